This design comes from an exercise in tuning for small area, a short achievable clock period and few clock cycles on the open sky130 flow, not from production work. Where RTL was checked, it was by simulation tests only, not by an equivalence proof against the original. Runs are listed by start time; runs that overlapped did not see each other's results, and the first one shown may already differ from the original design. Some runs may be left out. An edit can pass the tests and still lose a function that they never use. The RTL of runs 4, 8, 9, 14, 16, 17, 19 and 20 was laid out without a check of its function.

<file path="design/flow/run.sh">
#!/bin/bash
# synth_recipe.tcl (not shown) runs the flow's synth.tcl, then flattens the netlist and writes it again
# the make line also repeats each setting of config.mk as NAME=value (left out here)
make -C /OpenROAD-flow-scripts/flow DESIGN_CONFIG=/design/flow/config.mk WORK_HOME=/design/flow/orfs CLKGATE_MAP_FILE= SYNTH_SCRIPT=/design/flow/synth_recipe.tcl finish
</file>
<file path="design/flow/config.mk">
export PLATFORM = sky130hd
export DESIGN_NAME = piu
export DESIGN_NICKNAME = piu
export VERILOG_FILES = /design/flow/design.v
export SDC_FILE = /design/flow/constraint.sdc
export NUM_CORES = 4
export LEC_CHECK = 0
export CAP_MARGIN = 20
export CORE_MARGIN = 2
export CORE_UTILIZATION = 40
export SLEW_MARGIN = 20
</file>
<file path="design/flow/constraint.sdc">
create_clock -name core_clock -period 10.0 [get_ports {clk}]
set_input_delay 2.0000 -clock core_clock [delete_from_list [all_inputs] [get_ports {clk}]]
set_output_delay 2.0000 -clock core_clock [all_outputs]
set_load 0.01 [all_outputs]
</file>
<file path="design/flow/design.v">
module piu_div (
    input  wire        clk,
    input  wire        rst,
    input  wire        start,
    input  wire [31:0] dividend,
    input  wire [6:0]  divisor,
    output reg         busy,
    output reg  [31:0] quo,
    output reg  [6:0]  rem
);
    reg [5:0]  count;
    reg [6:0]  dsr;
    wire [7:0] trial = {rem, quo[31]};
    wire       fits  = trial >= {1'b0, dsr};
    wire [7:0] diff  = trial - {1'b0, dsr};
    always @(posedge clk) begin
        if (rst) begin
            busy  <= 1'b0;
            count <= 6'd0;
            quo   <= 32'd0;
            rem   <= 7'd0;
            dsr   <= 7'd1;
        end else if (start) begin
            busy  <= 1'b1;
            count <= 6'd32;
            quo   <= dividend;
            rem   <= 7'd0;
            dsr   <= divisor;
        end else if (busy) begin
            rem   <= fits ? diff[6:0] : trial[6:0];
            quo   <= {quo[30:0], fits};
            count <= count - 6'd1;
            if (count == 6'd1)
                busy <= 1'b0;
        end
    end
endmodule
module piu (
    input  wire        clk,
    input  wire        rst,
    input  wire        req_valid,
    input  wire        req_write,
    input  wire [2:0]  req_addr,
    input  wire [31:0] req_wdata,
    output wire        req_ready,
    output reg         rsp_valid,
    output reg  [31:0] rsp_data,
    output wire        mem_en,
    output wire [10:0] mem_addr,
    input  wire [63:0] mem_rdata
);
    localparam A_PLEN = 3'd0, A_DLEN = 3'd1, A_WIDTH = 3'd2, A_IDX = 3'd3,
               A_RESULT = 3'd4, A_STATUS = 3'd5, A_CTRL = 3'd6, A_CMD = 3'd7;
    localparam E_ILLCMD = 4'd1, E_PLEN = 4'd2, E_WIDTH = 4'd3, E_TRUNC = 4'd4,
               E_RANGE = 4'd5, E_NOFIELD = 4'd6;
    localparam OP_NOP = 4'h0, OP_CLR = 4'h1, OP_WIDTHBS = 4'h2, OP_WIDTHBIO = 4'h3,
               OP_LINBS = 4'h4, OP_LINBIO = 4'h5, OP_EXTPAD = 4'h6, OP_EXTSPAN = 4'h7,
               OP_GETBS = 4'h8, OP_GETBIO = 4'h9, OP_CHKPAL = 4'hA, OP_HMGET = 4'hC,
               OP_HMLEN = 4'hD;
    localparam S_IDLE      = 4'd0,
               S_START     = 4'd1,
               S_DIV       = 4'd2,
               S_RD_A      = 4'd3,
               S_WAIT_A    = 4'd4,
               S_RD_B      = 4'd5,
               S_WAIT_B    = 4'd6,
               S_SCAN_RD   = 4'd7,
               S_SCAN_WAIT = 4'd8,
               S_HM_CHECK  = 4'd9;
    localparam K_PAD = 2'd0, K_SPAN = 2'd1, K_HMGET = 2'd2, K_HMLEN = 2'd3;
    reg [31:0] plen;
    reg [11:0] dlen;
    reg [5:0]  width;
    reg [31:0] idx;
    reg [31:0] result;
    reg [3:0]  st_err;
    reg        st_valid, st_absent, st_spanned;
    reg        genfull;
    reg [3:0]  state;
    reg [1:0]  kind;
    reg        do_chk;       
    reg [10:0] word_a;       
    reg [5:0]  shamt;        
    reg [5:0]  lo_bits;      
    reg        crosses;      
    reg [31:0] lo_part;      
    reg [10:0] scan_addr;
    reg [14:0] hm_len;
    assign req_ready = (state == S_IDLE);
    assign mem_en   = (state == S_RD_A) || (state == S_RD_B) || (state == S_SCAN_RD);
    assign mem_addr = (state == S_SCAN_RD) ? scan_addr :
                      (state == S_RD_B)    ? word_a + 11'd1 : word_a;
    wire accept = req_valid && req_ready;
    wire [31:0] cmd = req_wdata;
    wire [3:0]  op  = cmd[31:28];
    function [5:0] bitlen;
        input [31:0] n;
        integer i;
        begin
            bitlen = 6'd0;
            for (i = 0; i < 32; i = i + 1)
                if (n[i]) bitlen = i[5:0] + 6'd1;
        end
    endfunction
    function [6:0] fields_per_word;
        input [5:0] w;
        begin
            case (w)
                6'd1:  fields_per_word = 7'd64;
                6'd2:  fields_per_word = 7'd32;
                6'd3:  fields_per_word = 7'd21;
                6'd4:  fields_per_word = 7'd16;
                6'd5:  fields_per_word = 7'd12;
                6'd6:  fields_per_word = 7'd10;
                6'd7:  fields_per_word = 7'd9;
                6'd8:  fields_per_word = 7'd8;
                6'd9:  fields_per_word = 7'd7;
                6'd10: fields_per_word = 7'd6;
                6'd11: fields_per_word = 7'd5;
                6'd12: fields_per_word = 7'd5;
                6'd13, 6'd14, 6'd15, 6'd16: fields_per_word = 7'd4;
                6'd17, 6'd18, 6'd19, 6'd20, 6'd21: fields_per_word = 7'd3;
                default: fields_per_word = 7'd2;
            endcase
        end
    endfunction
    function [31:0] mask;
        input [5:0] w;
        begin
            mask = (w >= 6'd32) ? 32'hFFFF_FFFF : ((32'd1 << w) - 32'd1);
        end
    endfunction
    wire fmt_c   = (op == OP_LINBS) || (op == OP_LINBIO) || (op == OP_GETBS) || (op == OP_GETBIO);
    wire illegal = (op == 4'hB) || (op == 4'hE) || (op == 4'hF) ||
                   (fmt_c ? (cmd[27:12] != 16'd0) : (cmd[27:0] != 28'd0));
    wire [3:0]  cx = cmd[3:0];
    wire [3:0]  cy = cmd[11:8];
    wire [3:0]  cz = cmd[7:4];
    wire [11:0] lin_bs  = {cy, cz, cx};
    wire [5:0]  lin_bio = {cy[3:2], cz[3:2], cx[3:2]};
    wire [5:0]  wbio = bitlen(plen - 32'd1);
    wire [5:0]  wbs  = (wbio < 6'd4) ? 6'd4 : wbio;
    wire        width_ok_pad  = (width >= 6'd1) && (width <= 6'd32);
    wire        width_ok_span = (width <= 6'd32);
    wire [37:0] bitpos     = width * idx;
    wire [31:0] span_word  = bitpos[37:6];
    wire [5:0]  span_start = bitpos[5:0];
    wire [6:0]  span_room  = 7'd64 - {1'b0, span_start};
    wire        span_cross = span_room < {1'b0, width};
    wire        span_trunc = (span_word >= {20'd0, dlen}) ||
                             (span_cross && (span_word + 32'd1 >= {20'd0, dlen}));
    reg         div_start;
    reg  [31:0] div_dividend;
    reg  [6:0]  div_divisor;
    wire        div_busy;
    wire [31:0] div_quo;
    wire [6:0]  div_rem;
    piu_div u_div (
        .clk      (clk),
        .rst      (rst),
        .start    (div_start),
        .dividend (div_dividend),
        .divisor  (div_divisor),
        .busy     (div_busy),
        .quo      (div_quo),
        .rem      (div_rem)
    );
    always @(*) begin
        div_start    = 1'b0;
        div_dividend = idx;
        div_divisor  = fields_per_word(width);
        if (state == S_START && kind == K_PAD && width_ok_pad)
            div_start = 1'b1;
        if (state == S_HM_CHECK && kind == K_HMGET && idx < {17'd0, hm_len}) begin
            div_start   = 1'b1;
            div_divisor = 7'd7;
        end
    end
    wire [63:0] shifted_a  = mem_rdata >> shamt;
    wire [31:0] pad_value  = shifted_a[31:0] & mask(width);
    wire [8:0]  hm_field   = shifted_a[8:0];
    wire [31:0] hm_height  = {23'd0, hm_field} - 32'd65;
    wire [5:0]  hi_bits    = width - lo_bits;
    wire [31:0] span_value = (lo_part | ((mem_rdata[31:0] & mask(hi_bits)) << lo_bits)) & mask(width);
    reg  [2:0] hm_top;
    integer j;
    always @(*) begin
        hm_top = 3'd0;
        for (j = 0; j < 7; j = j + 1)
            if (mem_rdata[9*j +: 9] != 9'd0) hm_top = j[2:0] + 3'd1;
    end
    wire [14:0] scan_len = ({4'd0, scan_addr} * 15'd7) + {12'd0, hm_top};
    reg [31:0] csr_rdata;
    always @(*) begin
        case (req_addr)
            A_PLEN:   csr_rdata = plen;
            A_DLEN:   csr_rdata = {20'd0, dlen};
            A_WIDTH:  csr_rdata = {26'd0, width};
            A_IDX:    csr_rdata = idx;
            A_RESULT: csr_rdata = result;
            A_STATUS: csr_rdata = {25'd0, st_spanned, st_absent, st_valid, st_err};
            A_CTRL:   csr_rdata = {31'd0, genfull};
            default:  csr_rdata = 32'd0;
        endcase
    end
    task set_status(input [3:0] e, input v, input a, input s);
        begin
            st_err     <= e;
            st_valid   <= v;
            st_absent  <= a;
            st_spanned <= s;
        end
    endtask
    task finish_extract(input [31:0] v, input s);
        begin
            result <= v;
            if (do_chk && v >= plen)
                set_status(E_RANGE, 1'b0, 1'b0, 1'b0);
            else
                set_status(4'd0, 1'b1, 1'b0, s);
            state <= S_IDLE;
        end
    endtask
    always @(posedge clk) begin
        if (rst) begin
            plen       <= 32'd0;
            dlen       <= 12'd0;
            width      <= 6'd0;
            idx        <= 32'd0;
            result     <= 32'd0;
            st_err     <= 4'd0;
            st_valid   <= 1'b0;
            st_absent  <= 1'b0;
            st_spanned <= 1'b0;
            genfull    <= 1'b0;
            state      <= S_IDLE;
            kind       <= K_PAD;
            do_chk     <= 1'b0;
            word_a     <= 11'd0;
            shamt      <= 6'd0;
            lo_bits    <= 6'd0;
            crosses    <= 1'b0;
            lo_part    <= 32'd0;
            scan_addr  <= 11'd0;
            hm_len     <= 15'd0;
            rsp_valid  <= 1'b0;
            rsp_data   <= 32'd0;
        end else begin
            rsp_valid <= 1'b0;
            case (state)
            S_IDLE: begin
                if (accept && !req_write) begin
                    rsp_valid <= 1'b1;
                    rsp_data  <= csr_rdata;
                end
                if (accept && req_write) begin
                    case (req_addr)
                    A_PLEN:  plen    <= req_wdata;
                    A_DLEN:  dlen    <= (req_wdata > 32'd2048) ? 12'd2048 : req_wdata[11:0];
                    A_WIDTH: width   <= (req_wdata > 32'd63) ? 6'd63 : req_wdata[5:0];
                    A_IDX:   idx     <= req_wdata;
                    A_CTRL:  genfull <= req_wdata[0];
                    A_CMD: begin
                        do_chk <= 1'b0;
                        if (illegal) begin
                            set_status(E_ILLCMD, 1'b0, 1'b0, 1'b0);
                        end else begin
                            case (op)
                            OP_NOP: ;
                            OP_CLR: begin
                                plen    <= 32'd0;
                                dlen    <= 12'd0;
                                width   <= 6'd0;
                                idx     <= 32'd0;
                                result  <= 32'd0;
                                genfull <= 1'b0;
                                set_status(4'd0, 1'b0, 1'b0, 1'b0);
                            end
                            OP_WIDTHBS, OP_WIDTHBIO: begin
                                if (plen == 32'd0) begin
                                    set_status(E_PLEN, 1'b0, 1'b0, 1'b0);
                                end else begin
                                    width <= (op == OP_WIDTHBS) ? wbs : wbio;
                                    set_status(4'd0, 1'b0, 1'b0, 1'b0);
                                end
                            end
                            OP_LINBS: begin
                                idx <= {20'd0, lin_bs};
                                set_status(4'd0, 1'b0, 1'b0, 1'b0);
                            end
                            OP_LINBIO: begin
                                idx <= {26'd0, lin_bio};
                                set_status(4'd0, 1'b0, 1'b0, 1'b0);
                            end
                            OP_CHKPAL: begin
                                if (result >= plen)
                                    set_status(E_RANGE, 1'b0, 1'b0, 1'b0);
                                else
                                    st_err <= 4'd0;
                            end
                            OP_EXTPAD: begin
                                kind  <= K_PAD;
                                state <= S_START;
                            end
                            OP_EXTSPAN: begin
                                kind  <= K_SPAN;
                                state <= S_START;
                            end
                            OP_GETBS, OP_GETBIO: begin
                                if (plen == 32'd0) begin
                                    set_status(E_PLEN, 1'b0, 1'b0, 1'b0);
                                end else if (dlen == 12'd0) begin
                                    result <= 32'd0;
                                    set_status(4'd0, 1'b1, 1'b1, 1'b0);
                                end else begin
                                    if (op == OP_GETBS) begin
                                        width <= wbs;
                                        idx   <= {20'd0, lin_bs};
                                        kind  <= K_PAD;
                                    end else begin
                                        width <= wbio;
                                        idx   <= {26'd0, lin_bio};
                                        kind  <= K_SPAN;
                                    end
                                    do_chk <= 1'b1;
                                    state  <= S_START;
                                end
                            end
                            OP_HMGET, OP_HMLEN: begin
                                if (!genfull) begin
                                    set_status(4'd0, 1'b0, 1'b1, 1'b0);
                                end else begin
                                    kind  <= (op == OP_HMGET) ? K_HMGET : K_HMLEN;
                                    state <= S_START;
                                end
                            end
                            default: ;
                            endcase
                        end
                    end
                    default: ;   
                    endcase
                end
            end
            S_START: begin
                case (kind)
                K_PAD: begin
                    if (!width_ok_pad) begin
                        set_status(E_WIDTH, 1'b0, 1'b0, 1'b0);
                        state <= S_IDLE;
                    end else begin
                        state <= S_DIV;    
                    end
                end
                K_SPAN: begin
                    if (!width_ok_span) begin
                        set_status(E_WIDTH, 1'b0, 1'b0, 1'b0);
                        state <= S_IDLE;
                    end else if (span_trunc) begin
                        set_status(E_TRUNC, 1'b0, 1'b0, 1'b0);
                        state <= S_IDLE;
                    end else begin
                        word_a  <= span_word[10:0];
                        shamt   <= span_start;
                        lo_bits <= span_room[5:0];
                        crosses <= span_cross;
                        state   <= S_RD_A;
                    end
                end
                default: begin   
                    if (dlen == 12'd0) begin
                        hm_len <= 15'd0;
                        state  <= S_HM_CHECK;
                    end else begin
                        scan_addr <= dlen[10:0] - 11'd1;
                        state     <= S_SCAN_RD;
                    end
                end
                endcase
            end
            S_DIV: begin
                if (!div_busy) begin
                    if (kind == K_PAD) begin
                        if (div_quo >= {20'd0, dlen}) begin
                            set_status(E_TRUNC, 1'b0, 1'b0, 1'b0);
                            state <= S_IDLE;
                        end else begin
                            word_a <= div_quo[10:0];
                            shamt  <= div_rem[5:0] * width;
                            state  <= S_RD_A;
                        end
                    end else begin
                        word_a <= div_quo[10:0];
                        shamt  <= div_rem[5:0] * 6'd9;
                        state  <= S_RD_A;
                    end
                end
            end
            S_RD_A: begin
                state    <= S_WAIT_A;
            end
            S_WAIT_A: begin
                case (kind)
                K_PAD: finish_extract(pad_value, 1'b0);
                K_SPAN: begin
                    if (crosses) begin
                        lo_part <= shifted_a[31:0];
                        state   <= S_RD_B;
                    end else begin
                        finish_extract(pad_value, 1'b0);
                    end
                end
                default: begin
                    result <= hm_height;
                    set_status(4'd0, 1'b1, 1'b0, 1'b0);
                    state  <= S_IDLE;
                end
                endcase
            end
            S_RD_B: begin
                state    <= S_WAIT_B;
            end
            S_WAIT_B: begin
                finish_extract(span_value, 1'b1);
            end
            S_SCAN_RD: begin
                state    <= S_SCAN_WAIT;
            end
            S_SCAN_WAIT: begin
                if (hm_top != 3'd0) begin
                    hm_len <= scan_len;
                    state  <= S_HM_CHECK;
                end else if (scan_addr == 11'd0) begin
                    hm_len <= 15'd0;
                    state  <= S_HM_CHECK;
                end else begin
                    scan_addr <= scan_addr - 11'd1;
                    state     <= S_SCAN_RD;
                end
            end
            S_HM_CHECK: begin
                if (kind == K_HMLEN) begin
                    result <= {17'd0, hm_len};
                    set_status(4'd0, 1'b1, 1'b0, 1'b0);
                    state  <= S_IDLE;
                end else if (idx >= {17'd0, hm_len}) begin
                    set_status(E_NOFIELD, 1'b0, 1'b0, 1'b0);
                    state <= S_IDLE;
                end else begin
                    state <= S_DIV;    
                end
            end
            default: state <= S_IDLE;
            endcase
        end
    end
endmodule
</file>
==> results of run 1 <==
==> final timing paths <==
check / end / cells after the start / startpoint
setup reg to reg: lo_bits[5]$_SDFFE_PP0P_ / 24 / width[4]$_SDFFE_PP0P_
hold / removal: rsp_data[0]$_SDFFE_PP0P_ / 2 / rsp_data[0]$_SDFFE_PP0P_
setup / recovery: lo_bits[5]$_SDFFE_PP0P_ / 24 / width[4]$_SDFFE_PP0P_
hold reg to reg: rsp_data[0]$_SDFFE_PP0P_ / 2 / rsp_data[0]$_SDFFE_PP0P_
==> final cells by class <==
type                    count  area [um^2]  share of cell area [%]
multi-input cells        3913        28180                   69.93
repair buffers            225         2088                   5.182
flip-flops and latches    303         6083                   15.09
clock buffers              52         1139                   2.825
inverters                 280         1051                   2.608
clock inverters            19        272.8                  0.6768
well taps                1186         1484                   3.682
==> cells by family after synthesis <==
| group | share of synthesized area [%] |
|---|---|
| AO/OA/AOI/OAI | 22.70 |
| buffers and inverters | 6.672 |
| AND/OR/NAND/NOR | 24.71 |
| multiplexers | 10.24 |
| adder cells (fa/ha/maj) | 16.77 |
| XOR/XNOR | 2.366 |
| flip-flops | 16.55 |
==> placed cells by master (no fill, tap or decap), types with 147 or more instances in the layout <==
| cell | count |
|---|---|
| and2_1 | 178 |
| dfxtp_1 | 293 |
| ha_1 | 267 |
| o21ai_0 | 257 |
| clkdlybuf4s50_1 | 147 |
| nand3_1 | 161 |
| nand2_1 | 534 |
| nor3_1 | 156 |
| nor2_1 | 488 |
| inv_1 | 269 |
| a21oi_1 | 354 |
==> critical path, delay by kind of cell (launching register included) <==
family | cells | cell delay (ns)
simple gates | 8 | 2.65
buf+inv | 2 | 0.58
xor+xnor | 1 | 0.14
compound gates | 7 | 1.89
mux | 1 | 0.23
flops | 1 | 0.88
fa+ha+maj | 5 | 2.25
==> sequential cells by signal, indices dropped and copies added, names as in the netlist, 2 cells and up, named ones only <==
signal and cells:
state 4, lo_bits 6, lo_part 32, shamt 6, plen 32, u_div.count 6, word_a 11, u_div.quo 32
result 32, u_div.dsr 7, width 6, kind 2, rsp_data 32, u_div.rem 7, st_err 3, idx 32
hm_len 15, scan_addr 11, dlen 12
==> metrics by stage <==
step / instance area (um^2) / setup slack (ns) / hold slack (ns)
after floorplan: 36640 / 2.696 / 0.4332
after global placement: 38850 / 1.584 / 0.4426
after detailed placement: 38870 / 1.492 / 0.4506
after CTS: 40280 / 1.436 / 0.4611
after global routing: 40300 / 0.7986 / 0.4800
final: 40300 / 1.254 / 0.4636
==> routing by layer <==
metal / vias up / routed length (um) / track usage [%]
li1: 17364 / - / -
met1: 18303 / 64750 / 44.24
met3: 296 / 15170 / 5.734
met2: 2028 / 61060 / 44.73
met4: 2 / 5659 / 10.48
met5: - / 13 / 0
==> flow_metrics.env, run 1 <==
export IMPL_cp_common_cell="fa_1"
export IMPL_syn_cell_area_um2=36640
export IMPL_tns_ns=0
export IMPL_syn_nets=5352
export IMPL_critPathMaxFanout=19
export IMPL_rsz_0062_raised_after_global_routing="no"
export IMPL_number_of_global_route_vias_before_repair=35041
export IMPL_path_class_of_the_lowest_slack_min_delay_path="flop to flop"
export IMPL_initial_core_utilization_pct=40.16
export IMPL_core_um2=91250
export IMPL_cap_viol_max_count=0
export IMPL_start_kind="flop"
export IMPL_htree_num_levels=2
export IMPL_pin_count_of_the_biggest_net_entering_global_routing=123
export IMPL_min_period_ns=8.746
export IMPL_vias=37993
export IMPL_quantity_of_i_o_buffers_inserted_on_ports=148
export IMPL_firstDrtPassIters=6
export IMPL_cts_sinks=303
export IMPL_synth_avg_cell_area_um2=7.568
export IMPL_synth_sequential_area_ratio_pct=16.55
export IMPL_final_hold_violation_count=0
export IMPL_cell_type_with_the_largest_total_area_after_synthesis="dfxtp_1"
export IMPL_synth_top_cells_by_count="535 x nand2_1, 491 x nor2_1, 355 x a21oi_1"
export IMPL_nNetsFinal=5273
export IMPL_gr_usage_all_layers_pct=30.42
export IMPL_outcome="no timing/DRC/antenna violations"
export IMPL_crit_type="flop to flop"
export IMPL_clk_pin_slew_ns=0.06
export IMPL_r2r_slack_ns=1.25
export IMPL_cts_tree="done"
export IMPL_post_layout_nonfiller_instances=5978
export IMPL_synth_edf_count=0
export IMPL_wire_per_inst_um=24.53
export IMPL_detailedRoute_firstIterationViolations=5240
export IMPL_ys_warn_count=2
export IMPL_postLayoutCoreUtil_pct=44.17
export IMPL_quantity_of_gates_resized_following_cts=0
export IMPL_top_area_cells_in_the_synthesized_netlist="dfxtp_1 17%, ha_1 9.1%, fa_1 7.6%"
export IMPL_cp_arrival_ns=9.25
export IMPL_fp_dieW_um=306.7
export IMPL_route_final_wire_length_mm=146.6
export IMPL_die_h_um=306.7
export IMPL_dp_cell_count=5906
export IMPL_die_footprint_um2=94050
export IMPL_clock_latency_ns=0.59
export IMPL_cts_root_buffer="clkbuf_16"
export IMPL_count_leader_synth="nand2_1"
export IMPL_worst_clock_skew_ns=0.03659
export IMPL_postSynth_topFlopCell="dfxtp_1"
export IMPL_max_slew_worst_pin_slew_ns=1.137
export IMPL_critPathCaptureType="flop"
export IMPL_area_growth_pct=9.981
export IMPL_finalSetupViolations=0
export IMPL_timing_max_transition_violations_final=0
export IMPL_drtAntennaViolNets=0
export IMPL_post_synth_cell_types=105
export IMPL_post_synth_inst_count=4842
export IMPL_max_stage_delay_ns=0.88
export IMPL_residual_drc_count=0
export IMPL_yosys_reg_bits=303
export IMPL_maxClockFrequency_mhz=114.3
export IMPL_hpwlAfterDp_mm=113.8
export IMPL_fillers=9235
export IMPL_cts_path_max_buffers=3
export IMPL_synthDominantCellAreaShare_pct=16.55
export IMPL_gp_congestion=1.015
export IMPL_average_via_count_per_standard_cell=6.355
export IMPL_period_share_pct=87.46
export IMPL_worst_endpoint_required_time_ns=10.51
export IMPL_drive_gt1_share_pct=7.074
export IMPL_cts_hold_fix_buffers=0
export IMPL_post_synth_arst_share_pct=0
export IMPL_num_antenna_cells=0
export IMPL_grt_first_pass_wirelength_mm=221.8
export IMPL_critPathSlowestCell="dfxtp_1"
export IMPL_ioPinCount=149
export IMPL_number_of_antenna_violations_at_the_first_check_in_global_routing=2
export IMPL_tritoncts_num_buffers=40
export IMPL_grt_overflow_total=0
export IMPL_cts_setup_buffers=0
export IMPL_crit_path_cell_trace="buf_4, and2_1, fa_1, fa_1, fa_1, ha_1, and3_1, nand2_1, a21oi_1, o211ai_1, inv_1, and4_1, nand2_1, xnor2_1, ha_1, a21o_1, a21oi_1, o21ai_0, a221o_1, nor4_1, o2111a_2, and3_1, or2_1, mux2i_1"
export IMPL_placement_rows=111
export IMPL_max_slew_margin_rel_pct=23.69
Testbench counts, summed over its fixed seeds: cycles 73,395.
Power of run 1 is not shown: the default activity estimate is doubtful for this run.
==> run 2: changes to the inputs <==
==> design/flow/design.v (replaced) <==
module piu_div (
    input  wire        clk,
    input  wire        rst,
    input  wire        start,
    input  wire [31:0] dividend,
    input  wire [6:0]  divisor,
    output reg         busy,
    output reg  [31:0] quo,
    output reg  [6:0]  rem
);
    reg [5:0]  count;
    reg [6:0]  dsr;
    wire [7:0] trial = {rem, quo[31]};
    wire       fits  = trial >= {1'b0, dsr};
    wire [7:0] diff  = trial - {1'b0, dsr};
    always @(posedge clk) begin
        if (rst) begin
            busy  <= 1'b0;
            count <= 6'd0;
            quo   <= 32'd0;
            rem   <= 7'd0;
            dsr   <= 7'd1;
        end else if (start) begin
            busy  <= 1'b1;
            count <= 6'd32;
            quo   <= dividend;
            rem   <= 7'd0;
            dsr   <= divisor;
        end else if (busy) begin
            rem   <= fits ? diff[6:0] : trial[6:0];
            quo   <= {quo[30:0], fits};
            count <= count - 6'd1;
            if (count == 6'd1)
                busy <= 1'b0;
        end
    end
endmodule
module piu (
    input  wire        clk,
    input  wire        rst,
    input  wire        req_valid,
    input  wire        req_write,
    input  wire [2:0]  req_addr,
    input  wire [31:0] req_wdata,
    output wire        req_ready,
    output reg         rsp_valid,
    output reg  [31:0] rsp_data,
    output wire        mem_en,
    output wire [10:0] mem_addr,
    input  wire [63:0] mem_rdata
);
    localparam A_PLEN = 3'd0, A_DLEN = 3'd1, A_WIDTH = 3'd2, A_IDX = 3'd3,
               A_RESULT = 3'd4, A_STATUS = 3'd5, A_CTRL = 3'd6, A_CMD = 3'd7;
    localparam N_ST = 11;
    localparam S_IDLE = 0,    
               S_DIV  = 1,    
               S_PRD  = 2,    
               S_SMUL = 3,    
               S_SRD  = 4,    
               S_HRD  = 5,    
               S_HSC  = 6,    
               S_HPRD = 7,    
               S_DATA = 8,    
               S_DAT2 = 9,    
               S_FIN  = 10;   
    reg [31:0] plen;
    reg [11:0] dlen;
    reg [5:0]  width;
    reg [31:0] idx;
    reg [31:0] result;
    reg [6:0]  st;
    reg        genfull;
    reg [N_ST-1:0] s;
    reg        rdy;
    reg        chk;         
    reg        hm;          
    reg        hmlen;       
    reg        xw;       
    reg [19:0] dq;          
    reg [5:0]  rem;         
    reg [2:0]  dcnt;        
    reg [1:0]  chunk;       
    reg [10:0] ma;          
    reg [5:0]  sh;          
    reg [2:0]  top;         
    reg [2:0]  rd_sel;
    assign req_ready = rdy;
    always @(*) begin
        case (rd_sel)
            A_PLEN:   rsp_data = plen;
            A_DLEN:   rsp_data = {20'd0, dlen};
            A_WIDTH:  rsp_data = {26'd0, width};
            A_IDX:    rsp_data = idx;
            A_RESULT: rsp_data = result;
            A_STATUS: rsp_data = {25'd0, st};
            A_CTRL:   rsp_data = {31'd0, genfull};
            default:  rsp_data = 32'd0;
        endcase
    end
    function [5:0] bitlen;
        input [31:0] n;
        integer i;
        begin
            bitlen = 6'd0;
            for (i = 0; i < 32; i = i + 1)
                if (n[i]) bitlen = i[5:0] + 6'd1;
        end
    endfunction
    function [6:0] fields_per_word;
        input [5:0] w;
        begin
            case (w)
                6'd1:  fields_per_word = 7'd64;
                6'd2:  fields_per_word = 7'd32;
                6'd3:  fields_per_word = 7'd21;
                6'd4:  fields_per_word = 7'd16;
                6'd5:  fields_per_word = 7'd12;
                6'd6:  fields_per_word = 7'd10;
                6'd7:  fields_per_word = 7'd9;
                6'd8:  fields_per_word = 7'd8;
                6'd9:  fields_per_word = 7'd7;
                6'd10: fields_per_word = 7'd6;
                6'd11: fields_per_word = 7'd5;
                6'd12: fields_per_word = 7'd5;
                6'd13, 6'd14, 6'd15, 6'd16: fields_per_word = 7'd4;
                6'd17, 6'd18, 6'd19, 6'd20, 6'd21: fields_per_word = 7'd3;
                default: fields_per_word = 7'd2;
            endcase
        end
    endfunction
    wire        acc   = req_valid & rdy;
    wire        wr    = acc & req_write;
    wire        cmdw  = wr & (req_addr == A_CMD);
    wire [3:0]  op    = req_wdata[31:28];
    wire        fmt_c = (op == 4'h4) | (op == 4'h5) | (op == 4'h8) | (op == 4'h9);
    wire        hi_nz = |req_wdata[27:12];
    wire        lo_nz = |req_wdata[11:0];
    wire        ill   = (op == 4'hB) | (op == 4'hE) | (op == 4'hF) | hi_nz | (~fmt_c & lo_nz);
    wire [11:0] lin_bs  = req_wdata[11:0];
    wire [5:0]  lin_bio = {req_wdata[11:10], req_wdata[7:6], req_wdata[3:2]};
    wire        plen_z = (plen == 32'd0);
    wire        dlen_z = (dlen == 12'd0);
    wire [5:0]  wbio   = bitlen(plen - 32'd1);
    wire [5:0]  wbs    = (wbio < 6'd4) ? 6'd4 : wbio;
    wire        wpad_bad  = (width == 6'd0) | (width > 6'd32);
    wire        wspan_bad = (width > 6'd32);
    wire        idx_big   = |idx[31:17];
    reg  [19:0] dq_ld;
    reg  [2:0]  dcnt_ld;
    always @(*) begin
        if (idx[16:12] == 5'd0)  begin dq_ld = {idx[11:0], 8'd0}; dcnt_ld = 3'd3; end
        else if (!idx[16])       begin dq_ld = {idx[15:0], 4'd0}; dcnt_ld = 3'd4; end
        else                     begin dq_ld = {3'd0, idx[16:0]}; dcnt_ld = 3'd5; end
    end
    wire [6:0] dvs = hm ? 7'd7 : fields_per_word(width);
    reg  [19:0] dq_n;
    reg  [5:0]  rem_n;
    reg  [6:0]  t;
    reg  [7:0]  df;
    integer k;
    always @(*) begin
        dq_n  = dq;
        rem_n = rem;
        for (k = 0; k < 4; k = k + 1) begin
            t     = {rem_n, dq_n[19]};
            df    = {1'b0, t} - {1'b0, dvs};
            dq_n  = {dq_n[18:0], ~df[7]};
            rem_n = df[7] ? t[5:0] : df[5:0];
        end
    end
    wire dbusy = (dcnt != 3'd0);
    reg [5:0] mul_a, mul_b;
    always @(*) begin
        mul_a = width;
        mul_b = rem;
        if (s[S_HPRD]) mul_a = 6'd9;
        if (s[S_SMUL]) begin
            case (chunk)
                2'd0:    mul_b = idx[5:0];
                2'd1:    mul_b = idx[11:6];
                default: mul_b = {1'b0, idx[16:12]};
            endcase
        end
    end
    wire [11:0] prod = mul_a * mul_b;
    wire [6:0]  send    = {1'b0, sh} + {1'b0, width};
    wire        scross  = send > 7'd64;
    wire [17:0] slast   = {1'b0, dq[16:0]} + {17'd0, scross};
    wire        strunc  = slast >= {6'd0, dlen};
    wire        povf    = dq >= {8'd0, dlen};
    wire [14:0] hm_l    = {ma, top} - {4'd0, ma};
    wire        hm_out  = idx >= {17'd0, hm_l};
    reg  [2:0] wtop;
    integer j;
    always @(*) begin
        wtop = 3'd0;
        for (j = 0; j < 7; j = j + 1)
            if (mem_rdata[9*j +: 9] != 9'd0) wtop = j[2:0] + 3'd1;
    end
    wire [127:0] dbl = {mem_rdata, mem_rdata};
    wire [31:0]  rot = dbl[sh +: 32];
    wire [5:0]   fw  = hm ? 6'd9 : width;
    reg  [31:0]  fmask, lomask;
    integer b;
    always @(*) begin
        for (b = 0; b < 32; b = b + 1) begin
            fmask[b]  = (b < fw);
            lomask[b] = ({1'b0, sh} + b) < 7'd64;
        end
    end
    wire [31:0] ext1 = rot & fmask & lomask;
    wire [31:0] ext2 = rot & fmask & ~lomask;
    wire [9:0]  hmv = {1'b0, result[8:0]} - 10'd65;
    assign mem_en   = s[S_PRD] | s[S_SRD] | s[S_HRD] | (s[S_HPRD] & ~dbusy) | (s[S_DATA] & xw);
    assign mem_addr = (s[S_PRD] | s[S_SRD] | s[S_HPRD]) ? dq[10:0] : ma;
    reg [N_ST-1:0] ns;
    always @(posedge clk) begin
        if (rst) begin
            plen    <= 32'd0;
            dlen    <= 12'd0;
            width   <= 6'd0;
            idx     <= 32'd0;
            result  <= 32'd0;
            st      <= 7'd0;
            genfull <= 1'b0;
            s       <= 11'd1;
            rdy     <= 1'b1;
            chk     <= 1'b0;
            hm      <= 1'b0;
            hmlen   <= 1'b0;
            xw   <= 1'b0;
            dq      <= 20'd0;
            rem     <= 6'd0;
            dcnt    <= 3'd0;
            chunk   <= 2'd0;
            ma      <= 11'd0;
            sh      <= 6'd0;
            top     <= 3'd0;
            rd_sel  <= 3'd0;
            rsp_valid <= 1'b0;
            ns = 11'd1;
        end else begin
            ns = s;
            rsp_valid <= acc & ~req_write;
            if (acc) rd_sel <= req_addr;
            if (dbusy) begin
                dq   <= dq_n;
                rem  <= rem_n;
                dcnt <= dcnt - 3'd1;
            end
            if (s[S_DIV]) begin
                if (dcnt == 3'd1) ns = 11'd1 << S_PRD;
            end
            if (s[S_PRD]) begin
                sh <= prod[5:0];
                if (povf) begin
                    st <= 7'h04;
                    ns = 11'd1 << S_IDLE;
                end else begin
                    ns = 11'd1 << S_DATA;
                end
            end
            if (s[S_SMUL]) begin
                if (chunk == 2'd0) begin
                    sh <= prod[5:0];
                    dq <= {14'd0, prod[11:6]};
                end else if (chunk == 2'd1) begin
                    dq <= dq + {8'd0, prod};
                end else begin
                    dq <= dq + {2'd0, prod, 6'd0};
                end
                chunk <= chunk + 2'd1;
                if (chunk == 2'd2 ||
                    (chunk == 2'd1 && idx[16:12] == 5'd0) ||
                    (chunk == 2'd0 && idx[16:6] == 11'd0))
                    ns = 11'd1 << S_SRD;
            end
            if (s[S_SRD]) begin
                xw <= scross;
                ma    <= dq[10:0] + 11'd1;
                if (strunc) begin
                    st <= 7'h04;
                    ns = 11'd1 << S_IDLE;
                end else begin
                    ns = 11'd1 << S_DATA;
                end
            end
            if (s[S_HRD]) begin
                ns = 11'd1 << S_HSC;
            end
            if (s[S_HSC]) begin
                top <= wtop;
                if (wtop != 3'd0 || ma == 11'd0)
                    ns = hmlen ? (11'd1 << S_FIN) : (11'd1 << S_HPRD);
                else begin
                    ma <= ma - 11'd1;
                    ns = 11'd1 << S_HRD;
                end
            end
            if (s[S_HPRD]) begin
                if (!dbusy) begin
                    sh <= prod[5:0];
                    if (hm_out) begin
                        st <= 7'h06;
                        ns = 11'd1 << S_IDLE;
                    end else begin
                        ns = 11'd1 << S_DATA;
                    end
                end
            end
            if (s[S_DATA]) begin
                result <= ext1;
                st     <= {xw, 2'b01, 4'd0};
                if (xw) ns = 11'd1 << S_DAT2;
                else if (chk | hm) ns = 11'd1 << S_FIN;
                else ns = 11'd1 << S_IDLE;
            end
            if (s[S_DAT2]) begin
                result <= result | ext2;
                ns = chk ? (11'd1 << S_FIN) : (11'd1 << S_IDLE);
            end
            if (s[S_FIN]) begin
                ns = 11'd1 << S_IDLE;
                if (hmlen) begin
                    result <= {17'd0, hm_l};
                    st     <= 7'h10;
                end else if (hm) begin
                    result <= {{22{hmv[9]}}, hmv};
                end else if (chk) begin
                    if (result >= plen) st <= 7'h05;
                    else st[3:0] <= 4'd0;
                end
            end
            if (wr) begin
                case (req_addr)
                A_PLEN:  plen    <= req_wdata;
                A_DLEN:  dlen    <= (req_wdata > 32'd2048) ? 12'd2048 : req_wdata[11:0];
                A_WIDTH: width   <= (|req_wdata[31:6]) ? 6'd63 : req_wdata[5:0];
                A_IDX:   idx     <= req_wdata;
                A_CTRL:  genfull <= req_wdata[0];
                default: ;
                endcase
            end
            if (cmdw) begin
                chk   <= 1'b0;
                hm    <= 1'b0;
                hmlen <= 1'b0;
                xw <= 1'b0;
                chunk <= 2'd0;
                if (ill) begin
                    st <= 7'h01;
                end else begin
                    case (op)
                    4'h1: begin
                        plen    <= 32'd0;
                        dlen    <= 12'd0;
                        width   <= 6'd0;
                        idx     <= 32'd0;
                        result  <= 32'd0;
                        genfull <= 1'b0;
                        st      <= 7'h00;
                    end
                    4'h2, 4'h3: begin
                        if (plen_z) st <= 7'h02;
                        else begin
                            width <= (op == 4'h2) ? wbs : wbio;
                            st    <= 7'h00;
                        end
                    end
                    4'h4: begin idx <= {20'd0, lin_bs};  st <= 7'h00; end
                    4'h5: begin idx <= {26'd0, lin_bio}; st <= 7'h00; end
                    4'h6: begin
                        if (wpad_bad) st <= 7'h03;
                        else if (idx_big) st <= 7'h04;
                        else begin
                            dq   <= dq_ld;
                            rem  <= 6'd0;
                            dcnt <= dcnt_ld;
                            ns = 11'd1 << S_DIV;
                        end
                    end
                    4'h7: begin
                        if (wspan_bad) st <= 7'h03;
                        else if (idx_big && width != 6'd0) st <= 7'h04;
                        else ns = 11'd1 << S_SMUL;
                    end
                    4'h8: begin
                        if (plen_z) st <= 7'h02;
                        else if (dlen_z) begin result <= 32'd0; st <= 7'h30; end
                        else begin
                            width <= wbs;
                            idx   <= {20'd0, lin_bs};
                            chk   <= 1'b1;
                            dq    <= {lin_bs, 8'd0};
                            rem   <= 6'd0;
                            dcnt  <= 3'd3;
                            ns = 11'd1 << S_DIV;
                        end
                    end
                    4'h9: begin
                        if (plen_z) st <= 7'h02;
                        else if (dlen_z) begin result <= 32'd0; st <= 7'h30; end
                        else begin
                            width <= wbio;
                            idx   <= {26'd0, lin_bio};
                            chk   <= 1'b1;
                            ns = 11'd1 << S_SMUL;
                        end
                    end
                    4'hA: begin
                        chk <= 1'b1;
                        ns = 11'd1 << S_FIN;
                    end
                    4'hC, 4'hD: begin
                        if (!genfull) st <= 7'h20;
                        else begin
                            hm    <= (op == 4'hC);
                            hmlen <= (op == 4'hD);
                            top   <= 3'd0;
                            if (op == 4'hC) begin
                                dq   <= dq_ld;
                                rem  <= 6'd0;
                                dcnt <= dcnt_ld;
                            end
                            if (dlen_z) begin
                                ma <= 11'd0;
                                ns = (op == 4'hD) ? (11'd1 << S_FIN) : (11'd1 << S_HPRD);
                            end else begin
                                ma <= dlen[10:0] - 11'd1;
                                ns = 11'd1 << S_HRD;
                            end
                        end
                    end
                    default: ;
                    endcase
                end
            end
            s   <= ns;
            rdy <= ns[S_IDLE] | ns[S_FIN];
        end
    end
endmodule
==> run 2 against run 1 <==
Still clean on timing, DRC and antenna; area after synthesis is 33% lower; clock skew fell by 0.020 ns; core utilization rose by 0.74 points; first-iteration DRC count shrank 42%; register-to-register slack worse by 0.12 ns; synthesized cell count shrank 29%; non-clock buffer count fell by 13; critical path depth up 19; flip-flop and latch count is 103 lower; cell area is 33% lower; routed wire length fell by 33%; sequential share of layout area is 0.31 points lower; critical path type unchanged.
==> flow_metrics.env, run 2 <==
export IMPL_outcome="no timing/DRC/antenna violations"
export IMPL_average_via_count_per_standard_cell=6.264
export IMPL_hpwlAfterDp_mm=74.87
export IMPL_gp_congestion=0.9734
export IMPL_hold_depth=2
export IMPL_syn_cell_area_um2=24540
export IMPL_number_of_antenna_violations_at_the_first_check_in_global_routing=1
export IMPL_worst_endpoint_required_time_ns=10.39
export IMPL_synth_sequential_area_ratio_pct=16.32
export IMPL_layout_cells_most_common_list="465 x nand2_1, 335 x nor2_1, 310 x a21oi_1"
export IMPL_tritoncts_num_buffers=17
export IMPL_min_period_ns=8.865
export IMPL_cts_hold_fix_buffers=0
export IMPL_number_of_global_route_vias_before_repair=24398
export IMPL_initial_core_utilization_pct=40.58
export IMPL_htree_num_levels=4
export IMPL_reg_top3="idx (32), plen (32), result (32)"
export IMPL_detailedRoute_firstIterationViolations=3056
export IMPL_hold_path_startpoint="st[3]$_SDFF_PP0_"
export IMPL_r2r_worst_path_cells=43
export IMPL_clock_latency_ns=0.48
export IMPL_cell_type_with_the_largest_total_area_after_synthesis="dfxtp_1"
export IMPL_rr_startpoint="hm$_SDFFE_PP0P_"
export IMPL_layout_cells_most_common="nand2_1"
export IMPL_post_synth_arst_share_pct=0
export IMPL_tns_ns=0
export IMPL_critPathSlowestCell="or3_1"
export IMPL_route_final_wire_length_mm=98.04
export IMPL_critPathLaunch="hm$_SDFFE_PP0P_"
export IMPL_synthDominantCellAreaShare_pct=16.32
export IMPL_quantity_of_i_o_buffers_inserted_on_ports=148
export IMPL_post_synth_inst_count=3438
export IMPL_final_hold_violation_count=0
export IMPL_max_slew_margin_rel_pct=23.47
export IMPL_synth_avg_cell_area_um2=7.137
export IMPL_critPathMaxFanout=10
export IMPL_finalSetupViolations=0
export IMPL_max_stage_delay_ns=0.54
export IMPL_synth_edf_count=0
export IMPL_yosys_reg_bits=200
export IMPL_cp_common_cell="o21ai_0"
export IMPL_dp_cell_count=4189
export IMPL_rsz_0062_raised_after_global_routing="no"
export IMPL_crit_type="flop to flop"
export IMPL_cts_sinks=200
export IMPL_die_h_um=251.7
export IMPL_timing_max_transition_violations_final=0
export IMPL_maxClockFrequency_mhz=112.8
export IMPL_gr_usage_all_layers_pct=30.26
export IMPL_cts_tree="done"
export IMPL_max_slew_worst_pin_slew_ns=1.119
export IMPL_start_kind="flop"
export IMPL_cts_path_max_buffers=2
export IMPL_ys_warn_count=1
export IMPL_cts_setup_buffers=0
export IMPL_syn_nets=3745
export IMPL_area_growth_pct=10.67
export IMPL_fp_dieW_um=251.7
export IMPL_post_synth_cell_types=93
export IMPL_critPathCaptureType="flop"
export IMPL_vias=26447
export IMPL_worst_clock_skew_ns=0.01698
export IMPL_core_um2=60470
export IMPL_worst_hold_slack_ns=0.4446
export IMPL_die_footprint_um2=63340
export IMPL_grt_first_pass_wirelength_mm=148.9
export IMPL_top_area_cells_in_the_synthesized_netlist="dfxtp_1 16%, ha_1 9.1%, nand2_1 7.1%"
export IMPL_clk_pin_slew_ns=0.08
export IMPL_grt_overflow_total=0
export IMPL_count_leader_synth="nand2_1"
export IMPL_cp_arrival_ns=9.25
export IMPL_drive_gt1_share_pct=7.967
export IMPL_wire_per_inst_um=23.22
export IMPL_quantity_of_gates_resized_following_cts=0
export IMPL_cts_root_buffer="clkbuf_16"
export IMPL_period_share_pct=88.65
export IMPL_pin_count_of_the_biggest_net_entering_global_routing=76
export IMPL_path_class_of_the_lowest_slack_min_delay_path="flop to flop"
export IMPL_ioPinCount=149
export IMPL_residual_drc_count=0
export IMPL_post_layout_nonfiller_instances=4222
export IMPL_placement_rows=90
export IMPL_cap_viol_max_count=0
export IMPL_firstDrtPassIters=6
export IMPL_drtAntennaViolNets=0
export IMPL_postSynth_topFlopCell="dfxtp_1"
export IMPL_nNetsFinal=3733
export IMPL_synth_top_cells_by_count="466 x nand2_1, 336 x nor2_1, 310 x a21oi_1"
-- run 2: layout make-up --
type                       instances  area, um^2
tap                              782       978.4
antenna                            1       2.502
inverter                         186       700.7
multi-input combinational       2809       18910
sequential                       200        4015
fill                            6163       33310
clock inverter                    14       163.9
timing repair buffer             212        1957
clock buffer                      18       429.2
-- run 2: per-layer routing --
metal  global-route usage (%)  part of all wire (%)
met5                        0                 0.011
met4                    12.76                   4.5
met3                    5.086                   8.4
met2                    47.35                    44
met1                    41.09                    43
-- run 2: final timing paths --
kind	end	slack (ns)
setup / recovery	rem[1]$_SDFF_PP0_	1.14
hold reg to reg	st[3]$_SDFF_PP0_	0.44
setup reg to reg	rem[1]$_SDFF_PP0_	1.14
hold / removal	st[3]$_SDFF_PP0_	0.44
-- run 2: worst max-delay path, delay by kind of cell (launching register included) --
family	cells	cell delay, ns
and+or+nand+nor	7	1.33
adders and majority gates	4	1.05
muxes	1	0.31
buffers and inverters	5	0.64
DFF	1	0.32
AOI/OAI and AO/OA	26	5.12
-- run 2: per-stage QoR --
| step | instance area, um^2 | utilization [%] | setup WS (ns) |
|---|---|---|---|
| detailed placement | 26550 | 43.91 | 0.6704 |
| global placement | 26550 | 43.91 | 0.7214 |
| CTS | 27140 | 44.89 | 0.6154 |
| finish | 27160 | 44.91 | 1.135 |
| floorplan | 24540 | - | 1.124 |
| global route | 27150 | 44.91 | 0.07159 |
-- run 2: cells by family after synthesis --
| family | synth area share, % |
|---|---|
| xor+xnor | 3.105 |
| simple gates | 23.22 |
| compound gates | 25.47 |
| mux | 13.99 |
| buf+inv | 6.741 |
| fa+ha+maj | 11.17 |
| flops | 16.32 |
Testbench counts for the RTL of run 2, summed over its fixed seeds: cycles 19,028.
Power of run 2 is not shown: the default activity estimate is doubtful for this run.
==> run 3: changes to the inputs <==
--- a/design/flow/config.mk
+++ b/design/flow/config.mk
@@ -5,6 +5,7 @@
 export SDC_FILE = /design/flow/constraint.sdc
 export NUM_CORES = 4
 export LEC_CHECK = 0
+export ABC_AREA = 1
 export CAP_MARGIN = 20
 export CORE_MARGIN = 2
 export CORE_UTILIZATION = 40
==> run 3 against run 2 <==
Area after synthesis fell by 3.5%; hold slack improved by 0.030 ns; count of clock-buffer cells in the layout rose by 1; core utilization barely moved; routed wire length rose by 3.7%; largest cell class unchanged; critical endpoint is now dq[0]$_SDFF_PP0_; non-clock buffer count fell by 22.
==> flow_metrics.env, run 3 <==
export IMPL_multiInputGateArea_um2=17090
export IMPL_synth_edf_count=0
export IMPL_count_leader_synth="nand2_1"
export IMPL_max_stage_delay_ns=0.56
export IMPL_worst_clock_skew_ns=0.02366
export IMPL_number_of_global_route_vias_before_repair=24879
export IMPL_pin_count_of_the_biggest_net_entering_global_routing=92
export IMPL_cp_common_cell="a21oi_1"
export IMPL_outcome="no timing/DRC/antenna violations"
export IMPL_tritoncts_num_buffers=17
export IMPL_start_kind="flop"
export IMPL_cts_setup_buffers=0
export IMPL_average_via_count_per_standard_cell=5.901
export IMPL_vias=27369
export IMPL_clock_latency_ns=0.52
export IMPL_rr_startpoint="width[5]$_SDFF_PP0_"
export IMPL_fillers=6405
export IMPL_cap_viol_max_count=0
export IMPL_synth_avg_cell_area_um2=6.229
export IMPL_grt_first_pass_wirelength_mm=153.0
export IMPL_cts_hold_fix_buffers=0
export IMPL_cts_tree="done"
export IMPL_post_synth_inst_count=3802
export IMPL_worst_endpoint_required_time_ns=10.40
export IMPL_fp_dieW_um=247.3
export IMPL_die_h_um=247.3
export IMPL_post_synth_cell_types=77
export IMPL_quantity_of_gates_resized_following_cts=0
export IMPL_htree_num_levels=4
export IMPL_path_class_of_the_lowest_slack_min_delay_path="flop to flop"
export IMPL_critPathSlowestCell="a21oi_1"
export IMPL_synthDominantCellAreaShare_pct=16.91
export IMPL_cell_type_with_the_largest_total_area_after_synthesis="dfxtp_1"
export IMPL_r2r_slack_ns=1.47
export IMPL_nNetsFinal=4157
export IMPL_wire_per_inst_um=21.91
export IMPL_reg_top3="idx (32), plen (32), result (32)"
export IMPL_critPathMaxFanout=12
export IMPL_tns_ns=0
export IMPL_place_ws_ns=1.573
export IMPL_firstDrtPassIters=6
export IMPL_hold_depth=2
export IMPL_finalSetupViolations=0
export IMPL_maxClockFrequency_mhz=117.2
export IMPL_grt_overflow_total=0
export IMPL_drive_gt1_share_pct=4.064
export IMPL_top_area_cells_in_the_synthesized_netlist="dfxtp_1 17%, nand2_1 13%, ha_1 9.5%"
export IMPL_cts_path_max_buffers=2
export IMPL_syn_cell_area_um2=23680
export IMPL_timing_max_transition_violations_final=0
export IMPL_critPathCaptureType="flop"
export IMPL_post_synth_arst_share_pct=0
export IMPL_placement_rows=89
export IMPL_final_hold_violation_count=0
export IMPL_route_final_wire_length_mm=101.6
export IMPL_yosys_reg_bits=200
export IMPL_layout_cells_most_common_list="800 x nand2_1, 493 x inv_1, 393 x o21ai_0"
export IMPL_min_period_ns=8.534
export IMPL_layout_cells_most_common="nand2_1"
export IMPL_r2r_end="dq[0]$_SDFF_PP0_"
export IMPL_detailedRoute_firstIterationViolations=3347
export IMPL_synth_top_cells_by_count="801 x nand2_1, 495 x inv_1, 394 x o21ai_0"
export IMPL_cts_root_buffer="clkbuf_16"
export IMPL_syn_nets=4109
export IMPL_ys_warn_count=1
export IMPL_max_slew_margin_rel_pct=24.13
export IMPL_ioPinCount=149
export IMPL_clk_pin_slew_ns=0.08
export IMPL_setup_ws_ns=1.466
export IMPL_hpwlAfterDp_mm=80.60
export IMPL_hold_path_sink="top[2]$_SDFF_PP0_"
export IMPL_area_growth_pct=11.57
export IMPL_postSynth_topFlopCell="dfxtp_1"
export IMPL_rsz_0062_raised_after_global_routing="no"
export IMPL_core_um2=58800
export IMPL_cts_sinks=200
export IMPL_gr_usage_all_layers_pct=32.74
export IMPL_max_slew_worst_pin_slew_ns=1.135
export IMPL_hold_path_startpoint="top[2]$_SDFF_PP0_"
export IMPL_critPathLaunch="width[5]$_SDFF_PP0_"
export IMPL_period_share_pct=85.34
export IMPL_drtAntennaViolNets=0
export IMPL_residual_drc_count=0
export IMPL_crit_type="flop to flop"
export IMPL_die_footprint_um2=61170
export IMPL_r2r_worst_path_cells=45
export IMPL_gp_congestion=0.9897
export IMPL_number_of_antenna_violations_at_the_first_check_in_global_routing=0
export IMPL_cp_arrival_ns=8.93
export IMPL_ff_latch_area_um2=4008
export IMPL_synth_sequential_area_ratio_pct=16.91
export IMPL_initial_core_utilization_pct=40.28
export IMPL_quantity_of_i_o_buffers_inserted_on_ports=148
-- run 3: logic make-up after synthesis --
family / Yosys count / share of synthesized area, %
simple gates: 1506 / 27.13
flops: 200 / 16.91
compound gates: 1030 / 26.26
fa+ha+maj: 204 / 11.57
buf+inv: 683 / 11.07
xor+xnor: 102 / 3.804
mux: 77 / 3.255
-- run 3: critical path: cells and delay by family (launching register included) --
kind	cells	cell delay, ns
AOI/OAI and AO/OA	24	4.70
buffers and inverters	11	1.38
and+or+nand+nor	6	0.68
DFF	1	0.30
adders and majority gates	4	1.34
-- run 3: per-stage QoR --
stage          hold WS, ns  std cells  cell area, um^2  util (%)
3_3_place_gp        0.4647       4604            25830     43.93
2_1_floorplan       0.4412       3802            23680         -
3_5_place_dp        0.4623       4604            25830     43.94
6_report            0.4746       4638            26420     44.94
4_1_cts             0.4727       4636            26420     44.93
5_1_grt             0.5012       4636            26420     44.93
-- run 3: per-layer routing --
layer | vias to the layer above | share of wire (%) | GRT usage [%]
li1 | 13089 | - | -
met1 | 12699 | 45 | 46.79
met2 | 1399 | 42 | 48.67
met3 | 182 | 10 | 7.054
met4 | 0 | 3.2 | 10.14
met5 | - | 0 | 0
-- run 3: layout make-up --
type                       count  area share [%]
antenna                        2         0.01894
clock buffer                  19           1.676
clock inverter                13          0.5257
inverter                     522           7.497
multi-input combinational   2919           64.67
sequential                   200           15.17
tap                          773           3.661
timing repair buffer         190           6.782
-- run 3: how the worst max path moves through the flow --
stage,to,slack (ns),cells after the start
after floorplan,rem[1]$_SDFF_PP0_,3.00,43
after global placement,dq[0]$_SDFF_PP0_,1.69,45
after detailed placement,dq[0]$_SDFF_PP0_,1.57,45
after CTS,dq[0]$_SDFF_PP0_,1.51,45
after global routing,dq[0]$_SDFF_PP0_,0.52,45
final,dq[0]$_SDFF_PP0_,1.47,45
Power of run 3 is not shown: the default activity estimate is doubtful for this run.
==> run 4: changes to the inputs <==
==> design/flow/design.v (replaced) <==
module piu_div #(parameter STEPS = 2) (
    input  wire [17:0] dq_i,
    input  wire [5:0]  rem_i,
    input  wire [6:0]  d,
    input  wire [4:0]  cnt,
    output reg  [17:0] dq_o,
    output reg  [5:0]  rem_o,
    output wire        last
);
    reg [6:0] t;
    reg [7:0] df;
    integer k;
    always @(*) begin
        dq_o  = dq_i;
        rem_o = rem_i;
        for (k = 0; k < STEPS; k = k + 1) begin
            t     = {rem_o, dq_o[17]};
            df    = {1'b0, t} - {1'b0, d};
            dq_o  = {dq_o[16:0], ~df[7]};
            rem_o = df[7] ? t[5:0] : df[5:0];
        end
    end
    assign last = (cnt <= STEPS);
endmodule
module piu (
    input  wire        clk,
    input  wire        rst,
    input  wire        req_valid,
    input  wire        req_write,
    input  wire [2:0]  req_addr,
    input  wire [31:0] req_wdata,
    output wire        req_ready,
    output reg         rsp_valid,
    output reg  [31:0] rsp_data,
    output wire        mem_en,
    output wire [10:0] mem_addr,
    input  wire [63:0] mem_rdata
);
    localparam A_PLEN = 3'd0, A_DLEN = 3'd1, A_WIDTH = 3'd2, A_IDX = 3'd3,
               A_RESULT = 3'd4, A_STATUS = 3'd5, A_CTRL = 3'd6, A_CMD = 3'd7;
    localparam S_IDLE = 0,    
               S_DIV  = 1,    
               S_PRD  = 2,    
               S_SMUL = 3,    
               S_SRD  = 4,    
               S_HRD  = 5,    
               S_HSC  = 6,    
               S_HPRD = 7,    
               S_DATA = 8,    
               S_DAT2 = 9,    
               S_FIN  = 10;   
    localparam NS = 11;
    reg [31:0] plen;
    reg [11:0] dlen;
    reg [5:0]  width;
    reg [31:0] idx;
    reg [31:0] result;
    reg [6:0]  st;
    reg        genfull;
    reg [NS-1:0] s;
    reg        rdy;
    reg        chk;         
    reg        hm;          
    reg        hml;         
    reg        xw;          
    reg        p2;          
    reg [17:0] dq;          
    reg [5:0]  rem;         
    reg [1:0]  chunk;       
    reg [10:0] ma;          
    reg [5:0]  sh;          
    reg [2:0]  top;         
    reg [2:0]  rd_sel;
    assign req_ready = rdy;
    always @(*) begin
        case (rd_sel)
            A_PLEN:   rsp_data = plen;
            A_DLEN:   rsp_data = {20'd0, dlen};
            A_WIDTH:  rsp_data = {26'd0, width};
            A_IDX:    rsp_data = idx;
            A_RESULT: rsp_data = result;
            A_STATUS: rsp_data = {25'd0, st};
            A_CTRL:   rsp_data = {31'd0, genfull};
            default:  rsp_data = 32'd0;
        endcase
    end
    reg [5:0] wbio;
    integer i;
    always @(*) begin
        wbio = 6'd0;
        for (i = 0; i < 32; i = i + 1)
            if (plen[i]) wbio = (plen & ((32'd1 << i) - 32'd1)) != 32'd0 ? i[5:0] + 6'd1 : i[5:0];
    end
    wire [5:0] wbs = (wbio < 6'd4) ? 6'd4 : wbio;
    function [2:0] pshift;    
        input [5:0] w;
        begin
            if (w == 6'd4) pshift = 3'd4;
            else if (w == 6'd8) pshift = 3'd3;
            else if (w >= 6'd13 && w <= 6'd16) pshift = 3'd2;
            else if (w >= 6'd22 && w <= 6'd32) pshift = 3'd1;
            else pshift = 3'd0;
        end
    endfunction
    wire        acc   = req_valid & rdy;
    wire        wr    = acc & req_write;
    wire        cmdw  = wr & (req_addr == A_CMD);
    wire [3:0]  op    = req_wdata[31:28];
    wire        fmt_c = (op == 4'h4) | (op == 4'h5) | (op == 4'h8) | (op == 4'h9);
    wire        hi_nz = |req_wdata[27:12];
    wire        lo_nz = |req_wdata[11:0];
    wire        ill   = (op == 4'hB) | (op == 4'hE) | (op == 4'hF) | hi_nz | (~fmt_c & lo_nz);
    wire        go    = cmdw & ~ill;
    wire [11:0] lin_bs  = req_wdata[11:0];
    wire [5:0]  lin_bio = {req_wdata[11:10], req_wdata[7:6], req_wdata[3:2]};
    wire        plen_z = (plen == 32'd0);
    wire        dlen_z = (dlen == 12'd0);
    wire        wpad_bad  = (width == 6'd0) | (width > 6'd32);
    wire        wspan_bad = (width > 6'd32);
    wire        idx_big   = |idx[31:17];
    wire        idx_hmbig = (idx >= 32'd14336);    
    wire [2:0]  ps_bs = pshift(wbs);
    wire [2:0]  ps_w  = pshift(width);
    wire [2:0]  ps    = pshift(width);             
    reg  [6:0] fpw;
    always @(*) begin
        case (width)
            6'd1:  fpw = 7'd64;  6'd2:  fpw = 7'd32;  6'd3:  fpw = 7'd21;
            6'd4:  fpw = 7'd16;  6'd5:  fpw = 7'd12;  6'd6:  fpw = 7'd10;
            6'd7:  fpw = 7'd9;   6'd8:  fpw = 7'd8;   6'd9:  fpw = 7'd7;
            6'd10: fpw = 7'd6;   6'd11: fpw = 7'd5;   6'd12: fpw = 7'd5;
            6'd13, 6'd14, 6'd15, 6'd16: fpw = 7'd4;
            6'd17, 6'd18, 6'd19, 6'd20, 6'd21: fpw = 7'd3;
            default: fpw = 7'd2;
        endcase
    end
    wire [17:0] dv_q;
    wire [5:0]  dv_r;
    wire        dv_last;
    reg  [4:0]  dcnt;       
    piu_div #(.STEPS(2)) u_div (
        .dq_i (dq), .rem_i (rem), .d (fpw), .cnt (dcnt),
        .dq_o (dv_q), .rem_o (dv_r), .last (dv_last)
    );
    wire [5:0] p2r = idx[5:0] & ~(6'h3F << ps);           
    wire [5:0] mul_a = s[S_HPRD] ? 6'd9 : width;
    reg  [5:0] mul_b;
    always @(*) begin
        if (s[S_SMUL]) begin
            case (chunk)
                2'd0:    mul_b = idx[5:0];
                2'd1:    mul_b = idx[11:6];
                default: mul_b = {1'b0, idx[16:12]};
            endcase
        end else if (s[S_PRD] & p2) mul_b = p2r;
        else mul_b = rem;
    end
    wire [11:0] prod = mul_a * mul_b;
    wire [17:0] addend = s[S_SRD] ? 18'd1 : (chunk == 2'd1) ? {6'd0, prod} : {prod, 6'd0};
    wire [17:0] dsum   = dq + addend;
    wire [17:0] pq     = p2 ? {1'b0, idx[16:0] >> ps} : dq;      
    wire [6:0]  send   = {1'b0, sh} + {1'b0, width};
    wire        scross = send > 7'd64;
    wire [17:0] cw     = s[S_SRD] ? (scross ? dsum : dq) : pq;
    wire        wovf   = (cw >= {6'd0, dlen});
    wire [13:0] q7 = idx[13:0] / 14'd7;
    wire [2:0]  r7 = idx[13:0] % 14'd7;
    wire [14:0] hm_l   = {ma, top} - {4'd0, ma};
    wire        hm_out = (idx[31:15] != 17'd0) | (idx[14:0] >= hm_l);
    reg  [2:0] wtop;
    integer j;
    always @(*) begin
        wtop = 3'd0;
        for (j = 0; j < 7; j = j + 1)
            if (mem_rdata[9*j +: 9] != 9'd0) wtop = j[2:0] + 3'd1;
    end
    wire [63:0] r5 = sh[5] ? {mem_rdata[31:0], mem_rdata[63:32]} : mem_rdata;
    wire [63:0] r4 = sh[4] ? {r5[15:0], r5[63:16]} : r5;
    wire [63:0] r3 = sh[3] ? {r4[7:0],  r4[63:8]}  : r4;
    wire [63:0] r2 = sh[2] ? {r3[3:0],  r3[63:4]}  : r3;
    wire [63:0] r1 = sh[1] ? {r2[1:0],  r2[63:2]}  : r2;
    wire [31:0] rot = sh[0] ? {r1[0], r1[31:1]} : r1[31:0];
    wire [5:0]  fw = hm ? 6'd9 : width;
    reg  [31:0] fmask, lomask;
    integer b;
    always @(*) begin
        for (b = 0; b < 32; b = b + 1) begin
            fmask[b]  = (b < fw);
            lomask[b] = ({1'b0, sh} + b) < 7'd64;
        end
    end
    wire [31:0] emask = fmask & (s[S_DAT2] ? ~lomask : lomask);
    wire [31:0] ext   = (rot & emask) | (result & {32{s[S_DAT2]}});
    wire [9:0]  hmv = {1'b0, result[8:0]} - 10'd65;
    assign mem_en   = s[S_PRD] | s[S_SRD] | s[S_HRD] | s[S_HPRD] | (s[S_DATA] & xw);
    assign mem_addr = s[S_HRD] ? ma : (s[S_PRD] ? pq[10:0] : dq[10:0]);
    reg [NS-1:0] ns;
    reg          rdy_n;
    always @(*) begin
        ns = s;
        if (s[S_DIV] & dv_last)            ns = 1 << S_PRD;
        if (s[S_PRD])                      ns = wovf ? (1 << S_IDLE) : (1 << S_DATA);
        if (s[S_SMUL] & ((chunk == 2'd2) | ((chunk == 2'd1) & (idx[16:12] == 5'd0)) |
                         ((chunk == 2'd0) & (idx[16:6] == 11'd0))))
                                           ns = 1 << S_SRD;
        if (s[S_SRD])                      ns = wovf ? (1 << S_IDLE) : (1 << S_DATA);
        if (s[S_HRD])                      ns = 1 << S_HSC;
        if (s[S_HSC])                      ns = (wtop != 3'd0 || ma == 11'd0) ?
                                                (hml ? (1 << S_FIN) : (1 << S_HPRD)) : (1 << S_HRD);
        if (s[S_HPRD])                     ns = hm_out ? (1 << S_IDLE) : (1 << S_DATA);
        if (s[S_DATA])                     ns = xw ? (1 << S_DAT2) : ((chk | hm) ? (1 << S_FIN) : (1 << S_IDLE));
        if (s[S_DAT2])                     ns = chk ? (1 << S_FIN) : (1 << S_IDLE);
        if (s[S_FIN])                      ns = 1 << S_IDLE;
        if (go) begin
            case (op)
            4'h6: ns = (wpad_bad | idx_big) ? (1 << S_IDLE) :
                       (ps_w != 3'd0) ? (1 << S_PRD) : (1 << S_DIV);
            4'h7: ns = (wspan_bad | (idx_big & (width != 6'd0))) ? (1 << S_IDLE) : (1 << S_SMUL);
            4'h8: ns = (plen_z | dlen_z) ? (1 << S_IDLE) : (ps_bs != 3'd0) ? (1 << S_PRD) : (1 << S_DIV);
            4'h9: ns = (plen_z | dlen_z) ? (1 << S_IDLE) : (1 << S_SMUL);
            4'hA: ns = 1 << S_FIN;
            4'hC: ns = (~genfull | dlen_z | idx_hmbig) ? (1 << S_IDLE) : (1 << S_HRD);
            4'hD: ns = ~genfull ? (1 << S_IDLE) : dlen_z ? (1 << S_FIN) : (1 << S_HRD);
            default: ;
            endcase
        end
        rdy_n = ns[S_IDLE] | ns[S_FIN] |
                (ns[S_DATA] & ~chk & ~hm & ~(s[S_SRD] & scross)) |
                (ns[S_DAT2] & ~chk);
    end
    wire op_gbs = go & (op == 4'h8) & ~plen_z & ~dlen_z;
    wire op_gbi = go & (op == 4'h9) & ~plen_z & ~dlen_z;
    wire op_clr = go & (op == 4'h1);
    always @(posedge clk) begin
        if (rst) begin
            plen    <= 32'd0;
            dlen    <= 12'd0;
            width   <= 6'd0;
            idx     <= 32'd0;
            genfull <= 1'b0;
        end else begin
            if (op_clr) begin
                plen    <= 32'd0;
                dlen    <= 12'd0;
                genfull <= 1'b0;
            end else if (wr) begin
                if (req_addr == A_PLEN) plen <= req_wdata;
                if (req_addr == A_DLEN) dlen <= (req_wdata > 32'd2048) ? 12'd2048 : req_wdata[11:0];
                if (req_addr == A_CTRL) genfull <= req_wdata[0];
            end
            if (op_clr) width <= 6'd0;
            else if (wr & (req_addr == A_WIDTH)) width <= (|req_wdata[31:6]) ? 6'd63 : req_wdata[5:0];
            else if (op_gbs | (go & (op == 4'h2) & ~plen_z)) width <= wbs;
            else if (op_gbi | (go & (op == 4'h3) & ~plen_z)) width <= wbio;
            if (op_clr) idx <= 32'd0;
            else if (wr & (req_addr == A_IDX)) idx <= req_wdata;
            else if (op_gbs | (go & (op == 4'h4))) idx <= {20'd0, lin_bs};
            else if (op_gbi | (go & (op == 4'h5))) idx <= {26'd0, lin_bio};
        end
    end
    always @(posedge clk) begin
        if (rst) begin
            result  <= 32'd0;
            st      <= 7'd0;
        end else begin
            if (op_clr | (go & (op == 4'h8 || op == 4'h9) & ~plen_z & dlen_z)) result <= 32'd0;
            else if (s[S_DATA] | s[S_DAT2]) result <= ext;
            else if (s[S_FIN] & hml) result <= {17'd0, hm_l};
            else if (s[S_FIN] & hm) result <= {{22{hmv[9]}}, hmv};
            if ((s[S_PRD] | s[S_SRD]) & wovf) st <= 7'h04;
            else if (s[S_HPRD] & hm_out) st <= 7'h06;
            else if (s[S_DATA]) st <= {xw, 2'b01, 4'd0};
            else if (s[S_FIN] & hml) st <= 7'h10;
            else if (s[S_FIN] & chk) st <= (result >= plen) ? 7'h05 : {st[6:4], 4'd0};
            if (cmdw) begin
                if (ill) st <= 7'h01;
                else case (op)
                    4'h1, 4'h4, 4'h5: st <= 7'h00;
                    4'h2, 4'h3: st <= plen_z ? 7'h02 : 7'h00;
                    4'h6: if (wpad_bad) st <= 7'h03; else if (idx_big) st <= 7'h04;
                    4'h7: if (wspan_bad) st <= 7'h03; else if (idx_big & (width != 6'd0)) st <= 7'h04;
                    4'h8, 4'h9: if (plen_z) st <= 7'h02; else if (dlen_z) st <= 7'h30;
                    4'hC: if (~genfull) st <= 7'h20; else if (dlen_z | idx_hmbig) st <= 7'h06;
                    4'hD: if (~genfull) st <= 7'h20; else if (dlen_z) st <= 7'h10;
                    default: ;
                endcase
            end
        end
    end
    always @(posedge clk) begin
        if (rst) begin
            s         <= 1 << S_IDLE;
            rdy       <= 1'b1;
            rsp_valid <= 1'b0;
            rd_sel    <= 3'd0;
            chk       <= 1'b0;
            hm        <= 1'b0;
            hml       <= 1'b0;
            xw        <= 1'b0;
            p2        <= 1'b0;
            dq        <= 18'd0;
            rem       <= 6'd0;
            dcnt      <= 5'd0;
            chunk     <= 2'd0;
            ma        <= 11'd0;
            sh        <= 6'd0;
            top       <= 3'd0;
        end else begin
            s         <= ns;
            rdy       <= rdy_n;
            rsp_valid <= acc & ~req_write;
            if (acc) rd_sel <= req_addr;
            if (cmdw) begin
                chk   <= (op == 4'h8) | (op == 4'h9) | (op == 4'hA);
                hm    <= (op == 4'hC);
                hml   <= (op == 4'hD);
                xw    <= 1'b0;
                chunk <= 2'd0;
                p2    <= (op == 4'h8) ? (ps_bs != 3'd0) : (ps_w != 3'd0);
                top   <= 3'd0;
                ma    <= dlen_z ? 11'd0 : dlen[10:0] - 11'd1;
                if (op == 4'h8) begin
                    dq   <= {lin_bs, 6'd0};
                    dcnt <= 5'd12;
                end else if (op == 4'hC) begin
                    dq   <= {4'd0, q7};
                    dcnt <= 5'd0;
                end else if (idx[16:12] == 5'd0) begin
                    dq   <= {idx[11:0], 6'd0};
                    dcnt <= 5'd12;
                end else begin
                    dq   <= {1'b0, idx[16:0]};
                    dcnt <= 5'd18;
                end
                rem <= (op == 4'hC) ? {3'd0, r7} : 6'd0;
            end else begin
                if (s[S_DIV]) begin
                    dq   <= dv_q;
                    rem  <= dv_r;
                    dcnt <= dcnt - 5'd2;
                end
                if (s[S_SMUL]) begin
                    chunk <= chunk + 2'd1;
                    if (chunk == 2'd0) begin
                        sh <= prod[5:0];
                        dq <= {12'd0, prod[11:6]};
                    end else begin
                        dq <= dsum;
                    end
                end
                if (s[S_PRD] | s[S_HPRD]) sh <= prod[5:0];
                if (s[S_SRD]) begin
                    xw <= scross;
                    dq <= dsum;
                end
                if (s[S_HSC]) begin
                    top <= wtop;
                    if (wtop == 3'd0 && ma != 11'd0) ma <= ma - 11'd1;
                end
            end
        end
    end
endmodule
==> run 4 against run 3 <==
Critical path depth grew 2; synthesized cell count shrank 4.9%; cell area shrank 7.3%; worst setup slack lost 0.37 ns; non-clock buffer count is the same; via count shrank 4.9%; clock skew shrank 0.0056 ns; register-to-register slack lost 0.37 ns; maximum frequency shrank 4.2%; first-iteration DRC count shrank 2.4%; routed wire length shrank 3.4%; largest cell class unchanged.
==> flow_metrics.env, run 4 <==
export IMPL_outcome="no timing/DRC/antenna violations"
export IMPL_gr_usage_all_layers_pct=34.03
export IMPL_gp_congestion=1.049
export IMPL_timing_max_transition_violations_final=0
export IMPL_clock_latency_ns=0.52
export IMPL_route_final_wire_length_mm=98.22
export IMPL_max_slew_worst_pin_slew_ns=0.9612
export IMPL_nNetsFinal=3935
export IMPL_ys_warn_count=2
export IMPL_initial_core_utilization_pct=40.44
export IMPL_grt_overflow_total=0
export IMPL_cts_setup_buffers=0
export IMPL_die_h_um=237.3
export IMPL_num_antenna_cells=0
export IMPL_rsz_0062_raised_after_global_routing="no"
export IMPL_synthDominantCellAreaShare_pct=18.40
export IMPL_crit_type="flop to flop"
export IMPL_cts_root_buffer="clkbuf_16"
export IMPL_finalSetupViolations=0
export IMPL_path_class_of_the_lowest_slack_min_delay_path="flop to flop"
export IMPL_number_of_antenna_violations_at_the_first_check_in_global_routing=0
export IMPL_maxClockFrequency_mhz=112.3
export IMPL_synth_sequential_area_ratio_pct=18.40
export IMPL_residual_drc_count=0
export IMPL_critPathSlowestCell="nor4_1"
export IMPL_placement_rows=85
export IMPL_worst_endpoint_required_time_ns=10.44
export IMPL_min_period_ns=8.907
export IMPL_tritoncts_num_buffers=17
export IMPL_vias=26028
export IMPL_cap_viol_max_count=0
export IMPL_top_area_cells_in_the_synthesized_netlist="dfxtp_1 18%, nand2_1 13%, o21ai_0 8.3%"
export IMPL_syn_nets=3881
export IMPL_post_placement_cell_area_um2=23860
export IMPL_period_share_pct=89.07
export IMPL_syn_cell_area_um2=21760
export IMPL_design_area_um2=24490
export IMPL_layout_cells_most_common_list="751 x nand2_1, 465 x inv_1, 403 x nor2_1"
export IMPL_post_synth_arst_share_pct=0
export IMPL_r2r_worst_path_cells=47
export IMPL_yosys_reg_bits=200
export IMPL_cp_common_cell="nand2_1"
export IMPL_final_hold_violation_count=0
export IMPL_drtAntennaViolNets=0
export IMPL_cts_tree="done"
export IMPL_cts_hold_fix_buffers=0
export IMPL_count_leader_synth="nand2_1"
export IMPL_hold_depth=2
export IMPL_htree_num_levels=4
export IMPL_worst_clock_skew_ns=0.01801
export IMPL_synth_edf_count=0
export IMPL_postSynth_topFlopCell="dfxtp_1"
export IMPL_critPathMaxFanout=10
export IMPL_layout_cells_most_common="nand2_1"
export IMPL_hold_path_startpoint="st[3]$_SDFF_PP0_"
export IMPL_ioPinCount=149
export IMPL_wire_per_inst_um=22.43
export IMPL_reg_top3="idx (32), plen (32), result (32)"
export IMPL_fillers=5837
export IMPL_fp_dieW_um=237.3
export IMPL_grt_first_pass_wirelength_mm=145.1
export IMPL_detailedRoute_firstIterationViolations=3266
export IMPL_synth_top_cells_by_count="753 x nand2_1, 465 x inv_1, 403 x nor2_1"
export IMPL_number_of_global_route_vias_before_repair=23055
export IMPL_max_slew_margin_rel_pct=35.68
export IMPL_dp_cell_count=4347
export IMPL_quantity_of_gates_resized_following_cts=0
export IMPL_core_um2=53810
export IMPL_drive_gt1_share_pct=3.856
export IMPL_hpwlAfterDp_mm=77.84
export IMPL_rr_startpoint="width[5]$_SDFFE_PP0N_"
export IMPL_pin_count_of_the_biggest_net_entering_global_routing=79
export IMPL_cts_path_max_buffers=2
export IMPL_post_synth_cell_types=60
export IMPL_critPathCaptureType="flop"
export IMPL_max_stage_delay_ns=0.55
export IMPL_die_footprint_um2=56290
export IMPL_area_growth_pct=12.54
export IMPL_postLayoutCoreUtil_pct=45.52
export IMPL_r2r_end="st[0]$_SDFF_PP0_"
export IMPL_cts_sinks=200
export IMPL_firstDrtPassIters=6
export IMPL_clk_pin_slew_ns=0.09
export IMPL_quantity_of_i_o_buffers_inserted_on_ports=148
export IMPL_post_synth_inst_count=3616
export IMPL_cp_arrival_ns=9.35
export IMPL_average_via_count_per_standard_cell=5.944
export IMPL_hold_path_sink="st[3]$_SDFF_PP0_"
export IMPL_start_kind="flop"
export IMPL_synth_avg_cell_area_um2=6.019
export IMPL_post_layout_nonfiller_instances=4379
export IMPL_tns_ns=0
export IMPL_cell_type_with_the_largest_total_area_after_synthesis="dfxtp_1"
export IMPL_r2r_slack_ns=1.09
==> run 4: worst max path at each step <==
stage                     cells past startpoint             startpoint               end
after CTS                                    47  width[5]$_SDFFE_PP0N_  st[0]$_SDFF_PP0_
after detailed placement                     47  width[5]$_SDFFE_PP0N_  st[0]$_SDFF_PP0_
after global routing                         48  width[5]$_SDFFE_PP0N_  st[0]$_SDFF_PP0_
final                                        47  width[5]$_SDFFE_PP0N_  st[0]$_SDFF_PP0_
after floorplan                              48  width[5]$_SDFFE_PP0N_  st[0]$_SDFF_PP0_
after global placement                       47  width[5]$_SDFFE_PP0N_  st[0]$_SDFF_PP0_
==> run 4: layout make-up <==
cell class              instances  area, um^2  area share, %
clock buffers                  18       439.2          1.793
flip-flops and latches        200        4005          16.35
repair buffers                190        1797          7.335
clock inverters                14       196.4         0.8020
well taps                     696       870.8          3.555
multi-input cells            2778       15370          62.76
inverters                     483        1813          7.402
==> run 4: critical path, delay by kind of cell (launching register included) <==
| family | cells | cell delay (ns) |
|---|---|---|
| AOI/OAI and AO/OA | 14 | 1.89 |
| xor gates and xnor gates | 2 | 0.50 |
| adders and majority gates | 6 | 2.47 |
| buffers and inverters | 6 | 0.62 |
| DFF | 1 | 0.45 |
| and+or+nand+nor | 19 | 2.91 |
==> run 4: layer usage <==
layer	share of wire, %	vias to the layer above	track usage (%)
li1	-	12434	-
met3	9.9	202	7.003
met1	44	11980	47.60
met4	4.7	2	15.55
met2	41	1410	49.93
met5	0.023	-	0.3463
==> run 4: metrics by stage <==
step,worst slack [ns],hold slack [ns]
2_1_floorplan,2.730,0.4290
3_3_place_gp,1.555,0.4493
3_5_place_dp,1.383,0.4491
4_1_cts,1.326,0.4604
5_1_grt,0.4658,0.4823
6_report,1.093,0.4654
==> run 4: cells by family (layout without fill, tap and decap cells) <==
logic type | count (synthesis) | after routing | synth area share (%)
simple gates | 1502 | 1502 | 28.84
xor+xnor | 67 | 67 | 2.696
fa+ha+maj | 162 | 162 | 10.07
buf+inv | 638 | 705 | 11.08
flops | 200 | 200 | 18.40
compound gates | 1026 | 1026 | 27.95
mux | 21 | 21 | 0.9658
Power of run 4 is not shown: the default activity estimate is doubtful for this run.
==> run 5: changes to the inputs <==
==> design/flow/design.v (replaced) <==
module piu_div #(parameter STEPS = 2) (
    input  wire [17:0] dq_i,
    input  wire [5:0]  rem_i,
    input  wire [6:0]  d,
    output reg  [17:0] dq_o,
    output reg  [5:0]  rem_o
);
    reg [6:0] t;
    reg [7:0] df;
    integer k;
    always @(*) begin
        dq_o  = dq_i;
        rem_o = rem_i;
        for (k = 0; k < STEPS; k = k + 1) begin
            t     = {rem_o, dq_o[17]};
            df    = {1'b0, t} - {1'b0, d};
            dq_o  = {dq_o[16:0], ~df[7]};
            rem_o = df[7] ? t[5:0] : df[5:0];
        end
    end
endmodule
module piu (
    input  wire        clk,
    input  wire        rst,
    input  wire        req_valid,
    input  wire        req_write,
    input  wire [2:0]  req_addr,
    input  wire [31:0] req_wdata,
    output wire        req_ready,
    output reg         rsp_valid,
    output reg  [31:0] rsp_data,
    output wire        mem_en,
    output wire [10:0] mem_addr,
    input  wire [63:0] mem_rdata
);
    localparam A_PLEN = 3'd0, A_DLEN = 3'd1, A_WIDTH = 3'd2, A_IDX = 3'd3,
               A_RESULT = 3'd4, A_STATUS = 3'd5, A_CTRL = 3'd6, A_CMD = 3'd7;
    localparam S_IDLE = 0,    
               S_DIV  = 1,    
               S_PRD  = 2,    
               S_SMUL = 3,    
               S_SACC = 4,    
               S_SRD  = 5,    
               S_HRD  = 6,    
               S_HSC  = 7,    
               S_HPRD = 8,    
               S_DATA = 9,    
               S_DAT2 = 10,   
               S_FIN  = 11;   
    localparam NS = 12;
    reg [31:0] plen;
    reg [11:0] dlen;
    reg [5:0]  width;
    reg [31:0] idx;
    reg [31:0] result;
    reg [6:0]  st;
    reg        genfull;
    reg [5:0]  wb;
    reg [NS-1:0] s;
    reg        rdy;
    reg        chk;         
    reg        hm;          
    reg        hml;         
    reg        xw;          
    reg        p2;          
    reg [2:0]  ps;          
    reg [17:0] dq;          
    reg [5:0]  rem;         
    reg [3:0]  dcnt;        
    reg [1:0]  chunk;       
    reg [10:0] ma;          
    reg [5:0]  sh;          
    reg [2:0]  top;         
    reg [2:0]  rd_sel;
    assign req_ready = rdy;
    always @(*) begin
        case (rd_sel)
            A_PLEN:   rsp_data = plen;
            A_DLEN:   rsp_data = {20'd0, dlen};
            A_WIDTH:  rsp_data = {26'd0, width};
            A_IDX:    rsp_data = idx;
            A_RESULT: rsp_data = result;
            A_STATUS: rsp_data = {25'd0, st};
            A_CTRL:   rsp_data = {31'd0, genfull};
            default:  rsp_data = 32'd0;
        endcase
    end
    function [5:0] bitlen;
        input [31:0] n;
        integer i;
        begin
            bitlen = 6'd0;
            for (i = 0; i < 32; i = i + 1)
                if (n[i]) bitlen = i[5:0] + 6'd1;
        end
    endfunction
    wire [5:0] wbio = wb;
    wire [5:0] wbs  = (wb < 6'd4) ? 6'd4 : wb;
    function [2:0] pshift;
        input [5:0] w;
        begin
            if (w == 6'd4) pshift = 3'd4;
            else if (w == 6'd8) pshift = 3'd3;
            else if (w >= 6'd13 && w <= 6'd16) pshift = 3'd2;
            else if (w >= 6'd22 && w <= 6'd32) pshift = 3'd1;
            else pshift = 3'd0;
        end
    endfunction
    wire        acc   = req_valid & rdy;
    wire        wr    = acc & req_write;
    wire        cmdw  = wr & (req_addr == A_CMD);
    wire [3:0]  op    = req_wdata[31:28];
    wire        fmt_c = (op == 4'h4) | (op == 4'h5) | (op == 4'h8) | (op == 4'h9);
    wire        hi_nz = |req_wdata[27:12];
    wire        lo_nz = |req_wdata[11:0];
    wire        ill   = (op == 4'hB) | (op == 4'hE) | (op == 4'hF) | hi_nz | (~fmt_c & lo_nz);
    wire        go    = cmdw & ~ill;
    wire [11:0] lin_bs  = req_wdata[11:0];
    wire [5:0]  lin_bio = {req_wdata[11:10], req_wdata[7:6], req_wdata[3:2]};
    wire        plen_z    = (plen == 32'd0);
    wire        dlen_z    = (dlen == 12'd0);
    wire        wpad_bad  = (width == 6'd0) | (width > 6'd32);
    wire        wspan_bad = (width > 6'd32);
    wire        idx_big   = |idx[31:17];
    wire        idx_hmbig = (idx >= 32'd14336);    
    wire        getok     = ~plen_z & ~dlen_z;
    wire [2:0]  ps_bs = pshift(wbs);
    wire [2:0]  ps_w  = pshift(width);
    reg  [6:0] fpw;
    always @(*) begin
        case (width)
            6'd1:  fpw = 7'd64;  6'd2:  fpw = 7'd32;  6'd3:  fpw = 7'd21;
            6'd4:  fpw = 7'd16;  6'd5:  fpw = 7'd12;  6'd6:  fpw = 7'd10;
            6'd7:  fpw = 7'd9;   6'd8:  fpw = 7'd8;   6'd9:  fpw = 7'd7;
            6'd10: fpw = 7'd6;   6'd11: fpw = 7'd5;   6'd12: fpw = 7'd5;
            6'd13, 6'd14, 6'd15, 6'd16: fpw = 7'd4;
            6'd17, 6'd18, 6'd19, 6'd20, 6'd21: fpw = 7'd3;
            default: fpw = 7'd2;
        endcase
    end
    wire [17:0] dv_q;
    wire [5:0]  dv_r;
    piu_div #(.STEPS(2)) u_div (.dq_i(dq), .rem_i(rem), .d(fpw), .dq_o(dv_q), .rem_o(dv_r));
    reg [17:0] d7_q;
    reg [2:0]  d7_r;
    reg [3:0]  t7;
    integer k;
    always @(*) begin
        d7_q = dq;
        d7_r = rem[2:0];
        for (k = 0; k < 7; k = k + 1) begin
            t7   = {d7_r, d7_q[17]};
            d7_q = {d7_q[16:0], (t7 >= 4'd7)};
            d7_r = (t7 >= 4'd7) ? t7[2:0] + 3'd1 : t7[2:0];    
        end
    end
    wire [5:0]  p2r   = idx[5:0] & ~(6'h3F << ps);    
    reg  [5:0]  mul_b;
    always @(*) begin
        if (s[S_SMUL]) begin
            case (chunk)
                2'd0:    mul_b = idx[5:0];
                2'd1:    mul_b = idx[11:6];
                default: mul_b = {1'b0, idx[16:12]};
            endcase
        end else mul_b = p2 ? p2r : rem;
    end
    wire [11:0] prod = width * mul_b;
    wire [11:0] tmp  = {ma[5:0], rem};
    wire [17:0] acc_sum = dq + (chunk == 2'd1 ? {6'd0, tmp} : {tmp, 6'd0});
    wire [17:0] pq     = p2 ? {1'b0, idx[16:0] >> ps} : dq;    
    wire        povf   = pq >= {6'd0, dlen};
    wire [6:0]  send   = {1'b0, sh} + {1'b0, width};
    wire        scross = send > 7'd64;
    wire [11:0] dlm1   = dlen - 12'd1;
    wire        strunc = (dq >= {6'd0, dlen}) | (scross & (dq >= {6'd0, dlm1}));
    wire [10:0] q7     = dq[10:0];
    wire [2:0]  r7     = rem[2:0];
    wire        hm_out = (q7 > ma) | ((q7 == ma) & (r7 >= top));
    wire [14:0] hm_l   = {ma, top} - {4'd0, ma};
    reg  [2:0] wtop;
    integer j;
    always @(*) begin
        wtop = 3'd0;
        for (j = 0; j < 7; j = j + 1)
            if (mem_rdata[9*j +: 9] != 9'd0) wtop = j[2:0] + 3'd1;
    end
    wire [63:0] r5 = sh[5] ? {mem_rdata[31:0], mem_rdata[63:32]} : mem_rdata;
    wire [63:0] r4 = sh[4] ? {r5[15:0], r5[63:16]} : r5;
    wire [63:0] r3 = sh[3] ? {r4[7:0],  r4[63:8]}  : r4;
    wire [63:0] r2 = sh[2] ? {r3[3:0],  r3[63:4]}  : r3;
    wire [63:0] r1 = sh[1] ? {r2[1:0],  r2[63:2]}  : r2;
    wire [31:0] rot = sh[0] ? {r1[0], r1[31:1]} : r1[31:0];
    wire [5:0]  fw = hm ? 6'd9 : width;
    wire [4:0]  nsh = ~sh[4:0];
    reg  [31:0] fmask, lomask;
    integer b;
    always @(*) begin
        for (b = 0; b < 32; b = b + 1) begin
            fmask[b]  = fw[5] | (b < fw[4:0]);
            lomask[b] = ~sh[5] | (b <= nsh);         
        end
    end
    wire [31:0] emask = fmask & (s[S_DAT2] ? ~lomask : lomask);
    wire [31:0] ext   = (rot & emask) | (result & {32{s[S_DAT2]}});
    wire [9:0]  hmv = {1'b0, result[8:0]} - 10'd65;
    assign mem_en   = s[S_PRD] | s[S_SRD] | s[S_HRD] | s[S_HPRD] | (s[S_DATA] & xw);
    assign mem_addr = s[S_PRD] ? pq[10:0] : ((s[S_SRD] | s[S_HPRD]) ? dq[10:0] : ma);
    wire smul_done = (chunk == 2'd0) & (idx[16:6] == 11'd0);
    wire sacc_done = (chunk == 2'd2) | (idx[16:12] == 5'd0);
    wire hsc_done  = (wtop != 3'd0) | (ma == 11'd0);
    reg [NS-1:0] ns;
    always @(*) begin
        ns = s;
        if (s[S_DIV] & (dcnt == 4'd1)) ns = 1 << S_PRD;
        if (s[S_PRD])  ns = povf ? (1 << S_IDLE) : (1 << S_DATA);
        if (s[S_SMUL]) ns = smul_done ? (1 << S_SRD) : (chunk == 2'd0) ? (1 << S_SMUL) : (1 << S_SACC);
        if (s[S_SACC]) ns = sacc_done ? (1 << S_SRD) : (1 << S_SMUL);
        if (s[S_SRD])  ns = strunc ? (1 << S_IDLE) : (1 << S_DATA);
        if (s[S_HRD])  ns = 1 << S_HSC;
        if (s[S_HSC])  ns = hsc_done ? (hml ? (1 << S_FIN) : (1 << S_HPRD)) : (1 << S_HRD);
        if (s[S_HPRD]) ns = hm_out ? (1 << S_IDLE) : (1 << S_DATA);
        if (s[S_DATA]) ns = xw ? (1 << S_DAT2) : ((chk | hm) ? (1 << S_FIN) : (1 << S_IDLE));
        if (s[S_DAT2]) ns = chk ? (1 << S_FIN) : (1 << S_IDLE);
        if (s[S_FIN])  ns = 1 << S_IDLE;
        if (go) begin
            case (op)
            4'h6: ns = (wpad_bad | idx_big) ? (1 << S_IDLE) : (ps_w != 3'd0) ? (1 << S_PRD) : (1 << S_DIV);
            4'h7: ns = (wspan_bad | (idx_big & (width != 6'd0))) ? (1 << S_IDLE) : (1 << S_SMUL);
            4'h8: ns = ~getok ? (1 << S_IDLE) : (ps_bs != 3'd0) ? (1 << S_PRD) : (1 << S_DIV);
            4'h9: ns = ~getok ? (1 << S_IDLE) : (1 << S_SMUL);
            4'hA: ns = 1 << S_FIN;
            4'hC: ns = (~genfull | dlen_z | idx_hmbig) ? (1 << S_IDLE) : (1 << S_HRD);
            4'hD: ns = ~genfull ? (1 << S_IDLE) : dlen_z ? (1 << S_FIN) : (1 << S_HRD);
            default: ;
            endcase
        end
    end
    wire rdy_n = (ns[S_IDLE] | ns[S_FIN] |
                  (ns[S_DATA] & ~chk & ~hm & ~(s[S_SRD] & scross)) |
                  (ns[S_DAT2] & ~chk)) & ~(wr & (req_addr == A_PLEN));
    wire op_clr = go & (op == 4'h1);
    always @(posedge clk) begin
        wb <= bitlen(plen - 32'd1);
        if (rst) begin
            plen    <= 32'd0;
            dlen    <= 12'd0;
            width   <= 6'd0;
            idx     <= 32'd0;
            genfull <= 1'b0;
            result  <= 32'd0;
            st      <= 7'd0;
        end else begin
            if (op_clr) begin
                plen    <= 32'd0;
                dlen    <= 12'd0;
                genfull <= 1'b0;
            end else if (wr) begin
                if (req_addr == A_PLEN) plen <= req_wdata;
                if (req_addr == A_DLEN) dlen <= (req_wdata > 32'd2048) ? 12'd2048 : req_wdata[11:0];
                if (req_addr == A_CTRL) genfull <= req_wdata[0];
            end
            if (op_clr) width <= 6'd0;
            else if (wr & (req_addr == A_WIDTH)) width <= (|req_wdata[31:6]) ? 6'd63 : req_wdata[5:0];
            else if (go & (((op == 4'h8) & getok) | ((op == 4'h2) & ~plen_z))) width <= wbs;
            else if (go & (((op == 4'h9) & getok) | ((op == 4'h3) & ~plen_z))) width <= wbio;
            if (op_clr) idx <= 32'd0;
            else if (wr & (req_addr == A_IDX)) idx <= req_wdata;
            else if (go & (((op == 4'h8) & getok) | (op == 4'h4))) idx <= {20'd0, lin_bs};
            else if (go & (((op == 4'h9) & getok) | (op == 4'h5))) idx <= {26'd0, lin_bio};
            if (op_clr | (go & ((op == 4'h8) | (op == 4'h9)) & ~plen_z & dlen_z)) result <= 32'd0;
            else if (s[S_DATA] | s[S_DAT2]) result <= ext;
            else if (s[S_FIN] & hml) result <= {17'd0, hm_l};
            else if (s[S_FIN] & hm) result <= {{22{hmv[9]}}, hmv};
            if (s[S_PRD] & povf) st <= 7'h04;
            else if (s[S_SRD] & strunc) st <= 7'h04;
            else if (s[S_HPRD] & hm_out) st <= 7'h06;
            else if (s[S_DATA]) st <= {xw, 2'b01, 4'd0};
            else if (s[S_FIN] & hml) st <= 7'h10;
            else if (s[S_FIN] & chk) st <= (result >= plen) ? 7'h05 : {st[6:4], 4'd0};
            if (cmdw) begin
                if (ill) st <= 7'h01;
                else case (op)
                    4'h1, 4'h4, 4'h5: st <= 7'h00;
                    4'h2, 4'h3: st <= plen_z ? 7'h02 : 7'h00;
                    4'h6: if (wpad_bad) st <= 7'h03; else if (idx_big) st <= 7'h04;
                    4'h7: if (wspan_bad) st <= 7'h03; else if (idx_big & (width != 6'd0)) st <= 7'h04;
                    4'h8, 4'h9: if (plen_z) st <= 7'h02; else if (dlen_z) st <= 7'h30;
                    4'hC: if (~genfull) st <= 7'h20; else if (dlen_z | idx_hmbig) st <= 7'h06;
                    4'hD: if (~genfull) st <= 7'h20; else if (dlen_z) st <= 7'h10;
                    default: ;
                endcase
            end
        end
    end
    always @(posedge clk) begin
        if (rst) begin
            s         <= 1 << S_IDLE;
            rdy       <= 1'b1;
            rsp_valid <= 1'b0;
        end else begin
            s         <= ns;
            rdy       <= rdy_n;
            rsp_valid <= acc & ~req_write;
        end
    end
    always @(posedge clk) begin
        if (acc) rd_sel <= req_addr;
        if (cmdw) begin
            chk   <= (op == 4'h8) | (op == 4'h9) | (op == 4'hA);
            hm    <= (op == 4'hC);
            hml   <= (op == 4'hD);
            xw    <= 1'b0;
            chunk <= 2'd0;
            ps    <= (op == 4'h8) ? ps_bs : ps_w;
            p2    <= (op == 4'h8) ? (ps_bs != 3'd0) : (ps_w != 3'd0);
            top   <= 3'd0;
            ma    <= dlen_z ? 11'd0 : dlm1[10:0];
            rem   <= 6'd0;
            if (op == 4'h8) begin
                dq   <= {lin_bs, 6'd0};
                dcnt <= 4'd6;
            end else if (op == 4'hC) begin
                dq   <= {idx[13:0], 4'd0};
                dcnt <= 4'd2;
            end else if (idx[16:12] == 5'd0) begin
                dq   <= {idx[11:0], 6'd0};
                dcnt <= 4'd6;
            end else begin
                dq   <= {1'b0, idx[16:0]};
                dcnt <= 4'd9;
            end
        end else begin
            if (s[S_DIV]) begin
                dq   <= dv_q;
                rem  <= dv_r;
                dcnt <= dcnt - 4'd1;
            end
            if ((s[S_HRD] | s[S_HSC]) & (dcnt != 4'd0)) begin
                dq   <= d7_q;
                rem  <= {3'd0, d7_r};
                dcnt <= dcnt - 4'd1;
            end
            if (s[S_PRD]) sh <= prod[5:0];
            if (s[S_HPRD]) sh <= {r7, 3'd0} + {3'd0, r7};
            if (s[S_SMUL]) begin
                if (chunk == 2'd0) begin
                    sh    <= prod[5:0];
                    dq    <= {12'd0, prod[11:6]};
                    chunk <= 2'd1;
                end else begin
                    ma[5:0] <= prod[11:6];
                    rem     <= prod[5:0];
                end
            end
            if (s[S_SACC]) begin
                dq    <= acc_sum;
                chunk <= 2'd2;
            end
            if (s[S_SRD]) begin
                xw <= scross;
                ma <= dq[10:0] + 11'd1;
            end
            if (s[S_HSC]) begin
                top <= wtop;
                if (~hsc_done) ma <= ma - 11'd1;
            end
        end
    end
endmodule
==> run 5 against run 4 <==
Highest routed layer is now met4; register-to-register slack improved by 2.7 ns; synthesized cell count grew 2.7%; cell area grew 6.4%; flip-flop and latch count grew 10; global-route usage decreased by 1.4 points; non-clock buffer count unchanged.
==> flow_metrics.env, run 5 <==
export IMPL_critPathCaptureType="flop"
export IMPL_ioPinCount=149
export IMPL_nNetsFinal=4070
export IMPL_layout_cells_most_common_list="805 x nand2_1, 436 x inv_1, 429 x nor2_1"
export IMPL_path_class_of_the_lowest_slack_min_delay_path="flop to flop"
export IMPL_setup_ws_ns=3.803
export IMPL_residual_drc_count=0
export IMPL_yosys_reg_bits=210
export IMPL_num_antenna_cells=0
export IMPL_synth_avg_cell_area_um2=6.180
export IMPL_synthDominantCellAreaShare_pct=16.57
export IMPL_reg_top3="idx (32), plen (32), result (32)"
export IMPL_synth_top_cells_by_count="805 x nand2_1, 436 x inv_1, 430 x nor2_1"
export IMPL_initial_core_utilization_pct=40.56
export IMPL_average_via_count_per_standard_cell=5.876
export IMPL_layout_cells_most_common="nand2_1"
export IMPL_die_h_um=243.6
export IMPL_rsz_0062_raised_after_global_routing="no"
export IMPL_maxClockFrequency_mhz=161.4
export IMPL_tns_ns=0
export IMPL_hold_path_sink="rsp_valid$_SDFF_PP0_"
export IMPL_cts_sinks=210
export IMPL_synth_sequential_area_ratio_pct=19.18
export IMPL_top_area_cells_in_the_synthesized_netlist="dfxtp_1 17%, nand2_1 13%, ha_1 9.3%"
export IMPL_min_period_ns=6.197
export IMPL_post_synth_inst_count=3715
export IMPL_cp_arrival_ns=6.65
export IMPL_r2r_slack_ns=3.80
export IMPL_max_slew_margin_rel_pct=27.79
export IMPL_syn_cell_area_um2=22960
export IMPL_grt_overflow_total=0
export IMPL_max_slew_worst_pin_slew_ns=1.079
export IMPL_cts_hold_fix_buffers=0
export IMPL_tritoncts_num_buffers=26
export IMPL_placement_rows=87
export IMPL_detailedRoute_firstIterationViolations=3197
export IMPL_start_kind="flop"
export IMPL_post_layout_nonfiller_instances=4549
export IMPL_crit_type="flop to flop"
export IMPL_place_ws_ns=3.951
export IMPL_cap_viol_max_count=0
export IMPL_hpwlAfterDp_mm=79.27
export IMPL_cts_root_buffer="clkbuf_16"
export IMPL_worst_clock_skew_ns=0.03125
export IMPL_period_share_pct=61.97
export IMPL_drtAntennaViolNets=0
export IMPL_route_final_wire_length_mm=100.3
export IMPL_cts_tree="done"
export IMPL_clock_latency_ns=0.58
export IMPL_quantity_of_i_o_buffers_inserted_on_ports=148
export IMPL_ys_warn_count=2
export IMPL_firstDrtPassIters=6
export IMPL_finalSetupViolations=0
export IMPL_gr_usage_all_layers_pct=32.62
export IMPL_die_footprint_um2=59330
export IMPL_area_growth_pct=13.54
export IMPL_cts_path_max_buffers=3
export IMPL_rr_startpoint="p2$_DFFE_PP_"
export IMPL_post_synth_arst_share_pct=0
export IMPL_clk_pin_slew_ns=0.07
export IMPL_fp_dieW_um=243.6
export IMPL_critPathMaxFanout=17
export IMPL_number_of_antenna_violations_at_the_first_check_in_global_routing=1
export IMPL_cell_type_with_the_largest_total_area_after_synthesis="dfxtp_1"
export IMPL_quantity_of_gates_resized_following_cts=0
export IMPL_number_of_global_route_vias_before_repair=24550
export IMPL_worst_endpoint_required_time_ns=10.46
export IMPL_final_hold_violation_count=0
export IMPL_pin_count_of_the_biggest_net_entering_global_routing=91
export IMPL_count_leader_synth="nand2_1"
export IMPL_hold_path_startpoint="rdy$_SDFF_PP1_"
export IMPL_dp_cell_count=4500
export IMPL_wire_per_inst_um=22.04
export IMPL_gp_congestion=1.065
export IMPL_timing_max_transition_violations_final=0
export IMPL_drive_gt1_share_pct=4.561
export IMPL_hold_depth=2
export IMPL_r2r_worst_path_cells=26
export IMPL_r2r_end="ma[4]$_DFF_P_"
export IMPL_grt_first_pass_wirelength_mm=150.1
export IMPL_core_um2=56600
export IMPL_synth_edf_count=20
export IMPL_post_synth_cell_types=72
export IMPL_syn_nets=4011
export IMPL_vias=26728
export IMPL_postSynth_topFlopCell="dfxtp_1"
export IMPL_htree_num_levels=1
export IMPL_outcome="no timing/DRC/antenna violations"
export IMPL_cts_setup_buffers=0
run 5: cell count changes after synthesis, moves of 20 or more:
| cell | previous run | this run |
|---|---|---|
| nand2_1 | 753 | 805 |
| ha_1 | 140 | 171 |
| edfxtp_1 | 0 | 20 |
| inv_1 | 465 | 436 |
| nand3_1 | 157 | 124 |
| nor2_1 | 403 | 430 |
run 5: worst max-delay path by stage:
stage | startpoint | endpoint | slack (ns) | cells after the start
floorplan | chunk[1]$_SDFFE_PP0P_ | ma[4]$_DFF_P_ | 5.25 | 26
global placement | req_valid | rdy$_SDFF_PP1_ | 4.12 | 22
detailed placement | p2$_DFFE_PP_ | ma[4]$_DFF_P_ | 3.95 | 26
CTS | p2$_DFFE_PP_ | ma[4]$_DFF_P_ | 3.92 | 26
global route | p2$_DFFE_PP_ | ma[4]$_DFF_P_ | 3.36 | 26
finish | p2$_DFFE_PP_ | ma[4]$_DFF_P_ | 3.80 | 26
run 5: critical path: stages, from the launching register on:
cell and delay, ns:
edfxtp_1 0.71, clkinv_1 0.61, nor2_1 0.46, inv_1 0.25, o21ai_0 0.22, o22ai_1 0.13
nand2_1 0.20, inv_1 0.11, nand2_1 0.10, fa_1 0.41, fa_1 0.47, fa_1 0.54
inv_1 0.04, ha_1 0.34, a21oi_1 0.16, nand2_1 0.09, a21oi_1 0.14, nor2_1 0.07
nor2_1 0.09, nor2_1 0.06, o21ai_0 0.14, nand2_1 0.09, xor2_1 0.16, o21ai_0 0.18
o211ai_1 0.14, nand3_1 0.10, o21ai_0 0.08
run 5: area by class of cell:
cell class	count	area, um^2
inverters	467	1754
well taps	756	945.9
flip-flops and latches	210	4404
repair buffers	190	1794
clock buffers	34	797.0
multi-input cells	2879	16220
fillers	6146	30540
clock inverters	13	156.4
run 5: metal layers:
metal	GRT usage, %	part of all wire (%)
met5	0	0
met4	12.34	4.3
met3	6.092	10
met2	50.24	43
met1	45.05	43
run 5: logic make-up after synthesis:
logic type,after synthesis,synth area share (%)
compound gates,1020,26.39
xor+xnor,82,3.128
fa+ha+maj,193,11.24
buf+inv,626,10.31
flops,210,19.18
mux,17,0.7412
simple gates,1567,29.00
run 5: metrics by stage:
| step | hold WS (ns) | util (%) | cell area (um^2) |
|---|---|---|---|
| 4_1_cts | 0.4650 | 46.03 | 26060 |
| 3_5_place_dp | 0.4556 | 44.35 | 25100 |
| 3_3_place_gp | 0.4491 | 44.35 | 25100 |
| 2_1_floorplan | 0.4363 | - | 22960 |
| 5_1_grt | 0.4953 | 46.05 | 26070 |
| 6_report | 0.4665 | 46.05 | 26070 |
Testbench counts for the RTL of run 5, summed over its fixed seeds: cycles 18,215.
Power of run 5 is not shown: the default activity estimate is doubtful for this run.
==> run 6: changes to the inputs <==
--- a/design/flow/config.mk
+++ b/design/flow/config.mk
@@ -9,4 +9,7 @@
 export CAP_MARGIN = 20
 export CORE_MARGIN = 2
 export CORE_UTILIZATION = 40
+export GPL_TIMING_DRIVEN = 1
+export SETUP_SLACK_MARGIN = 5
 export SLEW_MARGIN = 20
+export TNS_END_PERCENT = 100
==> run 6 against run 5 <==
Still clean; die area unchanged; cell area is 4.1% higher; synthesized cell count stayed put; via count up 1.5%; sequential share of layout area shrank 0.57 points; maximum frequency increased by 23%; routed wire length increased by 1.8%; first-iteration DRC count about the same; hold slack improved by 0.0044 ns; count of clock-buffer cells in the layout is the same; critical endpoint is now mem_addr[6]; largest cell class unchanged.
==> flow_metrics.env, run 6 <==
export IMPL_drt_met1_wl_mm=43.71
export IMPL_maxUsedRoutingLayer="met4"
export IMPL_detailedRoute_firstIterationViolations=3198
export IMPL_cap_viol_max_count=0
export IMPL_post_synth_arst_share_pct=0
export IMPL_firstDrtPassIters=6
export IMPL_area_growth_pct=18.16
export IMPL_cts_sinks=210
export IMPL_outcome="no timing/DRC/antenna violations"
export IMPL_post_placement_cell_area_um2=25100
export IMPL_place_ws_ns=3.951
export IMPL_ys_warn_count=2
export IMPL_post_synth_cell_types=72
export IMPL_postSynth_topFlopCell="dfxtp_1"
export IMPL_rsz_0062_raised_after_global_routing="yes"
export IMPL_core_um2=56600
export IMPL_post_synth_inst_count=3715
export IMPL_number_of_global_route_vias_before_repair=24673
export IMPL_cp_common_cell="buf_4"
export IMPL_start_kind="flop"
export IMPL_grt_overflow_total=0
export IMPL_design_area_um2=27130
export IMPL_hpwlAfterDp_mm=79.27
export IMPL_final_hold_violation_count=0
export IMPL_residual_drc_count=0
export IMPL_vias=27141
export IMPL_average_via_count_per_standard_cell=5.880
export IMPL_synth_avg_cell_area_um2=6.180
export IMPL_htree_num_levels=1
export IMPL_gp_congestion=1.065
export IMPL_num_antenna_cells=0
export IMPL_synth_top_cells_by_count="805 x nand2_1, 436 x inv_1, 430 x nor2_1"
export IMPL_wire_per_inst_um=22.11
export IMPL_cts_root_buffer="clkbuf_16"
export IMPL_tritoncts_num_buffers=26
export IMPL_placement_rows=87
export IMPL_critPathSlowestCell="clkdlybuf4s50_1"
export IMPL_die_footprint_um2=59330
export IMPL_critPathCaptureType="output port"
export IMPL_met2RoutedLength_mm=43.19
export IMPL_max_stage_delay_ns=0.54
export IMPL_synthDominantCellAreaShare_pct=16.57
export IMPL_gr_usage_all_layers_pct=32.86
export IMPL_synth_sequential_area_ratio_pct=19.18
export IMPL_quantity_of_i_o_buffers_inserted_on_ports=148
export IMPL_nNetsFinal=4137
export IMPL_layout_cells_most_common_list="791 x nand2_1, 424 x inv_1, 416 x nor2_1"
export IMPL_syn_nets=4011
export IMPL_max_slew_margin_rel_pct=17.45
export IMPL_min_period_ns=5.023
export IMPL_finalSetupViolations=0
export IMPL_die_h_um=243.6
export IMPL_syn_cell_area_um2=22960
export IMPL_drive_gt1_share_pct=8.497
export IMPL_yosys_reg_bits=210
export IMPL_period_share_pct=50.23
export IMPL_max_slew_worst_pin_slew_ns=1.227
export IMPL_initial_core_utilization_pct=40.56
export IMPL_fp_dieW_um=243.6
export IMPL_maxClockFrequency_mhz=199.1
export IMPL_worst_endpoint_required_time_ns=8.00
export IMPL_grt_first_pass_wirelength_mm=151.4
export IMPL_tns_ns=0
export IMPL_cts_hold_fix_buffers=0
export IMPL_crit_type="flop to output port"
export IMPL_count_leader_synth="nand2_1"
export IMPL_number_of_antenna_violations_at_the_first_check_in_global_routing=2
export IMPL_ioPinCount=149
export IMPL_cp_arrival_ns=3.02
export IMPL_route_final_wire_length_mm=102.1
export IMPL_layout_cells_most_common="nand2_1"
export IMPL_critPathMaxFanout=6
export IMPL_pin_count_of_the_biggest_net_entering_global_routing=91
export IMPL_cts_path_max_buffers=3
export IMPL_drtAntennaViolNets=0
export IMPL_timing_max_transition_violations_final=0
export IMPL_cell_type_with_the_largest_total_area_after_synthesis="dfxtp_1"
export IMPL_crit_path_cell_trace="buf_4, clkinvlp_4, buf_4, buf_4, o21ai_0, o221ai_2, nand2_1, o311ai_0, clkdlybuf4s50_1"
export IMPL_top_area_cells_in_the_synthesized_netlist="dfxtp_1 17%, nand2_1 13%, ha_1 9.3%"
export IMPL_path_class_of_the_lowest_slack_min_delay_path="flop to flop"
export IMPL_dr_wl_met3_mm=10.49
export IMPL_cts_tree="done"
export IMPL_clk_pin_slew_ns=0.07
export IMPL_worst_clock_skew_ns=0.03041
export IMPL_clock_latency_ns=0.58
export IMPL_reg_top3="idx (32), plen (32), result (32)"
export IMPL_synth_edf_count=20
export IMPL_setup_ws_ns=4.977
[run 6: cell counts after synthesis]
No cell type changed its count.
[run 6: metrics by stage]
stage / hold slack, ns / util [%] / std cells
detailed placement: 0.4556 / 44.35 / 4500
global route: 0.4953 / 47.92 / 4616
CTS: 0.4650 / 46.64 / 4563
floorplan: 0.4363 / - / 3715
global placement: 0.4491 / 44.35 / 4500
finish: 0.4710 / 47.92 / 4616
[run 6: cells by family (layout without fill, tap and decap cells)]
| group | Yosys count | in the layout | synth area share, % |
|---|---|---|---|
| AOI/OAI and AO/OA | 1020 | 1020 | 26.39 |
| buffers and inverters | 626 | 771 | 10.31 |
| and+or+nand+nor | 1567 | 1567 | 29.00 |
| xor gates and xnor gates | 82 | 82 | 3.128 |
| DFF | 210 | 210 | 19.18 |
| adders and majority gates | 193 | 193 | 11.24 |
| muxes | 17 | 17 | 0.7412 |
[run 6: layer usage]
layer | up-vias | global-route usage, %
li1 | 12970 | -
met1 | 12523 | 45.41
met2 | 1407 | 50.28
met3 | 241 | 6.147
met4 | 0 | 13.07
met5 | - | 0
[run 6: worst max-delay path, delay by kind of cell (launching register included)]
family                 cells  cell delay (ns)
AO/OA/AOI/OAI              3             0.79
AND/OR/NAND/NOR            1             0.13
buffers and inverters      5             1.15
flip-flops                 1             0.38
[run 6: layout make-up]
type / instances / area (um^2)
clock buffer: 34 / 797.0
clock inverter: 13 / 156.4
fill: 6077 / 29480
inverter: 467 / 1792
multi-input combinational: 2879 / 16610
sequential: 210 / 4428
tap: 756 / 945.9
timing repair buffer: 256 / 2389
timing repair inverter: 1 / 5.005
[run 6: path summary, 6_finish.rpt]
check,startpoint,endpoint,slack [ns],depth (start not counted)
max reg2reg,idx[3]$_SDFFE_PP0P_,ma[4]$_DFF_P_,5.15,23
max,ps[1]$_DFFE_PP_,mem_addr[6],4.98,9
min,idx[21]$_SDFFE_PP0P_,idx[21]$_SDFFE_PP0P_,0.47,2
min reg2reg,idx[21]$_SDFFE_PP0P_,idx[21]$_SDFFE_PP0P_,0.47,2
[run 6: timing repair]
item	CTS	global route
pin swaps	4	38
gates cloned	2	0
setup buffers	14	52
endpoints found under the setup margin	94	57
gates resized for setup	53	92
Power of run 6 is not shown: the default activity estimate is doubtful for this run.
==> run 7: changes to the inputs <==
==> design/flow/flow/run.sh (new file) <==
#!/bin/bash
set -euo pipefail
sed -E 's/SETUP_SLACK_MARGIN=[0-9.]+/SETUP_SLACK_MARGIN=6.5/' standard.sh > standard_margin.sh
bash standard_margin.sh > standard.log 2>&1
==> design/flow/standard.sh (new file) <==
#!/bin/bash
# synth_recipe.tcl (not shown) runs the flow's synth.tcl, then flattens the netlist and writes it again
# the make line also repeats each setting of config.mk as NAME=value (left out here)
make -C /OpenROAD-flow-scripts/flow DESIGN_CONFIG=/design/flow/config.mk WORK_HOME=/design/flow/orfs CLKGATE_MAP_FILE= SYNTH_SCRIPT=/design/flow/synth_recipe.tcl "${@:-finish}"
removed: design/flow/run.sh
==> run 7 against run 6 <==
Core utilization grew 11 points; cell area grew 24%; sequential share of layout area shrank 3.0 points; final cell count is 6.6% higher; synthesized cell count unchanged; hold slack improved by 0.014 ns; non-clock buffer count increased by 299; critical path depth up 14; routed wire length up 13%; die area stayed put; global-route usage is 3.5 points higher; via count rose by 9.8%.
==> flow_metrics.env, run 7 <==
export IMPL_critPathSlowestCell="fa_1"
export IMPL_grt_first_pass_wirelength_mm=166.8
export IMPL_cp_num_buf_inv=2
export IMPL_nNetsFinal=4438
export IMPL_average_via_count_per_standard_cell=6.057
export IMPL_clock_latency_ns=0.58
export IMPL_timing_max_transition_violations_final=0
export IMPL_post_synth_inst_count=3715
export IMPL_initial_core_utilization_pct=40.56
export IMPL_critPathCaptureType="flop"
export IMPL_vias=29795
export IMPL_cap_viol_max_count=0
export IMPL_hpwlAfterDp_mm=79.79
export IMPL_die_h_um=243.6
export IMPL_critPathMaxFanout=5
export IMPL_syn_cell_area_um2=22960
export IMPL_start_kind="flop"
export IMPL_drive_gt1_share_pct=31.88
export IMPL_tns_ns=0
export IMPL_path_class_of_the_lowest_slack_min_delay_path="flop to flop"
export IMPL_max_slew_worst_pin_slew_ns=1.096
export IMPL_drtAntennaViolNets=0
export IMPL_htree_num_levels=1
export IMPL_crit_path_cell_trace="inv_2, a22oi_1, o211ai_1, nand2_2, nand2_1, fa_1, fa_1, fa_1, inv_2, ha_4, a21oi_2, nand2_2, a21oi_2, nor2_2, nor2_1, nor2_1, o21ai_1, nand2_1, xor2_2, o211ai_1, o21ai_1, nand2_1, o211ai_1"
export IMPL_synthDominantCellAreaShare_pct=16.57
export IMPL_cell_type_with_the_largest_total_area_after_synthesis="dfxtp_1"
export IMPL_firstDrtPassIters=7
export IMPL_area_growth_pct=46.36
export IMPL_max_slew_margin_rel_pct=26.68
export IMPL_cts_root_buffer="clkbuf_16"
export IMPL_count_leader_synth="nand2_1"
export IMPL_worst_endpoint_required_time_ns=10.43
export IMPL_cp_arrival_ns=5.21
export IMPL_die_footprint_um2=59330
export IMPL_cts_sinks=210
export IMPL_maxClockFrequency_mhz=209.2
export IMPL_final_hold_violation_count=0
export IMPL_route_final_wire_length_mm=115.6
export IMPL_period_share_pct=47.79
export IMPL_number_of_antenna_violations_at_the_first_check_in_global_routing=3
export IMPL_clk_pin_slew_ns=0.07
export IMPL_finalSetupViolations=0
export IMPL_postSynth_topFlopCell="dfxtp_1"
export IMPL_cts_hold_fix_buffers=0
export IMPL_reg_top3="idx (32), plen (32), result (32)"
export IMPL_synth_edf_count=20
export IMPL_synth_sequential_area_ratio_pct=19.18
export IMPL_number_of_global_route_vias_before_repair=27320
export IMPL_gp_congestion=1.031
export IMPL_detailedRoute_firstIterationViolations=3084
export IMPL_cts_path_max_buffers=3
export IMPL_min_period_ns=4.779
export IMPL_post_synth_arst_share_pct=0
export IMPL_residual_drc_count=0
export IMPL_ioPinCount=149
export IMPL_fillers=5344
export IMPL_wire_per_inst_um=23.51
export IMPL_grt_overflow_total=0
export IMPL_ys_warn_count=2
export IMPL_quantity_of_i_o_buffers_inserted_on_ports=148
export IMPL_syn_nets=4011
export IMPL_synth_top_cells_by_count="805 x nand2_1, 436 x inv_1, 430 x nor2_1"
export IMPL_layout_cells_most_common_list="684 x nand2_1, 364 x nor2_1, 349 x inv_1"
export IMPL_rsz_0062_raised_after_global_routing="yes"
export IMPL_placement_rows=87
export IMPL_pin_count_of_the_biggest_net_entering_global_routing=91
export IMPL_cpLargestDelayFamily="adder cells"
export IMPL_gr_usage_all_layers_pct=36.33
export IMPL_cts_tree="done"
export IMPL_post_synth_cell_types=72
export IMPL_top_area_cells_in_the_synthesized_netlist="dfxtp_1 17%, nand2_1 13%, ha_1 9.3%"
export IMPL_worst_clock_skew_ns=0.01997
export IMPL_crit_type="flop to flop"
export IMPL_tritoncts_num_buffers=26
export IMPL_outcome="no timing/DRC/antenna violations"
export IMPL_layout_cells_most_common="nand2_1"
export IMPL_yosys_reg_bits=210
export IMPL_max_stage_delay_ns=0.56
export IMPL_fp_dieW_um=243.6
export IMPL_core_um2=56600
export IMPL_synth_avg_cell_area_um2=6.180
run 7: changes by cell type in the layout (fill, tap and decap cells not counted), sizes merged, moves of 4 or more:
cell / previous run / this run
clkdlybuf4s50: 144 / 1
clkdlybuf4s15: 0 / 16
inv: 451 / 444
dlygate4sd2: 0 / 41
dlymetal6s2s: 4 / 0
buf: 106 / 489
clkinv: 17 / 21
clkbuf: 35 / 41
clkinvlp: 10 / 14
run 7: path summary, 6_finish.rpt:
| kind | startpoint | depth (start not counted) | slack, ns | to |
|---|---|---|---|---|
| worst min register to register | idx[31]$_SDFFE_PP0P_ | 2 | 0.48 | idx[31]$_SDFFE_PP0P_ |
| worst max register to register | idx[12]$_SDFFE_PP0P_ | 23 | 5.22 | dq[4]$_DFF_P_ |
| worst max-delay path | idx[12]$_SDFFE_PP0P_ | 23 | 5.22 | dq[4]$_DFF_P_ |
| worst min-delay path | idx[31]$_SDFFE_PP0P_ | 2 | 0.48 | idx[31]$_SDFFE_PP0P_ |
run 7: worst register-to-register path, delay by kind of cell, from the launching register on:
kind	cells	cell delay, ns
buffers and inverters	2	0.26
DFF	1	0.50
xor gates and xnor gates	1	0.22
and+or+nand+nor	8	0.80
AOI/OAI and AO/OA	8	1.13
adders and majority gates	4	1.74
run 7: cells by family (layout without fill, tap and decap cells):
kind of cell    after synthesis  after routing  synth area share (%)
compound gates             1020           1020                 26.39
xor+xnor                     82             82                 3.128
fa+ha+maj                   193            193                 11.24
buf+inv                     626           1070                 10.31
flops                       210            210                 19.18
mux                          17             17                0.7412
other cells                   0              1                     0
simple gates               1567           1570                 29.00
run 7: final cells by class:
| type | instances | area [um^2] | area share [%] |
|---|---|---|---|
| multi-input combinational | 2882 | 19980 | 59.45 |
| timing repair buffer | 555 | 5404 | 16.08 |
| sequential | 210 | 4477 | 13.32 |
| inverter | 467 | 1934 | 5.757 |
| tap | 756 | 945.9 | 2.815 |
| clock buffer | 35 | 755.7 | 2.249 |
| clock inverter | 13 | 105.1 | 0.3128 |
| antenna | 1 | 2.502 | 0.007447 |
run 7: what timing repair did:
action                                   CTS  global route
pin swaps                                223           183
cloned                                    19             2
endpoints found under the hold margin      0             0
resized for setup                       1191           483
setup buffers                            277            77
endpoints found under the setup margin   243           228
run 7: routing by layer:
metal / part of all wire, % / GRT usage (%)
met1: 39 / 47.70
met2: 44 / 56.59
met3: 11 / 7.050
met4: 6.4 / 18.56
met5: 0.010 / 0
run 7: metrics by stage:
step | hold WS (ns) | instances | util (%) | cell area (um^2) | worst slack [ns]
2_1_floorplan | 0.4363 | 3715 | - | 23470 | 5.738
3_3_place_gp | 0.4503 | 4495 | 45.02 | 25490 | 4.400
3_5_place_dp | 0.4571 | 4495 | 45.02 | 25490 | 4.378
4_1_cts | 0.4634 | 4839 | 54.89 | 31070 | 5.302
5_1_grt | 0.4960 | 4918 | 59.36 | 33600 | 5.030
6_report | 0.4849 | 4919 | 59.36 | 33600 | 5.221
Power of run 7 is not shown: the default activity estimate is doubtful for this run.
==> run 8: changes to the inputs <==
--- a/design/flow/design.v
+++ b/design/flow/design.v
@@ -72,6 +72,7 @@
     reg [5:0]  sh;          
     reg [2:0]  top;         
     reg [2:0]  rd_sel;
+    reg        use_ma;      
     assign req_ready = rdy;
     always @(*) begin
         case (rd_sel)
@@ -122,7 +123,7 @@
     wire        wpad_bad  = (width == 6'd0) | (width > 6'd32);
     wire        wspan_bad = (width > 6'd32);
     wire        idx_big   = |idx[31:17];
-    wire        idx_hmbig = (idx >= 32'd14336);    
+    wire        idx_hmbig = (|idx[31:14]) | (idx[13] & idx[12] & idx[11]);    
     wire        getok     = ~plen_z & ~dlen_z;
     wire [2:0]  ps_bs = pshift(wbs);
     wire [2:0]  ps_w  = pshift(width);
@@ -154,7 +155,7 @@
             d7_r = (t7 >= 4'd7) ? t7[2:0] + 3'd1 : t7[2:0];    
         end
     end
-    wire [5:0]  p2r   = idx[5:0] & ~(6'h3F << ps);    
+    wire [5:0]  p2r   = {2'b00, idx[3:0] & ~(4'hF << ps)};    
     reg  [5:0]  mul_b;
     always @(*) begin
         if (s[S_SMUL]) begin
@@ -168,12 +169,12 @@
     wire [11:0] prod = width * mul_b;
     wire [11:0] tmp  = {ma[5:0], rem};
     wire [17:0] acc_sum = dq + (chunk == 2'd1 ? {6'd0, tmp} : {tmp, 6'd0});
-    wire [17:0] pq     = p2 ? {1'b0, idx[16:0] >> ps} : dq;    
-    wire        povf   = pq >= {6'd0, dlen};
     wire [6:0]  send   = {1'b0, sh} + {1'b0, width};
     wire        scross = send > 7'd64;
     wire [11:0] dlm1   = dlen - 12'd1;
-    wire        strunc = (dq >= {6'd0, dlen}) | (scross & (dq >= {6'd0, dlm1}));
+    wire [12:0] dlw    = {1'b0, dlen} - {1'b0, dq[11:0]};
+    wire        povf   = (|dq[17:12]) | dlw[12] | (dlw[11:0] == 12'd0);
+    wire        strunc = povf | (scross & (dlw == 13'd1));
     wire [10:0] q7     = dq[10:0];
     wire [2:0]  r7     = rem[2:0];
     wire        hm_out = (q7 > ma) | ((q7 == ma) & (r7 >= top));
@@ -205,7 +206,7 @@
     wire [31:0] ext   = (rot & emask) | (result & {32{s[S_DAT2]}});
     wire [9:0]  hmv = {1'b0, result[8:0]} - 10'd65;
     assign mem_en   = s[S_PRD] | s[S_SRD] | s[S_HRD] | s[S_HPRD] | (s[S_DATA] & xw);
-    assign mem_addr = s[S_PRD] ? pq[10:0] : ((s[S_SRD] | s[S_HPRD]) ? dq[10:0] : ma);
+    assign mem_addr = use_ma ? ma : dq[10:0];
     wire smul_done = (chunk == 2'd0) & (idx[16:6] == 11'd0);
     wire sacc_done = (chunk == 2'd2) | (idx[16:12] == 5'd0);
     wire hsc_done  = (wtop != 3'd0) | (ma == 11'd0);
@@ -257,7 +258,7 @@
                 genfull <= 1'b0;
             end else if (wr) begin
                 if (req_addr == A_PLEN) plen <= req_wdata;
-                if (req_addr == A_DLEN) dlen <= (req_wdata > 32'd2048) ? 12'd2048 : req_wdata[11:0];
+                if (req_addr == A_DLEN) dlen <= ((|req_wdata[31:12]) | (req_wdata[11] & (|req_wdata[10:0]))) ? 12'd2048 : req_wdata[11:0];
                 if (req_addr == A_CTRL) genfull <= req_wdata[0];
             end
             if (op_clr) width <= 6'd0;
@@ -297,10 +298,12 @@
         if (rst) begin
             s         <= 1 << S_IDLE;
             rdy       <= 1'b1;
+            use_ma    <= 1'b0;
             rsp_valid <= 1'b0;
         end else begin
             s         <= ns;
             rdy       <= rdy_n;
+            use_ma    <= ns[S_HRD] | ns[S_DATA];
             rsp_valid <= acc & ~req_write;
         end
     end
@@ -318,11 +321,14 @@
             ma    <= dlen_z ? 11'd0 : dlm1[10:0];
             rem   <= 6'd0;
             if (op == 4'h8) begin
-                dq   <= {lin_bs, 6'd0};
+                dq   <= (ps_bs != 3'd0) ? {6'd0, lin_bs >> ps_bs} : {lin_bs, 6'd0};
                 dcnt <= 4'd6;
             end else if (op == 4'hC) begin
                 dq   <= {idx[13:0], 4'd0};
                 dcnt <= 4'd2;
+            end else if (ps_w != 3'd0) begin
+                dq   <= {1'b0, idx[16:0] >> ps_w};
+                dcnt <= 4'd6;
             end else if (idx[16:12] == 5'd0) begin
                 dq   <= {idx[11:0], 6'd0};
                 dcnt <= 4'd6;
==> design/flow/run.sh (new file) <==
#!/bin/bash
# synth_recipe.tcl (not shown) runs the flow's synth.tcl, then flattens the netlist and writes it again
# the make line also repeats each setting of config.mk as NAME=value (left out here)
make -C /OpenROAD-flow-scripts/flow DESIGN_CONFIG=/design/flow/config.mk WORK_HOME=/design/flow/orfs CLKGATE_MAP_FILE= SYNTH_SCRIPT=/design/flow/synth_recipe.tcl finish
removed: design/flow/flow/run.sh
removed: design/flow/standard.sh
==> run 8 against run 7 <==
Synthesized cell count is the same; first-iteration DRC count is 5.1% higher; register-to-register slack lost 0.14 ns; critical endpoint is now rsp_data[6]; area after synthesis down 0.41%; via count is 9.1% lower; non-clock buffer count shrank 325; cell area fell by 20%; hold slack worse by 0.024 ns; maximum frequency down 3.3%.
==> flow_metrics.env, run 8 <==
export IMPL_outcome="no timing/DRC/antenna violations"
export IMPL_count_leader_synth="nand2_1"
export IMPL_average_via_count_per_standard_cell=5.889
export IMPL_synth_avg_cell_area_um2=6.155
export IMPL_nNetsFinal=4097
export IMPL_syn_nets=3988
export IMPL_ys_warn_count=2
export IMPL_die_footprint_um2=59090
export IMPL_hold_path_sink="idx[28]$_SDFFE_PP0P_"
export IMPL_post_synth_cell_types=73
export IMPL_htree_num_levels=1
export IMPL_die_h_um=243.1
export IMPL_route_final_wire_length_mm=103.5
export IMPL_gp_congestion=1.036
export IMPL_vias=27097
export IMPL_drtAntennaViolNets=0
export IMPL_cts_sinks=211
export IMPL_layout_cells_most_common="nand2_1"
export IMPL_tns_ns=0
export IMPL_critPathMaxFanout=10
export IMPL_area_growth_pct=17.23
export IMPL_grt_overflow_total=0
export IMPL_post_synth_arst_share_pct=0
export IMPL_quantity_of_i_o_buffers_inserted_on_ports=148
export IMPL_worst_endpoint_required_time_ns=8.00
export IMPL_placement_rows=87
export IMPL_fp_dieW_um=243.1
export IMPL_firstDrtPassIters=6
export IMPL_max_stage_delay_ns=0.57
export IMPL_r2r_end="dq[4]$_DFF_P_"
export IMPL_final_hold_violation_count=0
export IMPL_synthDominantCellAreaShare_pct=16.72
export IMPL_cts_root_buffer="clkbuf_16"
export IMPL_wire_per_inst_um=22.49
export IMPL_clock_latency_ns=0.59
export IMPL_postSynth_topFlopCell="dfxtp_1"
export IMPL_period_share_pct=49.40
export IMPL_crit_path_cell_trace="nor2_1, nand2_2, clkinvlp_4, a221oi_1, o221ai_1, clkdlybuf4s50_1"
export IMPL_grt_first_pass_wirelength_mm=153.6
export IMPL_top_area_cells_in_the_synthesized_netlist="dfxtp_1 17%, nand2_1 13%, o21ai_0 8.3%"
export IMPL_cts_path_max_buffers=3
export IMPL_cts_tree="done"
export IMPL_finalSetupViolations=0
export IMPL_start_kind="flop"
export IMPL_synth_top_cells_by_count="807 x nand2_1, 470 x inv_1, 407 x nor2_1"
export IMPL_r2r_slack_ns=5.08
export IMPL_crit_type="flop to output port"
export IMPL_ioPinCount=149
export IMPL_rsz_0062_raised_after_global_routing="yes"
export IMPL_detailedRoute_firstIterationViolations=3241
export IMPL_clk_pin_slew_ns=0.07
export IMPL_max_slew_worst_pin_slew_ns=1.042
export IMPL_cap_viol_max_count=0
export IMPL_critPathSlowestCell="clkdlybuf4s50_1"
export IMPL_yosys_reg_bits=211
export IMPL_tritoncts_num_buffers=27
export IMPL_r2r_worst_path_cells=26
export IMPL_max_slew_margin_rel_pct=29.59
export IMPL_hpwlAfterDp_mm=81.02
export IMPL_rr_startpoint="chunk[0]$_SDFFE_PP0P_"
export IMPL_syn_cell_area_um2=22860
export IMPL_timing_max_transition_violations_final=0
export IMPL_drive_gt1_share_pct=8.065
export IMPL_hold_path_startpoint="idx[28]$_SDFFE_PP0P_"
export IMPL_initial_core_utilization_pct=40.47
export IMPL_cts_hold_fix_buffers=0
export IMPL_pin_count_of_the_biggest_net_entering_global_routing=83
export IMPL_maxClockFrequency_mhz=202.4
export IMPL_critPathCaptureType="output port"
export IMPL_residual_drc_count=0
export IMPL_hold_depth=2
export IMPL_layout_cells_most_common_list="798 x nand2_1, 456 x inv_1, 394 x nor2_1"
export IMPL_synth_edf_count=20
export IMPL_number_of_antenna_violations_at_the_first_check_in_global_routing=1
export IMPL_number_of_global_route_vias_before_repair=24812
export IMPL_cp_arrival_ns=2.94
export IMPL_worst_clock_skew_ns=0.03769
export IMPL_reg_top3="idx (32), plen (32), result (32)"
export IMPL_synth_sequential_area_ratio_pct=19.35
export IMPL_cell_type_with_the_largest_total_area_after_synthesis="dfxtp_1"
export IMPL_min_period_ns=4.940
export IMPL_post_synth_inst_count=3715
export IMPL_path_class_of_the_lowest_slack_min_delay_path="flop to flop"
export IMPL_gr_usage_all_layers_pct=33.59
export IMPL_core_um2=56500
[run 8: repair_timing]
item                                    in CTS  in global routing
gates resized for setup                     48                 99
setup buffers                                9                 34
endpoints found under the setup margin      51                 63
pin swaps                                    3                 34
cloned                                       2                  2
[run 8: logic make-up (layout without fill, tap and decap cells)]
group | count (synthesis) | in the layout | synth area share [%]
multiplexers | 19 | 19 | 0.8318
flip-flops | 211 | 211 | 19.35
adder cells (fa/ha/maj) | 170 | 170 | 10.06
XOR/XNOR | 88 | 88 | 3.371
other | 0 | 1 | 0
AO/OA/AOI/OAI | 1035 | 1036 | 27.06
AND/OR/NAND/NOR | 1548 | 1548 | 28.65
buffers and inverters | 644 | 772 | 10.68
[run 8: how the worst max path moves through the flow]
stage,depth (start not counted),start,end
2_1_floorplan,23,s[3]$_SDFF_PP0_,dq[4]$_DFF_P_
3_3_place_gp,24,s[3]$_SDFF_PP0_,dq[4]$_DFF_P_
3_5_place_dp,21,req_valid,flop
4_1_cts,25,chunk[1]$_SDFFE_PP0P_,dq[4]$_DFF_P_
5_1_grt,26,chunk[0]$_SDFFE_PP0P_,dq[4]$_DFF_P_
6_report,6,rd_sel[0]$_DFFE_PP_,rsp_data[6]
[run 8: final cells by class]
cell class,count,area (um^2)
clock inverter,16,166.4
multi-input combinational,2861,16490
clock buffer,33,718.2
antenna,1,2.502
inverter,491,1873
sequential,211,4459
tap,756,945.9
timing repair buffer,230,2143
timing repair inverter,2,10.01
fill,6066,29690
[run 8: routing by layer]
layer,GRT usage (%),wire [um],up-vias
met1,46.83,45080,12594
met5,0,13,-
li1,-,-,12922
met3,5.352,9455,238
met4,13.08,4752,2
met2,51.66,44170,1341
[run 8: through the flow]
step / util (%) / setup slack [ns] / area [um^2] / std cells / hold slack (ns)
5_1_grt: 47.44 / 4.844 / 26800 / 4600 / 0.4777
3_3_place_gp: 44.26 / 4.025 / 25010 / 4502 / 0.4502
2_1_floorplan: - / 5.250 / 22860 / 3715 / 0.4373
3_5_place_dp: 44.26 / 4.026 / 25010 / 4502 / 0.4545
4_1_cts: 46.25 / 4.922 / 26130 / 4562 / 0.4632
6_report: 47.45 / 5.060 / 26800 / 4601 / 0.4612
[run 8: critical path, delay by kind of cell (launching register included)]
| family | cells | cell delay, ns |
|---|---|---|
| simple gates | 2 | 0.36 |
| flops | 1 | 0.44 |
| buf+inv | 2 | 0.84 |
| compound gates | 2 | 0.70 |
Power of run 8 is not shown: the default activity estimate is doubtful for this run.
==> run 9: changes to the inputs <==
--- a/design/flow/design.v
+++ b/design/flow/design.v
@@ -71,20 +71,17 @@
     reg [10:0] ma;          
     reg [5:0]  sh;          
     reg [2:0]  top;         
-    reg [2:0]  rd_sel;
+    reg [6:0]  rsel;        
     reg        use_ma;      
     assign req_ready = rdy;
     always @(*) begin
-        case (rd_sel)
-            A_PLEN:   rsp_data = plen;
-            A_DLEN:   rsp_data = {20'd0, dlen};
-            A_WIDTH:  rsp_data = {26'd0, width};
-            A_IDX:    rsp_data = idx;
-            A_RESULT: rsp_data = result;
-            A_STATUS: rsp_data = {25'd0, st};
-            A_CTRL:   rsp_data = {31'd0, genfull};
-            default:  rsp_data = 32'd0;
-        endcase
+        rsp_data = ({32{rsel[A_PLEN]}}   & plen) |
+                   ({32{rsel[A_DLEN]}}   & {20'd0, dlen}) |
+                   ({32{rsel[A_WIDTH]}}  & {26'd0, width}) |
+                   ({32{rsel[A_IDX]}}    & idx) |
+                   ({32{rsel[A_RESULT]}} & result) |
+                   ({32{rsel[A_STATUS]}} & {25'd0, st}) |
+                   ({32{rsel[A_CTRL]}}   & {31'd0, genfull});
     end
     function [5:0] bitlen;
         input [31:0] n;
@@ -126,6 +123,8 @@
     wire        idx_hmbig = (|idx[31:14]) | (idx[13] & idx[12] & idx[11]);    
     wire        getok     = ~plen_z & ~dlen_z;
     wire [2:0]  ps_bs = pshift(wbs);
+    wire        skip_bs = ~((wbs >= 6'd17) & (wbs <= 6'd21));    
+    wire        skip_w  = ~((width >= 6'd17) & (width <= 6'd21));
     wire [2:0]  ps_w  = pshift(width);
     reg  [6:0] fpw;
     always @(*) begin
@@ -155,19 +154,8 @@
             d7_r = (t7 >= 4'd7) ? t7[2:0] + 3'd1 : t7[2:0];    
         end
     end
-    wire [5:0]  p2r   = {2'b00, idx[3:0] & ~(4'hF << ps)};    
-    reg  [5:0]  mul_b;
-    always @(*) begin
-        if (s[S_SMUL]) begin
-            case (chunk)
-                2'd0:    mul_b = idx[5:0];
-                2'd1:    mul_b = idx[11:6];
-                default: mul_b = {1'b0, idx[16:12]};
-            endcase
-        end else mul_b = p2 ? p2r : rem;
-    end
-    wire [11:0] prod = width * mul_b;
-    wire [11:0] tmp  = {ma[5:0], rem};
+    wire [11:0] prod = width * rem;
+    wire [11:0] tmp  = {top[0], ma};
     wire [17:0] acc_sum = dq + (chunk == 2'd1 ? {6'd0, tmp} : {tmp, 6'd0});
     wire [6:0]  send   = {1'b0, sh} + {1'b0, width};
     wire        scross = send > 7'd64;
@@ -308,7 +296,12 @@
         end
     end
     always @(posedge clk) begin
-        if (acc) rd_sel <= req_addr;
+        if (acc) begin
+            rsel[0] <= (req_addr == 3'd0); rsel[1] <= (req_addr == 3'd1);
+            rsel[2] <= (req_addr == 3'd2); rsel[3] <= (req_addr == 3'd3);
+            rsel[4] <= (req_addr == 3'd4); rsel[5] <= (req_addr == 3'd5);
+            rsel[6] <= (req_addr == 3'd6);
+        end
         if (cmdw) begin
             chk   <= (op == 4'h8) | (op == 4'h9) | (op == 4'hA);
             hm    <= (op == 4'hC);
@@ -319,22 +312,42 @@
             p2    <= (op == 4'h8) ? (ps_bs != 3'd0) : (ps_w != 3'd0);
             top   <= 3'd0;
             ma    <= dlen_z ? 11'd0 : dlm1[10:0];
-            rem   <= 6'd0;
             if (op == 4'h8) begin
-                dq   <= (ps_bs != 3'd0) ? {6'd0, lin_bs >> ps_bs} : {lin_bs, 6'd0};
-                dcnt <= 4'd6;
+                if (ps_bs != 3'd0) begin
+                    dq  <= {6'd0, lin_bs >> ps_bs};
+                    rem <= {2'd0, lin_bs[3:0] & ~(4'hF << ps_bs)};
+                end else if (skip_bs) begin
+                    dq  <= {lin_bs[9:0], 8'd0};
+                    rem <= {4'd0, lin_bs[11:10]};
+                end else begin
+                    dq  <= {lin_bs, 6'd0};
+                    rem <= 6'd0;
+                end
+                dcnt <= skip_bs ? 4'd5 : 4'd6;
+            end else if (op == 4'h9) begin
+                rem  <= lin_bio;
             end else if (op == 4'hC) begin
                 dq   <= {idx[13:0], 4'd0};
+                rem  <= 6'd0;
                 dcnt <= 4'd2;
+            end else if (op == 4'h7) begin
+                rem  <= idx[5:0];
             end else if (ps_w != 3'd0) begin
                 dq   <= {1'b0, idx[16:0] >> ps_w};
-                dcnt <= 4'd6;
+                rem  <= {2'd0, idx[3:0] & ~(4'hF << ps_w)};
             end else if (idx[16:12] == 5'd0) begin
-                dq   <= {idx[11:0], 6'd0};
-                dcnt <= 4'd6;
+                if (skip_w) begin
+                    dq  <= {idx[9:0], 8'd0};
+                    rem <= {4'd0, idx[11:10]};
+                end else begin
+                    dq  <= {idx[11:0], 6'd0};
+                    rem <= 6'd0;
+                end
+                dcnt <= skip_w ? 4'd5 : 4'd6;
             end else begin
-                dq   <= {1'b0, idx[16:0]};
-                dcnt <= 4'd9;
+                dq   <= {idx[15:0], 2'd0};
+                rem  <= {5'd0, idx[16]};
+                dcnt <= 4'd8;
             end
         end else begin
             if (s[S_DIV]) begin
@@ -354,9 +367,10 @@
                     sh    <= prod[5:0];
                     dq    <= {12'd0, prod[11:6]};
                     chunk <= 2'd1;
+                    rem   <= idx[11:6];
                 end else begin
-                    ma[5:0] <= prod[11:6];
-                    rem     <= prod[5:0];
+                    {top[0], ma} <= prod;
+                    rem          <= {1'b0, idx[16:12]};
                 end
             end
             if (s[S_SACC]) begin
==> run 9 against run 8 <==
Routed wire length increased by 5.2%; largest cell class unchanged; clock skew decreased by 0.018 ns; synthesized cell count increased by 3.3%; global-route usage increased by 0.84 points; non-clock buffer count decreased by 3; die area increased by 4.0%; core utilization decreased by 0.72 points; critical path depth increased by 12; maximum frequency increased by 0.16%; cell area increased by 2.7%; via count increased by 4.0%.
==> flow_metrics.env, run 9 <==
export IMPL_max_slew_worst_pin_slew_ns=1.107
export IMPL_finalSetupViolations=0
export IMPL_gr_usage_all_layers_pct=34.42
export IMPL_htree_num_levels=1
export IMPL_cap_viol_max_count=0
export IMPL_area_growth_pct=15.66
export IMPL_grt_overflow_total=0
export IMPL_timing_max_transition_violations_final=0
export IMPL_die_h_um=247.9
export IMPL_grt_first_pass_wirelength_mm=160.6
export IMPL_yosys_reg_bits=211
export IMPL_number_of_global_route_vias_before_repair=26141
export IMPL_detailedRoute_firstIterationViolations=3221
export IMPL_wire_per_inst_um=23.04
export IMPL_route_final_wire_length_mm=108.9
export IMPL_critPathMaxFanout=7
export IMPL_synthDominantCellAreaShare_pct=14.05
export IMPL_fillers=6255
export IMPL_postSynth_topFlopCell="dfxtp_1"
export IMPL_residual_drc_count=0
export IMPL_layout_cells_most_common_list="877 x nand2_1, 461 x inv_1, 392 x nor2_1"
export IMPL_fp_dieW_um=247.9
export IMPL_synth_sequential_area_ratio_pct=19.60
export IMPL_vias=28184
export IMPL_pin_count_of_the_biggest_net_entering_global_routing=96
export IMPL_gp_congestion=1.045
export IMPL_cts_sinks=211
export IMPL_final_hold_violation_count=0
export IMPL_num_antenna_cells=0
export IMPL_worst_endpoint_required_time_ns=10.48
export IMPL_post_synth_inst_count=3838
export IMPL_die_footprint_um2=61460
export IMPL_synth_top_cells_by_count="883 x nand2_1, 475 x inv_1, 397 x nor2_1"
export IMPL_post_synth_cell_types=76
export IMPL_reg_top3="idx (32), plen (32), result (32)"
export IMPL_rsz_0062_raised_after_global_routing="yes"
export IMPL_ioPinCount=149
export IMPL_clock_latency_ns=0.60
export IMPL_syn_nets=4111
export IMPL_initial_core_utilization_pct=40.40
export IMPL_hpwlAfterDp_mm=84.99
export IMPL_average_via_count_per_standard_cell=5.964
export IMPL_worst_clock_skew_ns=0.01974
export IMPL_tritoncts_num_buffers=27
export IMPL_ys_warn_count=2
export IMPL_count_leader_synth="nand2_1"
export IMPL_path_class_of_the_lowest_slack_min_delay_path="flop to flop"
export IMPL_quantity_of_i_o_buffers_inserted_on_ports=148
export IMPL_cell_type_with_the_largest_total_area_after_synthesis="dfxtp_1"
export IMPL_period_share_pct=49.32
export IMPL_core_um2=58910
export IMPL_cts_tree="done"
export IMPL_cp_arrival_ns=5.42
export IMPL_r2r_slack_ns=5.23
export IMPL_crit_type="primary input to flop"
export IMPL_drtAntennaViolNets=0
export IMPL_cts_path_max_buffers=3
export IMPL_drive_gt1_share_pct=6.906
export IMPL_clk_pin_slew_ns=0.06
export IMPL_cts_root_buffer="clkbuf_16"
export IMPL_min_period_ns=4.932
export IMPL_nNetsFinal=4206
export IMPL_tns_ns=0
export IMPL_placement_rows=89
export IMPL_number_of_antenna_violations_at_the_first_check_in_global_routing=0
export IMPL_outcome="no timing/DRC/antenna violations"
export IMPL_post_synth_arst_share_pct=0
export IMPL_layout_cells_most_common="nand2_1"
export IMPL_maxClockFrequency_mhz=202.7
export IMPL_syn_cell_area_um2=23800
export IMPL_synth_edf_count=44
export IMPL_max_slew_margin_rel_pct=25.43
export IMPL_start_kind="primary input"
export IMPL_critPathCaptureType="flop"
export IMPL_top_area_cells_in_the_synthesized_netlist="dfxtp_1 14%, nand2_1 14%, ha_1 7.7%"
export IMPL_firstDrtPassIters=7
export IMPL_synth_avg_cell_area_um2=6.201
export IMPL_cts_hold_fix_buffers=0
## run 9: cell type report
cell class              instances  area [um^2]  share of cell area, %
multi-input cells            2957        16900                  61.41
flip-flops and latches        211         4667                  16.96
repair buffers                227         2096                  7.614
inverters                     509         1929                  7.009
well taps                     773        967.2                  3.514
clock buffers                  36        797.0                  2.896
clock inverters                13        165.2                 0.6000
## run 9: critical path, cell delays in order
cell	delay (ns)
clkdlybuf4s50_1	0.59
inv_2	0.18
nand2_1	0.15
nor4_4	0.35
a32o_1	0.24
nand3_1	0.17
inv_1	0.15
nand4_1	0.21
nand2_1	0.12
nand2_1	0.05
o21ai_1	0.18
a21o_1	0.27
buf_4	0.15
inv_2	0.05
ha_1	0.19
nand2_1	0.09
a31oi_1	0.10
o21a_1	0.16
## run 9: path summary, 6_finish.rpt
kind,start,end,depth (start not counted)
worst min-delay path,idx[25]$_SDFFE_PP0P_,idx[25]$_SDFFE_PP0P_,2
worst max register to register,dq[17]$_DFFE_PP_,rem[2]$_DFFE_PP_,41
worst min register to register,idx[25]$_SDFFE_PP0P_,idx[25]$_SDFFE_PP0P_,2
worst max-delay path,req_wdata[7],flop,18
## run 9: metrics by stage
| step | utilization [%] | setup slack (ns) | hold slack, ns | std cells | cell area, um^2 |
|---|---|---|---|---|---|
| after floorplan | - | 5.136 | 0.4257 | 3838 | 23800 |
| after global placement | 44.01 | 4.245 | 0.4487 | 4635 | 25920 |
| after detailed placement | 44.01 | 4.156 | 0.4507 | 4635 | 25920 |
| after CTS | 45.97 | 4.976 | 0.4613 | 4696 | 27080 |
| after global routing | 46.73 | 4.891 | 0.4799 | 4726 | 27530 |
| final | 46.73 | 5.068 | 0.4605 | 4726 | 27530 |
## run 9: what timing repair did
item | 4_1_cts | 5_1_grt
setup endpoints to repair | 25 | 78
cloned | 0 | 1
resized for setup | 22 | 51
setup buffers | 12 | 28
pin swaps | 9 | 22
## run 9: cells by family after synthesis
logic type               count (synthesis)  share of synthesized area (%)
AO/OA/AOI/OAI                         1015                          25.50
XOR/XNOR                                91                          3.475
adder cells (fa/ha/maj)                170                          9.663
buffers and inverters                  671                          10.74
flip-flops                             211                          19.60
multiplexers                            31                          1.304
AND/OR/NAND/NOR                       1649                          29.72
## run 9: layer usage
layer	track usage (%)	routed length [um]	vias up
met5	0	0	-
met4	14.35	5142	0
met3	5.558	11040	261
met2	53.72	47180	1559
met1	46.95	45510	13108
li1	-	-	13256
Power of run 9 is not shown: the default activity estimate is doubtful for this run.
==> run 10: changes to the inputs <==
--- a/design/flow/design.v
+++ b/design/flow/design.v
@@ -1,21 +1,31 @@
-module piu_div #(parameter STEPS = 2) (
+module piu_div (
     input  wire [17:0] dq_i,
     input  wire [5:0]  rem_i,
-    input  wire [6:0]  d,
+    input  wire [6:0]  d,        
+    input  wire [7:0]  d3,       
     output reg  [17:0] dq_o,
     output reg  [5:0]  rem_o
 );
-    reg [6:0] t;
-    reg [7:0] df;
+    reg [7:0] t;
+    reg [8:0] s1, s2, s3;
     integer k;
     always @(*) begin
         dq_o  = dq_i;
         rem_o = rem_i;
-        for (k = 0; k < STEPS; k = k + 1) begin
-            t     = {rem_o, dq_o[17]};
-            df    = {1'b0, t} - {1'b0, d};
-            dq_o  = {dq_o[16:0], ~df[7]};
-            rem_o = df[7] ? t[5:0] : df[5:0];
+        for (k = 0; k < 2; k = k + 1) begin
+            t  = {rem_o, dq_o[17:16]};
+            s1 = {1'b0, t} - {2'b0, d};
+            s2 = {1'b0, t} - {1'b0, d, 1'b0};
+            s3 = {1'b0, t} - {1'b0, d3};
+            if (!s3[8]) begin
+                rem_o = s3[5:0]; dq_o = {dq_o[15:0], 2'd3};
+            end else if (!s2[8]) begin
+                rem_o = s2[5:0]; dq_o = {dq_o[15:0], 2'd2};
+            end else if (!s1[8]) begin
+                rem_o = s1[5:0]; dq_o = {dq_o[15:0], 2'd1};
+            end else begin
+                rem_o = t[5:0];  dq_o = {dq_o[15:0], 2'd0};
+            end
         end
     end
 endmodule
@@ -123,8 +133,6 @@
     wire        idx_hmbig = (|idx[31:14]) | (idx[13] & idx[12] & idx[11]);    
     wire        getok     = ~plen_z & ~dlen_z;
     wire [2:0]  ps_bs = pshift(wbs);
-    wire        skip_bs = ~((wbs >= 6'd17) & (wbs <= 6'd21));    
-    wire        skip_w  = ~((width >= 6'd17) & (width <= 6'd21));
     wire [2:0]  ps_w  = pshift(width);
     reg  [6:0] fpw;
     always @(*) begin
@@ -140,7 +148,19 @@
     end
     wire [17:0] dv_q;
     wire [5:0]  dv_r;
-    piu_div #(.STEPS(2)) u_div (.dq_i(dq), .rem_i(rem), .d(fpw), .dq_o(dv_q), .rem_o(dv_r));
+    reg  [7:0] fpw3;
+    always @(*) begin
+        case (width)
+            6'd1:  fpw3 = 8'd192; 6'd2:  fpw3 = 8'd96;  6'd3:  fpw3 = 8'd63;
+            6'd4:  fpw3 = 8'd48;  6'd5:  fpw3 = 8'd36;  6'd6:  fpw3 = 8'd30;
+            6'd7:  fpw3 = 8'd27;  6'd8:  fpw3 = 8'd24;  6'd9:  fpw3 = 8'd21;
+            6'd10: fpw3 = 8'd18;  6'd11: fpw3 = 8'd15;  6'd12: fpw3 = 8'd15;
+            6'd13, 6'd14, 6'd15, 6'd16: fpw3 = 8'd12;
+            6'd17, 6'd18, 6'd19, 6'd20, 6'd21: fpw3 = 8'd9;
+            default: fpw3 = 8'd6;
+        endcase
+    end
+    piu_div u_div (.dq_i(dq), .rem_i(rem), .d(fpw), .d3(fpw3), .dq_o(dv_q), .rem_o(dv_r));
     reg [17:0] d7_q;
     reg [2:0]  d7_r;
     reg [3:0]  t7;
@@ -316,14 +336,11 @@
                 if (ps_bs != 3'd0) begin
                     dq  <= {6'd0, lin_bs >> ps_bs};
                     rem <= {2'd0, lin_bs[3:0] & ~(4'hF << ps_bs)};
-                end else if (skip_bs) begin
-                    dq  <= {lin_bs[9:0], 8'd0};
-                    rem <= {4'd0, lin_bs[11:10]};
                 end else begin
                     dq  <= {lin_bs, 6'd0};
                     rem <= 6'd0;
                 end
-                dcnt <= skip_bs ? 4'd5 : 4'd6;
+                dcnt <= 4'd3;
             end else if (op == 4'h9) begin
                 rem  <= lin_bio;
             end else if (op == 4'hC) begin
@@ -336,18 +353,13 @@
                 dq   <= {1'b0, idx[16:0] >> ps_w};
                 rem  <= {2'd0, idx[3:0] & ~(4'hF << ps_w)};
             end else if (idx[16:12] == 5'd0) begin
-                if (skip_w) begin
-                    dq  <= {idx[9:0], 8'd0};
-                    rem <= {4'd0, idx[11:10]};
-                end else begin
-                    dq  <= {idx[11:0], 6'd0};
-                    rem <= 6'd0;
-                end
-                dcnt <= skip_w ? 4'd5 : 4'd6;
+                dq   <= {idx[11:0], 6'd0};
+                rem  <= 6'd0;
+                dcnt <= 4'd3;
             end else begin
                 dq   <= {idx[15:0], 2'd0};
                 rem  <= {5'd0, idx[16]};
-                dcnt <= 4'd8;
+                dcnt <= 4'd4;
             end
         end else begin
             if (s[S_DIV]) begin
==> run 10 against run 9 <==
Still clean; synthesized cell count increased by 3.4%; sequential share of layout area decreased by 0.53 points; clock skew decreased by 0.0029 ns; count of clock-buffer cells in the layout increased by 5; first-iteration DRC count increased by 3.0%; die area increased by 4.1%; via count increased by 3.8%; cell area increased by 6.1%; worst setup slack got worse by 0.029 ns; flip-flop and latch count increased by 6; critical path type is now flop to output port.
==> flow_metrics.env, run 10 <==
export IMPL_timing_max_transition_violations_final=0
export IMPL_clk_pin_slew_ns=0.06
export IMPL_residual_drc_count=0
export IMPL_cts_root_buffer="clkbuf_16"
export IMPL_maxClockFrequency_mhz=201.5
export IMPL_post_synth_arst_share_pct=0
export IMPL_max_slew_margin_rel_pct=18.48
export IMPL_cts_tree="done"
export IMPL_post_synth_inst_count=3968
export IMPL_cp_num_buf_inv=3
export IMPL_core_um2=61480
export IMPL_max_stage_delay_ns=0.57
export IMPL_synth_top_cells_by_count="890 x nand2_1, 511 x inv_1, 416 x o21ai_0"
export IMPL_top_area_cells_in_the_synthesized_netlist="dfxtp_1 14%, nand2_1 13%, ha_1 8.9%"
export IMPL_outcome="no timing/DRC/antenna violations"
export IMPL_cts_hold_fix_buffers=0
export IMPL_crit_type="flop to output port"
export IMPL_initial_core_utilization_pct=40.33
export IMPL_critPathCaptureType="output port"
export IMPL_cts_path_max_buffers=3
export IMPL_count_leader_synth="nand2_1"
export IMPL_die_footprint_um2=64000
export IMPL_gp_congestion=1.019
export IMPL_layout_cells_most_common_list="868 x nand2_1, 486 x inv_1, 399 x o21ai_0"
export IMPL_crit_path_cell_trace="buf_4, clkinv_1, o21ai_0, a221oi_1, o221ai_1, clkdlybuf4s50_1"
export IMPL_synth_sequential_area_ratio_pct=19.30
export IMPL_rsz_0062_raised_after_global_routing="yes"
export IMPL_critPathSlowestCell="clkdlybuf4s50_1"
export IMPL_place_ws_ns=3.514
export IMPL_grt_overflow_total=0
export IMPL_pin_count_of_the_biggest_net_entering_global_routing=77
export IMPL_final_hold_violation_count=0
export IMPL_drtAntennaViolNets=0
export IMPL_min_period_ns=4.962
export IMPL_fp_dieW_um=253.0
export IMPL_start_kind="flop"
export IMPL_ioPinCount=149
export IMPL_ys_warn_count=2
export IMPL_cpLargestDelayFamily="buffers and inverters"
export IMPL_number_of_global_route_vias_before_repair=26531
export IMPL_path_class_of_the_lowest_slack_min_delay_path="flop to flop"
export IMPL_vias=29264
export IMPL_syn_nets=4274
export IMPL_syn_cell_area_um2=24800
export IMPL_synth_avg_cell_area_um2=6.249
export IMPL_critPathMaxFanout=24
export IMPL_cell_type_with_the_largest_total_area_after_synthesis="dfxtp_1"
export IMPL_layout_cells_most_common="nand2_1"
export IMPL_wire_per_inst_um=23.39
export IMPL_placement_rows=91
export IMPL_synthDominantCellAreaShare_pct=13.97
export IMPL_quantity_of_i_o_buffers_inserted_on_ports=148
export IMPL_worst_endpoint_required_time_ns=8.00
export IMPL_number_of_antenna_violations_at_the_first_check_in_global_routing=3
export IMPL_cp_arrival_ns=2.96
export IMPL_finalSetupViolations=0
export IMPL_area_growth_pct=17.72
export IMPL_fillers=6602
export IMPL_tns_ns=0
export IMPL_setup_ws_ns=5.038
export IMPL_period_share_pct=49.62
export IMPL_worst_clock_skew_ns=0.01680
export IMPL_clock_latency_ns=0.57
export IMPL_cts_sinks=217
export IMPL_yosys_reg_bits=217
export IMPL_route_final_wire_length_mm=115.0
export IMPL_average_via_count_per_standard_cell=5.954
export IMPL_firstDrtPassIters=6
export IMPL_cap_viol_max_count=0
export IMPL_detailedRoute_firstIterationViolations=3319
export IMPL_post_synth_cell_types=73
export IMPL_postSynth_topFlopCell="dfxtp_1"
export IMPL_nNetsFinal=4409
export IMPL_synth_edf_count=44
export IMPL_htree_num_levels=1
export IMPL_tritoncts_num_buffers=26
export IMPL_reg_top3="idx (32), plen (32), result (32)"
export IMPL_die_h_um=253.0
export IMPL_gr_usage_all_layers_pct=34.58
export IMPL_drive_gt1_share_pct=8.418
export IMPL_max_slew_worst_pin_slew_ns=1.213
export IMPL_hpwlAfterDp_mm=89.02
export IMPL_grt_first_pass_wirelength_mm=168.2
-- run 10: cell count changes after synthesis, sizes merged, moves of 10 or more --
cell | before | now
a21oi | 289 | 329
nand4 | 57 | 41
ha | 147 | 176
nor2 | 412 | 393
inv | 492 | 526
buf | 27 | 37
a31oi | 45 | 27
o21ai | 375 | 424
o211ai | 45 | 58
clkbuf | 135 | 121
-- run 10: per-layer routing --
layer  track usage, %  wire length, um  up-vias
li1                 -                -    13789
met1            49.22            49440    13535
met2            52.06            48030     1664
met3            5.520            12120      276
met4            13.22             5388        0
met5                0                0        -
-- run 10: logic make-up after synthesis --
family,after synthesis,share of synthesized area (%)
flops,217,19.30
fa+ha+maj,203,11.06
simple gates,1630,28.21
compound gates,1088,25.85
xor+xnor,101,3.628
buf+inv,699,10.75
mux,30,1.211
-- run 10: worst paths after layout --
path,start,endpoint,slack (ns),depth (start not counted)
worst max register to register,dq[17]$_DFFE_PP_,dq[0]$_DFFE_PP_,5.18,43
worst min-delay path,st[3]$_SDFF_PP0_,st[3]$_SDFF_PP0_,0.44,2
worst min register to register,st[3]$_SDFF_PP0_,st[3]$_SDFF_PP0_,0.44,2
worst max-delay path,rsel[4]$_DFFE_PP_,rsp_data[5],5.04,6
-- run 10: cell type report --
cell class                      count  area [um^2]  share of cell area, %
Inverter                          541         2088                  7.154
Clock inverter                      6        82.58                 0.2829
Clock buffer                       41        845.8                  2.898
Timing Repair Buffer              262         2482                  8.504
Tap cell                          790        988.4                  3.386
Timing Repair inverter              3        20.02                0.06858
Multi-Input combinational cell   3052        17880                  61.26
Sequential cell                   217         4795                  16.43
Antenna cell                        3        7.507                0.02572
-- run 10: metrics by stage --
stage	hold slack (ns)	area, um^2	std cells	utilization, %
after floorplan	0.4225	24800	3968	-
after global placement	0.4319	26910	4780	43.77
after detailed placement	0.4347	26910	4780	43.77
after CTS	0.4446	28330	4856	46.07
after global routing	0.5002	29180	4912	47.46
final	0.4437	29190	4915	47.48
-- run 10: timing repair --
action,in CTS,in global routing
setup buffers,27,54
gates resized for setup,61,116
setup endpoints to repair,79,81
gates cloned,2,2
pin swaps,10,41
-- run 10: worst reg2reg max path, delay by kind of cell, from the launching register on --
| family | cells | cell delay (ns) |
|---|---|---|
| AND/OR/NAND/NOR | 21 | 1.53 |
| adder cells (fa/ha/maj) | 7 | 1.16 |
| buffers and inverters | 9 | 0.69 |
| XOR/XNOR | 3 | 0.50 |
| flip-flops | 1 | 0.42 |
| AO/OA/AOI/OAI | 3 | 0.25 |
Testbench counts for the RTL of run 10, summed over its fixed seeds: cycles 16,183.
Power of run 10 is not shown: the default activity estimate is doubtful for this run.
==> run 11: changes to the inputs <==
==> design/flow/flow/run.sh (new file) <==
#!/bin/bash
# The standard layout (standard.sh, unchanged steps and settings), with
# the port buffers made from sky130_fd_sc_hd__buf_2 instead of the delay
# cells buffer_ports picks by default. Every port still gets its buffer.
set -euo pipefail
sed -E 's/^(make .*) "\$\{@:-finish\}"$/\1 "BUFFER_PORTS_ARGS=-buffer_cell sky130_fd_sc_hd__buf_2" "${@:-finish}"/' standard.sh > standard_ports.sh
grep -q 'BUFFER_PORTS_ARGS' standard_ports.sh
bash standard_ports.sh > standard.log 2>&1
==> design/flow/standard.sh (new file) <==
#!/bin/bash
# synth_recipe.tcl (not shown) runs the flow's synth.tcl, then flattens the netlist and writes it again
# the make line also repeats each setting of config.mk as NAME=value (left out here)
make -C /OpenROAD-flow-scripts/flow DESIGN_CONFIG=/design/flow/config.mk WORK_HOME=/design/flow/orfs CLKGATE_MAP_FILE= SYNTH_SCRIPT=/design/flow/synth_recipe.tcl "${@:-finish}"
--- a/design/flow/config.mk
+++ b/design/flow/config.mk
@@ -9,6 +9,7 @@
 export CAP_MARGIN = 20
 export CORE_MARGIN = 2
 export CORE_UTILIZATION = 40
+export CTS_BUF_LIST = sky130_fd_sc_hd__clkbuf_4 sky130_fd_sc_hd__clkbuf_8
 export GPL_TIMING_DRIVEN = 1
 export SETUP_SLACK_MARGIN = 5
 export SLEW_MARGIN = 20
removed: design/flow/run.sh
==> run 11 against run 10 <==
Still clean; maximum frequency grew 1.1%; clock skew grew 0.017 ns; synthesized cell count is the same; die area is the same; count of clock-buffer cells in the layout grew 22; hold slack gained 0.012 ns; cell area shrank 4.3%; global-route usage shrank 1.3 points; worst setup slack gained 0.056 ns; non-clock buffer count shrank 29.
==> flow_metrics.env, run 11 <==
export IMPL_grt_first_pass_wirelength_mm=162.1
export IMPL_maxClockFrequency_mhz=203.8
export IMPL_synth_edf_count=44
export IMPL_htree_num_levels=2
export IMPL_synthDominantCellAreaShare_pct=13.97
export IMPL_final_hold_violation_count=0
export IMPL_reg_top3="idx (32), plen (32), result (32)"
export IMPL_tns_ns=0
export IMPL_timing_max_transition_violations_final=0
export IMPL_cts_root_buffer="clkbuf_8"
export IMPL_nNetsFinal=4393
export IMPL_cp_arrival_ns=2.91
export IMPL_postSynth_topFlopCell="dfxtp_1"
export IMPL_cts_sinks=217
export IMPL_critPathCaptureType="output port"
export IMPL_area_growth_pct=12.71
export IMPL_placement_rows=91
export IMPL_cell_type_with_the_largest_total_area_after_synthesis="dfxtp_1"
export IMPL_vias=29111
export IMPL_syn_nets=4274
export IMPL_top_area_cells_in_the_synthesized_netlist="dfxtp_1 14%, nand2_1 13%, ha_1 8.9%"
export IMPL_cp_num_buf_inv=2
export IMPL_start_kind="flop"
export IMPL_die_footprint_um2=64000
export IMPL_critPathMaxFanout=23
export IMPL_gr_usage_all_layers_pct=33.29
export IMPL_gp_congestion=1.028
export IMPL_most_heavily_used_metal_layer_in_global_routing="met2"
export IMPL_clock_latency_ns=0.63
export IMPL_crit_type="flop to output port"
export IMPL_cts_hold_fix_buffers=0
export IMPL_hpwlAfterDp_mm=86.49
export IMPL_post_synth_arst_share_pct=0
export IMPL_ioPinCount=149
export IMPL_average_via_count_per_standard_cell=5.930
export IMPL_min_period_ns=4.906
export IMPL_residual_drc_count=0
export IMPL_tritoncts_num_buffers=42
export IMPL_quantity_of_i_o_buffers_inserted_on_ports=148
export IMPL_firstDrtPassIters=10
export IMPL_number_of_global_route_vias_before_repair=26017
export IMPL_finalSetupViolations=0
export IMPL_post_synth_cell_types=73
export IMPL_cts_tree="done"
export IMPL_synth_avg_cell_area_um2=6.249
export IMPL_path_class_of_the_lowest_slack_min_delay_path="flop to flop"
export IMPL_grt_met1_usage_pct=47.27
export IMPL_cap_viol_max_count=0
export IMPL_route_final_wire_length_mm=110.6
export IMPL_cpLargestDelayFamily="buffers and inverters"
export IMPL_synth_sequential_area_ratio_pct=19.30
export IMPL_die_h_um=253.0
export IMPL_layout_cells_most_common="nand2_1"
export IMPL_layout_cells_most_common_list="874 x nand2_1, 498 x inv_1, 405 x o21ai_0"
export IMPL_ys_warn_count=2
export IMPL_core_um2=61480
export IMPL_pin_count_of_the_biggest_net_entering_global_routing=77
export IMPL_number_of_antenna_violations_at_the_first_check_in_global_routing=2
export IMPL_post_synth_inst_count=3968
export IMPL_initial_core_utilization_pct=40.33
export IMPL_clk_pin_slew_ns=0.06
export IMPL_fp_dieW_um=253.0
export IMPL_worst_clock_skew_ns=0.03386
export IMPL_grt_met2_usage_pct=50.20
export IMPL_cts_path_max_buffers=3
export IMPL_max_stage_delay_ns=0.76
export IMPL_groute_layer_met3_usage_pct=5.561
export IMPL_critPathSlowestCell="inv_1"
export IMPL_outcome="no timing/DRC/antenna violations"
export IMPL_wire_per_inst_um=22.53
export IMPL_drtAntennaViolNets=0
export IMPL_crit_path_cell_trace="inv_1, o22ai_1, a21oi_1, o21ai_0, buf_2"
export IMPL_syn_cell_area_um2=24800
export IMPL_period_share_pct=49.06
export IMPL_synth_top_cells_by_count="890 x nand2_1, 511 x inv_1, 416 x o21ai_0"
export IMPL_grt_overflow_total=0
export IMPL_worst_endpoint_required_time_ns=8.00
export IMPL_rsz_0062_raised_after_global_routing="yes"
export IMPL_max_slew_margin_rel_pct=25.27
export IMPL_detailedRoute_firstIterationViolations=3244
export IMPL_max_slew_worst_pin_slew_ns=1.120
export IMPL_drive_gt1_share_pct=11.27
export IMPL_count_leader_synth="nand2_1"
export IMPL_yosys_reg_bits=217
==> run 11: cell counts after synthesis <==
No cell type changed its count.
==> run 11: path summary, 6_finish.rpt <==
check	cells after the start	slack [ns]	endpoint	startpoint
max reg2reg	42	5.17	dq[0]$_DFFE_PP_	rem[0]$_DFFE_PP_
min reg2reg	2	0.46	st[3]$_SDFF_PP0_	st[3]$_SDFF_PP0_
max	5	5.09	rsp_data[10]	rsel[3]$_DFFE_PP_
min	2	0.46	st[3]$_SDFF_PP0_	st[3]$_SDFF_PP0_
==> run 11: logic make-up after synthesis <==
group                      Yosys count  share of synthesized area [%]
AOI/OAI and AO/OA                 1088                          25.85
xor gates and xnor gates           101                          3.628
adders and majority gates          203                          11.06
buffers and inverters              699                          10.75
DFF                                217                          19.30
muxes                               30                          1.211
and+or+nand+nor                   1630                          28.21
==> run 11: layer usage <==
metal | wire length [um] | vias up | share of wire (%)
li1 | - | 13747 | -
met1 | 47880 | 13458 | 43
met2 | 46640 | 1622 | 42
met3 | 11460 | 284 | 10
met4 | 4641 | 0 | 4.2
met5 | 0 | - | 0
==> run 11: through the flow <==
| step | instances | util [%] | hold WS, ns | setup WS, ns | area, um^2 |
|---|---|---|---|---|---|
| floorplan | 3968 | - | 0.4225 | 5.018 | 24800 |
| global placement | 4777 | 42.53 | 0.4354 | 4.318 | 26150 |
| detailed placement | 4777 | 42.53 | 0.4364 | 4.211 | 26150 |
| CTS | 4871 | 44.62 | 0.4499 | 5.002 | 27440 |
| global route | 4908 | 45.45 | 0.4925 | 4.894 | 27940 |
| finish | 4909 | 45.45 | 0.4553 | 5.094 | 27950 |
==> run 11: repair_timing <==
action,4_1_cts,5_1_grt
setup endpoints to repair,14,21
gates resized for setup,42,63
setup buffers,19,37
pin swaps,7,26
==> run 11: area by class of cell <==
class	instances	area, um^2
Clock inverter	12	171.4
Fill cell	6716	33540
Clock buffer	63	798.3
Antenna cell	1	2.502
Inverter	541	2046
Multi-Input combinational cell	3052	17700
Sequential cell	217	4790
Timing Repair Buffer	233	1449
Tap cell	790	988.4
==> run 11: worst register-to-register path, delay by kind of cell, from the launching register on <==
family / cells / cell delay [ns]
compound gates: 3 / 0.25
xor+xnor: 3 / 0.45
fa+ha+maj: 7 / 1.21
buf+inv: 8 / 0.69
flops: 1 / 0.42
simple gates: 21 / 1.55
Power of run 11 is not shown: the default activity estimate is doubtful for this run.
==> run 12: changes to the inputs <==
--- a/design/flow/config.mk
+++ b/design/flow/config.mk
@@ -9,7 +9,6 @@
 export CAP_MARGIN = 20
 export CORE_MARGIN = 2
 export CORE_UTILIZATION = 40
-export CTS_BUF_LIST = sky130_fd_sc_hd__clkbuf_4 sky130_fd_sc_hd__clkbuf_8
 export GPL_TIMING_DRIVEN = 1
 export SETUP_SLACK_MARGIN = 5
 export SLEW_MARGIN = 20
==> run 12 against run 11 <==
Via count decreased by 0.96%; area after synthesis is the same; critical path depth rose by 38; first-iteration DRC count is 0.40% lower; critical endpoint is now dq[0]$_DFFE_PP_; highest routed layer unchanged.
==> flow_metrics.env, run 12 <==
export IMPL_max_slew_worst_pin_slew_ns=1.073
export IMPL_critPathSlowestCell="edfxtp_1"
export IMPL_core_um2=61480
export IMPL_critPathCaptureType="flop"
export IMPL_max_slew_margin_rel_pct=28.38
export IMPL_drtAntennaViolNets=0
export IMPL_number_of_antenna_violations_at_the_first_check_in_global_routing=1
export IMPL_fp_dieW_um=253.0
export IMPL_timing_max_transition_violations_final=0
export IMPL_htree_num_levels=1
export IMPL_design_area_um2=27910
export IMPL_drive_gt1_share_pct=10.63
export IMPL_synthDominantCellAreaShare_pct=13.97
export IMPL_firstDrtPassIters=6
export IMPL_synth_edf_count=44
export IMPL_route_final_wire_length_mm=110.3
export IMPL_critPathMaxFanout=5
export IMPL_path_class_of_the_lowest_slack_min_delay_path="flop to flop"
export IMPL_period_share_pct=48.69
export IMPL_worst_clock_skew_ns=0.02312
export IMPL_cp_arrival_ns=5.18
export IMPL_synth_sequential_area_ratio_pct=19.30
export IMPL_grt_first_pass_wirelength_mm=160.8
export IMPL_cts_tree="done"
export IMPL_tns_ns=0
export IMPL_cts_path_max_buffers=3
export IMPL_gp_congestion=1.028
export IMPL_yosys_reg_bits=217
export IMPL_syn_nets=4274
export IMPL_residual_drc_count=0
export IMPL_gr_usage_all_layers_pct=33.12
export IMPL_reg_top3="idx (32), plen (32), result (32)"
export IMPL_top_area_cells_in_the_synthesized_netlist="dfxtp_1 14%, nand2_1 13%, ha_1 8.9%"
export IMPL_detailedRoute_firstIterationViolations=3231
export IMPL_min_period_ns=4.869
export IMPL_initial_core_utilization_pct=40.33
export IMPL_final_hold_violation_count=0
export IMPL_cell_type_with_the_largest_total_area_after_synthesis="dfxtp_1"
export IMPL_syn_cell_area_um2=24800
export IMPL_post_placement_cell_area_um2=26150
export IMPL_cts_hold_fix_buffers=0
export IMPL_crit_type="flop to flop"
export IMPL_layout_cells_most_common="nand2_1"
export IMPL_ioPinCount=149
export IMPL_synth_avg_cell_area_um2=6.249
export IMPL_count_leader_synth="nand2_1"
export IMPL_grt_overflow_total=0
export IMPL_finalSetupViolations=0
export IMPL_worst_endpoint_required_time_ns=10.31
export IMPL_postSynth_topFlopCell="dfxtp_1"
export IMPL_start_kind="flop"
export IMPL_average_via_count_per_standard_cell=5.903
export IMPL_synth_top_cells_by_count="890 x nand2_1, 511 x inv_1, 416 x o21ai_0"
export IMPL_nNetsFinal=4378
export IMPL_clock_latency_ns=0.59
export IMPL_wire_per_inst_um=22.58
export IMPL_number_of_global_route_vias_before_repair=25957
export IMPL_maxClockFrequency_mhz=205.4
export IMPL_tritoncts_num_buffers=28
export IMPL_rsz_0062_raised_after_global_routing="yes"
export IMPL_layout_cells_most_common_list="874 x nand2_1, 498 x inv_1, 399 x o21ai_0"
export IMPL_cap_viol_max_count=0
export IMPL_area_growth_pct=12.57
export IMPL_vias=28831
export IMPL_post_synth_inst_count=3968
export IMPL_pin_count_of_the_biggest_net_entering_global_routing=77
export IMPL_quantity_of_i_o_buffers_inserted_on_ports=148
export IMPL_die_h_um=253.0
export IMPL_fillers=6697
export IMPL_post_synth_cell_types=73
export IMPL_dp_cell_count=4777
export IMPL_die_footprint_um2=64000
export IMPL_clk_pin_slew_ns=0.06
export IMPL_post_layout_nonfiller_instances=4884
export IMPL_max_stage_delay_ns=0.42
export IMPL_ys_warn_count=2
export IMPL_post_synth_arst_share_pct=0
export IMPL_outcome="no timing/DRC/antenna violations"
export IMPL_cts_root_buffer="clkbuf_16"
export IMPL_placement_rows=91
export IMPL_cts_sinks=217
export IMPL_hpwlAfterDp_mm=86.49
export IMPL_setup_ws_ns=5.131
export IMPL_place_ws_ns=4.211
[run 12: cell type report]
cell class                      count  area (um^2)  area share, %
Inverter                          541         2048          7.338
Clock buffer                       40        818.3          2.932
Timing Repair Buffer              232         1434          5.137
Multi-Input combinational cell   3052        17700          63.40
Clock inverter                     11        136.4         0.4886
Tap cell                          790        988.4          3.541
Antenna cell                        1        2.502       0.008965
Sequential cell                   217         4790          17.16
[run 12: cell families after synthesis]
| group | count (synthesis) | share of synthesized area (%) |
|---|---|---|
| buf+inv | 699 | 10.75 |
| fa+ha+maj | 203 | 11.06 |
| flops | 217 | 19.30 |
| simple gates | 1630 | 28.21 |
| compound gates | 1088 | 25.85 |
| xor+xnor | 101 | 3.628 |
| mux | 30 | 1.211 |
[run 12: worst max-delay path, delay by kind of cell (launching register included)]
family,cells,cell delay (ns)
AO/OA/AOI/OAI,3,0.25
XOR/XNOR,3,0.46
adder cells (fa/ha/maj),7,1.20
buffers and inverters,9,0.74
flip-flops,1,0.42
AND/OR/NAND/NOR,21,1.53
[run 12: path summary, 6_finish.rpt]
check | from | to | slack, ns | cells past startpoint
max | rem[0]$_DFFE_PP_ | dq[0]$_DFFE_PP_ | 5.13 | 43
min | st[3]$_SDFF_PP0_ | st[3]$_SDFF_PP0_ | 0.46 | 2
max reg2reg | rem[0]$_DFFE_PP_ | dq[0]$_DFFE_PP_ | 5.13 | 43
min reg2reg | st[3]$_SDFF_PP0_ | st[3]$_SDFF_PP0_ | 0.46 | 2
[run 12: layer usage]
| metal | vias to the layer above | track usage [%] | part of all wire [%] |
|---|---|---|---|
| met5 | - | 0 | 0 |
| met4 | 0 | 13.64 | 4.4 |
| met3 | 276 | 7.782 | 11 |
| met2 | 1565 | 49.66 | 42 |
| met1 | 13295 | 45.42 | 43 |
| li1 | 13695 | - | - |
[run 12: what timing repair did]
action / in CTS / in global routing
endpoints found under the setup margin: 16 / 31
pin swaps: 8 / 24
hold endpoints to repair: 0 / 0
setup buffers: 18 / 37
gates resized for setup: 42 / 69
[run 12: stage by stage]
step / util, % / hold slack [ns]
2_1_floorplan: - / 0.4225
3_3_place_gp: 42.53 / 0.4354
5_1_grt: 45.39 / 0.4875
3_5_place_dp: 42.53 / 0.4364
6_report: 45.40 / 0.4568
4_1_cts: 44.60 / 0.4497
Power of run 12 is not shown: the default activity estimate is doubtful for this run.
==> run 13: changes to the inputs <==
==> design/flow/flow/run.sh (replaced) <==
#!/bin/bash
# The standard layout (standard.sh, unchanged steps), with two changes
# in how it is made: the port buffers are sky130_fd_sc_hd__buf_2 instead of
# the delay cells buffer_ports picks by default (every port still gets its
# buffer), and timing repair aims 5.5 ns below the clock period instead of
# 5 ns. The SDC, its clock period and its I/O delays are unchanged.
set -euo pipefail
sed -E -e 's/^(make .*) "\$\{@:-finish\}"$/\1 "BUFFER_PORTS_ARGS=-buffer_cell sky130_fd_sc_hd__buf_2" "${@:-finish}"/' \
       -e 's/SETUP_SLACK_MARGIN=[0-9.]+/SETUP_SLACK_MARGIN=5.5/' standard.sh > standard_mod.sh
grep -q 'BUFFER_PORTS_ARGS' standard_mod.sh
grep -q 'SETUP_SLACK_MARGIN=5.5' standard_mod.sh
bash standard_mod.sh > standard.log 2>&1
==> run 13 against run 12 <==
Non-clock buffer count grew 58; cell area grew 3.9%; register-to-register slack gained 0.099 ns; global-route usage grew 0.82 points; critical path depth is the same; area after synthesis is the same; flip-flop and latch count is the same; first-iteration DRC count grew 10%; largest cell class unchanged.
==> flow_metrics.env, run 13 <==
export IMPL_critPathLaunch="dq[17]$_DFFE_PP_"
export IMPL_timing_max_transition_violations_final=0
export IMPL_period_share_pct=47.69
export IMPL_timing_critical_path_to="dq[0]$_DFFE_PP_"
export IMPL_reg_top3="idx (32), plen (32), result (32)"
export IMPL_path_class_of_the_lowest_slack_min_delay_path="flop to flop"
export IMPL_count_leader_synth="nand2_1"
export IMPL_layout_cells_most_common="nand2_1"
export IMPL_worst_clock_skew_ns=0.02077
export IMPL_start_kind="flop"
export IMPL_yosys_reg_bits=217
export IMPL_critPathSlowestCell="edfxtp_1"
export IMPL_r2r_slack_ns=5.23
export IMPL_core_um2=61480
export IMPL_ioPinCount=149
export IMPL_ys_warn_count=2
export IMPL_synth_avg_cell_area_um2=6.249
export IMPL_post_layout_nonfiller_instances=4946
export IMPL_grt_first_pass_wirelength_mm=166.0
export IMPL_tns_ns=0
export IMPL_htree_num_levels=1
export IMPL_postSynth_topFlopCell="dfxtp_1"
export IMPL_post_synth_inst_count=3968
export IMPL_cp_arrival_ns=5.08
export IMPL_number_of_antenna_violations_at_the_first_check_in_global_routing=5
export IMPL_finalSetupViolations=0
export IMPL_critPathMaxFanout=4
export IMPL_synth_top_cells_by_count="890 x nand2_1, 511 x inv_1, 416 x o21ai_0"
export IMPL_residual_drc_count=0
export IMPL_cts_path_max_buffers=3
export IMPL_worst_endpoint_required_time_ns=10.31
export IMPL_nNetsFinal=4442
export IMPL_tritoncts_num_buffers=29
export IMPL_synth_sequential_area_ratio_pct=19.30
export IMPL_drive_gt1_share_pct=13.94
export IMPL_syn_cell_area_um2=24800
export IMPL_post_synth_arst_share_pct=0
export IMPL_max_stage_delay_ns=0.40
export IMPL_grt_overflow_total=0
export IMPL_cap_viol_max_count=0
export IMPL_post_placement_cell_area_um2=26160
export IMPL_cts_hold_fix_buffers=0
export IMPL_hpwlAfterDp_mm=87.01
export IMPL_route_final_wire_length_mm=113.7
export IMPL_pin_count_of_the_biggest_net_entering_global_routing=77
export IMPL_rsz_0062_raised_after_global_routing="yes"
export IMPL_maxClockFrequency_mhz=209.7
export IMPL_drtAntennaViolNets=0
export IMPL_synth_edf_count=44
export IMPL_number_of_global_route_vias_before_repair=26971
export IMPL_initial_core_utilization_pct=40.33
export IMPL_gp_congestion=1.074
export IMPL_post_synth_cell_types=73
export IMPL_cts_tree="done"
export IMPL_clock_latency_ns=0.57
export IMPL_max_slew_worst_pin_slew_ns=1.063
export IMPL_top_area_cells_in_the_synthesized_netlist="dfxtp_1 14%, nand2_1 13%, ha_1 8.9%"
export IMPL_area_growth_pct=16.94
export IMPL_max_slew_margin_rel_pct=27.29
export IMPL_wire_per_inst_um=22.99
export IMPL_vias=29536
export IMPL_quantity_of_i_o_buffers_inserted_on_ports=148
export IMPL_fp_dieW_um=253.0
export IMPL_crit_type="flop to flop"
export IMPL_detailedRoute_firstIterationViolations=3564
export IMPL_critPathCaptureType="flop"
export IMPL_die_h_um=253.0
export IMPL_rr_startpoint="dq[17]$_DFFE_PP_"
export IMPL_placement_rows=91
export IMPL_final_hold_violation_count=0
export IMPL_synthDominantCellAreaShare_pct=13.97
export IMPL_syn_nets=4274
export IMPL_outcome="no timing/DRC/antenna violations"
export IMPL_layout_cells_most_common_list="857 x nand2_1, 481 x inv_1, 394 x o21ai_0"
export IMPL_r2r_worst_path_cells=43
export IMPL_design_area_um2=29000
export IMPL_cts_root_buffer="clkbuf_16"
export IMPL_clk_pin_slew_ns=0.06
export IMPL_r2r_end="dq[0]$_DFFE_PP_"
export IMPL_dp_cell_count=4772
export IMPL_average_via_count_per_standard_cell=5.972
export IMPL_die_footprint_um2=64000
export IMPL_cts_sinks=217
export IMPL_cell_type_with_the_largest_total_area_after_synthesis="dfxtp_1"
export IMPL_min_period_ns=4.769
export IMPL_gr_usage_all_layers_pct=33.95
export IMPL_firstDrtPassIters=8
run 13: cell counts after synthesis:
Identical to the previous run, type by type.
run 13: critical path: cells and delay by family (launching register included):
| kind | cells | cell delay [ns] |
|---|---|---|
| compound gates | 3 | 0.25 |
| xor+xnor | 3 | 0.48 |
| fa+ha+maj | 7 | 1.13 |
| buf+inv | 9 | 0.71 |
| flops | 1 | 0.40 |
| simple gates | 21 | 1.55 |
run 13: final cells by class:
cell class / instances / area [um^2]
clock inverters: 10 / 138.9
inverters: 541 / 2090
diodes: 1 / 2.502
repair buffers: 290 / 1909
repair inverters: 4 / 22.52
flip-flops and latches: 217 / 4798
fillers: 6565 / 32490
multi-input cells: 3053 / 18200
clock buffers: 40 / 844.6
well taps: 790 / 988.4
run 13: worst min-delay path by stage:
stage                             to        startpoint  cells after the start
finish              st[3]$_SDFF_PP0_  st[3]$_SDFF_PP0_                      2
global route        st[3]$_SDFF_PP0_  st[3]$_SDFF_PP0_                      2
CTS                 st[3]$_SDFF_PP0_  st[3]$_SDFF_PP0_                      2
detailed placement  st[3]$_SDFF_PP0_  st[3]$_SDFF_PP0_                      2
global placement    st[3]$_SDFF_PP0_  st[3]$_SDFF_PP0_                      2
floorplan           st[3]$_SDFF_PP0_  st[3]$_SDFF_PP0_                      2
run 13: metal layers:
layer	global-route usage (%)	share of wire, %	vias up
met2	51.77	42	1657
met1	47.25	43	13713
met3	5.602	10	322
li1	-	-	13842
met4	14.12	4.8	2
met5	0	0.011	-
run 13: kinds of logic after synthesis:
family,after synthesis,synth area share (%)
compound gates,1088,25.85
xor+xnor,101,3.628
fa+ha+maj,203,11.06
buf+inv,699,10.75
flops,217,19.30
mux,30,1.211
simple gates,1630,28.21
run 13: stage by stage:
| step | hold slack, ns | utilization (%) | setup WS, ns |
|---|---|---|---|
| 2_1_floorplan | 0.4225 | - | 5.163 |
| 3_3_place_gp | 0.4368 | 42.55 | 4.425 |
| 3_5_place_dp | 0.4351 | 42.55 | 4.341 |
| 4_1_cts | 0.4449 | 45.57 | 5.410 |
| 5_1_grt | 0.4629 | 47.16 | 5.003 |
| 6_report | 0.4445 | 47.16 | 5.231 |
run 13: repair_timing:
action,4_1_cts,5_1_grt
hold endpoints to repair,0,0
gates cloned,1,4
setup buffers,64,54
gates resized for setup,93,142
pin swaps,33,54
setup endpoints to repair,105,113
Power of run 13 is not shown: the default activity estimate is doubtful for this run.
==> run 14: changes to the inputs <==
--- a/design/flow/design.v
+++ b/design/flow/design.v
@@ -134,18 +134,23 @@
     wire        getok     = ~plen_z & ~dlen_z;
     wire [2:0]  ps_bs = pshift(wbs);
     wire [2:0]  ps_w  = pshift(width);
-    reg  [6:0] fpw;
-    always @(*) begin
-        case (width)
-            6'd1:  fpw = 7'd64;  6'd2:  fpw = 7'd32;  6'd3:  fpw = 7'd21;
-            6'd4:  fpw = 7'd16;  6'd5:  fpw = 7'd12;  6'd6:  fpw = 7'd10;
-            6'd7:  fpw = 7'd9;   6'd8:  fpw = 7'd8;   6'd9:  fpw = 7'd7;
-            6'd10: fpw = 7'd6;   6'd11: fpw = 7'd5;   6'd12: fpw = 7'd5;
-            6'd13, 6'd14, 6'd15, 6'd16: fpw = 7'd4;
-            6'd17, 6'd18, 6'd19, 6'd20, 6'd21: fpw = 7'd3;
-            default: fpw = 7'd2;
-        endcase
-    end
+    function [6:0] fpwf;    
+        input [5:0] w;
+        begin
+            case (w)
+                6'd1:  fpwf = 7'd64;  6'd2:  fpwf = 7'd32;  6'd3:  fpwf = 7'd21;
+                6'd4:  fpwf = 7'd16;  6'd5:  fpwf = 7'd12;  6'd6:  fpwf = 7'd10;
+                6'd7:  fpwf = 7'd9;   6'd8:  fpwf = 7'd8;   6'd9:  fpwf = 7'd7;
+                6'd10: fpwf = 7'd6;   6'd11: fpwf = 7'd5;   6'd12: fpwf = 7'd5;
+                6'd13, 6'd14, 6'd15, 6'd16: fpwf = 7'd4;
+                6'd17, 6'd18, 6'd19, 6'd20, 6'd21: fpwf = 7'd3;
+                default: fpwf = 7'd2;
+            endcase
+        end
+    endfunction
+    wire [6:0] fpw = fpwf(width);
+    wire       sk_bs = ({3'd0, lin_bs[11:8]} < fpwf(wbs));
+    wire       sk_w  = ({3'd0, idx[11:8]} < fpw);
     wire [17:0] dv_q;
     wire [5:0]  dv_r;
     reg  [7:0] fpw3;
@@ -336,11 +341,14 @@
                 if (ps_bs != 3'd0) begin
                     dq  <= {6'd0, lin_bs >> ps_bs};
                     rem <= {2'd0, lin_bs[3:0] & ~(4'hF << ps_bs)};
+                end else if (sk_bs) begin
+                    dq  <= {lin_bs[7:0], 10'd0};
+                    rem <= {2'd0, lin_bs[11:8]};
                 end else begin
                     dq  <= {lin_bs, 6'd0};
                     rem <= 6'd0;
                 end
-                dcnt <= 4'd3;
+                dcnt <= sk_bs ? 4'd2 : 4'd3;
             end else if (op == 4'h9) begin
                 rem  <= lin_bio;
             end else if (op == 4'hC) begin
@@ -353,9 +361,14 @@
                 dq   <= {1'b0, idx[16:0] >> ps_w};
                 rem  <= {2'd0, idx[3:0] & ~(4'hF << ps_w)};
             end else if (idx[16:12] == 5'd0) begin
-                dq   <= {idx[11:0], 6'd0};
-                rem  <= 6'd0;
-                dcnt <= 4'd3;
+                if (sk_w) begin
+                    dq  <= {idx[7:0], 10'd0};
+                    rem <= {2'd0, idx[11:8]};
+                end else begin
+                    dq  <= {idx[11:0], 6'd0};
+                    rem <= 6'd0;
+                end
+                dcnt <= sk_w ? 4'd2 : 4'd3;
             end else begin
                 dq   <= {idx[15:0], 2'd0};
                 rem  <= {5'd0, idx[16]};
==> design/flow/flow/run.sh (replaced) <==
#!/bin/bash
# The standard layout (standard.sh, unchanged steps and settings), with
# the port buffers made from sky130_fd_sc_hd__buf_2 instead of the delay
# cells buffer_ports picks by default. Every port still gets its buffer.
set -euo pipefail
sed -E 's/^(make .*) "\$\{@:-finish\}"$/\1 "BUFFER_PORTS_ARGS=-buffer_cell sky130_fd_sc_hd__buf_2" "${@:-finish}"/' standard.sh > standard_ports.sh
grep -q 'BUFFER_PORTS_ARGS' standard_ports.sh
bash standard_ports.sh > standard.log 2>&1
==> run 14 against run 13 <==
Still clean on timing, DRC and antenna; area after synthesis is 2.1% higher; register-to-register slack worse by 0.12 ns; sequential share of layout area is 0.36 points higher; critical path type is now flop to output port; critical endpoint is now rsp_data[1].
==> flow_metrics.env, run 14 <==
export IMPL_rsz_0062_raised_after_global_routing="yes"
export IMPL_cts_tree="done"
export IMPL_crit_type="flop to output port"
export IMPL_design_area_um2=28350
export IMPL_htree_num_levels=1
export IMPL_postLayoutCoreUtil_pct=45.11
export IMPL_multiInputGateArea_um2=18270
export IMPL_final_hold_violation_count=0
export IMPL_post_synth_inst_count=4095
export IMPL_cts_sinks=217
export IMPL_ioPinCount=149
export IMPL_hpwlAfterDp_mm=87.08
export IMPL_die_h_um=255.5
export IMPL_finalSetupViolations=0
export IMPL_period_share_pct=49.33
export IMPL_clk_pin_slew_ns=0.06
export IMPL_cap_viol_max_count=0
export IMPL_worst_hold_slack_ns=0.4560
export IMPL_tritoncts_num_buffers=26
export IMPL_critPathCaptureType="output port"
export IMPL_gp_congestion=1.024
export IMPL_die_footprint_um2=65300
export IMPL_critPathMaxFanout=26
export IMPL_min_period_ns=4.933
export IMPL_area_growth_pct=12.02
export IMPL_number_of_global_route_vias_before_repair=27285
export IMPL_layout_cells_most_common="nand2_1"
export IMPL_fp_dieW_um=255.5
export IMPL_drive_gt1_share_pct=9.811
export IMPL_path_class_of_the_lowest_slack_min_delay_path="flop to flop"
export IMPL_quantity_of_i_o_buffers_inserted_on_ports=148
export IMPL_post_synth_cell_types=73
export IMPL_worst_clock_skew_ns=0.01155
export IMPL_cts_hold_fix_buffers=0
export IMPL_number_of_antenna_violations_at_the_first_check_in_global_routing=1
export IMPL_ys_warn_count=2
export IMPL_wire_per_inst_um=22.13
export IMPL_top_area_cells_in_the_synthesized_netlist="dfxtp_1 14%, nand2_1 13%, ha_1 9.2%"
export IMPL_outcome="no timing/DRC/antenna violations"
export IMPL_syn_cell_area_um2=25310
export IMPL_ff_latch_area_um2=4795
export IMPL_yosys_reg_bits=217
export IMPL_start_kind="flop"
export IMPL_worst_endpoint_required_time_ns=8.00
export IMPL_vias=29892
export IMPL_firstDrtPassIters=6
export IMPL_core_um2=62850
export IMPL_timing_max_transition_violations_final=0
export IMPL_synth_edf_count=44
export IMPL_max_slew_worst_pin_slew_ns=1.152
export IMPL_num_antenna_cells=0
export IMPL_cts_root_buffer="clkbuf_16"
export IMPL_fillers=6936
export IMPL_post_placement_cell_area_um2=26680
export IMPL_count_leader_synth="nand2_1"
export IMPL_synthDominantCellAreaShare_pct=13.68
export IMPL_placement_rows=92
export IMPL_reg_top3="idx (32), plen (32), result (32)"
export IMPL_tns_ns=0
export IMPL_synth_sequential_area_ratio_pct=18.90
export IMPL_pin_count_of_the_biggest_net_entering_global_routing=77
export IMPL_maxClockFrequency_mhz=202.7
export IMPL_gr_usage_all_layers_pct=32.51
export IMPL_drtAntennaViolNets=0
export IMPL_detailedRoute_firstIterationViolations=3612
export IMPL_clock_latency_ns=0.57
export IMPL_initial_core_utilization_pct=40.27
export IMPL_grt_first_pass_wirelength_mm=166.2
export IMPL_grt_overflow_total=0
export IMPL_nNetsFinal=4485
export IMPL_max_slew_margin_rel_pct=22.52
export IMPL_average_via_count_per_standard_cell=5.937
export IMPL_postSynth_topFlopCell="dfxtp_1"
export IMPL_post_synth_arst_share_pct=0
export IMPL_cts_path_max_buffers=3
export IMPL_synth_avg_cell_area_um2=6.181
export IMPL_synth_top_cells_by_count="869 x nand2_1, 518 x inv_1, 453 x o21ai_0"
export IMPL_syn_nets=4411
export IMPL_cell_type_with_the_largest_total_area_after_synthesis="dfxtp_1"
export IMPL_residual_drc_count=0
export IMPL_cp_arrival_ns=2.93
export IMPL_route_final_wire_length_mm=111.4
export IMPL_layout_cells_most_common_list="856 x nand2_1, 506 x inv_1, 440 x o21ai_0"
[run 14: cell types whose count changed in the layout (fill, tap and decap cells not counted), sizes merged, moves of 11 or more]
cell,delta
buf,-74
nor2,+28
nand2,-19
a31oi,+27
mux2i,-11
clkinvlp,-13
o21ai,+42
nand3,+38
[run 14: what timing repair did]
| action | in CTS | in global routing |
|---|---|---|
| endpoints found under the setup margin | 18 | 77 |
| setup buffers | 19 | 19 |
| pin swaps | 4 | 29 |
| resized for setup | 29 | 97 |
[run 14: path summary, 6_finish.rpt]
path	startpoint	endpoint	slack [ns]	depth (start not counted)
min	st[3]$_SDFF_PP0_	st[3]$_SDFF_PP0_	0.46	2
max reg2reg	width[5]$_SDFFE_PP0N_	rem[2]$_DFFE_PP_	5.11	15
max	rsel[4]$_DFFE_PP_	rsp_data[1]	5.07	5
min reg2reg	st[3]$_SDFF_PP0_	st[3]$_SDFF_PP0_	0.46	2
[run 14: cells by family (layout without fill, tap and decap cells)]
| kind of cell | after synthesis | count (layout) | share of synthesized area [%] |
|---|---|---|---|
| xor+xnor | 99 | 99 | 3.426 |
| buf+inv | 713 | 807 | 10.72 |
| fa+ha+maj | 213 | 213 | 11.33 |
| simple gates | 1679 | 1679 | 28.27 |
| mux | 19 | 19 | 0.7514 |
| compound gates | 1155 | 1155 | 26.60 |
| flops | 217 | 217 | 18.90 |
[run 14: worst max-delay path, cell delays in order, from the launching register on]
cell      delay, ns
edfxtp_1       0.79
inv_1          0.38
o21ai_0        0.12
a221oi_1       0.48
o221ai_1       0.34
buf_2          0.23
[run 14: metal layers]
metal	share of wire [%]	wire length [um]	GRT usage [%]
met1	43	47820	44.62
met2	43	47500	50.20
met3	9.1	10130	5.041
met4	5.3	5954	14.60
met5	0.013	15	0
[run 14: layout make-up]
cell class              count  area share, %
clock inverters             5         0.2030
multi-input cells        3165          64.44
well taps                 846          3.733
clock buffers              43          2.957
flip-flops and latches    217          16.91
repair buffers            216          4.497
inverters                 543          7.264
[run 14: through the flow]
stage,cells,setup slack (ns)
2_1_floorplan,4095,5.022
3_3_place_gp,4949,3.813
3_5_place_dp,4949,3.574
4_1_cts,5016,4.958
5_1_grt,5035,4.858
6_report,5035,5.067
Power of run 14 is not shown: the default activity estimate is doubtful for this run.
==> run 15: changes to the inputs <==
--- a/design/flow/design.v
+++ b/design/flow/design.v
@@ -83,14 +83,20 @@
     reg [2:0]  top;         
     reg [6:0]  rsel;        
     reg        use_ma;      
-    assign req_ready = rdy;
+    reg        rdp;
+    assign req_ready = rdy | (rdp & ~req_write);
+    wire        chk_ge = (result >= plen);
+    wire [6:0]  st_fin = chk_ge ? 7'h05 : {st[6:4], 4'd0};
+    wire [31:0] hmv_x;
+    wire [6:0]  st_v  = (s[S_FIN] & chk) ? st_fin : st;
+    wire [31:0] res_v = (s[S_FIN] & hm) ? hmv_x : result;
     always @(*) begin
         rsp_data = ({32{rsel[A_PLEN]}}   & plen) |
                    ({32{rsel[A_DLEN]}}   & {20'd0, dlen}) |
                    ({32{rsel[A_WIDTH]}}  & {26'd0, width}) |
                    ({32{rsel[A_IDX]}}    & idx) |
-                   ({32{rsel[A_RESULT]}} & result) |
-                   ({32{rsel[A_STATUS]}} & {25'd0, st}) |
+                   ({32{rsel[A_RESULT]}} & res_v) |
+                   ({32{rsel[A_STATUS]}} & {25'd0, st_v}) |
                    ({32{rsel[A_CTRL]}}   & {31'd0, genfull});
     end
     function [5:0] bitlen;
@@ -114,7 +120,7 @@
             else pshift = 3'd0;
         end
     endfunction
-    wire        acc   = req_valid & rdy;
+    wire        acc   = req_valid & req_ready;
     wire        wr    = acc & req_write;
     wire        cmdw  = wr & (req_addr == A_CMD);
     wire [3:0]  op    = req_wdata[31:28];
@@ -134,23 +140,18 @@
     wire        getok     = ~plen_z & ~dlen_z;
     wire [2:0]  ps_bs = pshift(wbs);
     wire [2:0]  ps_w  = pshift(width);
-    function [6:0] fpwf;    
-        input [5:0] w;
-        begin
-            case (w)
-                6'd1:  fpwf = 7'd64;  6'd2:  fpwf = 7'd32;  6'd3:  fpwf = 7'd21;
-                6'd4:  fpwf = 7'd16;  6'd5:  fpwf = 7'd12;  6'd6:  fpwf = 7'd10;
-                6'd7:  fpwf = 7'd9;   6'd8:  fpwf = 7'd8;   6'd9:  fpwf = 7'd7;
-                6'd10: fpwf = 7'd6;   6'd11: fpwf = 7'd5;   6'd12: fpwf = 7'd5;
-                6'd13, 6'd14, 6'd15, 6'd16: fpwf = 7'd4;
-                6'd17, 6'd18, 6'd19, 6'd20, 6'd21: fpwf = 7'd3;
-                default: fpwf = 7'd2;
-            endcase
-        end
-    endfunction
-    wire [6:0] fpw = fpwf(width);
-    wire       sk_bs = ({3'd0, lin_bs[11:8]} < fpwf(wbs));
-    wire       sk_w  = ({3'd0, idx[11:8]} < fpw);
+    reg  [6:0] fpw;
+    always @(*) begin
+        case (width)
+            6'd1:  fpw = 7'd64;  6'd2:  fpw = 7'd32;  6'd3:  fpw = 7'd21;
+            6'd4:  fpw = 7'd16;  6'd5:  fpw = 7'd12;  6'd6:  fpw = 7'd10;
+            6'd7:  fpw = 7'd9;   6'd8:  fpw = 7'd8;   6'd9:  fpw = 7'd7;
+            6'd10: fpw = 7'd6;   6'd11: fpw = 7'd5;   6'd12: fpw = 7'd5;
+            6'd13, 6'd14, 6'd15, 6'd16: fpw = 7'd4;
+            6'd17, 6'd18, 6'd19, 6'd20, 6'd21: fpw = 7'd3;
+            default: fpw = 7'd2;
+        endcase
+    end
     wire [17:0] dv_q;
     wire [5:0]  dv_r;
     reg  [7:0] fpw3;
@@ -218,6 +219,7 @@
     wire [31:0] emask = fmask & (s[S_DAT2] ? ~lomask : lomask);
     wire [31:0] ext   = (rot & emask) | (result & {32{s[S_DAT2]}});
     wire [9:0]  hmv = {1'b0, result[8:0]} - 10'd65;
+    assign hmv_x = {{22{hmv[9]}}, hmv};
     assign mem_en   = s[S_PRD] | s[S_SRD] | s[S_HRD] | s[S_HPRD] | (s[S_DATA] & xw);
     assign mem_addr = use_ma ? ma : dq[10:0];
     wire smul_done = (chunk == 2'd0) & (idx[16:6] == 11'd0);
@@ -285,13 +287,13 @@
             if (op_clr | (go & ((op == 4'h8) | (op == 4'h9)) & ~plen_z & dlen_z)) result <= 32'd0;
             else if (s[S_DATA] | s[S_DAT2]) result <= ext;
             else if (s[S_FIN] & hml) result <= {17'd0, hm_l};
-            else if (s[S_FIN] & hm) result <= {{22{hmv[9]}}, hmv};
+            else if (s[S_FIN] & hm) result <= hmv_x;
             if (s[S_PRD] & povf) st <= 7'h04;
             else if (s[S_SRD] & strunc) st <= 7'h04;
             else if (s[S_HPRD] & hm_out) st <= 7'h06;
             else if (s[S_DATA]) st <= {xw, 2'b01, 4'd0};
             else if (s[S_FIN] & hml) st <= 7'h10;
-            else if (s[S_FIN] & chk) st <= (result >= plen) ? 7'h05 : {st[6:4], 4'd0};
+            else if (s[S_FIN] & chk) st <= st_fin;
             if (cmdw) begin
                 if (ill) st <= 7'h01;
                 else case (op)
@@ -311,11 +313,13 @@
         if (rst) begin
             s         <= 1 << S_IDLE;
             rdy       <= 1'b1;
+            rdp       <= 1'b0;
             use_ma    <= 1'b0;
             rsp_valid <= 1'b0;
         end else begin
             s         <= ns;
             rdy       <= rdy_n;
+            rdp       <= (ns[S_DATA] & (chk | hm) & ~(s[S_SRD] & scross)) | (ns[S_DAT2] & chk);
             use_ma    <= ns[S_HRD] | ns[S_DATA];
             rsp_valid <= acc & ~req_write;
         end
@@ -341,14 +345,11 @@
                 if (ps_bs != 3'd0) begin
                     dq  <= {6'd0, lin_bs >> ps_bs};
                     rem <= {2'd0, lin_bs[3:0] & ~(4'hF << ps_bs)};
-                end else if (sk_bs) begin
-                    dq  <= {lin_bs[7:0], 10'd0};
-                    rem <= {2'd0, lin_bs[11:8]};
                 end else begin
                     dq  <= {lin_bs, 6'd0};
                     rem <= 6'd0;
                 end
-                dcnt <= sk_bs ? 4'd2 : 4'd3;
+                dcnt <= 4'd3;
             end else if (op == 4'h9) begin
                 rem  <= lin_bio;
             end else if (op == 4'hC) begin
@@ -361,14 +362,9 @@
                 dq   <= {1'b0, idx[16:0] >> ps_w};
                 rem  <= {2'd0, idx[3:0] & ~(4'hF << ps_w)};
             end else if (idx[16:12] == 5'd0) begin
-                if (sk_w) begin
-                    dq  <= {idx[7:0], 10'd0};
-                    rem <= {2'd0, idx[11:8]};
-                end else begin
-                    dq  <= {idx[11:0], 6'd0};
-                    rem <= 6'd0;
-                end
-                dcnt <= sk_w ? 4'd2 : 4'd3;
+                dq   <= {idx[11:0], 6'd0};
+                rem  <= 6'd0;
+                dcnt <= 4'd3;
             end else begin
                 dq   <= {idx[15:0], 2'd0};
                 rem  <= {5'd0, idx[16]};
==> run 15 against run 14 <==
Die area decreased by 1.9%; hold slack gained 0.028 ns; via count is 2.5% lower; highest routed layer is now met4.
==> flow_metrics.env, run 15 <==
export IMPL_htree_num_levels=1
export IMPL_min_period_ns=4.911
export IMPL_reg_top3="idx (32), plen (32), result (32)"
export IMPL_vias=29158
export IMPL_clk_pin_slew_ns=0.06
export IMPL_rsz_0062_raised_after_global_routing="yes"
export IMPL_layout_cells_most_common="nand2_1"
export IMPL_syn_cell_area_um2=24830
export IMPL_nNetsFinal=4398
export IMPL_firstDrtPassIters=6
export IMPL_crit_type="flop to output port"
export IMPL_cts_path_max_buffers=3
export IMPL_cp_arrival_ns=2.91
export IMPL_placement_rows=91
export IMPL_residual_drc_count=0
export IMPL_tritoncts_num_buffers=27
export IMPL_worst_endpoint_required_time_ns=8.00
export IMPL_finalSetupViolations=0
export IMPL_quantity_of_i_o_buffers_inserted_on_ports=148
export IMPL_top_area_cells_in_the_synthesized_netlist="nand2_1 14%, dfxtp_1 14%, ha_1 8.9%"
export IMPL_synth_top_cells_by_count="945 x nand2_1, 454 x inv_1, 395 x o21ai_0"
export IMPL_ys_warn_count=2
export IMPL_drive_gt1_share_pct=12.96
export IMPL_post_synth_inst_count=3971
export IMPL_final_hold_violation_count=0
export IMPL_post_synth_cell_types=78
export IMPL_period_share_pct=49.11
export IMPL_grt_overflow_total=0
export IMPL_cts_tree="done"
export IMPL_initial_core_utilization_pct=40.32
export IMPL_number_of_global_route_vias_before_repair=26409
export IMPL_pin_count_of_the_biggest_net_entering_global_routing=82
export IMPL_yosys_reg_bits=218
export IMPL_layout_cells_most_common_list="929 x nand2_1, 432 x inv_1, 378 x o21ai_0"
export IMPL_gp_congestion=1.013
export IMPL_number_of_antenna_violations_at_the_first_check_in_global_routing=3
export IMPL_max_slew_margin_rel_pct=35.23
export IMPL_fp_dieW_um=253.2
export IMPL_synth_sequential_area_ratio_pct=19.35
export IMPL_synthDominantCellAreaShare_pct=14.28
export IMPL_drtAntennaViolNets=0
export IMPL_design_area_um2=28440
export IMPL_critPathCaptureType="output port"
export IMPL_cap_viol_max_count=0
export IMPL_cts_hold_fix_buffers=0
export IMPL_timing_max_transition_violations_final=0
export IMPL_average_via_count_per_standard_cell=5.889
export IMPL_detailedRoute_firstIterationViolations=3618
export IMPL_ioPinCount=149
export IMPL_die_footprint_um2=64090
export IMPL_outcome="no timing/DRC/antenna violations"
export IMPL_count_leader_synth="nand2_1"
export IMPL_critPathMaxFanout=24
export IMPL_grt_first_pass_wirelength_mm=161.0
export IMPL_gr_usage_all_layers_pct=32.77
export IMPL_start_kind="flop"
export IMPL_hpwlAfterDp_mm=84.85
export IMPL_tns_ns=0
export IMPL_synth_avg_cell_area_um2=6.254
export IMPL_cts_sinks=218
export IMPL_post_synth_arst_share_pct=0
export IMPL_die_h_um=253.2
export IMPL_syn_nets=4277
export IMPL_wire_per_inst_um=22.11
export IMPL_cts_root_buffer="clkbuf_16"
export IMPL_fillers=6644
export IMPL_maxClockFrequency_mhz=203.6
export IMPL_setup_ws_ns=5.089
export IMPL_synth_edf_count=44
export IMPL_cell_type_with_the_largest_total_area_after_synthesis="nand2_1"
export IMPL_place_ws_ns=3.829
export IMPL_multiInputGateArea_um2=18120
export IMPL_ff_latch_area_um2=4846
export IMPL_clock_latency_ns=0.57
export IMPL_core_um2=61600
export IMPL_worst_clock_skew_ns=0.01478
export IMPL_path_class_of_the_lowest_slack_min_delay_path="flop to flop"
export IMPL_post_placement_cell_area_um2=26250
export IMPL_max_slew_worst_pin_slew_ns=0.9716
export IMPL_route_final_wire_length_mm=109.5
export IMPL_postSynth_topFlopCell="dfxtp_1"
export IMPL_area_growth_pct=14.51
## run 15: path summary, 6_finish.rpt
check                           cells past startpoint                  from  slack (ns)                    to
worst max-delay path                                6          hm$_DFFE_PP_        5.09          rsp_data[11]
worst min-delay path                                2  idx[30]$_SDFFE_PP0P_        0.48  idx[30]$_SDFFE_PP0P_
worst max register to register                     44      dq[17]$_DFFE_PP_        5.21      rem[0]$_DFFE_PP_
worst min register to register                      2  idx[30]$_SDFFE_PP0P_        0.48  idx[30]$_SDFFE_PP0P_
## run 15: final cells by class
class	count	area share, %
clock inverter	16	0.6820
clock buffer	34	2.609
antenna	1	0.008800
inverter	500	6.697
tap	837	3.683
timing repair buffer	255	5.553
sequential	218	17.04
multi-input combinational	3090	63.73
## run 15: metal layers
layer | share of wire (%) | GRT usage, %
met5 | 0 | 0
met3 | 10 | 5.479
met2 | 42 | 49.80
met4 | 4.7 | 13.20
met1 | 43 | 45.85
## run 15: repair_timing
action,in CTS,in global routing
setup buffers,34,37
pin swaps,25,46
gates cloned,0,0
setup endpoints to repair,48,33
resized for setup,91,102
## run 15: cells by family (layout without fill, tap and decap cells)
kind of cell             count (synthesis)  after routing  synth area share, %
flip-flops                             218            218                19.35
AND/OR/NAND/NOR                       1680           1680                28.84
buffers and inverters                  663            805                10.22
multiplexers                            25             25                1.008
adder cells (fa/ha/maj)                203            203                11.04
AO/OA/AOI/OAI                         1084           1084                26.03
XOR/XNOR                                98             98                3.517
other                                    0              1                    0
## run 15: worst max-delay path: stages (launching register included)
cell       delay [ns]
edfxtp_1         0.63
nand2_8          0.27
clkinv_1         0.24
o31ai_1          0.20
o21ai_0          0.42
o2111ai_1        0.38
buf_2            0.19
## run 15: metrics by stage
stage	utilization [%]	instances	hold WS [ns]
detailed placement	42.62	4829	0.4747
global route	46.16	4950	0.4978
floorplan	-	3971	0.4393
finish	46.17	4951	0.4841
global placement	42.62	4829	0.4610
CTS	45.03	4913	0.4854
Testbench counts for the RTL of run 15, summed over its fixed seeds: cycles 14,160.
Power of run 15 is not shown: the default activity estimate is doubtful for this run.
==> run 16: changes to the inputs <==
--- a/design/flow/design.v
+++ b/design/flow/design.v
@@ -84,7 +84,7 @@
     reg [6:0]  rsel;        
     reg        use_ma;      
     reg        rdp;
-    assign req_ready = rdy | (rdp & ~req_write);
+    assign req_ready = rdy | (rdp & req_valid & ~req_write);
     wire        chk_ge = (result >= plen);
     wire [6:0]  st_fin = chk_ge ? 7'h05 : {st[6:4], 4'd0};
     wire [31:0] hmv_x;
@@ -130,6 +130,23 @@
     wire        ill   = (op == 4'hB) | (op == 4'hE) | (op == 4'hF) | hi_nz | (~fmt_c & lo_nz);
     wire        go    = cmdw & ~ill;
     wire [11:0] lin_bs  = req_wdata[11:0];
+    wire [6:0]  bw1 = {1'b0, wb};
+    wire [6:0]  bw3 = {1'b0, wb} + {wb, 1'b0};
+    function [6:0] dmul;
+        input [1:0] dg;
+        input [6:0] m1, m3;
+        begin
+            case (dg)
+                2'd0: dmul = 7'd0;
+                2'd1: dmul = m1;
+                2'd2: dmul = {m1[5:0], 1'b0};
+                default: dmul = m3;
+            endcase
+        end
+    endfunction
+    wire [10:0] bio_pos = {dmul(req_wdata[11:10], bw1, bw3), 4'd0} +
+                          {2'd0, dmul(req_wdata[7:6], bw1, bw3), 2'd0} +
+                          {4'd0, dmul(req_wdata[3:2], bw1, bw3)};
     wire [5:0]  lin_bio = {req_wdata[11:10], req_wdata[7:6], req_wdata[3:2]};
     wire        plen_z    = (plen == 32'd0);
     wire        dlen_z    = (dlen == 12'd0);
@@ -140,18 +157,23 @@
     wire        getok     = ~plen_z & ~dlen_z;
     wire [2:0]  ps_bs = pshift(wbs);
     wire [2:0]  ps_w  = pshift(width);
-    reg  [6:0] fpw;
-    always @(*) begin
-        case (width)
-            6'd1:  fpw = 7'd64;  6'd2:  fpw = 7'd32;  6'd3:  fpw = 7'd21;
-            6'd4:  fpw = 7'd16;  6'd5:  fpw = 7'd12;  6'd6:  fpw = 7'd10;
-            6'd7:  fpw = 7'd9;   6'd8:  fpw = 7'd8;   6'd9:  fpw = 7'd7;
-            6'd10: fpw = 7'd6;   6'd11: fpw = 7'd5;   6'd12: fpw = 7'd5;
-            6'd13, 6'd14, 6'd15, 6'd16: fpw = 7'd4;
-            6'd17, 6'd18, 6'd19, 6'd20, 6'd21: fpw = 7'd3;
-            default: fpw = 7'd2;
-        endcase
-    end
+    function [6:0] fpwf;    
+        input [5:0] w;
+        begin
+            case (w)
+                6'd1:  fpwf = 7'd64;  6'd2:  fpwf = 7'd32;  6'd3:  fpwf = 7'd21;
+                6'd4:  fpwf = 7'd16;  6'd5:  fpwf = 7'd12;  6'd6:  fpwf = 7'd10;
+                6'd7:  fpwf = 7'd9;   6'd8:  fpwf = 7'd8;   6'd9:  fpwf = 7'd7;
+                6'd10: fpwf = 7'd6;   6'd11: fpwf = 7'd5;   6'd12: fpwf = 7'd5;
+                6'd13, 6'd14, 6'd15, 6'd16: fpwf = 7'd4;
+                6'd17, 6'd18, 6'd19, 6'd20, 6'd21: fpwf = 7'd3;
+                default: fpwf = 7'd2;
+            endcase
+        end
+    endfunction
+    wire [6:0] fpw = fpwf(width);
+    wire       sk_bs = ({3'd0, lin_bs[11:8]} < fpwf(wbs));
+    wire       sk_w  = ({3'd0, idx[11:8]} < fpw);
     wire [17:0] dv_q;
     wire [5:0]  dv_r;
     reg  [7:0] fpw3;
@@ -244,7 +266,7 @@
             4'h6: ns = (wpad_bad | idx_big) ? (1 << S_IDLE) : (ps_w != 3'd0) ? (1 << S_PRD) : (1 << S_DIV);
             4'h7: ns = (wspan_bad | (idx_big & (width != 6'd0))) ? (1 << S_IDLE) : (1 << S_SMUL);
             4'h8: ns = ~getok ? (1 << S_IDLE) : (ps_bs != 3'd0) ? (1 << S_PRD) : (1 << S_DIV);
-            4'h9: ns = ~getok ? (1 << S_IDLE) : (1 << S_SMUL);
+            4'h9: ns = ~getok ? (1 << S_IDLE) : (1 << S_SRD);
             4'hA: ns = 1 << S_FIN;
             4'hC: ns = (~genfull | dlen_z | idx_hmbig) ? (1 << S_IDLE) : (1 << S_HRD);
             4'hD: ns = ~genfull ? (1 << S_IDLE) : dlen_z ? (1 << S_FIN) : (1 << S_HRD);
@@ -345,13 +367,17 @@
                 if (ps_bs != 3'd0) begin
                     dq  <= {6'd0, lin_bs >> ps_bs};
                     rem <= {2'd0, lin_bs[3:0] & ~(4'hF << ps_bs)};
+                end else if (sk_bs) begin
+                    dq  <= {lin_bs[7:0], 10'd0};
+                    rem <= {2'd0, lin_bs[11:8]};
                 end else begin
                     dq  <= {lin_bs, 6'd0};
                     rem <= 6'd0;
                 end
-                dcnt <= 4'd3;
+                dcnt <= sk_bs ? 4'd2 : 4'd3;
             end else if (op == 4'h9) begin
-                rem  <= lin_bio;
+                dq   <= {13'd0, bio_pos[10:6]};
+                sh   <= bio_pos[5:0];
             end else if (op == 4'hC) begin
                 dq   <= {idx[13:0], 4'd0};
                 rem  <= 6'd0;
@@ -362,9 +388,14 @@
                 dq   <= {1'b0, idx[16:0] >> ps_w};
                 rem  <= {2'd0, idx[3:0] & ~(4'hF << ps_w)};
             end else if (idx[16:12] == 5'd0) begin
-                dq   <= {idx[11:0], 6'd0};
-                rem  <= 6'd0;
-                dcnt <= 4'd3;
+                if (sk_w) begin
+                    dq  <= {idx[7:0], 10'd0};
+                    rem <= {2'd0, idx[11:8]};
+                end else begin
+                    dq  <= {idx[11:0], 6'd0};
+                    rem <= 6'd0;
+                end
+                dcnt <= sk_w ? 4'd2 : 4'd3;
             end else begin
                 dq   <= {idx[15:0], 2'd0};
                 rem  <= {5'd0, idx[16]};
==> run 16 against run 15 <==
Still clean; global-route usage increased by 0.31 points; sequential share of layout area decreased by 1.2 points; non-clock buffer count increased by 26; register-to-register slack got worse by 0.41 ns; core utilization increased by 0.17 points; highest routed layer is now met5.
==> flow_metrics.env, run 16 <==
export IMPL_postSynth_topFlopCell="dfxtp_1"
export IMPL_pin_count_of_the_biggest_net_entering_global_routing=89
export IMPL_tns_ns=0
export IMPL_synth_avg_cell_area_um2=6.211
export IMPL_cp_num_buf_inv=4
export IMPL_path_class_of_the_lowest_slack_min_delay_path="flop to flop"
export IMPL_grt_first_pass_wirelength_mm=177.1
export IMPL_finalSetupViolations=0
export IMPL_syn_cell_area_um2=26710
export IMPL_gr_usage_all_layers_pct=33.08
export IMPL_crit_path_cell_trace="inv_4, ha_4, inv_2, nand2_2, a21oi_2, o21ai_1, a21oi_1, nor2_1, nor2_1, nor2_1, a211oi_2, o21ai_1, nand2_1, nand2_2, a21boi_2, o21ai_2, nand2_2, buf_6, nand2_4, nand2_1, o211ai_1, buf_2"
export IMPL_cts_sinks=218
export IMPL_post_synth_arst_share_pct=0
export IMPL_hpwlAfterDp_mm=93.11
export IMPL_cpLargestDelayFamily="compound AO/OA/AOI/OAI gates"
export IMPL_r2r_worst_path_cells=46
export IMPL_cell_type_with_the_largest_total_area_after_synthesis="nand2_1"
export IMPL_drive_gt1_share_pct=12.73
export IMPL_dr_wl_met3_mm=11.81
export IMPL_cp_num_cells=22
export IMPL_fillers=7070
export IMPL_placement_rows=94
export IMPL_cts_root_buffer="clkbuf_16"
export IMPL_average_via_count_per_standard_cell=5.901
export IMPL_final_hold_violation_count=0
export IMPL_count_leader_synth="nand2_1"
export IMPL_synthDominantCellAreaShare_pct=14.57
export IMPL_cap_viol_max_count=0
export IMPL_maxUsedRoutingLayer="met5"
export IMPL_start_kind="flop"
export IMPL_die_h_um=262.4
export IMPL_initial_core_utilization_pct=40.48
export IMPL_rsz_0062_raised_after_global_routing="yes"
export IMPL_ioPinCount=149
export IMPL_residual_drc_count=0
export IMPL_firstDrtPassIters=6
export IMPL_critPathSlowestCell="dfxtp_4"
export IMPL_top_area_cells_in_the_synthesized_netlist="nand2_1 15%, dfxtp_1 13%, ha_1 9.7%"
export IMPL_critPathMaxFanout=4
export IMPL_gp_congestion=1.111
export IMPL_die_footprint_um2=68850
export IMPL_period_share_pct=52.41
export IMPL_multiInputGateArea_um2=19670
export IMPL_crit_type="flop to output port"
export IMPL_post_layout_nonfiller_instances=5319
export IMPL_max_slew_worst_pin_slew_ns=1.058
export IMPL_clock_latency_ns=0.56
export IMPL_max_stage_delay_ns=0.37
export IMPL_grt_overflow_total=0
export IMPL_nNetsFinal=4775
export IMPL_detailedRoute_firstIterationViolations=3768
export IMPL_worst_endpoint_required_time_ns=8.00
export IMPL_layout_cells_most_common="nand2_1"
export IMPL_core_um2=65980
export IMPL_syn_nets=4642
export IMPL_cts_tree="done"
export IMPL_post_synth_inst_count=4300
export IMPL_hold_depth=2
export IMPL_reg_top3="idx (32), plen (32), result (32)"
export IMPL_route_final_wire_length_mm=120.2
export IMPL_drtAntennaViolNets=0
export IMPL_met2RoutedLength_mm=50.21
export IMPL_critPathCaptureType="output port"
export IMPL_area_growth_pct=14.48
export IMPL_synth_edf_count=44
export IMPL_maxClockFrequency_mhz=190.8
export IMPL_place_ws_ns=3.818
export IMPL_vias=31386
export IMPL_quantity_of_i_o_buffers_inserted_on_ports=148
export IMPL_drt_met1_wl_mm=52.36
export IMPL_cp_arrival_ns=3.24
export IMPL_ff_latch_area_um2=4840
export IMPL_worst_clock_skew_ns=0.01151
export IMPL_number_of_global_route_vias_before_repair=28317
export IMPL_number_of_antenna_violations_at_the_first_check_in_global_routing=6
export IMPL_max_slew_margin_rel_pct=29.14
export IMPL_synth_sequential_area_ratio_pct=17.99
export IMPL_layout_cells_most_common_list="1018 x nand2_1, 498 x inv_1, 418 x nor2_1"
export IMPL_cts_hold_fix_buffers=0
export IMPL_htree_num_levels=1
export IMPL_dp_cell_count=5167
export IMPL_cts_path_max_buffers=3
export IMPL_tritoncts_num_buffers=27
export IMPL_yosys_reg_bits=218
export IMPL_post_synth_cell_types=78
export IMPL_outcome="no timing/DRC/antenna violations"
export IMPL_setup_ws_ns=4.759
export IMPL_synth_top_cells_by_count="1037 x nand2_1, 517 x inv_1, 426 x nor2_1"
export IMPL_clk_pin_slew_ns=0.06
export IMPL_min_period_ns=5.241
export IMPL_ys_warn_count=2
export IMPL_wire_per_inst_um=22.59
export IMPL_fp_dieW_um=262.4
export IMPL_timing_max_transition_violations_final=0
-- run 16: cell count changes after synthesis, sizes merged, moves of 23 or more --
cell    delta
o21ai     -45
nor2      +53
a21oi     +25
o22ai     +23
inv       +65
ha        +31
nand2     +91
o211ai    +38
-- run 16: worst reg2reg max path: cells and delay by family (launching register included) --
| kind | cells | cell delay [ns] |
|---|---|---|
| AOI/OAI and AO/OA | 8 | 1.05 |
| adders and majority gates | 1 | 0.20 |
| buffers and inverters | 27 | 2.79 |
| DFF | 1 | 0.37 |
| and+or+nand+nor | 10 | 0.73 |
-- run 16: area by class of cell --
type	instances	area share, %
timing repair buffer	281	6.237
sequential	218	15.83
inverter	566	7.072
tap	864	3.536
multi-input combinational	3339	64.33
antenna	2	0.01637
clock buffer	34	2.492
clock inverter	15	0.4870
-- run 16: worst paths after layout --
check                        from                    to  slack (ns)
min reg2reg  idx[19]$_SDFFE_PP0P_  idx[19]$_SDFFE_PP0P_        0.46
max          result[0]$_SDFF_PP0_           rsp_data[2]        4.76
max reg2reg  result[0]$_SDFF_PP0_      st[4]$_SDFF_PP0_        4.80
min          idx[19]$_SDFFE_PP0P_  idx[19]$_SDFFE_PP0P_        0.46
-- run 16: cells by family (layout without fill, tap and decap cells) --
kind of cell	count (synthesis)	after routing	share of synthesized area [%]
AO/OA/AOI/OAI	1115	1115	25.19
XOR/XNOR	120	120	3.992
adder cells (fa/ha/maj)	239	239	12.10
buffers and inverters	743	896	10.65
flip-flops	218	218	17.99
multiplexers	27	27	1.012
other	0	2	0
AND/OR/NAND/NOR	1838	1838	29.07
-- run 16: per-layer routing --
metal / global-route usage, % / vias up
met4: 13.76 / 2
met3: 4.741 / 289
met1: 47.46 / 14540
met2: 49.30 / 1689
met5: 0 / -
li1: - / 14866
-- run 16: through the flow --
stage                     util, %  hold slack, ns  cell area, um^2
after floorplan                 -          0.4401            26710
after global placement      42.56          0.4494            28080
after detailed placement    42.56          0.4531            28080
after CTS                   45.15          0.4624            29790
after global routing        46.33          0.4781            30570
final                       46.34          0.4650            30570
-- run 16: what timing repair did --
action | in CTS | in global routing
hold endpoints to repair | 0 | 0
pin swaps | 16 | 32
gates cloned | 0 | 1
setup buffers | 55 | 45
resized for setup | 106 | 108
setup endpoints to repair | 89 | 86
Power of run 16 is not shown: the default activity estimate is doubtful for this run.
==> run 17: changes to the inputs <==
--- a/design/flow/design.v
+++ b/design/flow/design.v
@@ -85,7 +85,33 @@
     reg        use_ma;      
     reg        rdp;
     assign req_ready = rdy | (rdp & req_valid & ~req_write);
-    wire        chk_ge = (result >= plen);
+    reg  [31:0] cg, ce;
+    reg  [15:0] cg1, ce1;
+    reg  [7:0]  cg2, ce2;
+    reg  [3:0]  cg3, ce3;
+    reg  [1:0]  cg4, ce4;
+    integer c;
+    always @(*) begin
+        cg = result & ~plen;
+        ce = ~(result ^ plen);
+        for (c = 0; c < 16; c = c + 1) begin
+            cg1[c] = cg[2*c+1] | (ce[2*c+1] & cg[2*c]);
+            ce1[c] = ce[2*c+1] & ce[2*c];
+        end
+        for (c = 0; c < 8; c = c + 1) begin
+            cg2[c] = cg1[2*c+1] | (ce1[2*c+1] & cg1[2*c]);
+            ce2[c] = ce1[2*c+1] & ce1[2*c];
+        end
+        for (c = 0; c < 4; c = c + 1) begin
+            cg3[c] = cg2[2*c+1] | (ce2[2*c+1] & cg2[2*c]);
+            ce3[c] = ce2[2*c+1] & ce2[2*c];
+        end
+        for (c = 0; c < 2; c = c + 1) begin
+            cg4[c] = cg3[2*c+1] | (ce3[2*c+1] & cg3[2*c]);
+            ce4[c] = ce3[2*c+1] & ce3[2*c];
+        end
+    end
+    wire        chk_ge = cg4[1] | (ce4[1] & (cg4[0] | ce4[0]));
     wire [6:0]  st_fin = chk_ge ? 7'h05 : {st[6:4], 4'd0};
     wire [31:0] hmv_x;
     wire [6:0]  st_v  = (s[S_FIN] & chk) ? st_fin : st;
@@ -130,23 +156,6 @@
     wire        ill   = (op == 4'hB) | (op == 4'hE) | (op == 4'hF) | hi_nz | (~fmt_c & lo_nz);
     wire        go    = cmdw & ~ill;
     wire [11:0] lin_bs  = req_wdata[11:0];
-    wire [6:0]  bw1 = {1'b0, wb};
-    wire [6:0]  bw3 = {1'b0, wb} + {wb, 1'b0};
-    function [6:0] dmul;
-        input [1:0] dg;
-        input [6:0] m1, m3;
-        begin
-            case (dg)
-                2'd0: dmul = 7'd0;
-                2'd1: dmul = m1;
-                2'd2: dmul = {m1[5:0], 1'b0};
-                default: dmul = m3;
-            endcase
-        end
-    endfunction
-    wire [10:0] bio_pos = {dmul(req_wdata[11:10], bw1, bw3), 4'd0} +
-                          {2'd0, dmul(req_wdata[7:6], bw1, bw3), 2'd0} +
-                          {4'd0, dmul(req_wdata[3:2], bw1, bw3)};
     wire [5:0]  lin_bio = {req_wdata[11:10], req_wdata[7:6], req_wdata[3:2]};
     wire        plen_z    = (plen == 32'd0);
     wire        dlen_z    = (dlen == 12'd0);
@@ -157,23 +166,18 @@
     wire        getok     = ~plen_z & ~dlen_z;
     wire [2:0]  ps_bs = pshift(wbs);
     wire [2:0]  ps_w  = pshift(width);
-    function [6:0] fpwf;    
-        input [5:0] w;
-        begin
-            case (w)
-                6'd1:  fpwf = 7'd64;  6'd2:  fpwf = 7'd32;  6'd3:  fpwf = 7'd21;
-                6'd4:  fpwf = 7'd16;  6'd5:  fpwf = 7'd12;  6'd6:  fpwf = 7'd10;
-                6'd7:  fpwf = 7'd9;   6'd8:  fpwf = 7'd8;   6'd9:  fpwf = 7'd7;
-                6'd10: fpwf = 7'd6;   6'd11: fpwf = 7'd5;   6'd12: fpwf = 7'd5;
-                6'd13, 6'd14, 6'd15, 6'd16: fpwf = 7'd4;
-                6'd17, 6'd18, 6'd19, 6'd20, 6'd21: fpwf = 7'd3;
-                default: fpwf = 7'd2;
-            endcase
-        end
-    endfunction
-    wire [6:0] fpw = fpwf(width);
-    wire       sk_bs = ({3'd0, lin_bs[11:8]} < fpwf(wbs));
-    wire       sk_w  = ({3'd0, idx[11:8]} < fpw);
+    reg  [6:0] fpw;
+    always @(*) begin
+        case (width)
+            6'd1:  fpw = 7'd64;  6'd2:  fpw = 7'd32;  6'd3:  fpw = 7'd21;
+            6'd4:  fpw = 7'd16;  6'd5:  fpw = 7'd12;  6'd6:  fpw = 7'd10;
+            6'd7:  fpw = 7'd9;   6'd8:  fpw = 7'd8;   6'd9:  fpw = 7'd7;
+            6'd10: fpw = 7'd6;   6'd11: fpw = 7'd5;   6'd12: fpw = 7'd5;
+            6'd13, 6'd14, 6'd15, 6'd16: fpw = 7'd4;
+            6'd17, 6'd18, 6'd19, 6'd20, 6'd21: fpw = 7'd3;
+            default: fpw = 7'd2;
+        endcase
+    end
     wire [17:0] dv_q;
     wire [5:0]  dv_r;
     reg  [7:0] fpw3;
@@ -266,7 +270,7 @@
             4'h6: ns = (wpad_bad | idx_big) ? (1 << S_IDLE) : (ps_w != 3'd0) ? (1 << S_PRD) : (1 << S_DIV);
             4'h7: ns = (wspan_bad | (idx_big & (width != 6'd0))) ? (1 << S_IDLE) : (1 << S_SMUL);
             4'h8: ns = ~getok ? (1 << S_IDLE) : (ps_bs != 3'd0) ? (1 << S_PRD) : (1 << S_DIV);
-            4'h9: ns = ~getok ? (1 << S_IDLE) : (1 << S_SRD);
+            4'h9: ns = ~getok ? (1 << S_IDLE) : (1 << S_SMUL);
             4'hA: ns = 1 << S_FIN;
             4'hC: ns = (~genfull | dlen_z | idx_hmbig) ? (1 << S_IDLE) : (1 << S_HRD);
             4'hD: ns = ~genfull ? (1 << S_IDLE) : dlen_z ? (1 << S_FIN) : (1 << S_HRD);
@@ -367,17 +371,13 @@
                 if (ps_bs != 3'd0) begin
                     dq  <= {6'd0, lin_bs >> ps_bs};
                     rem <= {2'd0, lin_bs[3:0] & ~(4'hF << ps_bs)};
-                end else if (sk_bs) begin
-                    dq  <= {lin_bs[7:0], 10'd0};
-                    rem <= {2'd0, lin_bs[11:8]};
                 end else begin
                     dq  <= {lin_bs, 6'd0};
                     rem <= 6'd0;
                 end
-                dcnt <= sk_bs ? 4'd2 : 4'd3;
+                dcnt <= 4'd3;
             end else if (op == 4'h9) begin
-                dq   <= {13'd0, bio_pos[10:6]};
-                sh   <= bio_pos[5:0];
+                rem  <= lin_bio;
             end else if (op == 4'hC) begin
                 dq   <= {idx[13:0], 4'd0};
                 rem  <= 6'd0;
@@ -388,14 +388,9 @@
                 dq   <= {1'b0, idx[16:0] >> ps_w};
                 rem  <= {2'd0, idx[3:0] & ~(4'hF << ps_w)};
             end else if (idx[16:12] == 5'd0) begin
-                if (sk_w) begin
-                    dq  <= {idx[7:0], 10'd0};
-                    rem <= {2'd0, idx[11:8]};
-                end else begin
-                    dq  <= {idx[11:0], 6'd0};
-                    rem <= 6'd0;
-                end
-                dcnt <= sk_w ? 4'd2 : 4'd3;
+                dq   <= {idx[11:0], 6'd0};
+                rem  <= 6'd0;
+                dcnt <= 4'd3;
             end else begin
                 dq   <= {idx[15:0], 2'd0};
                 rem  <= {5'd0, idx[16]};
==> run 17 against run 16 <==
Flip-flop and latch count is the same; cell area shrank 6.3%; clock skew is 0.0037 ns higher; count of clock-buffer cells in the layout unchanged; critical path type unchanged; worst setup slack better by 0.27 ns; sequential share of layout area increased by 1.0 points; largest cell class unchanged; die area fell by 6.0%; hold slack lost 0.0027 ns.
==> flow_metrics.env, run 17 <==
export IMPL_outcome="no timing/DRC/antenna violations"
export IMPL_grt_overflow_total=0
export IMPL_syn_cell_area_um2=25080
export IMPL_cts_tree="done"
export IMPL_multiInputGateArea_um2=18270
export IMPL_r2r_worst_path_cells=30
export IMPL_tns_ns=0
export IMPL_hold_depth=2
export IMPL_crit_type="flop to output port"
export IMPL_r2r_slack_ns=5.19
export IMPL_cts_hold_fix_buffers=0
export IMPL_yosys_reg_bits=218
export IMPL_critPathMaxFanout=6
export IMPL_drive_gt1_share_pct=12.57
export IMPL_number_of_global_route_vias_before_repair=26605
export IMPL_maxClockFrequency_mhz=201.2
export IMPL_hold_path_startpoint="idx[31]$_SDFFE_PP0P_"
export IMPL_synth_sequential_area_ratio_pct=19.16
export IMPL_period_share_pct=49.69
export IMPL_cts_sinks=218
export IMPL_cell_type_with_the_largest_total_area_after_synthesis="nand2_1"
export IMPL_post_layout_nonfiller_instances=5015
export IMPL_synth_top_cells_by_count="1038 x nand2_1, 445 x inv_1, 397 x nor2_1"
export IMPL_cts_path_max_buffers=3
export IMPL_rsz_0062_raised_after_global_routing="yes"
export IMPL_rr_startpoint="width[5]$_SDFFE_PP0N_"
export IMPL_grt_met2_usage_pct=50.42
export IMPL_synth_avg_cell_area_um2=6.220
export IMPL_ys_warn_count=2
export IMPL_critPathSlowestCell="dfxtp_4"
export IMPL_max_stage_delay_ns=0.37
export IMPL_grt_met1_usage_pct=46.38
export IMPL_max_slew_margin_rel_pct=19.74
export IMPL_hpwlAfterDp_mm=85.87
export IMPL_path_class_of_the_lowest_slack_min_delay_path="flop to flop"
export IMPL_layout_cells_most_common_list="1026 x nand2_1, 429 x inv_1, 389 x nor2_1"
export IMPL_tritoncts_num_buffers=27
export IMPL_crit_path_cell_trace="inv_1, ha_1, a21oi_1, nand2_1, nand3_1, nand2_1, nand3_1, nand2_1, a21oi_2, o21ai_2, a31oi_4, nor2_2, inv_2, nand2_2, nand2_2, o2111ai_4, buf_6"
export IMPL_gr_usage_all_layers_pct=33.05
export IMPL_postSynth_topFlopCell="dfxtp_1"
export IMPL_firstDrtPassIters=6
export IMPL_count_leader_synth="nand2_1"
export IMPL_detailedRoute_firstIterationViolations=3780
export IMPL_timing_max_transition_violations_final=0
export IMPL_cp_arrival_ns=2.97
export IMPL_final_hold_violation_count=0
export IMPL_core_um2=61830
export IMPL_die_footprint_um2=64720
export IMPL_top_area_cells_in_the_synthesized_netlist="nand2_1 16%, dfxtp_1 14%, ha_1 8.8%"
export IMPL_pin_count_of_the_biggest_net_entering_global_routing=86
export IMPL_hold_path_sink="idx[31]$_SDFFE_PP0P_"
export IMPL_max_slew_worst_pin_slew_ns=1.199
export IMPL_number_of_antenna_violations_at_the_first_check_in_global_routing=4
export IMPL_finalSetupViolations=0
export IMPL_clock_latency_ns=0.57
export IMPL_cts_root_buffer="clkbuf_16"
export IMPL_nNetsFinal=4464
export IMPL_route_final_wire_length_mm=110.5
export IMPL_htree_num_levels=1
export IMPL_synth_edf_count=44
export IMPL_cp_common_cell="nand2_1"
export IMPL_post_synth_cell_types=80
export IMPL_worst_clock_skew_ns=0.01525
export IMPL_post_synth_inst_count=4032
export IMPL_quantity_of_i_o_buffers_inserted_on_ports=148
export IMPL_die_h_um=254.4
export IMPL_postLayoutCoreUtil_pct=46.33
export IMPL_average_via_count_per_standard_cell=5.852
export IMPL_r2r_end="rem[4]$_DFFE_PP_"
export IMPL_fillers=6548
export IMPL_ff_latch_area_um2=4832
export IMPL_wire_per_inst_um=22.03
export IMPL_initial_core_utilization_pct=40.57
export IMPL_min_period_ns=4.969
export IMPL_dp_cell_count=4881
export IMPL_post_synth_arst_share_pct=0
export IMPL_critPathCaptureType="output port"
export IMPL_vias=29348
export IMPL_ioPinCount=149
export IMPL_cap_viol_max_count=0
export IMPL_reg_top3="idx (32), plen (32), result (32)"
export IMPL_grt_first_pass_wirelength_mm=164.0
export IMPL_syn_nets=4338
export IMPL_layout_cells_most_common="nand2_1"
export IMPL_drtAntennaViolNets=0
export IMPL_worst_endpoint_required_time_ns=8.00
export IMPL_fp_dieW_um=254.4
export IMPL_area_growth_pct=14.22
export IMPL_gp_congestion=1.024
export IMPL_groute_layer_met3_usage_pct=5.042
export IMPL_start_kind="flop"
export IMPL_synthDominantCellAreaShare_pct=15.54
export IMPL_placement_rows=91
export IMPL_residual_drc_count=0
export IMPL_most_heavily_used_metal_layer_in_global_routing="met2"
export IMPL_clk_pin_slew_ns=0.06
run 17: cell types whose count changed after synthesis, moves of 7 or more:
cell / change
o311ai_0: -9
inv_1: -72
ha_1: -31
a31oi_1: -9
a21oi_1: -44
o22ai_1: -17
nor2_1: -29
xor2_1: -25
o21bai_1: +9
o211ai_1: -32
inv_2: +7
o21ai_0: -12
clkbuf_1: -16
run 17: layout make-up:
cell class	instances	share of cell area (%)
Antenna cell	2	0.01747
Inverter	495	6.696
Timing Repair Buffer	265	5.862
Sequential cell	218	16.87
Multi-Input combinational cell	3149	63.76
Clock buffer	34	2.520
Timing Repair inverter	2	0.03494
Clock inverter	13	0.5853
Tap cell	837	3.656
run 17: critical path: cells and delay by family (launching register included):
kind,cells,cell delay (ns)
buffers and inverters,3,0.42
adders and majority gates,1,0.32
DFF,1,0.37
AOI/OAI and AO/OA,5,0.71
and+or+nand+nor,8,0.56
run 17: repair_timing:
action | 4_1_cts | 5_1_grt
pin swaps | 22 | 48
gates resized for setup | 76 | 84
endpoints found under the setup margin | 74 | 86
setup buffers | 36 | 47
gates cloned | 0 | 2
run 17: worst max-delay path by stage:
stage	slack (ns)	cells past startpoint	startpoint	to
after global placement	4.10	15	req_valid	result[14]$_SDFF_PP0_
after CTS	4.99	44	dq[17]$_DFFE_PP_	rem[0]$_DFFE_PP_
after global routing	4.90	18	plen[0]$_SDFFE_PP0P_	rsp_data[0]
after floorplan	5.02	44	dq[17]$_DFFE_PP_	rem[0]$_DFFE_PP_
after detailed placement	4.04	43	rem[0]$_DFFE_PP_	rem[0]$_DFFE_PP_
final	5.03	17	plen[3]$_SDFFE_PP0P_	rsp_data[0]
run 17: logic make-up (layout without fill, tap and decap cells):
family	count (synthesis)	count (layout)	share of synthesized area (%)
compound gates	1007	1007	24.20
xor+xnor	93	93	3.308
fa+ha+maj	203	203	10.94
buf+inv	665	809	10.30
flops	218	218	19.16
mux	32	32	1.277
other cells	0	2	0
simple gates	1814	1814	30.83
run 17: layer usage:
| layer | part of all wire [%] | wire length, um |
|---|---|---|
| met1 | 43 | 47600 |
| met4 | 4.7 | 5179 |
| met5 | 0.012 | 13 |
| met3 | 9.8 | 10790 |
| met2 | 42 | 46900 |
run 17: metrics by stage:
stage	setup WS, ns	instance area (um^2)	hold slack (ns)
3_3_place_gp	4.102	26440	0.4530
3_5_place_dp	4.045	26440	0.4542
5_1_grt	4.904	28640	0.4741
6_report	5.031	28650	0.4623
2_1_floorplan	5.018	25090	0.4409
4_1_cts	4.986	27890	0.4633
Power of run 17 is not shown: the default activity estimate is doubtful for this run.
==> run 18: changes to the inputs <==
--- a/design/flow/design.v
+++ b/design/flow/design.v
@@ -244,8 +244,9 @@
     end
     wire [31:0] emask = fmask & (s[S_DAT2] ? ~lomask : lomask);
     wire [31:0] ext   = (rot & emask) | (result & {32{s[S_DAT2]}});
-    wire [9:0]  hmv = {1'b0, result[8:0]} - 10'd65;
-    assign hmv_x = {{22{hmv[9]}}, hmv};
+    wire [8:0]  hmv = result[8:0] - 9'd65;
+    wire        hmneg = ~(result[8] | result[7] | (result[6] & (|result[5:0])));
+    assign hmv_x = {{23{hmneg}}, hmv};
     assign mem_en   = s[S_PRD] | s[S_SRD] | s[S_HRD] | s[S_HPRD] | (s[S_DATA] & xw);
     assign mem_addr = use_ma ? ma : dq[10:0];
     wire smul_done = (chunk == 2'd0) & (idx[16:6] == 11'd0);
==> run 18 against run 17 <==
Global-route usage grew 0.16 points; hold slack lost 0.0024 ns; worst setup slack gained 0.083 ns; still clean; maximum frequency grew 1.7%; synthesized cell count grew 1.4%; register-to-register slack is essentially flat; count of clock-buffer cells in the layout is the same; non-clock buffer count shrank 26; first-iteration DRC count shrank 8.6%; sequential share of layout area grew 0.16 points; die area is essentially flat; final cell count grew 0.68%.
==> flow_metrics.env, run 18 <==
export IMPL_worst_clock_skew_ns=0.01149
export IMPL_cp_num_cells=13
export IMPL_synthDominantCellAreaShare_pct=15.20
export IMPL_cell_type_with_the_largest_total_area_after_synthesis="nand2_1"
export IMPL_count_leader_synth="nand2_1"
export IMPL_syn_cell_area_um2=25090
export IMPL_cts_root_buffer="clkbuf_16"
export IMPL_fp_dieW_um=254.4
export IMPL_clk_pin_slew_ns=0.07
export IMPL_firstDrtPassIters=8
export IMPL_number_of_global_route_vias_before_repair=26735
export IMPL_finalSetupViolations=0
export IMPL_htree_num_levels=1
export IMPL_dr_wl_met3_mm=10.89
export IMPL_met2RoutedLength_mm=46.43
export IMPL_critPathSlowestCell="dfxtp_1"
export IMPL_critPathMaxFanout=8
export IMPL_initial_core_utilization_pct=40.58
export IMPL_number_of_antenna_violations_at_the_first_check_in_global_routing=5
export IMPL_grt_overflow_total=0
export IMPL_quantity_of_i_o_buffers_inserted_on_ports=148
export IMPL_core_um2=61830
export IMPL_timing_max_transition_violations_final=0
export IMPL_place_ws_ns=3.265
export IMPL_worst_endpoint_required_time_ns=8.00
export IMPL_cpLargestDelayFamily="compound AO/OA/AOI/OAI gates"
export IMPL_maxClockFrequency_mhz=204.7
export IMPL_placement_rows=91
export IMPL_hpwlAfterDp_mm=86.34
export IMPL_gr_usage_all_layers_pct=33.21
export IMPL_reg_top3="idx (32), plen (32), result (32)"
export IMPL_multiInputGateArea_um2=18120
export IMPL_critPathCaptureType="output port"
export IMPL_fillers=6691
export IMPL_drive_gt1_share_pct=11.37
export IMPL_postSynth_topFlopCell="dfxtp_1"
export IMPL_residual_drc_count=0
export IMPL_area_growth_pct=12.80
export IMPL_yosys_reg_bits=218
export IMPL_rsz_0062_raised_after_global_routing="yes"
export IMPL_max_slew_margin_rel_pct=29.72
export IMPL_max_slew_worst_pin_slew_ns=1.054
export IMPL_nNetsFinal=4498
export IMPL_postLayoutCoreUtil_pct=45.77
export IMPL_cp_common_cell="nand2_1"
export IMPL_setup_ws_ns=5.114
export IMPL_ioPinCount=149
export IMPL_post_synth_inst_count=4090
export IMPL_outcome="no timing/DRC/antenna violations"
export IMPL_die_h_um=254.4
export IMPL_post_synth_arst_share_pct=0
export IMPL_ys_warn_count=2
export IMPL_cap_viol_max_count=0
export IMPL_cts_tree="done"
export IMPL_synth_avg_cell_area_um2=6.134
export IMPL_gp_congestion=1.034
export IMPL_layout_cells_most_common_list="999 x nand2_1, 465 x inv_1, 454 x nor2_1"
export IMPL_cts_path_max_buffers=3
export IMPL_route_final_wire_length_mm=110.8
export IMPL_rr_startpoint="width[5]$_SDFFE_PP0N_"
export IMPL_synth_sequential_area_ratio_pct=19.15
export IMPL_die_footprint_um2=64740
export IMPL_top_area_cells_in_the_synthesized_netlist="nand2_1 15%, dfxtp_1 14%, ha_1 8.8%"
export IMPL_post_synth_cell_types=79
export IMPL_cp_arrival_ns=2.89
export IMPL_r2r_worst_path_cells=29
export IMPL_tns_ns=0
export IMPL_maxUsedRoutingLayer="met5"
export IMPL_synth_edf_count=44
export IMPL_average_via_count_per_standard_cell=5.838
export IMPL_drtAntennaViolNets=0
export IMPL_pin_count_of_the_biggest_net_entering_global_routing=86
export IMPL_max_stage_delay_ns=0.44
export IMPL_min_period_ns=4.886
export IMPL_cts_sinks=218
export IMPL_detailedRoute_firstIterationViolations=3454
export IMPL_synth_top_cells_by_count="1016 x nand2_1, 481 x inv_1, 460 x nor2_1"
export IMPL_critPathLaunch="plen[13]$_SDFFE_PP0P_"
export IMPL_layout_cells_most_common="nand2_1"
export IMPL_grt_first_pass_wirelength_mm=164.6
export IMPL_cp_num_buf_inv=2
export IMPL_tritoncts_num_buffers=26
export IMPL_vias=29475
export IMPL_wire_per_inst_um=21.95
export IMPL_hold_path_startpoint="idx[17]$_SDFFE_PP0P_"
export IMPL_crit_type="flop to output port"
export IMPL_hold_depth=2
export IMPL_final_hold_violation_count=0
export IMPL_worst_hold_slack_ns=0.4598
export IMPL_drt_met1_wl_mm=48.51
export IMPL_start_kind="flop"
export IMPL_ff_latch_area_um2=4820
export IMPL_clock_latency_ns=0.57
export IMPL_path_class_of_the_lowest_slack_min_delay_path="flop to flop"
export IMPL_period_share_pct=48.86
export IMPL_crit_path_cell_trace="inv_1, ha_1, a21oi_1, nor2_1, a211oi_1, o21ai_1, nand3_1, nand2_2, nand3_4, nand2_1, nand2_1, o2111ai_4, buf_6"
export IMPL_syn_nets=4397
==> run 18: cell count changes in the layout (fill, tap and decap cells not counted), sizes merged, moves of 11 or more <==
| cell | change |
|---|---|
| mux2i | -11 |
| o21bai | -11 |
| buf | -26 |
| nand3 | -25 |
| o21ai | +17 |
| nor2 | +57 |
| inv | +31 |
| o22ai | +14 |
| nand2 | -24 |
| a31oi | -12 |
==> run 18: cell type report <==
| cell class | count | share of cell area (%) |
|---|---|---|
| multi-input combinational | 3177 | 64.04 |
| sequential | 218 | 17.03 |
| inverter | 528 | 7.092 |
| timing repair buffer | 239 | 5.169 |
| tap | 837 | 3.701 |
| clock buffer | 34 | 2.516 |
| clock inverter | 14 | 0.4156 |
| timing repair inverter | 1 | 0.02653 |
| antenna | 1 | 0.008843 |
==> run 18: stage by stage <==
| stage | cell area, um^2 | std cells |
|---|---|---|
| finish | 28300 | 5049 |
| global route | 28300 | 5048 |
| CTS | 27810 | 5025 |
| detailed placement | 26490 | 4943 |
| global placement | 26490 | 4943 |
| floorplan | 25090 | 4090 |
==> run 18: cell families (layout without fill, tap and decap cells) <==
logic type | Yosys count | in the layout | synth area share (%)
compound gates | 1029 | 1029 | 24.57
xor+xnor | 98 | 98 | 3.481
fa+ha+maj | 204 | 204 | 10.98
buf+inv | 695 | 816 | 10.64
flops | 218 | 218 | 19.15
mux | 21 | 21 | 0.8379
other cells | 0 | 1 | 0
simple gates | 1825 | 1825 | 30.34
==> run 18: path summary, 6_finish.rpt <==
path	to	slack (ns)
min	idx[17]$_SDFFE_PP0P_	0.46
max	rsp_data[2]	5.11
min reg2reg	idx[17]$_SDFFE_PP0P_	0.46
max reg2reg	rem[3]$_DFFE_PP_	5.19
==> run 18: repair_timing <==
action                     in CTS  in global routing
setup buffers                  33                 23
hold buffers                    0                  0
cloned                          1                  0
pin swaps                      12                 28
gates resized for setup        62                 88
setup endpoints to repair     139                 35
==> run 18: routing by layer <==
metal  track usage [%]  up-vias
li1                  -    14002
met1             46.95    13620
met2             50.09     1580
met3             5.562      269
met4             13.03        4
met5                 0        -
==> run 18: worst reg2reg max path, delay by kind of cell (launching register included) <==
kind / cells / cell delay, ns
AND/OR/NAND/NOR: 7 / 0.82
AO/OA/AOI/OAI: 12 / 1.94
buffers and inverters: 8 / 0.91
adder cells (fa/ha/maj): 2 / 0.47
flip-flops: 1 / 0.42
Testbench counts for the RTL of run 18, summed over its fixed seeds: cycles 14,160.
Power of run 18 is not shown: the default activity estimate is doubtful for this run.
==> run 19: changes to the inputs <==
--- a/design/flow/design.v
+++ b/design/flow/design.v
@@ -166,18 +166,23 @@
     wire        getok     = ~plen_z & ~dlen_z;
     wire [2:0]  ps_bs = pshift(wbs);
     wire [2:0]  ps_w  = pshift(width);
-    reg  [6:0] fpw;
-    always @(*) begin
-        case (width)
-            6'd1:  fpw = 7'd64;  6'd2:  fpw = 7'd32;  6'd3:  fpw = 7'd21;
-            6'd4:  fpw = 7'd16;  6'd5:  fpw = 7'd12;  6'd6:  fpw = 7'd10;
-            6'd7:  fpw = 7'd9;   6'd8:  fpw = 7'd8;   6'd9:  fpw = 7'd7;
-            6'd10: fpw = 7'd6;   6'd11: fpw = 7'd5;   6'd12: fpw = 7'd5;
-            6'd13, 6'd14, 6'd15, 6'd16: fpw = 7'd4;
-            6'd17, 6'd18, 6'd19, 6'd20, 6'd21: fpw = 7'd3;
-            default: fpw = 7'd2;
-        endcase
-    end
+    function [6:0] fpwf;    
+        input [5:0] w;
+        begin
+            case (w)
+                6'd1:  fpwf = 7'd64;  6'd2:  fpwf = 7'd32;  6'd3:  fpwf = 7'd21;
+                6'd4:  fpwf = 7'd16;  6'd5:  fpwf = 7'd12;  6'd6:  fpwf = 7'd10;
+                6'd7:  fpwf = 7'd9;   6'd8:  fpwf = 7'd8;   6'd9:  fpwf = 7'd7;
+                6'd10: fpwf = 7'd6;   6'd11: fpwf = 7'd5;   6'd12: fpwf = 7'd5;
+                6'd13, 6'd14, 6'd15, 6'd16: fpwf = 7'd4;
+                6'd17, 6'd18, 6'd19, 6'd20, 6'd21: fpwf = 7'd3;
+                default: fpwf = 7'd2;
+            endcase
+        end
+    endfunction
+    wire [6:0] fpw = fpwf(width);
+    wire       sk_bs = ({3'd0, lin_bs[11:8]} < fpwf(wbs));
+    wire       sk_w  = ({3'd0, idx[11:8]} < fpw);
     wire [17:0] dv_q;
     wire [5:0]  dv_r;
     reg  [7:0] fpw3;
@@ -193,6 +198,19 @@
         endcase
     end
     piu_div u_div (.dq_i(dq), .rem_i(rem), .d(fpw), .d3(fpw3), .dq_o(dv_q), .rem_o(dv_r));
+    reg [17:0] e7_q;
+    reg [2:0]  e7_r;
+    reg [3:0]  e7_t;
+    integer k2;
+    always @(*) begin
+        e7_q = {idx[13:0], 4'd0};
+        e7_r = 3'd0;
+        for (k2 = 0; k2 < 7; k2 = k2 + 1) begin
+            e7_t = {e7_r, e7_q[17]};
+            e7_q = {e7_q[16:0], (e7_t >= 4'd7)};
+            e7_r = (e7_t >= 4'd7) ? e7_t[2:0] + 3'd1 : e7_t[2:0];
+        end
+    end
     reg [17:0] d7_q;
     reg [2:0]  d7_r;
     reg [3:0]  t7;
@@ -247,7 +265,8 @@
     wire [8:0]  hmv = result[8:0] - 9'd65;
     wire        hmneg = ~(result[8] | result[7] | (result[6] & (|result[5:0])));
     assign hmv_x = {{23{hmneg}}, hmv};
-    assign mem_en   = s[S_PRD] | s[S_SRD] | s[S_HRD] | s[S_HPRD] | (s[S_DATA] & xw);
+    assign mem_en   = s[S_PRD] | s[S_SRD] | s[S_HRD] | s[S_HPRD] | (s[S_DATA] & xw) |
+                      (s[S_HSC] & hm & (dcnt == 4'd0));
     assign mem_addr = use_ma ? ma : dq[10:0];
     wire smul_done = (chunk == 2'd0) & (idx[16:6] == 11'd0);
     wire sacc_done = (chunk == 2'd2) | (idx[16:12] == 5'd0);
@@ -261,9 +280,9 @@
         if (s[S_SACC]) ns = sacc_done ? (1 << S_SRD) : (1 << S_SMUL);
         if (s[S_SRD])  ns = strunc ? (1 << S_IDLE) : (1 << S_DATA);
         if (s[S_HRD])  ns = 1 << S_HSC;
-        if (s[S_HSC])  ns = hsc_done ? (hml ? (1 << S_FIN) : (1 << S_HPRD)) : (1 << S_HRD);
-        if (s[S_HPRD]) ns = hm_out ? (1 << S_IDLE) : (1 << S_DATA);
-        if (s[S_DATA]) ns = xw ? (1 << S_DAT2) : ((chk | hm) ? (1 << S_FIN) : (1 << S_IDLE));
+        if (s[S_HSC])  ns = hsc_done ? (hml ? (1 << S_FIN) : (dcnt == 4'd0) ? (1 << S_DATA) : (1 << S_HPRD)) : (1 << S_HRD);
+        if (s[S_HPRD]) ns = 1 << S_DATA;
+        if (s[S_DATA]) ns = xw ? (1 << S_DAT2) : ((chk | (hm & ~hm_out)) ? (1 << S_FIN) : (1 << S_IDLE));
         if (s[S_DAT2]) ns = chk ? (1 << S_FIN) : (1 << S_IDLE);
         if (s[S_FIN])  ns = 1 << S_IDLE;
         if (go) begin
@@ -312,12 +331,12 @@
             else if (go & (((op == 4'h8) & getok) | (op == 4'h4))) idx <= {20'd0, lin_bs};
             else if (go & (((op == 4'h9) & getok) | (op == 4'h5))) idx <= {26'd0, lin_bio};
             if (op_clr | (go & ((op == 4'h8) | (op == 4'h9)) & ~plen_z & dlen_z)) result <= 32'd0;
-            else if (s[S_DATA] | s[S_DAT2]) result <= ext;
+            else if ((s[S_DATA] & ~(hm & hm_out)) | s[S_DAT2]) result <= ext;
             else if (s[S_FIN] & hml) result <= {17'd0, hm_l};
             else if (s[S_FIN] & hm) result <= hmv_x;
             if (s[S_PRD] & povf) st <= 7'h04;
             else if (s[S_SRD] & strunc) st <= 7'h04;
-            else if (s[S_HPRD] & hm_out) st <= 7'h06;
+            else if (s[S_DATA] & hm & hm_out) st <= 7'h06;
             else if (s[S_DATA]) st <= {xw, 2'b01, 4'd0};
             else if (s[S_FIN] & hml) st <= 7'h10;
             else if (s[S_FIN] & chk) st <= st_fin;
@@ -372,26 +391,34 @@
                 if (ps_bs != 3'd0) begin
                     dq  <= {6'd0, lin_bs >> ps_bs};
                     rem <= {2'd0, lin_bs[3:0] & ~(4'hF << ps_bs)};
+                end else if (sk_bs) begin
+                    dq  <= {lin_bs[7:0], 10'd0};
+                    rem <= {2'd0, lin_bs[11:8]};
                 end else begin
                     dq  <= {lin_bs, 6'd0};
                     rem <= 6'd0;
                 end
-                dcnt <= 4'd3;
+                dcnt <= sk_bs ? 4'd2 : 4'd3;
             end else if (op == 4'h9) begin
                 rem  <= lin_bio;
             end else if (op == 4'hC) begin
-                dq   <= {idx[13:0], 4'd0};
-                rem  <= 6'd0;
-                dcnt <= 4'd2;
+                dq   <= e7_q;
+                rem  <= {3'd0, e7_r};
+                dcnt <= 4'd1;
             end else if (op == 4'h7) begin
                 rem  <= idx[5:0];
             end else if (ps_w != 3'd0) begin
                 dq   <= {1'b0, idx[16:0] >> ps_w};
                 rem  <= {2'd0, idx[3:0] & ~(4'hF << ps_w)};
             end else if (idx[16:12] == 5'd0) begin
-                dq   <= {idx[11:0], 6'd0};
-                rem  <= 6'd0;
-                dcnt <= 4'd3;
+                if (sk_w) begin
+                    dq  <= {idx[7:0], 10'd0};
+                    rem <= {2'd0, idx[11:8]};
+                end else begin
+                    dq  <= {idx[11:0], 6'd0};
+                    rem <= 6'd0;
+                end
+                dcnt <= sk_w ? 4'd2 : 4'd3;
             end else begin
                 dq   <= {idx[15:0], 2'd0};
                 rem  <= {5'd0, idx[16]};
@@ -409,7 +436,7 @@
                 dcnt <= dcnt - 4'd1;
             end
             if (s[S_PRD]) sh <= prod[5:0];
-            if (s[S_HPRD]) sh <= {r7, 3'd0} + {3'd0, r7};
+            if (s[S_HSC] | s[S_HPRD]) sh <= {r7, 3'd0} + {3'd0, r7};
             if (s[S_SMUL]) begin
                 if (chunk == 2'd0) begin
                     sh    <= prod[5:0];
==> run 19 against run 18 <==
Still clean on timing, DRC and antenna; first-iteration DRC count increased by 16%; flip-flop and latch count is the same; cell area up 4.6%; die area up 3.7%; count of clock-buffer cells in the layout grew 1; highest routed layer unchanged.
==> flow_metrics.env, run 19 <==
export IMPL_hold_depth=2
export IMPL_average_via_count_per_standard_cell=5.942
export IMPL_max_slew_margin_rel_pct=33.54
export IMPL_cell_type_with_the_largest_total_area_after_synthesis="nand2_1"
export IMPL_initial_core_utilization_pct=40.46
export IMPL_gp_congestion=1.041
export IMPL_ys_warn_count=2
export IMPL_cts_root_buffer="clkbuf_16"
export IMPL_area_growth_pct=13.70
export IMPL_top_area_cells_in_the_synthesized_netlist="nand2_1 14%, dfxtp_1 13%, ha_1 9.2%"
export IMPL_pin_count_of_the_biggest_net_entering_global_routing=87
export IMPL_synthDominantCellAreaShare_pct=13.52
export IMPL_route_final_wire_length_mm=115.5
export IMPL_grt_met1_usage_pct=46.46
export IMPL_grt_overflow_total=0
export IMPL_tns_ns=0
export IMPL_post_synth_arst_share_pct=0
export IMPL_critPathMaxFanout=19
export IMPL_reg_top3="idx (32), plen (32), result (32)"
export IMPL_die_footprint_um2=67140
export IMPL_path_class_of_the_lowest_slack_min_delay_path="flop to flop"
export IMPL_layout_cells_most_common_list="918 x nand2_1, 513 x inv_1, 458 x nor2_1"
export IMPL_design_area_um2=29600
export IMPL_critPathLaunch="hm$_DFFE_PP_"
export IMPL_yosys_reg_bits=218
export IMPL_synth_avg_cell_area_um2=6.156
export IMPL_grt_first_pass_wirelength_mm=169.4
export IMPL_gr_usage_all_layers_pct=32.69
export IMPL_period_share_pct=49.23
export IMPL_worst_endpoint_required_time_ns=8.00
export IMPL_cap_viol_max_count=0
export IMPL_synth_edf_count=44
export IMPL_outcome="no timing/DRC/antenna violations"
export IMPL_most_heavily_used_metal_layer_in_global_routing="met2"
export IMPL_tritoncts_num_buffers=27
export IMPL_max_slew_worst_pin_slew_ns=0.9895
export IMPL_die_h_um=259.1
export IMPL_start_kind="flop"
export IMPL_placement_rows=93
export IMPL_crit_type="flop to output port"
export IMPL_critPathCaptureType="output port"
export IMPL_postSynth_topFlopCell="dfxtp_1"
export IMPL_hpwlAfterDp_mm=89.71
export IMPL_timing_max_transition_violations_final=0
export IMPL_syn_cell_area_um2=26030
export IMPL_synth_sequential_area_ratio_pct=18.46
export IMPL_finalSetupViolations=0
export IMPL_post_layout_nonfiller_instances=5207
export IMPL_clk_pin_slew_ns=0.07
export IMPL_core_um2=64350
export IMPL_post_placement_cell_area_um2=27480
export IMPL_final_hold_violation_count=0
export IMPL_worst_clock_skew_ns=0.02719
export IMPL_groute_layer_met3_usage_pct=5.682
export IMPL_cts_sinks=218
export IMPL_drive_gt1_share_pct=11.68
export IMPL_rr_startpoint="width[5]$_SDFFE_PP0N_"
export IMPL_post_synth_inst_count=4229
export IMPL_nNetsFinal=4653
export IMPL_fp_dieW_um=259.1
export IMPL_post_synth_cell_types=74
export IMPL_clock_latency_ns=0.59
export IMPL_number_of_antenna_violations_at_the_first_check_in_global_routing=4
export IMPL_synth_top_cells_by_count="938 x nand2_1, 530 x inv_1, 465 x nor2_1"
export IMPL_quantity_of_i_o_buffers_inserted_on_ports=148
export IMPL_layout_cells_most_common="nand2_1"
export IMPL_dp_cell_count=5100
export IMPL_detailedRoute_firstIterationViolations=3993
export IMPL_htree_num_levels=1
export IMPL_r2r_worst_path_cells=31
export IMPL_residual_drc_count=0
export IMPL_drtAntennaViolNets=0
export IMPL_grt_met2_usage_pct=48.68
export IMPL_wire_per_inst_um=22.17
export IMPL_cp_arrival_ns=2.92
export IMPL_cts_hold_fix_buffers=0
export IMPL_hold_path_startpoint="st[3]$_SDFF_PP0_"
export IMPL_count_leader_synth="nand2_1"
export IMPL_maxClockFrequency_mhz=203.1
export IMPL_syn_nets=4550
export IMPL_number_of_global_route_vias_before_repair=27650
export IMPL_firstDrtPassIters=10
export IMPL_rsz_0062_raised_after_global_routing="yes"
export IMPL_min_period_ns=4.923
export IMPL_cts_path_max_buffers=3
export IMPL_cts_tree="done"
export IMPL_ioPinCount=149
export IMPL_vias=30942
## run 19: per-layer routing
metal	vias up	routed length, um
met2	1797	48270
met5	-	27
met4	4	5462
met1	14269	49380
li1	14549	-
met3	323	12330
## run 19: logic make-up (layout without fill, tap and decap cells)
logic type / after synthesis / after routing / synth area share, %
xor+xnor: 107 / 107 / 3.657
mux: 29 / 29 / 1.115
buf+inv: 741 / 863 / 10.89
compound gates: 1118 / 1118 / 25.53
fa+ha+maj: 218 / 218 / 11.26
flops: 218 / 218 / 18.46
simple gates: 1798 / 1798 / 29.10
other cells: 0 / 1 / 0
## run 19: metrics by stage
step           utilization [%]  hold WS (ns)  worst slack [ns]
6_report                 46.00        0.4678             5.077
5_1_grt                  46.00        0.4935             4.868
4_1_cts                  44.83        0.4700             4.991
3_5_place_dp             42.70        0.4616             3.659
3_3_place_gp             42.70        0.4542             3.743
2_1_floorplan                -        0.4315             5.041
## run 19: timing repair
| action | CTS | global route |
|---|---|---|
| setup endpoints to repair | 71 | 34 |
| setup buffers | 27 | 30 |
| cloned | 0 | 1 |
| pin swaps | 16 | 34 |
| gates resized for setup | 79 | 117 |
## run 19: critical path: stages (launching register included)
cell and delay (ns):
edfxtp_1 0.43, nand2_2 0.29, clkinv_1 0.51, o21ai_0 0.59, o221ai_1 0.30, buf_2 0.22
## run 19: area by class of cell
class / count / area [um^2]
clock buffer: 35 / 767.0
inverter: 569 / 2173
tap: 855 / 1070
timing repair buffer: 246 / 1572
multi-input combinational: 3270 / 19060
fill: 6865 / 34750
sequential: 218 / 4833
clock inverter: 13 / 117.6
antenna: 1 / 2.502
## run 19: worst paths after layout
check                          end  slack (ns)
hold reg to reg   st[3]$_SDFF_PP0_        0.47
hold / removal    st[3]$_SDFF_PP0_        0.47
setup reg to reg  rem[3]$_DFFE_PP_        5.13
setup / recovery      rsp_data[13]        5.08
Power of run 19 is not shown: the default activity estimate is doubtful for this run.
==> run 20: changes to the inputs <==
--- a/design/flow/design.v
+++ b/design/flow/design.v
@@ -156,6 +156,23 @@
     wire        ill   = (op == 4'hB) | (op == 4'hE) | (op == 4'hF) | hi_nz | (~fmt_c & lo_nz);
     wire        go    = cmdw & ~ill;
     wire [11:0] lin_bs  = req_wdata[11:0];
+    wire [6:0]  bw1 = {1'b0, wb};
+    wire [6:0]  bw3 = {1'b0, wb} + {wb, 1'b0};
+    function [6:0] dmul;
+        input [1:0] dg;
+        input [6:0] m1, m3;
+        begin
+            case (dg)
+                2'd0: dmul = 7'd0;
+                2'd1: dmul = m1;
+                2'd2: dmul = {m1[5:0], 1'b0};
+                default: dmul = m3;
+            endcase
+        end
+    endfunction
+    wire [10:0] bio_pos = {dmul(req_wdata[11:10], bw1, bw3), 4'd0} +
+                          {2'd0, dmul(req_wdata[7:6], bw1, bw3), 2'd0} +
+                          {4'd0, dmul(req_wdata[3:2], bw1, bw3)};
     wire [5:0]  lin_bio = {req_wdata[11:10], req_wdata[7:6], req_wdata[3:2]};
     wire        plen_z    = (plen == 32'd0);
     wire        dlen_z    = (dlen == 12'd0);
@@ -166,23 +183,18 @@
     wire        getok     = ~plen_z & ~dlen_z;
     wire [2:0]  ps_bs = pshift(wbs);
     wire [2:0]  ps_w  = pshift(width);
-    function [6:0] fpwf;    
-        input [5:0] w;
-        begin
-            case (w)
-                6'd1:  fpwf = 7'd64;  6'd2:  fpwf = 7'd32;  6'd3:  fpwf = 7'd21;
-                6'd4:  fpwf = 7'd16;  6'd5:  fpwf = 7'd12;  6'd6:  fpwf = 7'd10;
-                6'd7:  fpwf = 7'd9;   6'd8:  fpwf = 7'd8;   6'd9:  fpwf = 7'd7;
-                6'd10: fpwf = 7'd6;   6'd11: fpwf = 7'd5;   6'd12: fpwf = 7'd5;
-                6'd13, 6'd14, 6'd15, 6'd16: fpwf = 7'd4;
-                6'd17, 6'd18, 6'd19, 6'd20, 6'd21: fpwf = 7'd3;
-                default: fpwf = 7'd2;
-            endcase
-        end
-    endfunction
-    wire [6:0] fpw = fpwf(width);
-    wire       sk_bs = ({3'd0, lin_bs[11:8]} < fpwf(wbs));
-    wire       sk_w  = ({3'd0, idx[11:8]} < fpw);
+    reg  [6:0] fpw;
+    always @(*) begin
+        case (width)
+            6'd1:  fpw = 7'd64;  6'd2:  fpw = 7'd32;  6'd3:  fpw = 7'd21;
+            6'd4:  fpw = 7'd16;  6'd5:  fpw = 7'd12;  6'd6:  fpw = 7'd10;
+            6'd7:  fpw = 7'd9;   6'd8:  fpw = 7'd8;   6'd9:  fpw = 7'd7;
+            6'd10: fpw = 7'd6;   6'd11: fpw = 7'd5;   6'd12: fpw = 7'd5;
+            6'd13, 6'd14, 6'd15, 6'd16: fpw = 7'd4;
+            6'd17, 6'd18, 6'd19, 6'd20, 6'd21: fpw = 7'd3;
+            default: fpw = 7'd2;
+        endcase
+    end
     wire [17:0] dv_q;
     wire [5:0]  dv_r;
     reg  [7:0] fpw3;
@@ -198,19 +210,6 @@
         endcase
     end
     piu_div u_div (.dq_i(dq), .rem_i(rem), .d(fpw), .d3(fpw3), .dq_o(dv_q), .rem_o(dv_r));
-    reg [17:0] e7_q;
-    reg [2:0]  e7_r;
-    reg [3:0]  e7_t;
-    integer k2;
-    always @(*) begin
-        e7_q = {idx[13:0], 4'd0};
-        e7_r = 3'd0;
-        for (k2 = 0; k2 < 7; k2 = k2 + 1) begin
-            e7_t = {e7_r, e7_q[17]};
-            e7_q = {e7_q[16:0], (e7_t >= 4'd7)};
-            e7_r = (e7_t >= 4'd7) ? e7_t[2:0] + 3'd1 : e7_t[2:0];
-        end
-    end
     reg [17:0] d7_q;
     reg [2:0]  d7_r;
     reg [3:0]  t7;
@@ -265,8 +264,7 @@
     wire [8:0]  hmv = result[8:0] - 9'd65;
     wire        hmneg = ~(result[8] | result[7] | (result[6] & (|result[5:0])));
     assign hmv_x = {{23{hmneg}}, hmv};
-    assign mem_en   = s[S_PRD] | s[S_SRD] | s[S_HRD] | s[S_HPRD] | (s[S_DATA] & xw) |
-                      (s[S_HSC] & hm & (dcnt == 4'd0));
+    assign mem_en   = s[S_PRD] | s[S_SRD] | s[S_HRD] | s[S_HPRD] | (s[S_DATA] & xw);
     assign mem_addr = use_ma ? ma : dq[10:0];
     wire smul_done = (chunk == 2'd0) & (idx[16:6] == 11'd0);
     wire sacc_done = (chunk == 2'd2) | (idx[16:12] == 5'd0);
@@ -280,9 +278,9 @@
         if (s[S_SACC]) ns = sacc_done ? (1 << S_SRD) : (1 << S_SMUL);
         if (s[S_SRD])  ns = strunc ? (1 << S_IDLE) : (1 << S_DATA);
         if (s[S_HRD])  ns = 1 << S_HSC;
-        if (s[S_HSC])  ns = hsc_done ? (hml ? (1 << S_FIN) : (dcnt == 4'd0) ? (1 << S_DATA) : (1 << S_HPRD)) : (1 << S_HRD);
-        if (s[S_HPRD]) ns = 1 << S_DATA;
-        if (s[S_DATA]) ns = xw ? (1 << S_DAT2) : ((chk | (hm & ~hm_out)) ? (1 << S_FIN) : (1 << S_IDLE));
+        if (s[S_HSC])  ns = hsc_done ? (hml ? (1 << S_FIN) : (1 << S_HPRD)) : (1 << S_HRD);
+        if (s[S_HPRD]) ns = hm_out ? (1 << S_IDLE) : (1 << S_DATA);
+        if (s[S_DATA]) ns = xw ? (1 << S_DAT2) : ((chk | hm) ? (1 << S_FIN) : (1 << S_IDLE));
         if (s[S_DAT2]) ns = chk ? (1 << S_FIN) : (1 << S_IDLE);
         if (s[S_FIN])  ns = 1 << S_IDLE;
         if (go) begin
@@ -290,7 +288,7 @@
             4'h6: ns = (wpad_bad | idx_big) ? (1 << S_IDLE) : (ps_w != 3'd0) ? (1 << S_PRD) : (1 << S_DIV);
             4'h7: ns = (wspan_bad | (idx_big & (width != 6'd0))) ? (1 << S_IDLE) : (1 << S_SMUL);
             4'h8: ns = ~getok ? (1 << S_IDLE) : (ps_bs != 3'd0) ? (1 << S_PRD) : (1 << S_DIV);
-            4'h9: ns = ~getok ? (1 << S_IDLE) : (1 << S_SMUL);
+            4'h9: ns = ~getok ? (1 << S_IDLE) : (1 << S_SRD);
             4'hA: ns = 1 << S_FIN;
             4'hC: ns = (~genfull | dlen_z | idx_hmbig) ? (1 << S_IDLE) : (1 << S_HRD);
             4'hD: ns = ~genfull ? (1 << S_IDLE) : dlen_z ? (1 << S_FIN) : (1 << S_HRD);
@@ -331,12 +329,12 @@
             else if (go & (((op == 4'h8) & getok) | (op == 4'h4))) idx <= {20'd0, lin_bs};
             else if (go & (((op == 4'h9) & getok) | (op == 4'h5))) idx <= {26'd0, lin_bio};
             if (op_clr | (go & ((op == 4'h8) | (op == 4'h9)) & ~plen_z & dlen_z)) result <= 32'd0;
-            else if ((s[S_DATA] & ~(hm & hm_out)) | s[S_DAT2]) result <= ext;
+            else if (s[S_DATA] | s[S_DAT2]) result <= ext;
             else if (s[S_FIN] & hml) result <= {17'd0, hm_l};
             else if (s[S_FIN] & hm) result <= hmv_x;
             if (s[S_PRD] & povf) st <= 7'h04;
             else if (s[S_SRD] & strunc) st <= 7'h04;
-            else if (s[S_DATA] & hm & hm_out) st <= 7'h06;
+            else if (s[S_HPRD] & hm_out) st <= 7'h06;
             else if (s[S_DATA]) st <= {xw, 2'b01, 4'd0};
             else if (s[S_FIN] & hml) st <= 7'h10;
             else if (s[S_FIN] & chk) st <= st_fin;
@@ -391,34 +389,27 @@
                 if (ps_bs != 3'd0) begin
                     dq  <= {6'd0, lin_bs >> ps_bs};
                     rem <= {2'd0, lin_bs[3:0] & ~(4'hF << ps_bs)};
-                end else if (sk_bs) begin
-                    dq  <= {lin_bs[7:0], 10'd0};
-                    rem <= {2'd0, lin_bs[11:8]};
                 end else begin
                     dq  <= {lin_bs, 6'd0};
                     rem <= 6'd0;
                 end
-                dcnt <= sk_bs ? 4'd2 : 4'd3;
+                dcnt <= 4'd3;
             end else if (op == 4'h9) begin
-                rem  <= lin_bio;
+                dq   <= {13'd0, bio_pos[10:6]};
+                sh   <= bio_pos[5:0];
             end else if (op == 4'hC) begin
-                dq   <= e7_q;
-                rem  <= {3'd0, e7_r};
-                dcnt <= 4'd1;
+                dq   <= {idx[13:0], 4'd0};
+                rem  <= 6'd0;
+                dcnt <= 4'd2;
             end else if (op == 4'h7) begin
                 rem  <= idx[5:0];
             end else if (ps_w != 3'd0) begin
                 dq   <= {1'b0, idx[16:0] >> ps_w};
                 rem  <= {2'd0, idx[3:0] & ~(4'hF << ps_w)};
             end else if (idx[16:12] == 5'd0) begin
-                if (sk_w) begin
-                    dq  <= {idx[7:0], 10'd0};
-                    rem <= {2'd0, idx[11:8]};
-                end else begin
-                    dq  <= {idx[11:0], 6'd0};
-                    rem <= 6'd0;
-                end
-                dcnt <= sk_w ? 4'd2 : 4'd3;
+                dq   <= {idx[11:0], 6'd0};
+                rem  <= 6'd0;
+                dcnt <= 4'd3;
             end else begin
                 dq   <= {idx[15:0], 2'd0};
                 rem  <= {5'd0, idx[16]};
@@ -436,7 +427,7 @@
                 dcnt <= dcnt - 4'd1;
             end
             if (s[S_PRD]) sh <= prod[5:0];
-            if (s[S_HSC] | s[S_HPRD]) sh <= {r7, 3'd0} + {3'd0, r7};
+            if (s[S_HPRD]) sh <= {r7, 3'd0} + {3'd0, r7};
             if (s[S_SMUL]) begin
                 if (chunk == 2'd0) begin
                     sh    <= prod[5:0];
==> run 20 against run 19 <==
Still clean; via count shrank 1.3%; area after synthesis shrank 0.46%; die area shrank 0.45%; clock skew grew 0.00060 ns; global-route usage grew 0.78 points; critical path depth grew 7; synthesized cell count shrank 1.0%; register-to-register slack gained 0.02 ns; sequential share of layout area is essentially flat; hold slack lost 0.0063 ns; worst setup slack gained 0.0035 ns; maximum frequency is essentially flat; critical path type unchanged; largest cell class unchanged; highest routed layer unchanged.
==> flow_metrics.env, run 20 <==
export IMPL_grt_overflow_total=0
export IMPL_ioPinCount=149
export IMPL_hpwlAfterDp_mm=91.20
export IMPL_residual_drc_count=0
export IMPL_worst_endpoint_required_time_ns=8.00
export IMPL_clock_latency_ns=0.59
export IMPL_worst_clock_skew_ns=0.02779
export IMPL_reg_top3="idx (32), plen (32), result (32)"
export IMPL_max_slew_worst_pin_slew_ns=1.167
export IMPL_rsz_0062_raised_after_global_routing="yes"
export IMPL_synthDominantCellAreaShare_pct=14.05
export IMPL_firstDrtPassIters=6
export IMPL_cts_root_buffer="clkbuf_16"
export IMPL_critPathMaxFanout=6
export IMPL_hold_depth=2
export IMPL_gp_congestion=1.059
export IMPL_maxClockFrequency_mhz=203.3
export IMPL_initial_core_utilization_pct=40.34
export IMPL_post_synth_arst_share_pct=0
export IMPL_postSynth_topFlopCell="dfxtp_1"
export IMPL_timing_max_transition_violations_final=0
export IMPL_cell_type_with_the_largest_total_area_after_synthesis="nand2_1"
export IMPL_path_class_of_the_lowest_slack_min_delay_path="flop to flop"
export IMPL_crit_type="flop to output port"
export IMPL_max_slew_margin_rel_pct=21.40
export IMPL_quantity_of_i_o_buffers_inserted_on_ports=148
export IMPL_layout_cells_most_common="nand2_1"
export IMPL_die_h_um=258.5
export IMPL_cap_viol_max_count=0
export IMPL_count_leader_synth="nand2_1"
export IMPL_drive_gt1_share_pct=12.46
export IMPL_post_synth_cell_types=77
export IMPL_wire_per_inst_um=22.69
export IMPL_nNetsFinal=4631
export IMPL_cts_hold_fix_buffers=0
export IMPL_route_final_wire_length_mm=117.4
export IMPL_outcome="no timing/DRC/antenna violations"
export IMPL_critPathCaptureType="output port"
export IMPL_gr_usage_all_layers_pct=33.47
export IMPL_number_of_global_route_vias_before_repair=27737
export IMPL_tns_ns=0
export IMPL_cts_tree="done"
export IMPL_synth_top_cells_by_count="970 x nand2_1, 511 x inv_1, 461 x nor2_1"
export IMPL_ys_warn_count=2
export IMPL_start_kind="flop"
export IMPL_clk_pin_slew_ns=0.06
export IMPL_syn_nets=4520
export IMPL_average_via_count_per_standard_cell=5.905
export IMPL_fp_dieW_um=258.5
export IMPL_cts_sinks=218
export IMPL_pin_count_of_the_biggest_net_entering_global_routing=92
export IMPL_top_area_cells_in_the_synthesized_netlist="nand2_1 14%, dfxtp_1 13%, ha_1 9.6%"
export IMPL_synth_avg_cell_area_um2=6.191
export IMPL_tritoncts_num_buffers=27
export IMPL_core_um2=64230
export IMPL_syn_cell_area_um2=25910
export IMPL_die_footprint_um2=66840
export IMPL_post_synth_inst_count=4186
export IMPL_finalSetupViolations=0
export IMPL_grt_first_pass_wirelength_mm=172.1
export IMPL_final_hold_violation_count=0
export IMPL_synth_edf_count=44
export IMPL_cp_arrival_ns=2.92
export IMPL_r2r_worst_path_cells=45
export IMPL_vias=30554
export IMPL_placement_rows=93
export IMPL_cts_path_max_buffers=3
export IMPL_drtAntennaViolNets=0
export IMPL_fillers=6936
export IMPL_htree_num_levels=1
export IMPL_layout_cells_most_common_list="951 x nand2_1, 485 x inv_1, 452 x nor2_1"
export IMPL_detailedRoute_firstIterationViolations=3809
export IMPL_yosys_reg_bits=218
export IMPL_synth_sequential_area_ratio_pct=18.54
export IMPL_number_of_antenna_violations_at_the_first_check_in_global_routing=3
export IMPL_min_period_ns=4.920
export IMPL_area_growth_pct=14.33
export IMPL_period_share_pct=49.20
==> run 20: worst max-delay path: stages (launching register included) <==
cell and delay [ns]:
dfxtp_1 0.36, inv_1 0.16, ha_1 0.34, nand4_1 0.16, nor3_2 0.19, nand2_1 0.10
nor3_2 0.13, o21ai_1 0.08, nand2_1 0.14, nand3_4 0.14, buf_6 0.16, a31o_4 0.24
buf_6 0.13
==> run 20: kinds of logic after synthesis <==
| family | Yosys count | synth area share [%] |
|---|---|---|
| buffers and inverters | 731 | 10.84 |
| XOR/XNOR | 110 | 3.776 |
| flip-flops | 218 | 18.54 |
| multiplexers | 19 | 0.7339 |
| AND/OR/NAND/NOR | 1781 | 28.83 |
| AO/OA/AOI/OAI | 1096 | 25.20 |
| adder cells (fa/ha/maj) | 231 | 12.08 |
==> run 20: final timing paths <==
path                          end  slack [ns]                   from
min          idx[31]$_SDFFE_PP0P_        0.46   idx[31]$_SDFFE_PP0P_
min reg2reg  idx[31]$_SDFFE_PP0P_        0.46   idx[31]$_SDFFE_PP0P_
max                   rsp_data[6]        5.08  plen[30]$_SDFFE_PP0P_
max reg2reg      rem[1]$_DFFE_PP_        5.15       rem[0]$_DFFE_PP_
==> run 20: area by class of cell <==
type,count,area [um^2],share of cell area (%)
antenna,1,2.502,0.008446
timing repair buffer,258,1684,5.684
sequential,218,4833,16.31
clock buffer,40,817.0,2.758
inverter,555,2125,7.171
multi-input combinational,3237,18950,63.95
tap,855,1070,3.611
clock inverter,10,150.1,0.5068
==> run 20: per-layer routing <==
layer | vias to the layer above | part of all wire [%] | GRT usage, % | wire, um
li1 | 14376 | - | - | -
met1 | 14114 | 42 | 47.33 | 49820
met2 | 1739 | 42 | 50.11 | 48820
met3 | 323 | 11 | 4.665 | 12380
met4 | 2 | 5.4 | 15.57 | 6363
met5 | - | 0.011 | 0 | 13
==> run 20: timing repair <==
action / in CTS / in global routing
endpoints found under the hold margin: 0 / 0
pin swaps: 15 / 38
cloned: 0 / 2
setup endpoints to repair: 61 / 31
setup buffers: 26 / 47
resized for setup: 67 / 136
==> run 20: through the flow <==
stage / instance area, um^2 / worst slack [ns] / std cells / util, % / hold slack, ns
2_1_floorplan: 25940 / 5.002 / 4186 / - / 0.4376
3_3_place_gp: 27320 / 3.513 / 5048 / 42.54 / 0.4509
3_5_place_dp: 27320 / 3.422 / 5048 / 42.54 / 0.4536
4_1_cts: 28760 / 4.994 / 5124 / 44.78 / 0.4617
5_1_grt: 29620 / 4.888 / 5173 / 46.12 / 0.4785
6_report: 29630 / 5.080 / 5174 / 46.13 / 0.4615
Power of run 20 is not shown: the default activity estimate is doubtful for this run.

## port drivers added, routing unchanged
How much do the figures lean on ideal ports? The routed layouts below were timed once more, with nothing changed but the port constraints.
Step 1 (the two cells are an assumption about what drives the block):
set clk [get_ports {clk}]
set_driving_cell -lib_cell sky130_fd_sc_hd__clkbuf_16 $clk
set_driving_cell -lib_cell sky130_fd_sc_hd__buf_2 [delete_from_list [all_inputs] $clk]
Step 2 also shifts input and output timing later by t, the mid clock arrival at the registers, as if the neighbouring blocks saw the same clock.
Slacks: ideal / step 1 / step 2; pairs: ideal / step 1.
| run | t, ns | setup slack, ns | hold WS [ns] | worst setup path at the end | slew at the worst register clock pin (ns) |
|---|---|---|---|---|---|
| run 1 | 0.637 | 1.254 / 1.254 / 1.254 | 0.464 / 0.464 / 0.464 | register to register | 0.07 / 0.07 |
| run 2 | 0.533 | 1.135 / 1.135 / 1.135 | 0.445 / 0.445 / 0.445 | register to register | 0.08 / 0.08 |
| run 3 | 0.562 | 1.466 / 1.466 / 1.466 | 0.475 / 0.475 / 0.475 | register to register | 0.08 / 0.08 |
| run 4 | 0.575 | 1.093 / 1.093 / 1.093 | 0.465 / 0.465 / 0.465 | register to register | 0.09 / 0.09 |
| run 5 | 0.622 | 3.803 / 3.803 / 3.803 | 0.467 / 0.467 / 0.467 | register to register | 0.07 / 0.07 |
| run 6 | 0.627 | 4.977 / 4.916 / 4.616 | 0.471 / 0.471 / 0.471 | input to register | 0.07 / 0.07 |
| run 7 | 0.632 | 5.221 / 5.221 / 5.047 | 0.485 / 0.485 / 0.485 | input to register | 0.07 / 0.07 |
| run 8 | 0.630 | 5.060 / 4.998 / 4.630 | 0.461 / 0.461 / 0.461 | input to register | 0.07 / 0.07 |
| run 9 | 0.645 | 5.068 / 5.057 / 4.459 | 0.461 / 0.461 / 0.461 | input to register | 0.07 / 0.07 |
| run 10 | 0.621 | 5.038 / 4.979 / 4.499 | 0.444 / 0.444 / 0.444 | input to register | 0.08 / 0.08 |
| run 11 | 0.663 | 5.094 / 5.040 / 4.468 | 0.455 / 0.455 / 0.455 | input to register | 0.07 / 0.07 |
| run 12 | 0.639 | 5.131 / 5.078 / 4.555 | 0.457 / 0.457 / 0.457 | input to register | 0.06 / 0.06 |
| run 13 | 0.625 | 5.231 / 5.231 / 4.916 | 0.444 / 0.444 / 0.444 | input to register | 0.07 / 0.07 |
| run 14 | 0.624 | 5.067 / 5.004 / 4.650 | 0.456 / 0.456 / 0.456 | input to register | 0.06 / 0.06 |
| run 15 | 0.629 | 5.089 / 5.024 / 4.602 | 0.484 / 0.484 / 0.484 | input to register | 0.07 / 0.07 |
| run 16 | 0.615 | 4.759 / 4.702 / 4.500 | 0.465 / 0.465 / 0.465 | input to register | 0.07 / 0.07 |
| run 17 | 0.617 | 5.031 / 4.976 / 4.532 | 0.462 / 0.462 / 0.462 | input to register | 0.06 / 0.06 |
| run 18 | 0.623 | 5.114 / 5.053 / 4.657 | 0.460 / 0.460 / 0.460 | input to register | 0.07 / 0.07 |
| run 19 | 0.631 | 5.077 / 5.019 / 4.642 | 0.468 / 0.468 / 0.468 | input to register | 0.07 / 0.07 |
| run 20 | 0.637 | 5.080 / 5.024 / 4.554 | 0.462 / 0.462 / 0.462 | input to register | 0.07 / 0.07 |
After both steps every run listed still meets setup and hold. The setup slack of run 11, which loses most, moves by -0.054 ns with the drivers and by -0.626 ns with both steps.
